This design comes from an exercise in tuning for small area on the open sky130 flow, not from production work. At most, simulation tests tie the RTL to the original design; equivalence was not proved. The runs stand in the order in which they began. Some may have run side by side, so a run need not build on the results above it, and the first need not be the original design. Some runs may be left out. An edit can pass the tests and still lose a function that they never use. Only the layout flow was run in runs 6 and 15; the RTL was not checked for function there. Power figures rest on the tool's default switching activity, not on a simulated workload.

--- config.mk ---
export PLATFORM = sky130hd
export DESIGN_NAME = ulpdac_rb
export DESIGN_NICKNAME = ulpdac_rb
export VERILOG_FILES = /design/flow/design.v
export SDC_FILE = /design/flow/constraint.sdc
export NUM_CORES = 4
export LEC_CHECK = 0
export CAP_MARGIN = 20
export CORE_MARGIN = 2
export CORE_UTILIZATION = 40
export PLACE_DENSITY = 0.6
export SLEW_MARGIN = 20
--- constraint.sdc ---
create_clock -name core_clock -period 12.0 [get_ports {clk}]
set_input_delay 2.4000 -clock core_clock [delete_from_list [all_inputs] [get_ports {clk}]]
set_output_delay 2.4000 -clock core_clock [all_outputs]
set_load 0.01 [all_outputs]
--- design.v ---
module ulpdac_rb (
    input  wire        clk,
    input  wire        rst,
    input  wire        h_valid,
    input  wire [2:0]  h_op,       
    input  wire [15:0] h_addr,
    input  wire [31:0] h_wdata,
    output reg         h_rvalid,
    output reg  [31:0] h_rdata,
    output reg         im_re,
    output reg  [10:0] im_addr,
    input  wire [31:0] im_rdata,
    output reg         hm_re,
    output reg         hm_we,
    output reg  [10:0] hm_addr,
    output reg  [31:0] hm_wdata,
    input  wire [31:0] hm_rdata,
    output reg  [7:0]  dac_out,
    output reg         dac_strobe
);
    localparam integer P           = 64;
    localparam integer N           = 100;
    localparam integer CURSOR_ADDR = P;
    localparam integer RING_BASE   = P + 1;
    localparam integer TABLE_BASE  = P + 1 + N;
    localparam integer REGION_END  = P + 1 + N + 512;
    localparam integer TWO_N       = 2 * N;
    localparam integer K           = 8;                  
    localparam integer OFF         = (1 << (K - 1)) - N;
    localparam [3:0] C_ILLEGAL   = 4'd1;
    localparam [3:0] C_FETCH     = 4'd2;
    localparam [3:0] C_DATA      = 4'd3;
    localparam [3:0] C_CURSOR    = 4'd4;
    localparam [3:0] C_STOREPROT = 4'd5;
    localparam [2:0] OP_RREAD  = 3'd0;
    localparam [2:0] OP_RWRITE = 3'd1;
    localparam [2:0] OP_MREAD  = 3'd2;
    localparam [2:0] OP_MWRITE = 3'd3;
    localparam [2:0] OP_MLEN   = 3'd4;
    function [K-1:0] genc;
        input [K-1:0] v;
        reg   [K-1:0] b;
        begin
            b    = v + OFF[K-1:0];
            genc = b ^ (b >> 1);
        end
    endfunction
    function [K-1:0] gdec;
        input [K-1:0] g;
        reg   [K-1:0] b;
        integer i;
        begin
            b[K-1] = g[K-1];
            for (i = K - 2; i >= 0; i = i - 1)
                b[i] = b[i+1] ^ g[i];
            gdec = b - OFF[K-1:0];
        end
    endfunction
    reg  [15:0] x0, x1, x2, x3;
    reg  [15:0] pc;
    reg         run;
    reg  [3:0]  cause;
    reg  [15:0] fpc;
    reg  [16:0] cnt;           
    reg  [31:0] ir;            
    reg  [15:0] ldata;         
    reg  [7:0]  rcell;         
    reg  [K-1:0] rsync_g;      
    reg  [6:0]  wcur;
    reg         herr;
    function [15:0] rdreg;
        input [1:0] idx;
        begin
            case (idx)
                2'd0: rdreg = x0;
                2'd1: rdreg = x1;
                2'd2: rdreg = x2;
                default: rdreg = x3;
            endcase
        end
    endfunction
    wire [31:0] w = (cnt == 17'd1) ? im_rdata : ir;
    wire is_wout  = (w & 32'hFFFFFF00) == 32'h10000000;
    wire is_delay = (w & 32'hFFFF0000) == 32'h20000000;
    wire is_st    = (w & 32'hFF0FF800) == 32'h30000000;
    wire is_ld    = (w & 32'hFF0FF800) == 32'h40000000;
    wire is_movi  = (w & 32'hFF3F0000) == 32'h50000000;
    wire is_addi  = (w & 32'hFF0F0000) == 32'h51000000;
    wire is_andi  = (w & 32'hFF0F0000) == 32'h52000000;
    wire is_lshi  = (w & 32'hFF0F0000) == 32'h53000000;
    wire is_rshi  = (w & 32'hFF0F0000) == 32'h54000000;
    wire is_rshr  = (w & 32'hFF03FFFF) == 32'h64000000;
    wire is_jmp   = (w & 32'hFFFFF800) == 32'h70000000;
    wire is_jmpr  = (w & 32'hFFCFFFFF) == 32'h80000000;
    wire is_bgei  = (w & 32'hF3800000) == 32'h90000000;
    wire is_alu   = is_movi | is_addi | is_andi | is_lshi | is_rshi | is_rshr;
    wire legal    = is_wout | is_delay | is_st | is_ld | is_alu |
                    is_jmp | is_jmpr | is_bgei;
    wire [1:0]  f_rd   = w[23:22];
    wire [1:0]  f_rs   = w[21:20];
    wire [1:0]  f_rt   = w[19:18];
    wire [1:0]  f_brs  = w[27:26];
    wire [15:0] f_imm  = w[15:0];
    wire [15:0] f_off  = {5'd0, w[10:0]};
    wire [15:0] f_tgt  = {5'd0, w[22:12]};
    wire [15:0] f_thr  = {4'd0, w[11:0]};
    wire [15:0] v_rd   = rdreg(f_rd);
    wire [15:0] v_rs   = rdreg(f_rs);
    wire [15:0] v_rt   = rdreg(f_rt);
    wire [15:0] v_brs  = rdreg(f_brs);
    wire [15:0] ea     = v_rs + f_off;
    wire        ea_ok  = ea < REGION_END;
    reg  [16:0] cost;
    always @(*) begin
        if (is_delay)                    cost = 17'd6 + {1'b0, w[15:0]};
        else if (is_wout)                cost = 17'd12;
        else if (is_ld | is_st)          cost = 17'd8;
        else if (is_alu)                 cost = 17'd6;
        else                             cost = 17'd4;
    end
    wire        fetch_bad = pc >= REGION_END;
    reg         fault;
    reg  [3:0]  fault_cause;
    always @(*) begin
        fault       = 1'b1;
        fault_cause = 4'd0;
        if (fetch_bad)                               fault_cause = C_FETCH;
        else if (!legal)                             fault_cause = C_ILLEGAL;
        else if ((is_ld | is_st) && !ea_ok)          fault_cause = C_DATA;
        else if (is_st && ea != CURSOR_ADDR)         fault_cause = C_STOREPROT;
        else if (is_st && v_rd >= TWO_N)             fault_cause = C_CURSOR;
        else                                         fault = 1'b0;
    end
    reg [15:0] alu_res;
    always @(*) begin
        alu_res = 16'd0;
        if (is_movi)      alu_res = f_imm;
        else if (is_addi) alu_res = v_rs + f_imm;
        else if (is_andi) alu_res = v_rs & f_imm;
        else if (is_lshi) alu_res = (f_imm >= 16'd16) ? 16'd0 : (v_rs << f_imm[3:0]);
        else if (is_rshi) alu_res = (f_imm >= 16'd16) ? 16'd0 : (v_rs >> f_imm[3:0]);
        else if (is_rshr) alu_res = (v_rt  >= 16'd16) ? 16'd0 : (v_rs >> v_rt[3:0]);
    end
    reg [15:0] pc_next;
    always @(*) begin
        if (is_jmp)                          pc_next = {5'd0, w[10:0]};
        else if (is_jmpr)                    pc_next = v_rs;
        else if (is_bgei && v_brs >= f_thr)  pc_next = f_tgt;
        else                                 pc_next = pc + 16'd1;
    end
    wire [K-1:0] rcur      = gdec(rsync_g);
    wire [7:0]   rhalf     = {1'b0, rcur[K-1:1]};
    wire [8:0]   fdiff     = {1'b0, rhalf} + N - {2'b0, wcur};
    wire [8:0]   fmod1     = (fdiff >= N) ? fdiff - N : fdiff;
    wire [8:0]   fmod2     = (fmod1 >= N) ? fmod1 - N : fmod1;
    wire [6:0]   hfree     = fmod2[6:0];
    wire [6:0]   wcur_inc  = (wcur == N - 1) ? 7'd0 : wcur + 7'd1;
    wire h_rreg   = h_valid && h_op == OP_RREAD;
    wire h_wreg   = h_valid && h_op == OP_RWRITE;
    wire h_rmem   = h_valid && h_op == OP_MREAD;
    wire h_wmem   = h_valid && h_op == OP_MWRITE;
    wire h_mlen   = h_valid && h_op == OP_MLEN;
    wire h_badop  = h_valid && h_op > OP_MLEN;
    wire a_inrgn  = h_addr < REGION_END;
    wire a_cursor = h_addr == CURSOR_ADDR;
    wire a_ring   = h_addr >= RING_BASE && h_addr < TABLE_BASE;
    wire start    = h_wreg && h_addr == 16'd0 && h_wdata[0] && !run;
    wire stop     = h_wreg && h_addr == 16'd0 && !h_wdata[0];
    wire push     = h_wreg && h_addr == 16'd7;
    wire wcur_wr  = h_wreg && h_addr == 16'd2 && h_wdata < N;
    wire cell_wr  = h_wmem && a_cursor && !run && h_wdata < TWO_N;
    wire herr_clr = h_wreg && h_addr == 16'd1 && h_wdata[2];
    reg refuse;
    always @(*) begin
        refuse = 1'b0;
        if (h_badop) refuse = 1'b1;
        if (h_rreg && h_addr >= 16'd7) refuse = 1'b1;
        if (h_wreg && (h_addr >= 16'd8 || (h_addr >= 16'd3 && h_addr <= 16'd6)))
            refuse = 1'b1;
        if (h_wreg && h_addr == 16'd2 && h_wdata >= N) refuse = 1'b1;
        if (h_rmem && !a_inrgn) refuse = 1'b1;
        if (h_wmem && !a_inrgn) refuse = 1'b1;
        if (h_wmem && a_inrgn && !a_ring && run) refuse = 1'b1;
        if (h_wmem && a_cursor && h_wdata >= TWO_N) refuse = 1'b1;
    end
    reg [31:0] reg_rd;
    always @(*) begin
        case (h_addr[2:0])
            3'd0: reg_rd = {31'd0, run};
            3'd1: reg_rd = {8'd0, fpc, cause, 1'b0, herr, cause != 4'd0, run};
            3'd2: reg_rd = {25'd0, wcur};
            3'd3: reg_rd = {24'd0, rcur};
            3'd4: reg_rd = {24'd0, rsync_g};
            3'd5: reg_rd = {25'd0, wcur ^ (wcur >> 1)};
            3'd6: reg_rd = {25'd0, hfree};
            default: reg_rd = 32'd0;
        endcase
    end
    always @(*) begin
        hm_re    = 1'b0;
        hm_we    = 1'b0;
        hm_addr  = h_addr[10:0];
        hm_wdata = h_wdata;
        if (push) begin
            hm_we    = 1'b1;
            hm_addr  = RING_BASE[10:0] + {4'd0, wcur};
            hm_wdata = {16'd0, h_wdata[15:0]};
        end else if (h_rmem && a_inrgn && !a_cursor) begin
            hm_re    = 1'b1;
        end else if (h_wmem && a_inrgn && !a_cursor && (a_ring || !run)) begin
            hm_we    = 1'b1;
        end
    end
    reg        rsp_mem;
    reg [31:0] rsp_val;
    always @(posedge clk) begin
        if (rst) begin
            h_rvalid <= 1'b0;
            rsp_mem  <= 1'b0;
            rsp_val  <= 32'd0;
        end else begin
            h_rvalid <= h_rreg | h_rmem | h_mlen;
            rsp_mem  <= hm_re;
            if (refuse)
                rsp_val <= 32'd0;
            else if (h_rreg)
                rsp_val <= reg_rd;
            else if (h_rmem)
                rsp_val <= {24'd0, rcur};
            else
                rsp_val <= REGION_END;
        end
    end
    always @(*) h_rdata = rsp_mem ? hm_rdata : rsp_val;
    always @(*) begin
        im_re   = 1'b0;
        im_addr = pc[10:0];
        if (run && cnt == 17'd0) begin
            im_re   = !fetch_bad;
        end else if (run && cnt == 17'd1 && !fault && is_ld) begin
            im_re   = ea != CURSOR_ADDR;
            im_addr = ea[10:0];
        end
    end
    wire last = cnt == cost - 17'd1;
    always @(posedge clk) begin
        if (rst) begin
            run        <= 1'b0;
            pc         <= 16'd0;
            cause      <= 4'd0;
            fpc        <= 16'd0;
            cnt        <= 17'd0;
            rcell      <= 8'd0;
            rsync_g    <= genc(8'd0);
            wcur       <= 7'd0;
            herr       <= 1'b0;
            dac_out    <= 8'h80;
            dac_strobe <= 1'b0;
        end else begin
            dac_strobe <= 1'b0;
            rsync_g    <= genc(rcell);
            if (refuse)        herr <= 1'b1;
            else if (herr_clr) herr <= 1'b0;
            if (wcur_wr)       wcur <= h_wdata[6:0];
            if (push)          wcur <= wcur_inc;
            if (cell_wr) begin
                rcell   <= h_wdata[7:0];
                rsync_g <= genc(h_wdata[7:0]);
            end
            if (start) begin
                run   <= 1'b1;
                pc    <= 16'd0;
                cause <= 4'd0;
                fpc   <= 16'd0;
                cnt   <= 17'd0;
            end else if (stop) begin
                run   <= 1'b0;
                cnt   <= 17'd0;
            end else if (run) begin
                if (cnt == 17'd0) begin
                    cnt <= 17'd1;
                end else if (cnt == 17'd1 && fault) begin
                    run   <= 1'b0;
                    cause <= fault_cause;
                    fpc   <= pc;
                    cnt   <= 17'd0;
                end else if (last) begin
                    cnt <= 17'd0;
                    pc  <= pc_next;
                    if (is_alu) begin
                        case (f_rd)
                            2'd0: x0 <= alu_res;
                            2'd1: x1 <= alu_res;
                            2'd2: x2 <= alu_res;
                            default: x3 <= alu_res;
                        endcase
                    end
                    if (is_ld) begin
                        case (f_rd)
                            2'd0: x0 <= ldata;
                            2'd1: x1 <= ldata;
                            2'd2: x2 <= ldata;
                            default: x3 <= ldata;
                        endcase
                    end
                    if (is_st)
                        rcell <= v_rd[7:0];
                    if (is_wout) begin
                        dac_out    <= w[7:0];
                        dac_strobe <= 1'b1;
                    end
                end else begin
                    cnt <= cnt + 17'd1;
                end
                if (cnt == 17'd1)
                    ir <= im_rdata;
                if (cnt == 17'd2)
                    ldata <= ld_word;
            end
        end
    end
    reg ld_cursor;
    always @(posedge clk) begin
        if (run && cnt == 17'd1)
            ld_cursor <= ea == CURSOR_ADDR;
    end
    wire [15:0] ld_word = ld_cursor ? {8'd0, rcell} : im_rdata[15:0];
endmodule
--- run.sh ---
#!/bin/bash
# synth_recipe.tcl (not shown) runs the flow's synth.tcl, then flattens the netlist and writes it again
# the make line also repeats each setting of config.mk as NAME=value (left out here)
make -C /OpenROAD-flow-scripts/flow DESIGN_CONFIG=/design/flow/config.mk WORK_HOME=/design/flow/orfs CLKGATE_MAP_FILE= SYNTH_SCRIPT=/design/flow/synth_recipe.tcl finish
==> run notes, run 1 <==
Reported max-cap violation count -> 0
Cells after synthesis -> 2778
Arrival time reported for the critical path endpoint -> 8720 ps
Actual slew at the worst max-slew pin -> 1193 ps
Overall routed net length -> 100700 microns
Wire length of the first global-routing pass -> 146300 microns
Leakage -> 9.310 nW
Die X -> 237.8 microns
Class of the most critical setup path -> in2out
Per-cell via count in the routed design -> 6.474
IO buf count -> 216
Worst-case vdd ir drop -> 125.3 uV
Achievable frequency -> 89.90 MHz
Hold crit path type -> reg2reg
Layout-stage area growth over the synthesis result -> 17.04%
Diodes inserted -> 0
Overall track demand over capacity in global routing -> 34.30%
TNS Setup -> 0 ps
Average routed wire per standard cell -> 27.88 microns
Leading post-synthesis cells by cell area -> edfxtp_1 (16%), dfxtp_1 (10%), mux2i_1 (7.8%), nand2_1 (5.7%), ha_1 (4.1%)
Initial detailed-routing violation count -> 2485
Share of synthesized area occupied by flip-flops and latches -> 25.77%
Total die area -> 56560 sq um
Most used standard cells in the synthesized netlist -> nand2_1 (333), nor2_1 (186), mux2i_1 (171)
Cell Area, Placed -> 24610 sq um
Top cell type by total area after synthesis -> edfxtp_1
Final Hold Vio Count -> 0
Required time at the worst-slack endpoint -> 9600 ps
Routability cong. -> 0.9928
Antenna violations before repair -> 2
Final worst path period need -> 11120 ps
Worst-path fanout max -> 18
DP Wirelength -> 78180 microns
Number of failing setup endpoints in the final timing report -> 0
Number of setup buffers added after CTS -> 0
Post-synthesis cell area -> 21870 sq um
Slew margin rel. -> 19.81%
H-tree levels -> 1
Skew-Pair Late Insertion Delay -> 620 ps
CTS tree -> built
Clock root cell -> clkbuf_16
Number of rows in the core area -> 85
Number of max-slew violations in the final report -> 0
Clock Sink Count -> 225
Least setup slack across all paths after layout -> 876.2 ps
Maximum number of pins on one net before global-route repair -> 65
Setup Slack @ Placement -> 1062 ps
Worst Hold Depth -> 1
Core area -> 53920 sq um
Worst Skew -> 64.58 ps
Cells resized by post-CTS repair -> 0
Total I/O pin count -> 217
Clock Pin Slew Worst Setup and Hold Paths -> 60 ps
Share of synthesized registers carrying an async set or reset -> 0%
Post-layout net count -> 3087
Via count of the routed design -> 23390
CP Capture Type -> output port
DR pass1 iterations -> 7
Ratio of cells with drive above 1 in the final layout -> 8.468%
Final hold slack -> 457.5 ps
Number of warning messages in the yosys log -> 1
Reg2reg path depth -> 21
Post-synth EDFFs -> 113
Total non-filler cell area in the finished layout -> 25590 sq um
Outcome -> complete, no violations
Antenna Violating Nets Remaining -> 0
Fraction of the core area covered by cells at the end of the flow -> 47.47%
Power density cells -> 72.57 nW/um^2
Proportion of netlist area held by the largest area contributor -> 15.52%
Floorplan die height -> 237.8 microns
Most used standard cell by instance count after synthesis -> nand2_1
Cts hold-fix bufs -> 0
Synthesized area divided by synthesized cell count -> 7.872 sq um
Crit share post-route -> 92.70%
Number of filler instances in the final layout -> 5268
Via count of the first global-routing pass -> 21920
Register bit total from synthesis -> 225
Number of CTS-inserted buffers -> 29
Overflow left after global routing -> 0
DRC -> 0
Setup repair after global routing missed its margin -> false
Clk buf depth -> 3
Number of distinct library cell variants in the gate-level netlist after synthesis -> 96
Dominant synthesized flop cell -> edfxtp_1
Initial core utilization -> 40.56%
Kind of start point of the critical path -> input port
==> per-stage QoR <==
step	total power, W	cells
floorplan	0.0008784	2778
global placement	0.0009567	3559
detailed placement	0.0009574	3560
CTS	0.001864	3613
global route	0.001906	3613
finish	0.001857	3613
==> flip-flops by register name, indices dropped and copies added (netlist names) <==
register    flops
cause           3
cnt            17
dac_out         8
dac_strobe      1
fpc            16
h_rvalid        1
herr            1
ir             32
ld_cursor       1
ldata          16
pc             16
rcell           8
rsp_mem         1
rsp_val        24
rsync_g         8
run             1
wcur            7
x0             16
x1             16
x2             16
x3             16
==> critical path, cell delays in order <==
cell             delay, ps
clkdlybuf4s50_1        410
buf_4                  160
mux2i_2                280
buf_4                  330
mux2i_1                790
ha_1                   390
a211oi_1               330
o211ai_1               190
a41oi_1                400
o21a_1                 220
o21ai_1                 80
a2111oi_2              460
o221ai_1               270
a2111oi_0              680
nand3_1                240
buf_4                  260
o21ai_0                250
clkdlybuf4s50_1        590
==> per-layer routing <==
layer | up-vias | part of all wire [%] | track usage (%)
met1 | 11310 | 41 | 44.26
met4 | 4 | 5.6 | 16.83
met3 | 260 | 7.8 | 5.379
met2 | 1199 | 45 | 55.86
met5 | - | 0.027 | 0
li1 | 10620 | - | -
==> logic make-up after synthesis <==
| kind of cell | after synthesis | synth area share, % |
|---|---|---|
| flops | 225 | 25.77 |
| compound gates | 729 | 22.59 |
| xor+xnor | 109 | 4.365 |
| mux | 238 | 11.56 |
| buf+inv | 301 | 5.876 |
| fa+ha+maj | 74 | 4.303 |
| simple gates | 1102 | 25.54 |
==> path summary, 6_finish.rpt <==
| check | startpoint | endpoint | slack (ps) |
|---|---|---|---|
| max | im_rdata[21] | im_addr[8] | 880 |
| min | fpc[0]$_SDFFE_PP0P_ | rsp_val[8]$_SDFF_PP0_ | 460 |
| max reg2reg | cnt[0]$_SDFFE_PP0P_ | x2[4]$_DFFE_PP_ | 3560 |
| min reg2reg | fpc[0]$_SDFFE_PP0P_ | rsp_val[8]$_SDFF_PP0_ | 460 |
==> report_power, final <==
part           switching (W)  internal, W
sequential       0.000000743     0.000802
combinational      0.0000693    0.0000704
clock               0.000382     0.000533
==> cell usage in the layout (no fill, tap or decap), types with 43 or more instances in the layout <==
cell and instances:
a211oi_1 47, dfxtp_1 111, clkdlybuf4s50_1 215, nor3_1 71, ha_1 72, a21oi_1 139
o21ai_0 125, xnor2_1 66, nand3_1 116, and2_1 68, buf_4 72, nor2_1 186
mux2_2 60, nand4_1 43, inv_1 91, nor4_1 58, mux2i_1 163, o211ai_1 65
o21a_1 52, xor2_1 43, edfxtp_1 113, nand2_1 332
==> cell type report <==
| type | count | area [sq um] | share of cell area (%) |
|---|---|---|---|
| Multi-Input combinational cell | 2252 | 15030 | 58.74 |
| Clock buffer | 39 | 835.8 | 3.266 |
| Clock inverter | 14 | 145.1 | 0.5671 |
| Inverter | 99 | 374.1 | 1.462 |
| Tap cell | 696 | 870.8 | 3.402 |
| Timing Repair Buffer | 288 | 2698 | 10.54 |
| Sequential cell | 225 | 5637 | 22.02 |
==> inputs of run 2 (changes only) <==
==> design.v (replaced) <==
module ulpdac_rb (
    input  wire        clk,
    input  wire        rst,
    input  wire        h_valid,
    input  wire [2:0]  h_op,
    input  wire [15:0] h_addr,
    input  wire [31:0] h_wdata,
    output reg         h_rvalid,
    output reg  [31:0] h_rdata,
    output reg         im_re,
    output reg  [10:0] im_addr,
    input  wire [31:0] im_rdata,
    output reg         hm_re,
    output reg         hm_we,
    output reg  [10:0] hm_addr,
    output reg  [31:0] hm_wdata,
    input  wire [31:0] hm_rdata,
    output reg  [7:0]  dac_out,
    output reg         dac_strobe
);
    reg  [15:0] x0, x1, x2, x3;
    reg  [15:0] pc;
    reg         run;
    reg  [2:0]  cause;
    reg  [16:0] cnt;           
    reg         ldm;           
    reg  [1:0]  ldrd;          
    reg  [7:0]  hcell;          
    reg         stp;           
    reg  [6:0]  wcur;
    reg         herr;
    reg  [7:0]  rsp_lo;
    reg         rsp_mem, rsp_hi, rsp_len;
    wire [31:0] w = im_rdata;
    wire hi1 = &cnt[16:3];
    wire hi0 = ~|cnt[16:3];
    wire c0  = hi1 & (cnt[2:0] == 3'd3);     
    wire c1  = hi1 & (cnt[2:0] == 3'd4);     
    wire c3  = hi1 & (cnt[2:0] == 3'd6);     
    wire c5  = hi0 & (cnt[2:0] == 3'd0);     
    wire c7  = hi0 & (cnt[2:0] == 3'd2);     
    wire c11 = hi0 & (cnt[2:0] == 3'd6);     
    wire cdl = cnt == {1'b0, w[15:0]};       
    wire z15_8  = ~|w[15:8];
    wire z19_16 = ~|w[19:16];
    wire is_wout  = (w[31:24] == 8'h10) & (w[23:20] == 4'h0) & z19_16 & z15_8;
    wire is_delay = (w[31:24] == 8'h20) & (w[23:16] == 8'h00);
    wire ldst_f   = (w[19:16] == 4'h0) & (w[15:11] == 5'h0);
    wire is_st    = (w[31:24] == 8'h30) & ldst_f;
    wire is_ld    = (w[31:24] == 8'h40) & ldst_f;
    wire is_movi  = (w[31:24] == 8'h50) & (w[21:16] == 6'h0);
    wire is_addi  = (w[31:24] == 8'h51) & z19_16;
    wire is_andi  = (w[31:24] == 8'h52) & z19_16;
    wire is_lshi  = (w[31:24] == 8'h53) & z19_16;
    wire is_rshi  = (w[31:24] == 8'h54) & z19_16;
    wire is_rshr  = (w[31:24] == 8'h64) & (w[17:0] == 18'h0);
    wire is_jmp   = (w[31:24] == 8'h70) & (w[23:11] == 13'h0);
    wire is_jmpr  = (w[31:24] == 8'h80) & (w[23:22] == 2'h0) & (w[19:0] == 20'h0);
    wire is_bgei  = (w[31:28] == 4'h9) & (w[25:23] == 3'h0);
    wire is_alu   = is_movi | is_addi | is_andi | is_lshi | is_rshi | is_rshr;
    wire is_br    = is_jmp | is_jmpr | is_bgei;
    wire legal    = is_wout | is_delay | is_st | is_ld | is_alu | is_br;
    function [15:0] xsel;
        input [1:0] i;
        input [15:0] a, b, c, d;
        begin
            case (i)
                2'd0: xsel = a;
                2'd1: xsel = b;
                2'd2: xsel = c;
                default: xsel = d;
            endcase
        end
    endfunction
    wire [1:0]  pidx = stp ? w[23:22] : ((w[31] & w[28]) ? w[27:26] : w[21:20]);
    wire [15:0] vs   = xsel(pidx, x0, x1, x2, x3);
    wire h0 = |x0[15:8], h1 = |x1[15:8], h2 = |x2[15:8], h3 = |x3[15:8];
    wire g16_0 = h0 | (|x0[7:4]);
    wire g16_1 = h1 | (|x1[7:4]);
    wire g16_2 = h2 | (|x2[7:4]);
    wire g16_3 = h3 | (|x3[7:4]);
    wire g200_0 = h0 | (x0[7] & x0[6] & (|x0[5:3]));
    wire g200_1 = h1 | (x1[7] & x1[6] & (|x1[5:3]));
    wire g200_2 = h2 | (x2[7] & x2[6] & (|x2[5:3]));
    wire g200_3 = h3 | (x3[7] & x3[6] & (|x3[5:3]));
    reg rd_g200, rt_g16;
    reg [3:0] rt_lo;
    always @(*) begin
        case (w[23:22])
            2'd0: rd_g200 = g200_0;
            2'd1: rd_g200 = g200_1;
            2'd2: rd_g200 = g200_2;
            default: rd_g200 = g200_3;
        endcase
        case (w[19:18])
            2'd0: begin rt_g16 = g16_0; rt_lo = x0[3:0]; end
            2'd1: begin rt_g16 = g16_1; rt_lo = x1[3:0]; end
            2'd2: begin rt_g16 = g16_2; rt_lo = x2[3:0]; end
            default: begin rt_g16 = g16_3; rt_lo = x3[3:0]; end
        endcase
    end
    wire [15:0] sum = vs + w[15:0];
    wire        ea_ok = sum < 16'd677;
    wire        ea_cur = sum == 16'd64;
    wire        left = ~w[26];     
    wire [3:0]  sh_n = w[29] ? rt_lo : w[3:0];
    wire        sh_z = w[29] ? rt_g16 : (|w[15:4]);
    reg  [15:0] sh_in, sh_out;
    wire [15:0] sh_r = sh_in >> sh_n;
    integer k;
    always @(*) begin
        for (k = 0; k < 16; k = k + 1) begin
            sh_in[k]  = left ? vs[15-k] : vs[k];
            sh_out[k] = left ? sh_r[15-k] : sh_r[k];
        end
    end
    reg [15:0] wres;
    always @(*) begin
        if (ldm | is_movi)         wres = w[15:0];
        else if (is_ld)            wres = {8'd0, hcell};
        else if (is_addi)          wres = sum;
        else if (is_andi)          wres = vs & w[15:0];
        else if (sh_z)             wres = 16'd0;
        else                       wres = sh_out;
    end
    wire fetch_bad = pc >= 16'd677;
    reg       fault;
    reg [2:0] fcause;
    always @(*) begin
        fault  = 1'b1;
        fcause = 3'd0;
        if (fetch_bad)                             fcause = 3'd2;
        else if (!legal)                           fcause = 3'd1;
        else if ((is_ld | is_st) && !ea_ok)        fcause = 3'd3;
        else if (is_st && !ea_cur)                 fcause = 3'd5;
        else if (is_st && rd_g200)                 fcause = 3'd4;
        else                                       fault  = 1'b0;
    end
    wire last = ldm ? c7 :
                is_delay ? cdl :
                is_wout ? c11 :
                (is_ld | is_st) ? c7 :
                is_alu ? c5 : c3;
    wire bge = vs >= {4'd0, w[11:0]};
    wire [9:0] pc_inc = pc[9:0] + 10'd1;
    reg [15:0] pc_next;
    always @(*) begin
        if (ldm)                   pc_next = {6'd0, pc_inc};
        else if (is_jmp)           pc_next = {5'd0, w[10:0]};
        else if (is_jmpr)          pc_next = vs;
        else if (is_bgei & bge)    pc_next = {5'd0, w[22:12]};
        else                       pc_next = {6'd0, pc_inc};
    end
    wire ahz      = ~|h_addr[15:3];
    wire h_rreg   = h_valid && h_op == 3'd0;
    wire h_wreg   = h_valid && h_op == 3'd1;
    wire h_rmem   = h_valid && h_op == 3'd2;
    wire h_wmem   = h_valid && h_op == 3'd3;
    wire h_mlen   = h_valid && h_op == 3'd4;
    wire h_badop  = h_valid && h_op[2] && h_op[1:0] != 2'd0;
    wire a_inrgn  = h_addr < 16'd677;
    wire a_cursor = h_addr == 16'd64;
    wire a_ring   = h_addr >= 16'd65 && h_addr < 16'd165;
    wire dz       = ~|h_wdata[31:8];
    wire d_lt100  = dz && h_wdata[7:0] < 8'd100;
    wire d_lt200  = dz && h_wdata[7:0] < 8'd200;
    wire wr0      = h_wreg && ahz && h_addr[2:0] == 3'd0;
    wire start    = wr0 && h_wdata[0] && !run;
    wire stop     = wr0 && !h_wdata[0];
    wire push     = h_wreg && ahz && h_addr[2:0] == 3'd7;
    wire wr2      = h_wreg && ahz && h_addr[2:0] == 3'd2;
    wire wcur_wr  = wr2 && d_lt100;
    wire cell_wr  = h_wmem && a_cursor && !run && d_lt200;
    wire herr_clr = h_wreg && ahz && h_addr[2:0] == 3'd1 && h_wdata[2];
    wire refuse = h_badop
                | (h_rreg && !(ahz && h_addr[2:0] != 3'd7))
                | (h_wreg && !(ahz && (h_addr[2:0] <= 3'd2 || h_addr[2:0] == 3'd7)))
                | (wr2 && !d_lt100)
                | ((h_rmem | h_wmem) && !a_inrgn)
                | (h_wmem && !a_ring && run)
                | (h_wmem && a_cursor && !d_lt200);
    wire [7:0] cb    = hcell + 8'd28;
    wire [7:0] rgray = cb ^ {1'b0, cb[7:1]};
    wire [7:0] fdiff = {1'b0, hcell[7:1]} - {1'b0, wcur};
    wire [6:0] hfree = fdiff[7] ? fdiff[6:0] + 7'd100 : fdiff[6:0];
    wire cz = cause != 3'd0;
    reg [7:0] reg_lo;
    always @(*) begin
        case (h_addr[2:0])
            3'd0: reg_lo = {7'd0, run};
            3'd1: reg_lo = {1'b0, cause, 1'b0, herr, cz, run};
            3'd2: reg_lo = {1'b0, wcur};
            3'd3: reg_lo = hcell;
            3'd4: reg_lo = rgray;
            3'd5: reg_lo = {1'b0, wcur ^ {1'b0, wcur[6:1]}};
            default: reg_lo = {1'b0, hfree};
        endcase
    end
    always @(*) begin
        hm_re    = h_rmem && a_inrgn && !a_cursor;
        hm_we    = push || (h_wmem && a_inrgn && !a_cursor && (a_ring || !run));
        hm_addr  = push ? {3'd0, 8'd65 + {1'b0, wcur}} : {1'b0, h_addr[9:0]};
        hm_wdata = {push ? 16'd0 : h_wdata[31:16], h_wdata[15:0]};
    end
    always @(posedge clk) begin
        if (rst) begin
            h_rvalid <= 1'b0;
        end else begin
            h_rvalid <= h_rreg | h_rmem | h_mlen;
        end
        rsp_mem <= hm_re;
        rsp_hi  <= h_rreg && ahz && h_addr[2:0] == 3'd1 && cz;
        rsp_len <= h_mlen;
        if (h_rreg && !refuse)       rsp_lo <= reg_lo;
        else if (h_rmem && a_cursor) rsp_lo <= hcell;
        else if (h_mlen)             rsp_lo <= 8'hA5;
        else                         rsp_lo <= 8'd0;
    end
    always @(*) begin
        h_rdata = {8'd0, rsp_hi ? pc : 16'd0, 8'd0} | {22'd0, rsp_len, 1'b0, rsp_lo};
        if (rsp_mem) h_rdata = hm_rdata;
    end
    always @(*) begin
        im_re   = run && ((c0 && !fetch_bad) || (c1 && !fault && is_ld && !ea_cur));
        im_addr = {1'b0, c0 ? pc[9:0] : sum[9:0]};
    end
    wire act    = run && !stop;
    wire do_flt = act && c1 && fault;
    wire do_end = act && last;
    always @(posedge clk) begin
        if (rst) begin
            run        <= 1'b0;
            pc         <= 16'd0;
            cause      <= 3'd0;
            cnt        <= 17'h1FFFB;
            hcell       <= 8'd0;
            stp        <= 1'b0;
            wcur       <= 7'd0;
            herr       <= 1'b0;
            dac_out    <= 8'h80;
            dac_strobe <= 1'b0;
        end else begin
            dac_strobe <= do_end && !ldm && is_wout;
            stp        <= do_end && !ldm && is_st;
            if (refuse)        herr <= 1'b1;
            else if (herr_clr) herr <= 1'b0;
            if (wcur_wr)       wcur <= h_wdata[6:0];
            if (push)          wcur <= (wcur == 7'd99) ? 7'd0 : wcur + 7'd1;
            if (cell_wr)       hcell <= h_wdata[7:0];
            if (stp)           hcell <= vs[7:0];
            if (start) begin
                run   <= 1'b1;
                pc    <= 16'd0;
                cause <= 3'd0;
            end else if (stop) begin
                run   <= 1'b0;
            end else if (do_flt) begin
                run   <= 1'b0;
                cause <= fcause;
            end
            if (stop || do_flt || do_end)
                cnt <= 17'h1FFFB;
            else if (run)
                cnt <= cnt + 17'd1;
            if (do_end) begin
                pc <= pc_next;
                if (!ldm && is_wout)
                    dac_out <= w[7:0];
            end
        end
    end
    always @(posedge clk) begin
        if (c1) begin
            ldm  <= is_ld && !ea_cur;
            ldrd <= w[23:22];
        end
    end
    wire xwe = do_end && (ldm || is_alu || is_ld);
    always @(posedge clk) begin
        if (xwe) begin
            case (ldrd)
                2'd0: x0 <= wres;
                2'd1: x1 <= wres;
                2'd2: x2 <= wres;
                default: x3 <= wres;
            endcase
        end
    end
endmodule
==> run notes, run 2 <==
Floorplan die height -> 181.0 microns (-24%)
DR pass1 iterations -> 6 (-1)
Flip-flop count of the largest register after layout -> 17 (-47%)
Clock Sink Count -> 142 (-37%)
Arrival time reported for the critical path endpoint -> 8920 ps (+200 ps)
Antenna violations before repair -> 1 (-1)
Fraction of the core area covered by cells at the end of the flow -> 50.69% (+3.2 points)
CP Capture Type -> output port
Overflow left after global routing -> 0 (unchanged)
Largest family of logic cells by synthesized area -> simple AND/OR/NAND/NOR gates
Overall routed net length -> 51610 microns (-49%)
Final worst path period need -> 11320 ps (+199.9 ps)
Post-synth EDFFs -> 67 (-41%)
Clock root cell -> clkbuf_16
Share of synthesized area spent on multiplexers -> 9.204% (-2.4 points)
Worst Hold Depth -> 2 (+1)
Setup repair after global routing missed its margin -> false
Worst flop-to-flop path endpoint -> cnt[1]$_SDFFE_PP1P_
Cell Area, Placed -> 14960 sq um (-39%)
Number of max-slew violations in the final report -> 0 (unchanged)
Power density cells -> 90.85 nW/um^2 (+25%)
Post-layout net count -> 1880 (-39%)
Worst Hold Endpoint -> dac_out[5]$_SDFFE_PP0P_
Number of setup buffers added after CTS -> 0 (unchanged)
Synthesized area divided by synthesized cell count -> 8.133 sq um (+3.3%)
Most common cell after layout, fill and taps aside -> clkdlybuf4s50_1
Most used standard cell by instance count after synthesis -> nand2_1
Adder-Cell Fraction of Synth Area -> 5.511% (+1.2 points)
DRC -> 0 (unchanged)
Reg2reg path depth -> 16 (-24%)
Reported max-cap violation count -> 0 (unchanged)
Share of synthesized registers carrying an async set or reset -> 0% (unchanged)
Achievable frequency -> 88.31 MHz (-1.8%)
Clk buf depth -> 2 (-1)
Largest reg by FF count -> cnt
Core area -> 30750 sq um (-43%)
Slew margin rel. -> 28.16% (+8.4 points)
Post-synthesis cell area -> 12530 sq um (-43%)
Class of the most critical setup path -> in2out
CTS tree -> built
Maximum number of pins on one net before global-route repair -> 49 (-25%)
H-tree levels -> 4 (+3)
Actual slew at the worst max-slew pin -> 1069 ps (-123.3 ps)
Crit Reg-Reg Startpoint -> stp$_SDFF_PP0_
Cts hold-fix bufs -> 0 (unchanged)
Via count of the first global-routing pass -> 12390 (-43%)
Final hold slack -> 451.5 ps (-5.995 ps)
Required time at the worst-slack endpoint -> 9600 ps (about the same)
Number of rows in the core area -> 64 (-25%)
Layout-stage area growth over the synthesis result -> 24.37%
Cells after synthesis -> 1541 (-45%)
Critical path launch point -> im_rdata[28]
Leading post-synthesis cells by cell area -> edfxtp_1 (16%), dfxtp_1 (12%), ha_1 (5.2%), nand2_1 (5.2%), mux2i_1 (4.7%)
Initial detailed-routing violation count -> 1643 (-34%)
Die X -> 181.0 microns (-24%)
Ratio of cells with drive above 1 in the final layout -> 7.902% (-0.57 points)
IO buf count -> 214 (-0.93%)
Worst-case vdd ir drop -> 77.41 uV (-38%)
Kind of start point of the critical path -> input port
Antenna Violating Nets Remaining -> 0 (unchanged)
Commonest non-fill, non-tap cells in the layout -> clkdlybuf4s50_1 (214), nand2_1 (173), nor2_1 (121)
Overall track demand over capacity in global routing -> 30.84% (-3.5 points)
Cells resized by post-CTS repair -> 0 (unchanged)
Via count of the routed design -> 13250 (-43%)
Wire length of the first global-routing pass -> 76940 microns (-47%)
Routability cong. -> 1.005 (+1.2%)
Worst Skew -> 16.97 ps (-47.61 ps)
Number of failing setup endpoints in the final timing report -> 0 (unchanged)
Total non-filler cell area in the finished layout -> 15590 sq um (-39%)
Leakage -> 5.644 nW (-39%)
Crit share post-route -> 94.36% (+1.7 points)
Register bit total from synthesis -> 142 (-37%)
Final Hold Vio Count -> 0 (unchanged)
Worst setup slack for register-to-register paths -> 5440 ps (+1880 ps)
Initial core utilization -> 40.76% (+0.20 points)
Fraction of the mapped netlist area in compound gates -> 22.93% (+0.34 points)
Number of warning messages in the yosys log -> 1 (unchanged)
Hold crit path type -> reg2reg
Top cell type by total area after synthesis -> edfxtp_1
Diodes inserted -> 0 (unchanged)
Number of filler instances in the final layout -> 2971 (-44%)
Average routed wire per standard cell -> 24.38 microns (-13%)
DP Wirelength -> 40550 microns (-48%)
Total die area -> 32760 sq um (-42%)
Dominant synthesized flop cell -> dfxtp_1
Number of CTS-inserted buffers -> 17 (-41%)
Most used standard cells in the synthesized netlist -> nand2_1 (173), nor2_1 (122), o21ai_0 (97)
Share of synthesized area occupied by flip-flops and latches -> 28.03% (+2.3 points)
Skew-Pair Late Insertion Delay -> 440 ps (-180 ps)
Proportion of netlist area held by the largest area contributor -> 16.05% (+0.54 points)
Per-cell via count in the routed design -> 6.258 (-3.3%)
Startpoint of the most critical hold path -> dac_out[5]$_SDFFE_PP0P_
Number of distinct library cell variants in the gate-level netlist after synthesis -> 91 (-5.2%)
Total I/O pin count -> 217 (unchanged)
Outcome -> complete, no violations
Basic-gate share of the synthesized area counting and, or, nand and nor cells -> 23.30% (-2.2 points)
Xor-xnor portion of the synthesized cell area -> 4.822% (+0.46 points)
Worst-path fanout max -> 18 (unchanged)
Clock Pin Slew Worst Setup and Hold Paths -> 70 ps (about the same)
TNS Setup -> 0 ps (unchanged)
==> run 2: cell count changes in the layout (fill, tap and decap cells not counted), moves of 41 or more <==
cell | before | now
a21oi_1 | 139 | 92
edfxtp_1 | 113 | 67
mux2_2 | 60 | 19
mux2i_1 | 163 | 58
nand2_1 | 332 | 173
nand3_1 | 116 | 49
nor2_1 | 186 | 121
o211ai_1 | 65 | 15
o21a_1 | 52 | 9
==> run 2: cell type report <==
class                   instances  area (sq um)  share of cell area [%]
clock buffers                  17         425.4                   2.729
clock inverters                15         196.4                   1.260
inverters                      70         262.8                   1.686
multi-input cells            1228          8289                   53.18
flip-flops and latches        142          3513                   22.54
well taps                     396         495.5                   3.179
repair buffers                249          2405                   15.43
==> run 2: metal layers <==
layer	share of wire [%]	vias to the layer above	global-route usage, %
met3	8.8	175	7.075
met4	5.8	2	16.46
met1	41	6284	40.03
li1	-	6068	-
met2	44	720	47.74
met5	0.014	-	0
==> run 2: worst max path at each step <==
stage | end | slack, ps | cells past startpoint
after floorplan | im_re | 3220 | 19
final | im_re | 680 | 18
after CTS | im_re | 890 | 18
after global routing | im_re | 480 | 18
after detailed placement | im_re | 920 | 18
after global placement | im_re | 1090 | 18
==> run 2: through the flow <==
step,worst slack (ps),instances,total power (W)
global route,481.1,2117,0.001461
detailed placement,916.1,2085,0.0008529
finish,676.3,2117,0.001416
CTS,892.9,2117,0.001410
global placement,1095,2085,0.0008524
floorplan,3223,1542,0.0007138
==> run 2: critical path, stage by stage <==
cell and delay (ps):
clkdlybuf4s50_1 800, and2_1 350, o211a_1 750, mux2i_1 180, mux2i_1 770, inv_1 220, fa_1 490, o21bai_1 200
nand3_1 150, and3_1 190, nor4_1 670, or2_2 230, o31a_1 150, nand3_1 140, a21o_1 260, a211oi_1 240
o21a_1 170, clkdlybuf4s50_1 530
==> run 2: cell families after synthesis <==
group	after synthesis
simple gates	583
flops	142
mux	95
fa+ha+maj	54
compound gates	425
buf+inv	172
xor+xnor	69
other cells	1
==> run 2: power breakdown <==
group | internal, W | leakage (nW) | switching [W] | total, W
sequential | 0.000507 | 1.21 | 0.000000338 | 0.000507
combinational | 0.000141 | 4.14 | 0.000208 | 0.000348
clock | 0.000288 | 0.302 | 0.000273 | 0.000561
==> inputs of run 3 (changes only) <==
==> flow/run.sh (new file) <==
#!/bin/bash
# The standard layout (standard.sh), with two changes:
#  - synthesis maps the logic with an area-oriented ABC script (flow/abc_area.script)
#    instead of ORFS's speed script; everything else in synthesis is the standard flow's own
#    (synth_recipe.tcl and ORFS's synth.tcl, unchanged);
#  - the port buffers that global placement inserts are sky130_fd_sc_hd__buf_1.
# Each tool's output is in orfs/logs/; make's output in standard.log.
set -euo pipefail
HERE=$(pwd)
awk -v a="$HERE/flow/abc_area.script" '{print} /source .*synth_preamble.tcl/ {print "set abc_args [lreplace $abc_args 1 1 " a "]"}' \
    "$FLOW_HOME/scripts/synth.tcl" > my_synth.tcl
sed "s|source \$::env(SCRIPTS_DIR)/synth.tcl|source $HERE/my_synth.tcl|" synth_recipe.tcl > my_synth_recipe.tcl
grep -q "my_synth.tcl" my_synth_recipe.tcl
sed "s|SYNTH_SCRIPT=[^ ]*|SYNTH_SCRIPT=$HERE/my_synth_recipe.tcl|" standard.sh > my_standard.sh
grep -q "my_synth_recipe.tcl" my_standard.sh
export BUFFER_PORTS_ARGS="-buffer_cell sky130_fd_sc_hd__buf_1"
bash my_standard.sh > standard.log 2>&1
==> flow/abc_area.script (new file) <==
strash
dch -f
amap
strash
dch -f
amap
topo
==> standard.sh (new file) <==
#!/bin/bash
# synth_recipe.tcl (not shown) runs the flow's synth.tcl, then flattens the netlist and writes it again
# the make line also repeats each setting of config.mk as NAME=value (left out here)
make -C /OpenROAD-flow-scripts/flow DESIGN_CONFIG=/design/flow/config.mk WORK_HOME=/design/flow/orfs CLKGATE_MAP_FILE= SYNTH_SCRIPT=/design/flow/synth_recipe.tcl "${@:-finish}"
--- a/config.mk
+++ b/config.mk
@@ -10,2 +10,3 @@
 export CORE_UTILIZATION = 40
+export CTS_BUF_LIST = sky130_fd_sc_hd__clkbuf_8
 export PLACE_DENSITY = 0.6
removed: run.sh
==> run notes, run 3 <==
Proportion of netlist area held by the largest area contributor -> 18.51% (+2.5 points)
Post-synth EDFFs -> 67 (unchanged)
Die X -> 168.9 microns (-6.7%)
Arrival time reported for the critical path endpoint -> 8930 ps (about the same)
Most common cell after layout, fill and taps aside -> nor2_1
Fraction of the core area covered by cells at the end of the flow -> 47.45% (-3.2 points)
Final worst path period need -> 11330 ps (+2.781 ps)
Number of failing setup endpoints in the final timing report -> 0 (unchanged)
Worst setup slack for register-to-register paths -> 4430 ps (-1010 ps)
Number of filler instances in the final layout -> 2762 (-7.0%)
Slew margin rel. -> 23.43% (-4.7 points)
Commonest non-fill, non-tap cells in the layout -> nor2_1 (228), clkinv_1 (223), buf_1 (213)
Worst-path fanout max -> 8 (-10)
Cells resized by post-CTS repair -> 0 (unchanged)
Uppermost layer routed -> met4
Max incr delay on CP -> 560 ps (-240 ps)
DRC -> 0 (unchanged)
Leading post-synthesis cells by cell area -> edfxtp_1 (19%), dfxtp_1 (14%), nor2_1 (8.1%), clkinv_1 (7.7%), o22ai_1 (6.0%)
Floorplan die height -> 168.9 microns (-6.7%)
Class of the most critical setup path -> in2out
Cells after synthesis -> 1447 (-6.1%)
Synthesized area divided by synthesized cell count -> 7.513 sq um (-7.6%)
Final Hold Vio Count -> 0 (unchanged)
Required time at the worst-slack endpoint -> 9600 ps (about the same)
Crit share post-route -> 94.39% (about the same)
Worst Hold Endpoint -> cause[1]$_SDFFE_PP0P_
Number of rows in the core area -> 60 (-6.3%)
Cts hold-fix bufs -> 0 (unchanged)
Maximum number of pins on one net before global-route repair -> 46 (-6.1%)
Via count of the first global-routing pass -> 11820 (-4.6%)
Ratio of cells with drive above 1 in the final layout -> 5.140% (-2.8 points)
Worst flop-to-flop path endpoint -> cnt[3]$_SDFFE_PP1P_
Antenna violations before repair -> 0 (-1)
Post-synthesis cell area -> 10870 sq um (-13%)
Worst Skew -> 21.45 ps (+4.481 ps)
Wire length of the first global-routing pass -> 70730 microns (-8.1%)
Worst Hold Depth -> 2 (unchanged)
Overall track demand over capacity in global routing -> 33.05% (+2.2 points)
Cell Area, Placed -> 12280 sq um (-18%)
Total non-filler cell area in the finished layout -> 12720 sq um (-18%)
Hold crit path type -> reg2reg
Via count of the routed design -> 12620 (-4.7%)
Achievable frequency -> 88.29 MHz (about the same)
Cell with the biggest individual delay on the critical path -> or4_1
Share of synthesized area occupied by flip-flops and latches -> 32.32% (+4.3 points)
Most used standard cell by instance count after synthesis -> nor2_1
Number of setup buffers added after CTS -> 0 (unchanged)
Crit Reg-Reg Startpoint -> stp$_SDFF_PP0_
IO buf count -> 214 (unchanged)
Detail Route met3 WL -> 3956 microns (-13%)
Outcome -> complete, no violations
Share of synthesized registers carrying an async set or reset -> 0% (unchanged)
Routed met1 length -> 19620 microns (-7.9%)
Initial core utilization -> 40.56% (-0.19 points)
DR pass1 iterations -> 6 (unchanged)
Kind of start point of the critical path -> input port
Core area -> 26800 sq um (-13%)
H-tree levels -> 4 (unchanged)
Met2 wire length -> 22250 microns (-2.3%)
Skew-Pair Late Insertion Delay -> 470 ps (+30 ps)
Number of distinct library cell variants in the gate-level netlist after synthesis -> 52 (-43%)
Dominant synthesized flop cell -> dfxtp_1
Total die area -> 28510 sq um (-13%)
Power after layout -> 0.001190 W (-16%)
Most used standard cells in the synthesized netlist -> nor2_1 (234), clkinv_1 (224), o22ai_1 (105)
DP Wirelength -> 38460 microns (-5.1%)
CP Capture Type -> output port
Per-cell via count in the routed design -> 6.147 (-1.8%)
TNS Setup -> 0 ps (unchanged)
Clk buf depth -> 2 (unchanged)
Most numerous cell on the critical path -> nor2_1
Reported max-cap violation count -> 0 (unchanged)
Actual slew at the worst max-slew pin -> 1137 ps (+67.23 ps)
Layout-stage area growth over the synthesis result -> 16.98%
Initial detailed-routing violation count -> 1405 (-14%)
Number of CTS-inserted buffers -> 17 (unchanged)
Total I/O pin count -> 217 (unchanged)
Overall routed net length -> 47680 microns (-7.6%)
Startpoint of the most critical hold path -> cause[1]$_SDFFE_PP0P_
Final hold slack -> 491.6 ps (+40.12 ps)
Average routed wire per standard cell -> 23.22 microns (-4.8%)
Worst-case vdd ir drop -> 69.48 uV (-10%)
Clock Sink Count -> 142 (unchanged)
Routability cong. -> 1.037 (+3.2%)
Power density cells -> 93.55 nW/um^2 (+3.0%)
Leakage -> 4.213 nW (-25%)
Reg2reg path depth -> 41 (+25)
Number of warning messages in the yosys log -> 1 (unchanged)
Overflow left after global routing -> 0 (unchanged)
Register bit total from synthesis -> 142 (unchanged)
Antenna Violating Nets Remaining -> 0 (unchanged)
CTS tree -> built
Flip-flop count of the largest register after layout -> 17 (unchanged)
Number of max-slew violations in the final report -> 0 (unchanged)
Clock Pin Slew Worst Setup and Hold Paths -> 90 ps (+20 ps)
Diodes inserted -> 0 (unchanged)
Top cell type by total area after synthesis -> edfxtp_1
Clock root cell -> clkbuf_8
Largest reg by FF count -> cnt
Post-layout net count -> 1871 (-0.48%)
## run 3: cell types whose count changed after synthesis, sizes merged, moves of 27 or more
| cell | before | now |
|---|---|---|
| and2 | 33 | 1 |
| clkbuf | 65 | 0 |
| clkinv | 3 | 224 |
| inv | 67 | 0 |
| mux2i | 62 | 0 |
| nand2 | 173 | 104 |
| nor2 | 122 | 234 |
| o221ai | 6 | 33 |
| o22ai | 3 | 105 |
| xnor2 | 37 | 0 |
| xor2 | 32 | 0 |
## run 3: kinds of logic after synthesis
kind of cell	Yosys count	share of synthesized area [%]
and+or+nand+nor	518	21.19
AOI/OAI and AO/OA	488	31.06
buffers and inverters	244	9.046
DFF	142	32.32
adders and majority gates	54	6.353
other	1	0.03449
## run 3: worst max-delay path by stage
stage | end | slack (ps) | startpoint | cells after the start
5_1_grt | im_re | -30 | im_rdata[28] | 42
3_5_place_dp | im_re | 420 | im_rdata[28] | 36
3_3_place_gp | im_re | 490 | im_rdata[28] | 36
6_report | im_re | 670 | im_rdata[28] | 37
2_1_floorplan | im_re | 1470 | im_rdata[31] | 35
4_1_cts | im_re | 380 | im_rdata[28] | 36
## run 3: cell type report
type / count / area (sq um) / area share (%)
inverters: 224 / 840.8 / 6.612
flip-flops and latches: 142 / 3513 / 27.63
multi-input cells: 1062 / 6457 / 50.78
repair buffers: 252 / 1090 / 8.569
clock buffers: 18 / 247.7 / 1.948
clock inverters: 14 / 141.4 / 1.112
well taps: 341 / 426.7 / 3.355
## run 3: routing by layer
| metal | GRT usage (%) | up-vias |
|---|---|---|
| met5 | 0 | - |
| met4 | 13.01 | 0 |
| met3 | 5.682 | 106 |
| met2 | 54.99 | 705 |
| met1 | 42.81 | 5865 |
| li1 | - | 5944 |
## run 3: through the flow
| step | worst slack (ps) | std cells |
|---|---|---|
| 2_1_floorplan | 1471 | 1448 |
| 3_3_place_gp | 493.1 | 2021 |
| 3_5_place_dp | 417.4 | 2021 |
| 4_1_cts | 382.3 | 2053 |
| 5_1_grt | -32.28 | 2053 |
| 6_report | 673.5 | 2053 |
## run 3: power by group
part	total (W)	leakage [nW]	switching (W)	internal (W)
clock	0.000390	0.197	0.000229	0.000161
combinational	0.000293	2.81	0.000198	0.0000941
sequential	0.000507	1.21	0.000000417	0.000507
total	0.00119	4.21	0.000428	0.000761
## run 3: critical path: cells and delay by family
family | cells | cell delay, ps
compound gates | 13 | 2460
fa+ha+maj | 1 | 360
buf+inv | 7 | 1130
simple gates | 16 | 2560
==> inputs of run 4 (changes only) <==
--- a/flow/run.sh
+++ b/flow/run.sh
@@ -16,2 +16,3 @@
 export BUFFER_PORTS_ARGS="-buffer_cell sky130_fd_sc_hd__buf_1"
+export SYNTH_INSBUF=0
 bash my_standard.sh > standard.log 2>&1
--- a/config.mk
+++ b/config.mk
@@ -10,3 +10,2 @@
 export CORE_UTILIZATION = 40
-export CTS_BUF_LIST = sky130_fd_sc_hd__clkbuf_8
 export PLACE_DENSITY = 0.6
==> run notes, run 4 <==
Outcome -> complete, no violations
Dominant synthesized flop cell -> dfxtp_1
Most numerous cell on the critical path -> nor2_1
Antenna violations before repair -> 0 (unchanged)
Setup Slack @ Placement -> 304.9 ps (-112.5 ps)
Crit share post-route -> 94.42% (about the same)
Final worst path period need -> 11330 ps (+3.908 ps)
Leakage -> 4.349 nW (+3.2%)
Cts hold-fix bufs -> 0 (unchanged)
Number of placed instances with taps included -> 2019 (-0.099%)
Die X -> 167.8 microns (-0.61%)
Hold crit path type -> reg2reg
Number of max-slew violations in the final report -> 0 (unchanged)
Worst Skew -> 16.98 ps (-4.474 ps)
Number of CTS-inserted buffers -> 17 (unchanged)
Max incr delay on CP -> 550 ps (about the same)
H-tree levels -> 4 (unchanged)
Power density cells -> 105.9 nW/um^2 (+13%)
Arrival time reported for the critical path endpoint -> 8930 ps (about the same)
Share of synthesized registers carrying an async set or reset -> 0% (unchanged)
Core area -> 26210 sq um (-2.2%)
Proportion of netlist area held by the largest area contributor -> 18.74% (+0.23 points)
Cells after synthesis -> 1429 (-1.2%)
Most common cell after layout, fill and taps aside -> nor2_1
Diodes inserted -> 0 (unchanged)
Achievable frequency -> 88.26 MHz (about the same)
Ratio of cells with drive above 1 in the final layout -> 5.361% (+0.22 points)
CTS tree -> built
Final Hold Vio Count -> 0 (unchanged)
Post-synth EDFFs -> 67 (unchanged)
Via count of the routed design -> 12690 (+0.56%)
Clock Pin Slew Worst Setup and Hold Paths -> 70 ps (-20 ps)
Post-synthesis cell area -> 10740 sq um (-1.2%)
Number of distinct library cell variants in the gate-level netlist after synthesis -> 51 (-1.9%)
Per-cell via count in the routed design -> 6.188 (+0.66%)
Cells resized by post-CTS repair -> 0 (unchanged)
Antenna Violating Nets Remaining -> 0 (unchanged)
Total die area -> 28170 sq um (-1.2%)
Initial core utilization -> 40.97% (+0.40 points)
Clock root cell -> clkbuf_16
Register bit total from synthesis -> 142 (unchanged)
Clock Sink Count -> 142 (unchanged)
Layout-stage area growth over the synthesis result -> 20.85%
Leading post-synthesis cells by cell area -> edfxtp_1 (19%), dfxtp_1 (14%), nor2_1 (8.2%), clkinv_1 (7.8%), o22ai_1 (6.1%)
Least setup slack across all paths after layout -> 669.6 ps (-3.908 ps)
Number of failing setup endpoints in the final timing report -> 0 (unchanged)
Worst-case vdd ir drop -> 69.56 uV (+0.12%)
Overflow left after global routing -> 0 (unchanged)
Class of the most critical setup path -> in2out
CP Capture Type -> output port
Number of cells in the finished layout apart from fillers -> 2051 (-0.097%)
Largest reg by FF count -> cnt
Top cell type by total area after synthesis -> edfxtp_1
Reported max-cap violation count -> 0 (unchanged)
Clk buf depth -> 2 (unchanged)
Overall routed net length -> 47980 microns (+0.64%)
Post-layout net count -> 1875 (+0.21%)
Wire length of the first global-routing pass -> 71290 microns (+0.79%)
IO buf count -> 214 (unchanged)
Number of setup buffers added after CTS -> 0 (unchanged)
DP Wirelength -> 38590 microns (+0.34%)
Most used standard cells in the synthesized netlist -> nor2_1 (234), clkinv_1 (224), o22ai_1 (105)
Floorplan die height -> 167.8 microns (-0.61%)
Number of warning messages in the yosys log -> 1 (unchanged)
Overall track demand over capacity in global routing -> 33.24% (+0.19 points)
Power after layout -> 0.001373 W (+15%)
Number of rows in the core area -> 59 (-1.7%)
Maximum number of pins on one net before global-route repair -> 46 (unchanged)
Via count of the first global-routing pass -> 11900 (+0.68%)
Average routed wire per standard cell -> 23.39 microns (+0.73%)
Required time at the worst-slack endpoint -> 9600 ps (about the same)
Slew margin rel. -> 33.42% (+10 points)
Total I/O pin count -> 217 (unchanged)
Setup repair after global routing missed its margin -> false
Synthesized area divided by synthesized cell count -> 7.513 sq um (about the same)
Actual slew at the worst max-slew pin -> 997.6 ps (-139.0 ps)
Cell with the biggest individual delay on the critical path -> or4_1
Kind of start point of the critical path -> input port
Most used standard cell by instance count after synthesis -> nor2_1
Buffers plus inverters on the worst setup path -> 6 (-1)
Share of synthesized area occupied by flip-flops and latches -> 32.72% (+0.41 points)
Worst-path fanout max -> 8 (unchanged)
TNS Setup -> 0 ps (unchanged)
DRC -> 0 (unchanged)
Initial detailed-routing violation count -> 1355 (-3.6%)
Commonest non-fill, non-tap cells in the layout -> nor2_1 (229), clkinv_1 (223), buf_1 (213)
Routability cong. -> 1.030 (-0.61%)
DR pass1 iterations -> 7 (+1)
Skew-Pair Late Insertion Delay -> 440 ps (-30 ps)
Cell class contributing the biggest share of worst-path delay -> simple AND/OR/NAND/NOR gates
Flip-flop count of the largest register after layout -> 17 (unchanged)
run 4: cell types whose count changed in the layout (fill, tap and decap cells not counted), moves of 2 or more:
cell       delta
buf_4         +4
clkbuf_16    +18
clkbuf_8     -17
clkinv_4      -2
run 4: logic make-up (layout without fill, tap and decap cells):
logic type / Yosys count / count (layout) / share of synthesized area [%]
AND/OR/NAND/NOR: 518 / 518 / 21.45
AO/OA/AOI/OAI: 488 / 488 / 31.45
buffers and inverters: 226 / 512 / 7.901
flip-flops: 142 / 142 / 32.72
adder cells (fa/ha/maj): 54 / 54 / 6.433
other: 1 / 2 / 0.03493
run 4: worst min-delay path: cells and delay by family, from the launching register on:
family | cells | cell delay (ps)
flip-flops | 1 | 330
AO/OA/AOI/OAI | 2 | 130
run 4: where the power goes:
part           total [W]  internal [W]  switching, W  leakage [nW]
logic           0.000294     0.0000945      0.000199          2.84
clock network   0.000572      0.000317      0.000255         0.309
registers       0.000507      0.000507   0.000000550          1.21
total            0.00137      0.000918      0.000455          4.35
run 4: metrics by stage:
stage | hold WS [ps] | instance area, sq um | util, %
2_1_floorplan | 431.5 | 10740 | -
3_3_place_gp | 453.6 | 12290 | 46.91
3_5_place_dp | 467.3 | 12290 | 46.91
4_1_cts | 484.1 | 12920 | 49.29
5_1_grt | 528.4 | 12970 | 49.51
6_report | 491.0 | 12970 | 49.51
run 4: cell type report:
| cell class | instances | area (sq um) |
|---|---|---|
| Tap cell | 335 | 419.2 |
| Inverter | 224 | 840.8 |
| Clock buffer | 19 | 464.2 |
| Fill cell | 2677 | 13230 |
| Sequential cell | 142 | 3513 |
| Timing Repair Buffer | 256 | 1120 |
| Multi-Input combinational cell | 1062 | 6460 |
| Clock inverter | 13 | 157.7 |
run 4: worst paths after layout:
| path | startpoint | cells after the start | slack, ps | to |
|---|---|---|---|---|
| max | im_rdata[28] | 38 | 670 | im_re |
| min | dac_out[7]$_SDFFE_PP1P_ | 2 | 490 | dac_out[7]$_SDFFE_PP1P_ |
| max reg2reg | stp$_SDFF_PP0_ | 36 | 4520 | cnt[12]$_SDFFE_PP1P_ |
| min reg2reg | dac_out[7]$_SDFFE_PP1P_ | 2 | 490 | dac_out[7]$_SDFFE_PP1P_ |
run 4: routing by layer:
metal	up-vias	global-route usage (%)	part of all wire, %
met5	-	0	0
li1	5972	-	-
met3	107	5.219	8.2
met4	0	12.33	3.9
met1	5915	43.03	42
met2	697	56.11	46
==> inputs of run 5 (changes only) <==
--- a/flow/run.sh
+++ b/flow/run.sh
@@ -17,2 +17,3 @@
 export SYNTH_INSBUF=0
+export CTS_ARGS="-sink_clustering_enable -repair_clock_nets -dont_use_dummy_load -buf_list sky130_fd_sc_hd__clkbuf_8"
 bash my_standard.sh > standard.log 2>&1
--- a/config.mk
+++ b/config.mk
@@ -10,2 +10,3 @@
 export CORE_UTILIZATION = 40
+export GPL_TIMING_DRIVEN = 0
 export PLACE_DENSITY = 0.6
==> run notes, run 5 <==
Arrival time reported for the critical path endpoint -> 9280 ps (+350 ps)
Kind of start point of the critical path -> input port
Routability cong. -> 1.010 (-2.0%)
Critical path launch point -> im_rdata[28]
Number of placed instances with taps included -> 1986 (-1.6%)
Clock Sink Count -> 142 (unchanged)
Reported max-cap violation count -> 0 (unchanged)
Post-layout net count -> 1857 (-0.96%)
DR pass1 iterations -> 5 (-2)
Clk buf depth -> 2 (unchanged)
Most common cell after layout, fill and taps aside -> nor2_1
Top cell type by total area after synthesis -> edfxtp_1
Overflow left after global routing -> 0 (unchanged)
Basic-gate share of the synthesized area counting and, or, nand and nor cells -> 21.45% (unchanged)
Per-cell via count in the routed design -> 6.200 (+0.20%)
Most used standard cell by instance count after synthesis -> nor2_1
Power after layout -> 0.001099 W (-20%)
Hold crit path type -> reg2reg
Ratio of cells with drive above 1 in the final layout -> 4.456% (-0.90 points)
Number of warning messages in the yosys log -> 1 (unchanged)
Met2 usage -> 52.57% (-3.5 points)
Share of synthesized registers carrying an async set or reset -> 0% (unchanged)
IO buf count -> 214 (unchanged)
Synthesized area divided by synthesized cell count -> 7.513 sq um (unchanged)
Least setup slack across all paths after layout -> 315.6 ps (-354.0 ps)
Setup repair after global routing missed its margin -> false
Floorplan die height -> 167.8 microns (unchanged)
Most used standard cells in the synthesized netlist -> nor2_1 (234), clkinv_1 (224), o22ai_1 (105)
Crit share post-route -> 97.37% (+3.0 points)
Actual slew at the worst max-slew pin -> 1215 ps (+217.5 ps)
Total die area -> 28170 sq um (unchanged)
Diodes inserted -> 0 (unchanged)
H-tree levels -> 4 (unchanged)
Number of rows in the core area -> 59 (unchanged)
Layout-stage area growth over the synthesis result -> 17.56%
Final worst path period need -> 11680 ps (+354.0 ps)
CTS tree -> built
Leading post-synthesis cells by cell area -> edfxtp_1 (19%), dfxtp_1 (14%), nor2_1 (8.2%), clkinv_1 (7.8%), o22ai_1 (6.1%)
Achievable frequency -> 85.58 MHz (-3.0%)
Power density cells -> 87.05 nW/um^2 (-18%)
Clock root cell -> clkbuf_8
Fraction of the mapped netlist area in compound gates -> 31.45% (unchanged)
Worst-path fanout max -> 7 (-1)
Post-synthesis cell area -> 10740 sq um (unchanged)
Average routed wire per standard cell -> 22.52 microns (-3.7%)
Xor-xnor portion of the synthesized cell area -> 0% (unchanged)
Antenna violations before repair -> 0 (unchanged)
Initial detailed-routing violation count -> 1121 (-17%)
Largest family of logic cells by synthesized area -> compound AO/OA/AOI/OAI gates
Clock Pin Slew Worst Setup and Hold Paths -> 50 ps (-20 ps)
Global-route track usage on met3 -> 4.819% (-0.40 points)
Skew-Pair Late Insertion Delay -> 470 ps (+30 ps)
Startpoint of the most critical hold path -> cause[1]$_SDFFE_PP0P_
Initial core utilization -> 40.97% (unchanged)
Number of distinct library cell variants in the gate-level netlist after synthesis -> 51 (unchanged)
Number of CTS-inserted buffers -> 17 (unchanged)
Number of cells in the finished layout apart from fillers -> 2018 (-1.6%)
Slew margin rel. -> 19.00% (-14 points)
Via count of the routed design -> 12510 (-1.4%)
Final Hold Vio Count -> 0 (unchanged)
Adder-Cell Fraction of Synth Area -> 6.433% (unchanged)
Flip-flop count of the largest register after layout -> 17 (unchanged)
Footprint of the multi-input gates -> 6604 sq um (+2.2%)
Commonest non-fill, non-tap cells in the layout -> nor2_1 (225), clkinv_1 (220), buf_1 (214)
Buffers plus inverters on the worst setup path -> 8 (+2)
Cell class contributing the biggest share of worst-path delay -> compound AO/OA/AOI/OAI gates
Required time at the worst-slack endpoint -> 9600 ps (about the same)
Overall track demand over capacity in global routing -> 31.66% (-1.6 points)
Setup Slack @ Placement -> -1110 ps (-1415 ps)
Share of synthesized area occupied by flip-flops and latches -> 32.72% (unchanged)
Proportion of netlist area held by the largest area contributor -> 18.74% (unchanged)
Antenna Violating Nets Remaining -> 0 (unchanged)
Cells after synthesis -> 1429 (unchanged)
Largest reg by FF count -> cnt
Total I/O pin count -> 217 (unchanged)
CP Capture Type -> output port
Class of the most critical setup path -> in2out
DRC -> 0 (unchanged)
Number of filler instances in the final layout -> 2667 (-0.37%)
Via count of the first global-routing pass -> 11690 (-1.7%)
Cell Area, Placed -> 12120 sq um (-1.4%)
Share of synthesized area spent on multiplexers -> 0% (unchanged)
Total non-filler cell area in the finished layout -> 12620 sq um (-2.7%)
Global-route layer with the greatest usage -> met2
Leakage -> 4.117 nW (-5.4%)
Number of max-slew violations in the final report -> 0 (unchanged)
Global routing usage on met1 -> 41.35% (-1.7 points)
Core area -> 26210 sq um (unchanged)
TNS Setup -> 0 ps (unchanged)
Wire length of the first global-routing pass -> 68400 microns (-4.1%)
Worst Skew -> 46.36 ps (+29.39 ps)
Number of failing setup endpoints in the final timing report -> 0 (unchanged)
Crit Reg-Reg Startpoint -> stp$_SDFF_PP0_
Outcome -> complete, no violations
Cell with the biggest individual delay on the critical path -> a221oi_2
Worst-case vdd ir drop -> 41.06 uV (-41%)
Dominant synthesized flop cell -> dfxtp_1
Die X -> 167.8 microns (unchanged)
Register bit total from synthesis -> 142 (unchanged)
Overall routed net length -> 45440 microns (-5.3%)
DP Wirelength -> 36480 microns (-5.5%)
Max incr delay on CP -> 550 ps (about the same)
Combined flip-flop and latch cell area -> 3513 sq um (unchanged)
Maximum number of pins on one net before global-route repair -> 38 (-17%)
Post-synth EDFFs -> 67 (unchanged)
run 5: cell counts after synthesis:
No cell type changed its count.
run 5: path summary, 6_finish.rpt:
path                                         endpoint  slack, ps  depth (start not counted)
worst max-delay path                            im_re        320                         33
worst max register to register    cnt[9]$_SDFFE_PP1P_       4190                         30
worst min-delay path            cause[1]$_SDFFE_PP0P_        460                          2
worst min register to register  cause[1]$_SDFFE_PP0P_        460                          2
run 5: worst min-delay path, stage by stage, from the launching register on:
cell and delay (ps):
dfxtp_1 310, clkinv_1 50, a21oi_1 50
run 5: report_power, final:
group / internal, W / switching (W)
sequential: 0.000507 / 0.000000395
combinational: 0.0000929 / 0.000204
clock: 0.000125 / 0.000170
total: 0.000725 / 0.000374
run 5: cells by family after synthesis:
kind of cell	Yosys count
compound gates	488
fa+ha+maj	54
buf+inv	226
flops	142
other cells	1
simple gates	518
run 5: final cells by class:
cell class | instances | share of cell area [%]
Timing Repair Buffer | 236 | 7.861
Inverter | 224 | 6.751
Buffer | 2 | 0.05948
Multi-Input combinational cell | 1062 | 52.32
Clock buffer | 17 | 1.854
Sequential cell | 142 | 27.84
Tap cell | 335 | 3.321
run 5: routing by layer:
layer	vias to the layer above	part of all wire, %
met5	-	0
met4	0	4.1
met3	98	8.0
met2	649	46
met1	5844	42
li1	5921	-
run 5: stage by stage:
stage | utilization (%) | hold WS (ps)
floorplan | - | 431.5
global placement | 45.65 | 451.4
detailed placement | 46.24 | 457.6
CTS | 47.52 | 467.8
global route | 48.16 | 479.7
finish | 48.16 | 463.6
run 5: timing repair:
item,4_1_cts,5_1_grt
pin swaps,1,5
setup buffers,1,13
endpoints found under the setup margin,1,1
hold buffers,0,0
resized for setup,19,11
==> inputs of run 6 (changes only) <==
--- a/design.v
+++ b/design.v
@@ -33,2 +33,37 @@
     reg         rsp_mem, rsp_hi, rsp_len;
+    function [15:0] add16;
+        input [15:0] a, b;
+        reg c;
+        integer i;
+        begin
+            c = 1'b0;
+            for (i = 0; i < 16; i = i + 1) begin
+                add16[i] = a[i] ^ b[i] ^ c;
+                c = (a[i] & b[i]) | (c & (a[i] ^ b[i]));
+            end
+        end
+    endfunction
+    function ge16;
+        input [15:0] a, b;
+        reg c;
+        integer i;
+        begin
+            c = 1'b1;
+            for (i = 0; i < 16; i = i + 1)
+                c = (a[i] & ~b[i]) | (c & ~(a[i] ^ b[i]));
+            ge16 = c;
+        end
+    endfunction
+    function [16:0] inc17;
+        input [16:0] a;
+        reg c;
+        integer i;
+        begin
+            c = 1'b1;
+            for (i = 0; i < 17; i = i + 1) begin
+                inc17[i] = a[i] ^ c;
+                c = c & a[i];
+            end
+        end
+    endfunction
     wire [31:0] w = im_rdata;
@@ -101,4 +136,4 @@
     end
-    wire [15:0] sum = vs + w[15:0];
-    wire        ea_ok = sum < 16'd677;
+    wire [15:0] sum = add16(vs, w[15:0]);
+    wire        ea_ok = ~ge16(sum, 16'd677);
     wire        ea_cur = sum == 16'd64;
@@ -125,3 +160,3 @@
     end
-    wire fetch_bad = pc >= 16'd677;
+    wire fetch_bad = ge16(pc, 16'd677);
     reg       fault;
@@ -143,4 +178,5 @@
                 is_alu ? c5 : c3;
-    wire bge = vs >= {4'd0, w[11:0]};
-    wire [9:0] pc_inc = pc[9:0] + 10'd1;
+    wire bge = ge16(vs, {4'd0, w[11:0]});
+    wire [16:0] pc_inc17 = inc17({7'd0, pc[9:0]});
+    wire [9:0] pc_inc = pc_inc17[9:0];
     reg [15:0] pc_next;
@@ -160,8 +196,9 @@
     wire h_badop  = h_valid && h_op[2] && h_op[1:0] != 2'd0;
-    wire a_inrgn  = h_addr < 16'd677;
+    wire [16:0] wc1 = inc17({10'd0, wcur});
+    wire a_inrgn  = ~ge16(h_addr, 16'd677);
     wire a_cursor = h_addr == 16'd64;
-    wire a_ring   = h_addr >= 16'd65 && h_addr < 16'd165;
+    wire a_ring   = ge16(h_addr, 16'd65) & ~ge16(h_addr, 16'd165);
     wire dz       = ~|h_wdata[31:8];
-    wire d_lt100  = dz && h_wdata[7:0] < 8'd100;
-    wire d_lt200  = dz && h_wdata[7:0] < 8'd200;
+    wire d_lt100  = dz && ~ge16({8'd0, h_wdata[7:0]}, 16'd100);
+    wire d_lt200  = dz && ~ge16({8'd0, h_wdata[7:0]}, 16'd200);
     wire wr0      = h_wreg && ahz && h_addr[2:0] == 3'd0;
@@ -181,6 +218,11 @@
                 | (h_wmem && a_cursor && !d_lt200);
-    wire [7:0] cb    = hcell + 8'd28;
+    wire [15:0] cb16 = add16({8'd0, hcell}, 16'd28);
+    wire [7:0] cb    = cb16[7:0];
     wire [7:0] rgray = cb ^ {1'b0, cb[7:1]};
-    wire [7:0] fdiff = {1'b0, hcell[7:1]} - {1'b0, wcur};
-    wire [6:0] hfree = fdiff[7] ? fdiff[6:0] + 7'd100 : fdiff[6:0];
+    wire [15:0] fd16 = add16({9'd0, hcell[7:1]}, ~{9'd0, wcur}) ;
+    wire [16:0] fd17b = inc17({1'b0, fd16});
+    wire [15:0] fd16b = fd17b[15:0];
+    wire [7:0] fdiff = fd16b[7:0];
+    wire [15:0] fp100 = add16({9'd0, fdiff[6:0]}, 16'd100);
+    wire [6:0] hfree = fdiff[7] ? fp100[6:0] : fdiff[6:0];
     wire cz = cause != 3'd0;
@@ -201,3 +243,3 @@
         hm_we    = push || (h_wmem && a_inrgn && !a_cursor && (a_ring || !run));
-        hm_addr  = push ? {3'd0, 8'd65 + {1'b0, wcur}} : {1'b0, h_addr[9:0]};
+        hm_addr  = push ? {3'd0, wc1[6], ~wc1[6], wc1[5:0]} : {1'b0, h_addr[9:0]};
         hm_wdata = {push ? 16'd0 : h_wdata[31:16], h_wdata[15:0]};
@@ -247,3 +289,3 @@
             if (wcur_wr)       wcur <= h_wdata[6:0];
-            if (push)          wcur <= (wcur == 7'd99) ? 7'd0 : wcur + 7'd1;
+            if (push)          wcur <= (wcur == 7'd99) ? 7'd0 : wc1[6:0];
             if (cell_wr)       hcell <= h_wdata[7:0];
@@ -263,3 +305,3 @@
             else if (run)
-                cnt <= cnt + 17'd1;
+                cnt <= inc17(cnt);
             if (do_end) begin
==> flow/run.sh (replaced) <==
#!/bin/bash
# The standard layout (standard.sh), with these changes:
#  - synthesis maps the logic with an area-oriented ABC script (flow/abc_area.script)
#    instead of ORFS's speed script, and leaves adders to ABC (no ADDER_MAP_FILE);
#    everything else in synthesis is the standard flow's own (synth_recipe.tcl, ORFS synth.tcl);
#  - no pass-through buffers in synthesis (the port buffers take their place);
#  - the port buffers that global placement inserts are sky130_fd_sc_hd__buf_1;
#  - CTS without dummy loads, with the clock buffers listed below.
# Each tool's output is in orfs/logs/; make's output in standard.log.
set -euo pipefail
HERE=$(pwd)
awk -v a="$HERE/flow/abc_area.script" '{print} /source .*synth_preamble.tcl/ {print "set abc_args [lreplace $abc_args 1 1 " a "]"}' \
    "$FLOW_HOME/scripts/synth.tcl" > my_synth.tcl
sed "s|source \$::env(SCRIPTS_DIR)/synth.tcl|source $HERE/my_synth.tcl|" synth_recipe.tcl > my_synth_recipe.tcl
grep -q "my_synth.tcl" my_synth_recipe.tcl
sed -e "s|SYNTH_SCRIPT=[^ ]*|SYNTH_SCRIPT=$HERE/my_synth_recipe.tcl ADDER_MAP_FILE= SYNTH_INSBUF=0|" standard.sh > my_standard.sh
grep -q "my_synth_recipe.tcl ADDER_MAP_FILE= " my_standard.sh
export BUFFER_PORTS_ARGS="-buffer_cell sky130_fd_sc_hd__buf_1"
export CTS_ARGS="-sink_clustering_enable -repair_clock_nets -dont_use_dummy_load -buf_list sky130_fd_sc_hd__clkbuf_8"
bash my_standard.sh > standard.log 2>&1
==> run notes, run 6 <==
Outcome -> complete, no violations
Maximum number of pins on one net before global-route repair -> 37 (-2.6%)
Register bit total from synthesis -> 142 (unchanged)
Crit share post-route -> 95.42% (-2.0 points)
Ratio of cells with drive above 1 in the final layout -> 6.169% (+1.7 points)
Final worst path period need -> 11450 ps (-234.3 ps)
Overall routed net length -> 41910 microns (-7.8%)
Cell Area, Placed -> 11420 sq um (-5.8%)
Number of distinct library cell variants in the gate-level netlist after synthesis -> 52 (+2.0%)
Average routed wire per standard cell -> 21.55 microns (-4.3%)
Clock root cell -> clkbuf_8
Achievable frequency -> 87.34 MHz (+2.0%)
Largest reg by FF count -> cnt
Number of warning messages in the yosys log -> 1 (unchanged)
Skew-Pair Late Insertion Delay -> 470 ps (about the same)
Routability cong. -> 1.022 (+1.1%)
Proportion of netlist area held by the largest area contributor -> 20.17% (+1.4 points)
Power after layout -> 0.001072 W (-2.4%)
Number of cells in the finished layout apart from fillers -> 1945 (-3.6%)
Hold crit path type -> reg2reg
IO buf count -> 214 (unchanged)
CP Capture Type -> output port
Cells after synthesis -> 1358 (-5.0%)
Slew margin rel. -> 24.56% (+5.6 points)
DRC -> 0 (unchanged)
Leakage -> 3.748 nW (-8.9%)
Leading post-synthesis cells by cell area -> edfxtp_1 (20%), dfxtp_1 (15%), nor2_1 (8.2%), o22ai_1 (7.3%), clkinv_1 (6.7%)
Post-layout net count -> 1741 (-6.2%)
Wire length of the first global-routing pass -> 62600 microns (-8.5%)
Dominant synthesized flop cell -> dfxtp_1
CTS tree -> built
H-tree levels -> 4 (unchanged)
Number of failing setup endpoints in the final timing report -> 0 (unchanged)
Overall track demand over capacity in global routing -> 31.21% (-0.45 points)
Layout-stage area growth over the synthesis result -> 20.08%
Total die area -> 26220 sq um (-6.9%)
Worst-case vdd ir drop -> 62.02 uV (+51%)
Number of rows in the core area -> 57 (-3.4%)
Diodes inserted -> 0 (unchanged)
Initial detailed-routing violation count -> 1460 (+30%)
Core area -> 24390 sq um (-6.9%)
Share of synthesized registers carrying an async set or reset -> 0% (unchanged)
Flip-flop count of the largest register after layout -> 17 (unchanged)
Floorplan die height -> 161.9 microns (-3.5%)
Actual slew at the worst max-slew pin -> 1120 ps (-95.28 ps)
Initial core utilization -> 40.90% (-0.064 points)
Class of the most critical setup path -> in2out
Via count of the routed design -> 12030 (-3.9%)
Total non-filler cell area in the finished layout -> 11980 sq um (-5.1%)
Number of max-slew violations in the final report -> 0 (unchanged)
Reported max-cap violation count -> 0 (unchanged)
Most common cell after layout, fill and taps aside -> buf_1
Most used standard cell by instance count after synthesis -> nor2_1
DP Wirelength -> 33430 microns (-8.4%)
Share of synthesized area occupied by flip-flops and latches -> 35.21% (+2.5 points)
Commonest non-fill, non-tap cells in the layout -> buf_1 (212), nor2_1 (210), clkinv_1 (169)
Post-synth EDFFs -> 67 (unchanged)
Most numerous cell on the critical path -> nand2_1
Overflow left after global routing -> 0 (unchanged)
Top cell type by total area after synthesis -> edfxtp_1
Kind of start point of the critical path -> input port
Arrival time reported for the critical path endpoint -> 9050 ps (-230 ps)
Buffers plus inverters on the worst setup path -> 6 (-2)
Setup Slack @ Placement -> -1646 ps (-535.7 ps)
Antenna violations before repair -> 0 (unchanged)
Clock Sink Count -> 142 (unchanged)
Clk buf depth -> 2 (unchanged)
Least setup slack across all paths after layout -> 549.9 ps (+234.3 ps)
Power density cells -> 89.48 nW/um^2 (+2.8%)
Worst Skew -> 40.24 ps (-6.128 ps)
Most used standard cells in the synthesized netlist -> nor2_1 (219), clkinv_1 (178), nand2_1 (126)
Number of CTS-inserted buffers -> 17 (unchanged)
Total I/O pin count -> 217 (unchanged)
Cell class contributing the biggest share of worst-path delay -> simple AND/OR/NAND/NOR gates
Max incr delay on CP -> 480 ps (-70 ps)
Cell with the biggest individual delay on the critical path -> or4_4
Antenna Violating Nets Remaining -> 0 (unchanged)
TNS Setup -> 0 ps (unchanged)
Worst-path fanout max -> 6 (-1)
Via count of the first global-routing pass -> 10990 (-6.0%)
Post-synthesis cell area -> 9977 sq um (-7.1%)
Synthesized area divided by synthesized cell count -> 7.347 sq um (-2.2%)
Number of placed instances with taps included -> 1911 (-3.8%)
Clock Pin Slew Worst Setup and Hold Paths -> 60 ps (about the same)
Die X -> 161.9 microns (-3.5%)
Required time at the worst-slack endpoint -> 9600 ps (about the same)
Final Hold Vio Count -> 0 (unchanged)
Per-cell via count in the routed design -> 6.184 (-0.26%)
DR pass1 iterations -> 6 (+1)
==> run 6: cell type report <==
class | instances | area, sq um
plain buffers | 2 | 7.507
flip-flops and latches | 142 | 3513
multi-input cells | 1037 | 6068
inverters | 178 | 691.9
repair buffers | 245 | 1060
clock buffers | 17 | 234.0
well taps | 324 | 405.4
fillers | 2495 | 12410
==> run 6: path summary, 6_finish.rpt <==
check                           cells after the start                    start                      end  slack (ps)
worst max-delay path                               48             im_rdata[31]                    im_re         550
worst min-delay path                                2  dac_out[7]$_SDFFE_PP1P_  dac_out[7]$_SDFFE_PP1P_         480
worst max register to register                     47           stp$_SDFF_PP0_     cnt[16]$_SDFFE_PP1P_        3940
worst min register to register                      2  dac_out[7]$_SDFFE_PP1P_  dac_out[7]$_SDFFE_PP1P_         480
==> run 6: power breakdown <==
part / internal, W / switching, W
combinational: 0.0000873 / 0.000183
sequential: 0.000509 / 0.000000419
clock: 0.000125 / 0.000168
total: 0.000721 / 0.000351
==> run 6: what timing repair did <==
| action | CTS | global route |
|---|---|---|
| resized for setup | 19 | 29 |
| setup buffers | 3 | 13 |
| hold buffers | 0 | 0 |
| pin swaps | 3 | 9 |
| endpoints found under the setup margin | 1 | 1 |
==> run 6: cells by family (layout without fill, tap and decap cells) <==
| kind of cell | count (synthesis) | in the layout | share of synthesized area, % |
|---|---|---|---|
| buf+inv | 180 | 442 | 6.772 |
| flops | 142 | 142 | 35.21 |
| simple gates | 509 | 509 | 22.69 |
| other cells | 1 | 2 | 0.03759 |
| compound gates | 526 | 526 | 35.29 |
==> run 6: routing by layer <==
metal / global-route usage (%) / vias up / wire, microns
met4: 13.88 / 0 / 1909
met1: 40.12 / 5548 / 17230
li1: - / 5728 / -
met2: 51.22 / 640 / 19160
met5: 0 / - / 0
met3: 5.771 / 112 / 3610
==> run 6: per-stage QoR <==
step / hold slack (ps) / utilization [%]
final: 482.7 / 49.12
after global routing: 516.6 / 49.12
after CTS: 481.7 / 48.26
after detailed placement: 467.5 / 46.82
after global placement: 461.7 / 45.88
after floorplan: 452.6 / -
==> run 6: worst min-delay path: stages, from the launching register on <==
cell	delay, ps
dfxtp_1	330
a21oi_1	60
o21ai_0	60
==> inputs of run 7 (changes only) <==
--- a/design.v
+++ b/design.v
@@ -110,3 +110,4 @@
     wire [1:0]  pidx = stp ? w[23:22] : ((w[31] & w[28]) ? w[27:26] : w[21:20]);
-    wire [15:0] vs   = xsel(pidx, x0, x1, x2, x3);
+    wire        vz   = ldm | (~w[31] & w[30] & w[28] & (w[29] | (w[27:24] == 4'd0)));
+    wire [15:0] vs   = vz ? 16'd0 : xsel(pidx, x0, x1, x2, x3);
     wire h0 = |x0[15:8], h1 = |x1[15:8], h2 = |x2[15:8], h3 = |x3[15:8];
@@ -153,5 +154,4 @@
     always @(*) begin
-        if (ldm | is_movi)         wres = w[15:0];
+        if (ldm | is_movi | is_addi) wres = sum;
         else if (is_ld)            wres = {8'd0, hcell};
-        else if (is_addi)          wres = sum;
         else if (is_andi)          wres = vs & w[15:0];
@@ -184,4 +184,3 @@
         if (ldm)                   pc_next = {6'd0, pc_inc};
-        else if (is_jmp)           pc_next = {5'd0, w[10:0]};
-        else if (is_jmpr)          pc_next = vs;
+        else if (is_jmp | is_jmpr) pc_next = sum;
         else if (is_bgei & bge)    pc_next = {5'd0, w[22:12]};
@@ -314,2 +313,4 @@
     always @(posedge clk) begin
+        if (c0)
+            ldm  <= 1'b0;
         if (c1) begin
==> run notes, run 7 <==
Outcome -> complete, no violations
IO buf count -> 214 (unchanged)
Crit Reg-Reg Startpoint -> stp$_SDFF_PP0_
Worst Hold Depth -> 2 (unchanged)
Total I/O pin count -> 217 (unchanged)
Diodes inserted -> 0 (unchanged)
Most common cell after layout, fill and taps aside -> nor2_1
Achievable frequency -> 87.57 MHz (+0.27%)
Worst flop-to-flop path endpoint -> cnt[6]$_SDFFE_PP1P_
Number of cells in the finished layout apart from fillers -> 1923 (-1.1%)
Reg2reg path depth -> 39 (-17%)
Per-cell via count in the routed design -> 6.209 (+0.40%)
Overall routed net length -> 39780 microns (-5.1%)
Synthesized area divided by synthesized cell count -> 7.364 sq um (+0.23%)
Top cell type by total area after synthesis -> edfxtp_1
Leading post-synthesis cells by cell area -> edfxtp_1 (20%), dfxtp_1 (15%), nor2_1 (8.7%), o21ai_0 (6.5%), clkinv_1 (6.2%)
Die X -> 161.2 microns (-0.46%)
Hold crit path type -> reg2reg
Total die area -> 25980 sq um (-0.92%)
Leakage -> 3.769 nW (+0.56%)
Combined flip-flop and latch cell area -> 3513 sq um (unchanged)
Core area -> 24320 sq um (-0.29%)
Worst Skew -> 36.31 ps (-3.925 ps)
Number of CTS-inserted buffers -> 17 (unchanged)
Critical path launch point -> im_rdata[31]
Class of the most critical setup path -> in2out
Cells after synthesis -> 1342 (-1.2%)
Via count of the routed design -> 11940 (-0.74%)
Number of max-slew violations in the final report -> 0 (unchanged)
Global-route layer with the greatest usage -> met2
CP Capture Type -> output port
Clock Pin Slew Worst Setup and Hold Paths -> 80 ps (+20 ps)
Initial core utilization -> 40.63% (-0.27 points)
Power after layout -> 0.001089 W (+1.6%)
Dominant synthesized flop cell -> dfxtp_1
Commonest non-fill, non-tap cells in the layout -> nor2_1 (218), buf_1 (211), clkinv_1 (158)
Post-synthesis cell area -> 9882 sq um (-0.95%)
Number of failing setup endpoints in the final timing report -> 0 (unchanged)
Average routed wire per standard cell -> 20.68 microns (-4.0%)
Final worst path period need -> 11420 ps (-30.33 ps)
Clk buf depth -> 2 (unchanged)
DRC -> 0 (unchanged)
Cell with the biggest individual delay on the critical path -> a221oi_1
Clock root cell -> clkbuf_8
Worst setup slack for register-to-register paths -> 2730 ps (-1210 ps)
Via count of the first global-routing pass -> 10350 (-5.9%)
Kind of start point of the critical path -> input port
Global routing usage on met1 -> 41.92% (+1.8 points)
TNS Setup -> 0 ps (unchanged)
Actual slew at the worst max-slew pin -> 1100 ps (-19.59 ps)
Post-layout net count -> 1719 (-1.3%)
Clock Sink Count -> 142 (unchanged)
Floorplan die height -> 161.2 microns (-0.46%)
Power density cells -> 92.74 nW/um^2 (+3.6%)
Reported max-cap violation count -> 0 (unchanged)
Required time at the worst-slack endpoint -> 9600 ps (about the same)
Number of rows in the core area -> 57 (unchanged)
Number of distinct library cell variants in the gate-level netlist after synthesis -> 50 (-3.8%)
Skew-Pair Late Insertion Delay -> 470 ps (about the same)
Maximum number of pins on one net before global-route repair -> 37 (unchanged)
Met2 usage -> 46.06% (-5.2 points)
Number of warning messages in the yosys log -> 1 (unchanged)
Worst-path fanout max -> 5 (-1)
Most used standard cells in the synthesized netlist -> nor2_1 (228), clkinv_1 (164), o21ai_0 (129)
Final hold slack -> 487.5 ps (+4.811 ps)
Overall track demand over capacity in global routing -> 29.56% (-1.6 points)
Most used standard cell by instance count after synthesis -> nor2_1
Post-synth EDFFs -> 67 (unchanged)
Share of synthesized registers carrying an async set or reset -> 0% (unchanged)
Largest reg by FF count -> cnt
Crit share post-route -> 95.16% (-0.25 points)
Startpoint of the most critical hold path -> dac_out[7]$_SDFFE_PP1P_
Number of filler instances in the final layout -> 2507 (+0.48%)
Flip-flop count of the largest register after layout -> 17 (unchanged)
Share of synthesized area occupied by flip-flops and latches -> 35.55% (+0.34 points)
CTS tree -> built
Layout-stage area growth over the synthesis result -> 18.88%
Max incr delay on CP -> 940 ps (+460 ps)
Initial detailed-routing violation count -> 1210 (-17%)
Overflow left after global routing -> 0 (unchanged)
Arrival time reported for the critical path endpoint -> 9020 ps (-30 ps)
Worst Hold Endpoint -> dac_out[7]$_SDFFE_PP1P_
Footprint of the multi-input gates -> 5942 sq um (-2.1%)
Global-route track usage on met3 -> 5.598% (-0.17 points)
Register bit total from synthesis -> 142 (unchanged)
Number of placed instances with taps included -> 1890 (-1.1%)
DP Wirelength -> 31560 microns (-5.6%)
Slew margin rel. -> 26.16% (+1.6 points)
Wire length of the first global-routing pass -> 59660 microns (-4.7%)
Final Hold Vio Count -> 0 (unchanged)
Worst-case vdd ir drop -> 44.68 uV (-28%)
Routability cong. -> 0.9786 (-4.2%)
H-tree levels -> 4 (unchanged)
DR pass1 iterations -> 7 (+1)
Ratio of cells with drive above 1 in the final layout -> 5.566% (-0.60 points)
Antenna violations before repair -> 0 (unchanged)
Fraction of the core area covered by cells at the end of the flow -> 48.30% (-0.81 points)
Proportion of netlist area held by the largest area contributor -> 20.36% (+0.19 points)
Antenna Violating Nets Remaining -> 0 (unchanged)
## run 7: changes by cell type in the layout (fill, tap and decap cells not counted), sizes merged, moves of 10 or more
cell / previous run / this run
o22ai: 117 / 97
o221a: 1 / 11
a21oi: 70 / 87
a22oi: 16 / 26
o21ai: 118 / 129
nand2: 126 / 111
a31oi: 20 / 9
## run 7: metal layers
metal | vias up | wire [microns]
met3 | 76 | 3319
met4 | 0 | 1010
met1 | 5581 | 17890
li1 | 5659 | -
met5 | - | 0
met2 | 623 | 17560
## run 7: worst max-delay path by stage
| stage | to | slack, ps | depth (start not counted) |
|---|---|---|---|
| floorplan | im_re | 1540 | 45 |
| global placement | cnt[2]$_SDFFE_PP0P_ | -1990 | 44 |
| detailed placement | im_re | -1280 | 43 |
| CTS | im_re | 40 | 46 |
| global route | im_re | -80 | 50 |
| finish | im_re | 580 | 34 |
## run 7: final cells by class
type	instances	share of cell area (%)
multi-input cells	1035	50.58
flip-flops and latches	142	29.91
repair buffers	239	8.680
inverters	164	5.325
well taps	324	3.451
clock buffers	17	1.992
plain buffers	2	0.06390
## run 7: metrics by stage
stage,area [sq um],worst slack [ps]
after floorplan,9886,1536
after global placement,11090,-1991
after detailed placement,11230,-1284
after CTS,11580,40.52
after global routing,11750,-76.27
final,11750,580.2
## run 7: kinds of logic (layout without fill, tap and decap cells)
group | after synthesis | in the layout | share of synthesized area (%)
DFF | 142 | 142 | 35.55
AOI/OAI and AO/OA | 518 | 518 | 34.93
other | 1 | 2 | 0.03795
buffers and inverters | 166 | 422 | 6.305
and+or+nand+nor | 515 | 515 | 23.17
## run 7: report_power, final
group          switching [W]  internal, W
clock               0.000167     0.000125
combinational       0.000200    0.0000887
sequential       0.000000424     0.000509
total               0.000367     0.000722
## run 7: critical path, delay by kind of cell
| family | cells | cell delay [ps] |
|---|---|---|
| compound gates | 14 | 3250 |
| simple gates | 14 | 2380 |
| buf+inv | 6 | 980 |
## run 7: repair_timing
item | in CTS | in global routing
setup buffers | 4 | 12
setup endpoints to repair | 1 | 1
pin swaps | 0 | 13
resized for setup | 20 | 30
hold buffers | 0 | 0
cloned | 0 | 0
==> inputs of run 8 (changes only) <==
--- a/flow/run.sh
+++ b/flow/run.sh
@@ -18,3 +18,3 @@
 export BUFFER_PORTS_ARGS="-buffer_cell sky130_fd_sc_hd__buf_1"
-export CTS_ARGS="-sink_clustering_enable -repair_clock_nets -dont_use_dummy_load -buf_list sky130_fd_sc_hd__clkbuf_8"
+export CTS_ARGS="-sink_clustering_enable -repair_clock_nets -dont_use_dummy_load -buf_list sky130_fd_sc_hd__clkbuf_8 -sink_clustering_size 20 -sink_clustering_max_diameter 200"
 bash my_standard.sh > standard.log 2>&1
==> run notes, run 8 <==
DP Wirelength -> 31560 microns (unchanged)
Worst Skew -> 36.31 ps (unchanged)
Die X -> 161.2 microns (unchanged)
Share of synthesized area occupied by flip-flops and latches -> 35.55% (unchanged)
Leakage -> 3.769 nW (unchanged)
Cells after synthesis -> 1342 (unchanged)
Initial detailed-routing violation count -> 1210 (unchanged)
Proportion of netlist area held by the largest area contributor -> 20.36% (unchanged)
Reg2reg path depth -> 39 (unchanged)
Wire length of the first global-routing pass -> 59660 microns (unchanged)
Maximum number of pins on one net before global-route repair -> 37 (unchanged)
Register bit total from synthesis -> 142 (unchanged)
Synthesized area divided by synthesized cell count -> 7.364 sq um (unchanged)
Overall routed net length -> 39780 microns (unchanged)
IO buf count -> 214 (unchanged)
Required time at the worst-slack endpoint -> 9600 ps (about the same)
Total die area -> 25980 sq um (unchanged)
Per-cell via count in the routed design -> 6.209 (unchanged)
Portion of total power attributed to combinational logic -> 26.5% (about the same)
Switching part of the total -> 33.73% (unchanged)
Cell with the biggest individual delay on the critical path -> a221oi_1
Worst-case vdd ir drop -> 44.68 uV (unchanged)
Clock Sink Count -> 142 (unchanged)
Diodes inserted -> 0 (unchanged)
Most used standard cell by instance count after synthesis -> nor2_1
Initial core utilization -> 40.63% (unchanged)
CP Capture Type -> output port
Least setup slack across all paths after layout -> 580.2 ps (unchanged)
Number of max-slew violations in the final report -> 0 (unchanged)
Clock root cell -> clkbuf_8
Slew margin rel. -> 26.16% (unchanged)
Overflow left after global routing -> 0 (unchanged)
Power after layout -> 0.001089 W (unchanged)
Dominant synthesized flop cell -> dfxtp_1
Number of warning messages in the yosys log -> 1 (unchanged)
Hold crit path type -> reg2reg
Largest reg by FF count -> cnt
Ratio of cells with drive above 1 in the final layout -> 5.566% (unchanged)
Worst Hold Depth -> 2 (unchanged)
Number of rows in the core area -> 57 (unchanged)
Overall track demand over capacity in global routing -> 29.56% (unchanged)
Final worst path period need -> 11420 ps (unchanged)
Post-layout net count -> 1719 (unchanged)
Via count of the routed design -> 11940 (unchanged)
Total I/O pin count -> 217 (unchanged)
Class of the most critical setup path -> in2out
Core area -> 24320 sq um (unchanged)
Crit. path cell count -> 34 (unchanged)
Clk buf depth -> 2 (unchanged)
Cts hold-fix bufs -> 0 (unchanged)
Antenna violations before repair -> 0 (unchanged)
Via count of the first global-routing pass -> 10350 (unchanged)
Final Hold Vio Count -> 0 (unchanged)
Outcome -> complete, no violations
Power density cells -> 92.74 nW/um^2 (unchanged)
Cell class contributing the biggest share of worst-path delay -> compound AO/OA/AOI/OAI gates
Seq pwr share -> 46.7% (about the same)
DR pass1 iterations -> 7 (unchanged)
Max incr delay on CP -> 940 ps (about the same)
Achievable frequency -> 87.57 MHz (unchanged)
Layout-stage area growth over the synthesis result -> 18.88% (unchanged)
Actual slew at the worst max-slew pin -> 1100 ps (unchanged)
Number of filler instances in the final layout -> 2507 (unchanged)
Skew-Pair Late Insertion Delay -> 470 ps (about the same)
Post-synthesis cell area -> 9882 sq um (unchanged)
Reported max-cap violation count -> 0 (unchanged)
Top cell type by total area after synthesis -> edfxtp_1
Routability cong. -> 0.9786 (unchanged)
Switching power -> 0.0003675 W (unchanged)
Clock Pin Slew Worst Setup and Hold Paths -> 80 ps (about the same)
Kind of start point of the critical path -> input port
Worst-path fanout max -> 5 (unchanged)
Post-synth EDFFs -> 67 (unchanged)
Cell Area, Placed -> 11230 sq um (unchanged)
Most common cell after layout, fill and taps aside -> nor2_1
Number of failing setup endpoints in the final timing report -> 0 (unchanged)
Crit share post-route -> 95.16% (unchanged)
Share of synthesized registers carrying an async set or reset -> 0% (unchanged)
Antenna Violating Nets Remaining -> 0 (unchanged)
CTS tree -> built
Commonest non-fill, non-tap cells in the layout -> nor2_1 (218), buf_1 (211), clkinv_1 (158)
Leading post-synthesis cells by cell area -> edfxtp_1 (20%), dfxtp_1 (15%), nor2_1 (8.7%), o21ai_0 (6.5%), clkinv_1 (6.2%)
Number of distinct library cell variants in the gate-level netlist after synthesis -> 50 (unchanged)
Total non-filler cell area in the finished layout -> 11750 sq um (unchanged)
Average routed wire per standard cell -> 20.68 microns (unchanged)
Number of CTS-inserted buffers -> 17 (unchanged)
Arrival time reported for the critical path endpoint -> 9020 ps (about the same)
Buffers plus inverters on the worst setup path -> 6 (unchanged)
Pint -> 0.0007220 W (unchanged)
DRC -> 0 (unchanged)
Most used standard cells in the synthesized netlist -> nor2_1 (228), clkinv_1 (164), o21ai_0 (129)
Flip-flop count of the largest register after layout -> 17 (unchanged)
Setup Slack @ Placement -> -1284 ps (unchanged)
Final hold slack -> 487.5 ps (unchanged)
H-tree levels -> 4 (unchanged)
Clock power frac -> 26.8% (about the same)
Floorplan die height -> 161.2 microns (unchanged)
[run 8: path summary, 6_finish.rpt]
check                       endpoint  slack (ps)               startpoint
min          dac_out[7]$_SDFFE_PP1P_         490  dac_out[7]$_SDFFE_PP1P_
max reg2reg      cnt[6]$_SDFFE_PP1P_        2730           stp$_SDFF_PP0_
min reg2reg  dac_out[7]$_SDFFE_PP1P_         490  dac_out[7]$_SDFFE_PP1P_
max                            im_re         580             im_rdata[31]
[run 8: what timing repair did]
item,in CTS,in global routing
pin swaps,0,13
setup buffers,4,12
resized for setup,20,30
endpoints found under the hold margin,0,0
endpoints found under the setup margin,1,1
[run 8: worst min-delay path, delay by kind of cell (launching register included)]
family	cells	cell delay, ps
AO/OA/AOI/OAI	2	120
flip-flops	1	340
[run 8: logic make-up after synthesis]
logic type,count (synthesis),share of synthesized area [%]
other,1,0.03795
DFF,142,35.55
AOI/OAI and AO/OA,518,34.93
and+or+nand+nor,515,23.17
buffers and inverters,166,6.305
[run 8: per-stage QoR]
stage	setup TNS, ps	std cells	util [%]
final	0	1923	48.30
after global routing	-76.27	1923	48.30
after detailed placement	-5953	1890	46.20
after floorplan	0	1343	-
after CTS	0	1911	47.61
after global placement	-35530	1881	45.62
[run 8: per-layer routing]
layer  vias to the layer above  routed length, microns  GRT usage [%]
li1                       5659                       -              -
met1                      5581                   17890          41.92
met2                       623                   17560          46.06
met3                        76                    3319          5.598
met4                         0                    1010          8.320
met5                         -                       0              0
[run 8: power groups by stage]
| stage | registers (W) | logic [W] | clock network (W) |
|---|---|---|---|
| after detailed placement | 0.000520 | 0.000258 | 0 |
| after CTS | 0.000509 | 0.000266 | 0.000300 |
| after global routing | 0.000509 | 0.000309 | 0.000318 |
| after global placement | 0.000520 | 0.000257 | 0 |
| after floorplan | 0.000520 | 0.000151 | 0 |
| final | 0.000509 | 0.000288 | 0.000292 |
[run 8: area by class of cell]
type	instances	area, sq um	area share, %
multi-input cells	1035	5942	50.58
flip-flops and latches	142	3513	29.91
repair buffers	239	1020	8.680
inverters	164	625.6	5.325
well taps	324	405.4	3.451
clock buffers	17	234.0	1.992
plain buffers	2	7.507	0.06390
==> inputs of run 9 (changes only) <==
--- a/flow/run.sh
+++ b/flow/run.sh
@@ -18,3 +18,3 @@
 export BUFFER_PORTS_ARGS="-buffer_cell sky130_fd_sc_hd__buf_1"
-export CTS_ARGS="-sink_clustering_enable -repair_clock_nets -dont_use_dummy_load -buf_list sky130_fd_sc_hd__clkbuf_8 -sink_clustering_size 20 -sink_clustering_max_diameter 200"
+export CTS_ARGS="-sink_clustering_enable -repair_clock_nets -dont_use_dummy_load -buf_list sky130_fd_sc_hd__clkbuf_16 -sink_clustering_size 40 -sink_clustering_max_diameter 300"
 bash my_standard.sh > standard.log 2>&1
==> run notes, run 9 <==
Worst-path fanout max -> 7 (+2)
Clock root cell -> clkbuf_16
Ratio of cells with drive above 1 in the final layout -> 5.559% (-0.0070 points)
Post-synthesis cell area -> 9882 sq um (unchanged)
Achievable frequency -> 88.24 MHz (+0.77%)
Cell with the biggest individual delay on the critical path -> a221oi_1
Worst Skew -> 25.10 ps (-11.21 ps)
Number of rows in the core area -> 57 (unchanged)
Via count of the first global-routing pass -> 10310 (-0.33%)
Seq pwr share -> 41.6% (-5.1 points)
Most used standard cells in the synthesized netlist -> nor2_1 (228), clkinv_1 (164), o21ai_0 (129)
Final worst path period need -> 11330 ps (-86.97 ps)
Slew margin rel. -> 27.63% (+1.5 points)
Max incr delay on CP -> 920 ps (-20 ps)
Clock Sink Count -> 142 (unchanged)
Clock Pin Slew Worst Setup and Hold Paths -> 60 ps (-20 ps)
Required time at the worst-slack endpoint -> 9600 ps (about the same)
Die X -> 161.2 microns (unchanged)
Via count of the routed design -> 11810 (-1.1%)
Dominant synthesized flop cell -> dfxtp_1
Wire length of the first global-routing pass -> 59640 microns (about the same)
Outcome -> complete, no violations
CP Capture Type -> output port
Share of synthesized area occupied by flip-flops and latches -> 35.55% (unchanged)
Cells after synthesis -> 1342 (unchanged)
DP Wirelength -> 31560 microns (unchanged)
DRC -> 0 (unchanged)
Reported max-cap violation count -> 0 (unchanged)
Kind of start point of the critical path -> input port
Overall routed net length -> 39780 microns (about the same)
Worst-case vdd ir drop -> 60.96 uV (+36%)
Post-synth EDFFs -> 67 (unchanged)
Number of placed instances with taps included -> 1890 (unchanged)
Flip-flop count of the largest register after layout -> 17 (unchanged)
Commonest non-fill, non-tap cells in the layout -> nor2_1 (218), buf_1 (211), clkinv_1 (158)
Final hold slack -> 483.2 ps (-4.224 ps)
Class of the most critical setup path -> in2out
Floorplan die height -> 161.2 microns (unchanged)
Fraction of the core area covered by cells at the end of the flow -> 49.13% (+0.82 points)
Power density cells -> 102.6 nW/um^2 (+11%)
CTS tree -> built
Crit share post-route -> 94.44% (-0.72 points)
Leakage -> 3.867 nW (+2.6%)
Layout-stage area growth over the synthesis result -> 20.90%
Portion of total power attributed to combinational logic -> 23.4% (-3.1 points)
Largest reg by FF count -> cnt
Antenna Violating Nets Remaining -> 0 (unchanged)
Switching power -> 0.0003822 W (+4.0%)
Final Hold Vio Count -> 0 (unchanged)
Actual slew at the worst max-slew pin -> 1078 ps (-21.87 ps)
Core area -> 24320 sq um (unchanged)
Hold crit path type -> reg2reg
Post-layout net count -> 1721 (+0.12%)
Total non-filler cell area in the finished layout -> 11950 sq um (+1.7%)
Most common cell after layout, fill and taps aside -> nor2_1
Antenna violations before repair -> 0 (unchanged)
Routability cong. -> 0.9786 (unchanged)
Cell Area, Placed -> 11230 sq um (unchanged)
Skew-Pair Late Insertion Delay -> 430 ps (-40 ps)
Total I/O pin count -> 217 (unchanged)
TNS Setup -> 0 ps (unchanged)
Clock power frac -> 35.0% (+8.2 points)
Top cell type by total area after synthesis -> edfxtp_1
Clk buf depth -> 2 (unchanged)
Number of distinct library cell variants in the gate-level netlist after synthesis -> 50 (unchanged)
Number of warning messages in the yosys log -> 1 (unchanged)
Maximum number of pins on one net before global-route repair -> 37 (unchanged)
Number of max-slew violations in the final report -> 0 (unchanged)
Per-cell via count in the routed design -> 6.133 (-1.2%)
Proportion of netlist area held by the largest area contributor -> 20.36% (unchanged)
Synthesized area divided by synthesized cell count -> 7.364 sq um (unchanged)
Most used standard cell by instance count after synthesis -> nor2_1
Number of cells in the finished layout apart from fillers -> 1925 (+0.10%)
IO buf count -> 214 (unchanged)
Register bit total from synthesis -> 142 (unchanged)
Overflow left after global routing -> 0 (unchanged)
Number of failing setup endpoints in the final timing report -> 0 (unchanged)
Number of CTS-inserted buffers -> 17 (unchanged)
Diodes inserted -> 0 (unchanged)
Most numerous cell on the critical path -> nand2_1
Arrival time reported for the critical path endpoint -> 8930 ps (-90 ps)
Average routed wire per standard cell -> 20.67 microns (about the same)
Initial core utilization -> 40.63% (unchanged)
Total die area -> 25980 sq um (unchanged)
Cts hold-fix bufs -> 0 (unchanged)
Initial detailed-routing violation count -> 1376 (+14%)
Pint -> 0.0008430 W (+17%)
Share of synthesized registers carrying an async set or reset -> 0% (unchanged)
Overall track demand over capacity in global routing -> 29.58% (about the same)
Leading post-synthesis cells by cell area -> edfxtp_1 (20%), dfxtp_1 (15%), nor2_1 (8.7%), o21ai_0 (6.5%), clkinv_1 (6.2%)
H-tree levels -> 4 (unchanged)
DR pass1 iterations -> 5 (-2)
Switching part of the total -> 31.20% (-2.5 points)
==> run 9: cell counts after synthesis <==
Identical to the previous run, type by type.
==> run 9: final timing paths <==
path / startpoint / endpoint / slack, ps / depth (start not counted)
hold / removal: dac_out[7]$_SDFFE_PP1P_ / dac_out[7]$_SDFFE_PP1P_ / 480 / 2
hold reg to reg: dac_out[7]$_SDFFE_PP1P_ / dac_out[7]$_SDFFE_PP1P_ / 480 / 2
setup / recovery: im_rdata[31] / im_re / 670 / 39
setup reg to reg: stp$_SDFF_PP0_ / cnt[11]$_SDFFE_PP1P_ / 2770 / 43
==> run 9: layout make-up <==
class,count,area (sq um)
fillers,2477,12370
multi-input cells,1035,5936
flip-flops and latches,142,3513
repair buffers,241,1035
inverters,164,625.6
clock buffers,17,425.4
well taps,324,405.4
plain buffers,2,7.507
==> run 9: power groups by stage <==
stage          clock network, W  registers [W]  logic [W]
2_1_floorplan                 0       0.000520   0.000151
3_3_place_gp                  0       0.000520   0.000257
4_1_cts                0.000435       0.000510   0.000266
3_5_place_dp                  0       0.000520   0.000258
5_1_grt                0.000455       0.000510   0.000308
6_report               0.000429       0.000510   0.000287
==> run 9: worst max-delay path: cells and delay by family <==
| family | cells | cell delay [ps] |
|---|---|---|
| AOI/OAI and AO/OA | 16 | 3090 |
| buffers and inverters | 7 | 1060 |
| and+or+nand+nor | 16 | 2360 |
==> run 9: cells by family (layout without fill, tap and decap cells) <==
logic type	Yosys count	count (layout)	share of synthesized area (%)
other	1	2	0.03795
and+or+nand+nor	515	515	23.17
AOI/OAI and AO/OA	518	518	34.93
buffers and inverters	166	424	6.305
DFF	142	142	35.55
==> run 9: per-stage QoR <==
step	setup slack, ps	power [W]
global route	-81.21	0.001273
finish	667.2	0.001225
global placement	-1991	0.0007768
detailed placement	-1284	0.0007783
floorplan	1536	0.0006710
CTS	40.10	0.001211
==> run 9: repair_timing <==
item,in CTS,in global routing
gates resized for setup,20,28
cloned,0,0
pin swaps,0,12
setup endpoints to repair,1,1
setup buffers,4,14
==> run 9: metal layers <==
layer,track usage (%),part of all wire [%]
met1,41.99,44
met5,0,0
met4,8.685,2.6
met2,46.27,44
met3,5.033,8.8
==> inputs of run 10 (changes only) <==
--- a/flow/run.sh
+++ b/flow/run.sh
@@ -18,3 +18,3 @@
 export BUFFER_PORTS_ARGS="-buffer_cell sky130_fd_sc_hd__buf_1"
-export CTS_ARGS="-sink_clustering_enable -repair_clock_nets -dont_use_dummy_load -buf_list sky130_fd_sc_hd__clkbuf_16 -sink_clustering_size 40 -sink_clustering_max_diameter 300"
+export CTS_ARGS="-sink_clustering_enable -repair_clock_nets -dont_use_dummy_load -buf_list sky130_fd_sc_hd__clkbuf_8"
 bash my_standard.sh > standard.log 2>&1
==> flow/abc_area.script (replaced) <==
strash
&get -n
&deepsyn -T 120
&put
dch -f
amap
strash
dch -f
amap
strash
dch -f
amap
strash
dch -f
amap
topo
==> run notes, run 10 <==
Outcome -> complete, no violations
Largest reg by FF count -> cnt
DR pass1 iterations -> 6 (+1)
Achievable frequency -> 86.15 MHz (-2.4%)
Per-cell via count in the routed design -> 6.121 (-0.20%)
Antenna Violating Nets Remaining -> 0 (unchanged)
DP Wirelength -> 32790 microns (+3.9%)
Post-synthesis cell area -> 9473 sq um (-4.1%)
Post-synth EDFFs -> 67 (unchanged)
Overall track demand over capacity in global routing -> 32.09% (+2.5 points)
IO buf count -> 214 (unchanged)
Worst Skew -> 34.87 ps (+9.768 ps)
Commonest non-fill, non-tap cells in the layout -> nor2_1 (234), buf_1 (212), clkinv_1 (160)
Worst setup slack for register-to-register paths -> 3970 ps (+1200 ps)
Arrival time reported for the critical path endpoint -> 9210 ps (+280 ps)
Slew margin rel. -> 18.90% (-8.7 points)
Hold crit path type -> reg2reg
Via count of the first global-routing pass -> 10380 (+0.65%)
Cells after synthesis -> 1293 (-3.7%)
Flip-flop count of the largest register after layout -> 17 (unchanged)
DRC -> 0 (unchanged)
Reported max-cap violation count -> 0 (unchanged)
H-tree levels -> 4 (unchanged)
Via count of the routed design -> 11400 (-3.5%)
Most used standard cells in the synthesized netlist -> nor2_1 (247), clkinv_1 (169), o21ai_0 (112)
Number of failing setup endpoints in the final timing report -> 0 (unchanged)
Number of rows in the core area -> 56 (-1.8%)
Clock root cell -> clkbuf_8
Overflow left after global routing -> 0 (unchanged)
Number of max-slew violations in the final report -> 0 (unchanged)
Worst-case vdd ir drop -> 47.75 uV (-22%)
Top cell type by total area after synthesis -> edfxtp_1
Class of the most critical setup path -> in2out
Synthesized area divided by synthesized cell count -> 7.326 sq um (-0.51%)
Core area -> 23330 sq um (-4.1%)
Maximum number of pins on one net before global-route repair -> 26 (-30%)
Cell with the biggest individual delay on the critical path -> nor3_1
Reg2reg path depth -> 37 (-14%)
Proportion of netlist area held by the largest area contributor -> 21.24% (+0.88 points)
Number of distinct library cell variants in the gate-level netlist after synthesis -> 50 (unchanged)
Power after layout -> 0.001081 W (-12%)
Register bit total from synthesis -> 142 (unchanged)
Initial core utilization -> 40.60% (about the same)
Crit Reg-Reg Startpoint -> stp$_SDFF_PP0_
Max incr delay on CP -> 900 ps (-20 ps)
Endpoint of the most critical setup path -> im_re
Kind of start point of the critical path -> input port
Worst flop-to-flop path endpoint -> cnt[12]$_SDFFE_PP1P_
Antenna violations before repair -> 0 (unchanged)
CTS tree -> built
Power density cells -> 94.94 nW/um^2 (-7.4%)
Worst-path fanout max -> 7 (unchanged)
Routability cong. -> 0.9787 (about the same)
Dominant synthesized flop cell -> dfxtp_1
Required time at the worst-slack endpoint -> 9600 ps (about the same)
Average routed wire per standard cell -> 21.94 microns (+6.2%)
Post-layout net count -> 1663 (-3.4%)
Final Hold Vio Count -> 0 (unchanged)
Die X -> 157.9 microns (-2.0%)
Startpoint of the most critical hold path -> cause[0]$_SDFFE_PP0P_
CP Capture Type -> output port
Ratio of cells with drive above 1 in the final layout -> 5.703% (+0.14 points)
Total die area -> 24930 sq um (-4.0%)
Share of synthesized area occupied by flip-flops and latches -> 37.09% (+1.5 points)
Clock Sink Count -> 142 (unchanged)
Most numerous cell on the critical path -> nor2_1
Floorplan die height -> 157.9 microns (-2.0%)
Most common cell after layout, fill and taps aside -> nor2_1
Leakage -> 3.652 nW (-5.6%)
Clock Pin Slew Worst Setup and Hold Paths -> 60 ps (about the same)
Crit. path cell count -> 40 (+2.6%)
Crit share post-route -> 96.73% (+2.3 points)
Total I/O pin count -> 217 (unchanged)
Critical path launch point -> im_rdata[28]
Final hold slack -> 480.7 ps (-2.542 ps)
Overall routed net length -> 40860 microns (+2.7%)
Number of warning messages in the yosys log -> 1 (unchanged)
Layout-stage area growth over the synthesis result -> 20.22%
Cts hold-fix bufs -> 0 (unchanged)
Buffers plus inverters on the worst setup path -> 7 (unchanged)
Diodes inserted -> 0 (unchanged)
Share of synthesized registers carrying an async set or reset -> 0% (unchanged)
Most used standard cell by instance count after synthesis -> nor2_1
Combined flip-flop and latch cell area -> 3513 sq um (unchanged)
Leading post-synthesis cells by cell area -> edfxtp_1 (21%), dfxtp_1 (16%), nor2_1 (9.8%), clkinv_1 (6.7%), o22ai_1 (6.1%)
Actual slew at the worst max-slew pin -> 1207 ps (+128.8 ps)
Number of CTS-inserted buffers -> 17 (unchanged)
Initial detailed-routing violation count -> 1245 (-9.5%)
Footprint of the multi-input gates -> 5603 sq um (-5.6%)
Clk buf depth -> 2 (unchanged)
Final worst path period need -> 11610 ps (+274.8 ps)
Number of filler instances in the final layout -> 2384 (-3.8%)
Wire length of the first global-routing pass -> 59890 microns (+0.42%)
Skew-Pair Late Insertion Delay -> 470 ps (+40 ps)
Cell class contributing the biggest share of worst-path delay -> simple AND/OR/NAND/NOR gates
[run 10: kinds of logic (layout without fill, tap and decap cells)]
| group | after synthesis | after routing | share of synthesized area (%) |
|---|---|---|---|
| buffers and inverters | 171 | 420 | 6.776 |
| and+or+nand+nor | 539 | 539 | 25.16 |
| AOI/OAI and AO/OA | 440 | 440 | 30.93 |
| other | 1 | 2 | 0.03959 |
| DFF | 142 | 142 | 37.09 |
[run 10: cell type report]
| cell class | count | area share, % |
|---|---|---|
| multi-input combinational | 981 | 49.20 |
| tap | 319 | 3.505 |
| inverter | 169 | 5.636 |
| clock buffer | 17 | 2.054 |
| sequential | 142 | 30.85 |
| timing repair buffer | 232 | 8.690 |
| buffer | 2 | 0.06592 |
[run 10: per-layer routing]
metal  vias up  share of wire (%)  wire, microns  global-route usage [%]
met5         -                  0              0                       0
met4         0                3.9           1601                   14.33
met3        90                9.5           3890                   6.324
met2       702                 45          18530                   51.35
met1      5270                 41          16840                   41.92
li1       5335                  -              -                       -
[run 10: timing repair]
item                                    4_1_cts  5_1_grt
endpoints found under the setup margin       18        1
setup buffers                                 4        7
hold endpoints to repair                      0        0
gates resized for setup                      40       33
pin swaps                                     4        7
[run 10: worst min path at each step]
stage | endpoint | slack (ps) | cells past startpoint
after detailed placement | cause[0]$_SDFFE_PP0P_ | 480 | 2
after global routing | pc[14]$_SDFFE_PP0P_ | 500 | 2
after global placement | dac_out[6]$_SDFFE_PP0P_ | 470 | 2
after CTS | cause[0]$_SDFFE_PP0P_ | 490 | 2
after floorplan | cause[1]$_SDFFE_PP0P_ | 430 | 2
final | cause[0]$_SDFFE_PP0P_ | 480 | 2
[run 10: tightest hold or removal path, stage by stage (launching register included)]
cell      delay, ps
dfxtp_1         300
clkinv_1         70
a21oi_1          60
[run 10: power breakdown]
part / total (W) / switching [W] / leakage (nW) / internal, W
sequential: 0.000508 / 0.000000369 / 1.23 / 0.000508
clock: 0.000290 / 0.000166 / 0.122 / 0.000125
combinational: 0.000283 / 0.000200 / 2.30 / 0.0000828
[run 10: metrics by stage]
| step | std cells | TNS [ps] | setup slack (ps) | utilization [%] | cell area (sq um) |
|---|---|---|---|---|---|
| global route | 1862 | -10.66 | -10.66 | 48.81 | 11390 |
| global placement | 1827 | -31240 | -2657 | 45.77 | 10680 |
| finish | 1862 | 0 | 392.4 | 48.81 | 11390 |
| detailed placement | 1834 | -13890 | -2176 | 46.35 | 10810 |
| floorplan | 1294 | 0 | 998.1 | - | 9477 |
| CTS | 1855 | 0 | 6.764 | 48.06 | 11210 |
==> inputs of run 11 (changes only) <==
--- a/config.mk
+++ b/config.mk
@@ -9,5 +9,5 @@
 export CORE_MARGIN = 2
-export CORE_UTILIZATION = 40
+export CORE_UTILIZATION = 50
 export GPL_TIMING_DRIVEN = 0
-export PLACE_DENSITY = 0.6
+export PLACE_DENSITY = 0.7
 export SLEW_MARGIN = 20
==> run notes, run 11 <==
Layout-stage area growth over the synthesis result -> 18.43%
CTS tree -> built
Antenna Violating Nets Remaining -> 0 (unchanged)
Cells after synthesis -> 1293 (unchanged)
Buffers plus inverters on the worst setup path -> 7 (unchanged)
Post-synth EDFFs -> 67 (unchanged)
Outcome -> complete, no violations
Die X -> 141.6 microns (-10%)
Proportion of netlist area held by the largest area contributor -> 21.24% (unchanged)
Most used standard cell by instance count after synthesis -> nor2_1
Reported max-cap violation count -> 0 (unchanged)
Wire length of the first global-routing pass -> 57490 microns (-4.0%)
Most numerous cell on the critical path -> nand2_1
Crit. path cell count -> 50 (+25%)
Class of the most critical setup path -> in2out
Flip-flop count of the largest register after layout -> 17 (unchanged)
Leakage -> 3.632 nW (-0.55%)
Initial core utilization -> 50.81% (+10 points)
Average routed wire per standard cell -> 21.68 microns (-1.2%)
Fraction of the core area covered by cells at the end of the flow -> 60.17% (+11 points)
Number of warning messages in the yosys log -> 1 (unchanged)
Floorplan die height -> 141.6 microns (-10%)
Clk buf depth -> 2 (unchanged)
Total I/O pin count -> 217 (unchanged)
Number of distinct library cell variants in the gate-level netlist after synthesis -> 50 (unchanged)
Clock Sink Count -> 142 (unchanged)
Final worst path period need -> 11580 ps (-24.39 ps)
Number of max-slew violations in the final report -> 0 (unchanged)
Clock root cell -> clkbuf_8
Worst flop-to-flop path endpoint -> cnt[6]$_SDFFE_PP1P_
Final Hold Vio Count -> 0 (unchanged)
Overall routed net length -> 38520 microns (-5.7%)
Cell class contributing the biggest share of worst-path delay -> simple AND/OR/NAND/NOR gates
DR pass1 iterations -> 8 (+2)
IO buf count -> 214 (unchanged)
Maximum number of pins on one net before global-route repair -> 26 (unchanged)
Post-layout net count -> 1663 (unchanged)
Top cell type by total area after synthesis -> edfxtp_1
Number of rows in the core area -> 50 (-11%)
Endpoint of the most critical setup path -> im_re
CP Capture Type -> output port
Arrival time reported for the critical path endpoint -> 9180 ps (-30 ps)
Core area -> 18640 sq um (-20%)
Worst-path fanout max -> 7 (unchanged)
Number of filler instances in the final layout -> 1787 (-25%)
Post-synthesis cell area -> 9473 sq um (unchanged)
Slew margin rel. -> 16.10% (-2.8 points)
Critical path launch point -> im_rdata[28]
Worst-case vdd ir drop -> 70.52 uV (+48%)
Initial detailed-routing violation count -> 1519 (+22%)
Reg2reg path depth -> 47 (+27%)
Cell with the biggest individual delay on the critical path -> nor4_4
Number of failing setup endpoints in the final timing report -> 0 (unchanged)
DP Wirelength -> 30580 microns (-6.8%)
Cell Area, Placed -> 10680 sq um (-1.2%)
Most common cell after layout, fill and taps aside -> nor2_1
Commonest non-fill, non-tap cells in the layout -> nor2_1 (235), buf_1 (212), clkinv_1 (161)
Least setup slack across all paths after layout -> 416.8 ps (+24.39 ps)
Register bit total from synthesis -> 142 (unchanged)
Hold crit path type -> reg2reg
Setup Slack @ Placement -> -1770 ps (+405.7 ps)
Overall track demand over capacity in global routing -> 37.41% (+5.3 points)
Power density cells -> 96.22 nW/um^2 (+1.4%)
H-tree levels -> 4 (unchanged)
Worst setup slack for register-to-register paths -> 4070 ps (+100 ps)
Share of synthesized area occupied by flip-flops and latches -> 37.09% (unchanged)
Total non-filler cell area in the finished layout -> 11220 sq um (-1.5%)
Most used standard cells in the synthesized netlist -> nor2_1 (247), clkinv_1 (169), o21ai_0 (112)
Share of synthesized registers carrying an async set or reset -> 0% (unchanged)
Clock Pin Slew Worst Setup and Hold Paths -> 60 ps (about the same)
Worst Skew -> 33.67 ps (-1.206 ps)
Per-cell via count in the routed design -> 6.449 (+5.4%)
Skew-Pair Late Insertion Delay -> 490 ps (+20 ps)
Routability cong. -> 1.013 (+3.5%)
Overflow left after global routing -> 0 (unchanged)
Antenna violations before repair -> 1 (+1)
Max incr delay on CP -> 410 ps (-490 ps)
Achievable frequency -> 86.33 MHz (+0.21%)
Number of CTS-inserted buffers -> 17 (unchanged)
Ratio of cells with drive above 1 in the final layout -> 5.444% (-0.26 points)
Crit share post-route -> 96.53% (-0.20 points)
Actual slew at the worst max-slew pin -> 1245 ps (+38.23 ps)
Crit Reg-Reg Startpoint -> stp$_SDFF_PP0_
Leading post-synthesis cells by cell area -> edfxtp_1 (21%), dfxtp_1 (16%), nor2_1 (9.8%), clkinv_1 (6.7%), o22ai_1 (6.1%)
DRC -> 0 (unchanged)
Power after layout -> 0.001079 W (-0.16%)
Total die area -> 20060 sq um (-20%)
Required time at the worst-slack endpoint -> 9600 ps (about the same)
Via count of the routed design -> 11460 (+0.55%)
Largest reg by FF count -> cnt
Via count of the first global-routing pass -> 10150 (-2.2%)
Dominant synthesized flop cell -> dfxtp_1
Diodes inserted -> 0 (unchanged)
Synthesized area divided by synthesized cell count -> 7.326 sq um (unchanged)
TNS Setup -> 0 ps (unchanged)
Kind of start point of the critical path -> input port
run 11: per-stage QoR:
stage | cells | hold WS [ps]
after floorplan | 1294 | 431.6
after global placement | 1742 | 470.5
after detailed placement | 1749 | 476.5
after CTS | 1768 | 487.5
after global routing | 1777 | 493.7
final | 1777 | 491.2
run 11: logic make-up (layout without fill, tap and decap cells):
family	after synthesis	after routing	synth area share, %
AND/OR/NAND/NOR	539	539	25.16
flip-flops	142	142	37.09
other	1	2	0.03959
buffers and inverters	171	420	6.776
AO/OA/AOI/OAI	440	440	30.93
run 11: worst min path at each step:
| stage | start | endpoint | depth (start not counted) |
|---|---|---|---|
| after floorplan | cause[1]$_SDFFE_PP0P_ | cause[1]$_SDFFE_PP0P_ | 2 |
| after global placement | dac_out[1]$_SDFFE_PP0P_ | dac_out[1]$_SDFFE_PP0P_ | 2 |
| after detailed placement | cause[0]$_SDFFE_PP0P_ | cause[0]$_SDFFE_PP0P_ | 2 |
| after CTS | cause[0]$_SDFFE_PP0P_ | cause[0]$_SDFFE_PP0P_ | 2 |
| after global routing | cause[0]$_SDFFE_PP0P_ | cause[0]$_SDFFE_PP0P_ | 2 |
| final | dac_out[1]$_SDFFE_PP0P_ | dac_out[1]$_SDFFE_PP0P_ | 2 |
run 11: worst reg2reg max path, delay by kind of cell (launching register included):
kind / cells / cell delay (ps)
AOI/OAI and AO/OA: 20 / 3040
DFF: 1 / 520
and+or+nand+nor: 22 / 3370
buffers and inverters: 5 / 800
run 11: timing repair:
action | 4_1_cts | 5_1_grt
hold buffers | 0 | 0
endpoints found under the setup margin | 1 | 1
setup buffers | 2 | 9
gates cloned | 0 | 0
pin swaps | 1 | 9
gates resized for setup | 32 | 37
run 11: cell type report:
class | instances | area, sq um | share of cell area, %
clock buffers | 17 | 234.0 | 2.086
multi-input cells | 981 | 5569 | 49.64
well taps | 234 | 292.8 | 2.610
repair buffers | 232 | 962.2 | 8.577
inverters | 169 | 639.4 | 5.699
plain buffers | 2 | 7.507 | 0.06692
flip-flops and latches | 142 | 3513 | 31.32
run 11: layer usage:
layer,track usage (%),routed length [microns],vias to the layer above
met5,0,0,-
met4,13.89,1283,0
met3,6.109,4231,103
met2,59.20,17040,775
met1,51.76,15960,5239
li1,-,-,5343
run 11: power breakdown:
part,total (W),internal [W],switching [W],leakage [nW]
combinational,0.000273,0.0000803,0.000192,2.28
sequential,0.000508,0.000507,0.000000375,1.23
clock,0.000299,0.000125,0.000174,0.122
==> inputs of run 12 (changes only) <==
--- a/design.v
+++ b/design.v
@@ -18,3 +18,3 @@
     output reg  [7:0]  dac_out,
-    output reg         dac_strobe
+    output wire        dac_strobe
 );
@@ -28,3 +28,3 @@
     reg  [7:0]  hcell;          
-    reg         stp;           
+    reg         post;          
     reg  [6:0]  wcur;
@@ -109,3 +109,3 @@
     endfunction
-    wire [1:0]  pidx = stp ? w[23:22] : ((w[31] & w[28]) ? w[27:26] : w[21:20]);
+    wire [1:0]  pidx = post ? w[23:22] : ((w[31] & w[28]) ? w[27:26] : w[21:20]);
     wire        vz   = ldm | (~w[31] & w[30] & w[28] & (w[29] | (w[27:24] == 4'd0)));
@@ -267,2 +267,3 @@
     end
+    assign dac_strobe = post && is_wout;
     wire act    = run && !stop;
@@ -277,3 +278,3 @@
             hcell       <= 8'd0;
-            stp        <= 1'b0;
+            post       <= 1'b0;
             wcur       <= 7'd0;
@@ -281,6 +282,4 @@
             dac_out    <= 8'h80;
-            dac_strobe <= 1'b0;
         end else begin
-            dac_strobe <= do_end && !ldm && is_wout;
-            stp        <= do_end && !ldm && is_st;
+            post       <= do_end && !ldm;
             if (refuse)        herr <= 1'b1;
@@ -290,3 +289,3 @@
             if (cell_wr)       hcell <= h_wdata[7:0];
-            if (stp)           hcell <= vs[7:0];
+            if (post && is_st) hcell <= vs[7:0];
             if (start) begin
--- a/config.mk
+++ b/config.mk
@@ -9,5 +9,5 @@
 export CORE_MARGIN = 2
-export CORE_UTILIZATION = 50
+export CORE_UTILIZATION = 40
 export GPL_TIMING_DRIVEN = 0
-export PLACE_DENSITY = 0.7
+export PLACE_DENSITY = 0.6
 export SLEW_MARGIN = 20
==> run notes, run 12 <==
Worst-path fanout max -> 10 (+3)
Post-synthesis cell area -> 9418 sq um (-0.58%)
Clock root cell -> clkbuf_8
Most used standard cell by instance count after synthesis -> nor2_1
Worst Hold Depth -> 2 (unchanged)
CP Capture Type -> output port
Initial detailed-routing violation count -> 1348 (-11%)
Worst flop-to-flop path endpoint -> cnt[2]$_SDFFE_PP0P_
Worst-case vdd ir drop -> 58.59 uV (-17%)
Final Hold Vio Count -> 0 (unchanged)
Class of the most critical setup path -> in2out
Share of synthesized registers carrying an async set or reset -> 0% (unchanged)
Number of filler instances in the final layout -> 2450 (+37%)
Average routed wire per standard cell -> 21.52 microns (-0.72%)
Via count of the first global-routing pass -> 9849 (-2.9%)
Leakage -> 3.507 nW (-3.4%)
Share of synthesized area occupied by flip-flops and latches -> 37.09% (about the same)
Setup repair after global routing missed its margin -> false
Overflow left after global routing -> 0 (unchanged)
Number of rows in the core area -> 56 (+12%)
Worst setup slack for register-to-register paths -> 4400 ps (+330 ps)
Synthesized area divided by synthesized cell count -> 7.398 sq um (+0.98%)
Worst Skew -> 37.31 ps (+3.645 ps)
Via count of the routed design -> 11440 (-0.14%)
Most common cell after layout, fill and taps aside -> buf_1
Number of failing setup endpoints in the final timing report -> 0 (unchanged)
Top cell type by total area after synthesis -> edfxtp_1
Number of CTS-inserted buffers -> 17 (unchanged)
Hold crit path type -> reg2reg
Number of max-slew violations in the final report -> 0 (unchanged)
Number of distinct library cell variants in the gate-level netlist after synthesis -> 52 (+4.0%)
Core area -> 23260 sq um (+25%)
Number of placed instances with taps included -> 1816 (+3.8%)
IO buf count -> 214 (unchanged)
Number of warning messages in the yosys log -> 1 (unchanged)
Overall routed net length -> 39680 microns (+3.0%)
Post-synth EDFFs -> 67 (unchanged)
Slew margin rel. -> 21.24% (+5.1 points)
Proportion of netlist area held by the largest area contributor -> 21.36% (+0.12 points)
Actual slew at the worst max-slew pin -> 1181 ps (-64.00 ps)
Ratio of cells with drive above 1 in the final layout -> 4.462% (-0.98 points)
Maximum number of pins on one net before global-route repair -> 26 (unchanged)
Largest reg by FF count -> cnt
Leading post-synthesis cells by cell area -> edfxtp_1 (21%), dfxtp_1 (16%), nor2_1 (8.6%), clkinv_1 (7.4%), o21ai_0 (6.2%)
Clock Sink Count -> 141 (-0.70%)
Worst Hold Endpoint -> dac_out[6]$_SDFFE_PP0P_
Antenna violations before repair -> 0 (-1)
Cells after synthesis -> 1273 (-1.5%)
Wire length of the first global-routing pass -> 57460 microns (about the same)
Register bit total from synthesis -> 141 (-0.70%)
Initial core utilization -> 40.49% (-10 points)
Commonest non-fill, non-tap cells in the layout -> buf_1 (214), nor2_1 (209), clkinv_1 (181)
DRC -> 0 (unchanged)
Antenna Violating Nets Remaining -> 0 (unchanged)
Achievable frequency -> 86.92 MHz (+0.68%)
CTS tree -> built
H-tree levels -> 4 (unchanged)
Arrival time reported for the critical path endpoint -> 9100 ps (-80 ps)
Layout-stage area growth over the synthesis result -> 18.48% (about the same)
Number of cells in the finished layout apart from fillers -> 1844 (+3.8%)
Kind of start point of the critical path -> input port
Per-cell via count in the routed design -> 6.206 (-3.8%)
Outcome -> complete, no violations
Startpoint of the most critical hold path -> dac_out[6]$_SDFFE_PP0P_
Total I/O pin count -> 217 (unchanged)
Cell with the biggest individual delay on the critical path -> o21ai_0
Total die area -> 24790 sq um (+24%)
Post-layout net count -> 1644 (-1.1%)
Power density cells -> 94.81 nW/um^2 (-1.5%)
Flip-flop count of the largest register after layout -> 17 (unchanged)
Final worst path period need -> 11500 ps (-78.78 ps)
Clk buf depth -> 2 (unchanged)
DR pass1 iterations -> 6 (-2)
Skew-Pair Late Insertion Delay -> 460 ps (-30 ps)
Power after layout -> 0.001058 W (-2.0%)
Crit share post-route -> 95.87% (-0.66 points)
Reported max-cap violation count -> 0 (unchanged)
Floorplan die height -> 157.4 microns (+11%)
Crit Reg-Reg Startpoint -> post$_SDFF_PP0_
Overall track demand over capacity in global routing -> 30.82% (-6.6 points)
Most numerous cell on the critical path -> o21ai_0
Max incr delay on CP -> 790 ps (+380 ps)
Die X -> 157.4 microns (+11%)
DP Wirelength -> 31820 microns (+4.1%)
Reg2reg path depth -> 46 (-2.1%)
Required time at the worst-slack endpoint -> 9600 ps (about the same)
Dominant synthesized flop cell -> dfxtp_1
Most used standard cells in the synthesized netlist -> nor2_1 (217), clkinv_1 (185), o21ai_0 (117)
Routability cong. -> 0.9968 (-1.6%)
Clock Pin Slew Worst Setup and Hold Paths -> 70 ps (about the same)
run 12: layout make-up:
class	instances	area (sq um)	share of cell area [%]
diodes	1	2.502	0.02243
multi-input cells	946	5366	48.09
flip-flops and latches	141	3493	31.31
inverters	185	694.4	6.223
clock buffers	17	234.0	2.097
plain buffers	2	7.507	0.06728
well taps	319	399.1	3.577
repair buffers	233	960.9	8.612
run 12: per-stage QoR:
step	worst slack (ps)	instance area [sq um]	utilization, %	setup TNS (ps)	hold WS, ps
6_report	495.6	11160	47.97	0	470.2
5_1_grt	22.55	11160	47.96	0	509.1
4_1_cts	0.5942	11030	47.42	0	477.9
3_5_place_dp	-195.7	10760	46.25	-195.7	460.7
3_3_place_gp	-1230	10620	45.67	-1230	463.5
2_1_floorplan	1480	9422	-	0	446.9
run 12: how the worst max path moves through the flow:
stage,from,end
2_1_floorplan,im_rdata[28],im_re
3_5_place_dp,im_rdata[26],im_re
5_1_grt,im_rdata[25],im_re
4_1_cts,im_rdata[26],im_re
3_3_place_gp,im_rdata[28],im_re
6_report,im_rdata[28],im_re
run 12: routing by layer:
layer	vias up	GRT usage (%)	part of all wire [%]
met3	110	5.892	10
li1	5294	-	-
met5	-	0	0
met1	5328	42.46	42
met4	0	11.65	3.8
met2	712	47.85	44
run 12: report_power, final:
part	leakage, nW	internal, W	switching [W]
clock network	0.122	0.000125	0.000164
registers	1.22	0.000502	0.000000447
logic	2.17	0.0000770	0.000189
run 12: cell families after synthesis:
kind of cell	after synthesis	share of synthesized area, %
other cells	1	0.03982
flops	141	37.09
compound gates	449	31.99
buf+inv	187	7.453
simple gates	495	23.42
run 12: what timing repair did:
action	CTS	global route
setup buffers	2	6
pin swaps	0	3
hold endpoints to repair	0	0
setup endpoints to repair	1	1
hold buffers	0	0
gates resized for setup	4	20
gates cloned	0	0
run 12: worst max-delay path, delay by kind of cell:
kind | cells | cell delay (ps)
AOI/OAI and AO/OA | 14 | 2720
buffers and inverters | 8 | 1710
and+or+nand+nor | 16 | 2250
==> inputs of run 13 (changes only) <==
--- a/design.v
+++ b/design.v
@@ -18,3 +18,3 @@
     output reg  [7:0]  dac_out,
-    output wire        dac_strobe
+    output reg         dac_strobe
 );
@@ -28,3 +28,3 @@
     reg  [7:0]  hcell;          
-    reg         post;          
+    reg         stp;           
     reg  [6:0]  wcur;
@@ -109,3 +109,3 @@
     endfunction
-    wire [1:0]  pidx = post ? w[23:22] : ((w[31] & w[28]) ? w[27:26] : w[21:20]);
+    wire [1:0]  pidx = stp ? w[23:22] : ((w[31] & w[28]) ? w[27:26] : w[21:20]);
     wire        vz   = ldm | (~w[31] & w[30] & w[28] & (w[29] | (w[27:24] == 4'd0)));
@@ -267,3 +267,2 @@
     end
-    assign dac_strobe = post && is_wout;
     wire act    = run && !stop;
@@ -278,3 +277,3 @@
             hcell       <= 8'd0;
-            post       <= 1'b0;
+            stp        <= 1'b0;
             wcur       <= 7'd0;
@@ -282,4 +281,6 @@
             dac_out    <= 8'h80;
+            dac_strobe <= 1'b0;
         end else begin
-            post       <= do_end && !ldm;
+            dac_strobe <= do_end && !ldm && is_wout;
+            stp        <= do_end && !ldm && is_st;
             if (refuse)        herr <= 1'b1;
@@ -289,3 +290,3 @@
             if (cell_wr)       hcell <= h_wdata[7:0];
-            if (post && is_st) hcell <= vs[7:0];
+            if (stp)           hcell <= vs[7:0];
             if (start) begin
--- a/config.mk
+++ b/config.mk
@@ -9,5 +9,5 @@
 export CORE_MARGIN = 2
-export CORE_UTILIZATION = 40
+export CORE_UTILIZATION = 55
 export GPL_TIMING_DRIVEN = 0
-export PLACE_DENSITY = 0.6
+export PLACE_DENSITY = 0.75
 export SLEW_MARGIN = 20
==> run notes, run 13 <==
Startpoint of the most critical hold path -> cause[0]$_SDFFE_PP0P_
Floorplan die height -> 135.2 microns (-14%)
Via count of the first global-routing pass -> 10510 (+6.7%)
Flip-flop count of the largest register after layout -> 17 (unchanged)
Dominant synthesized flop cell -> dfxtp_1
Setup Slack @ Placement -> -1773 ps (-1577 ps)
Class of the most critical setup path -> in2out
Share of synthesized registers carrying an async set or reset -> 0% (unchanged)
Worst Skew -> 39.02 ps (+1.712 ps)
Worst-path fanout max -> 11 (+1)
Top cell type by total area after synthesis -> edfxtp_1
Total non-filler cell area in the finished layout -> 11220 sq um (+0.56%)
Worst flop-to-flop path endpoint -> cnt[6]$_SDFFE_PP1P_
Number of failing setup endpoints in the final timing report -> 0 (unchanged)
Kind of start point of the critical path -> input port
Cell with the biggest individual delay on the critical path -> buf_1
Initial detailed-routing violation count -> 1768 (+31%)
Worst Hold Depth -> 2 (unchanged)
Synthesized area divided by synthesized cell count -> 7.326 sq um (-0.97%)
Final worst path period need -> 11710 ps (+207.8 ps)
Most used standard cell by instance count after synthesis -> nor2_1
Portion of total power attributed to combinational logic -> 26.1% (+1.0 points)
Number of rows in the core area -> 47 (-16%)
Final Hold Vio Count -> 0 (unchanged)
Crit share post-route -> 97.60% (+1.7 points)
Clock root cell -> clkbuf_8
Number of distinct library cell variants in the gate-level netlist after synthesis -> 50 (-3.8%)
Diodes inserted -> 0 (-1)
Core area -> 16700 sq um (-28%)
Post-layout net count -> 1661 (+1.0%)
Number of max-slew violations in the final report -> 0 (unchanged)
Post-synth EDFFs -> 67 (unchanged)
Most used standard cells in the synthesized netlist -> nor2_1 (247), clkinv_1 (169), o21ai_0 (112)
CTS tree -> built
Reg2reg path depth -> 48 (+4.3%)
Total die area -> 18290 sq um (-26%)
Cell Area, Placed -> 10670 sq um (-0.87%)
Antenna Violating Nets Remaining -> 0 (unchanged)
CP Capture Type -> output port
Max incr delay on CP -> 460 ps (-330 ps)
Actual slew at the worst max-slew pin -> 1261 ps (+79.88 ps)
Pint -> 0.0007143 W (+1.4%)
Maximum number of pins on one net before global-route repair -> 26 (unchanged)
Power density cells -> 96.90 nW/um^2 (+2.2%)
Slew margin rel. -> 15.03% (-6.2 points)
Arrival time reported for the critical path endpoint -> 9310 ps (+210 ps)
Average routed wire per standard cell -> 22.53 microns (+4.7%)
Leakage -> 3.630 nW (+3.5%)
Crit Reg-Reg Startpoint -> stp$_SDFF_PP0_
Register bit total from synthesis -> 142 (+0.71%)
Wire length of the first global-routing pass -> 58190 microns (+1.3%)
Most numerous cell on the critical path -> nand2_1
Achievable frequency -> 85.38 MHz (-1.8%)
DRC -> 0 (unchanged)
Antenna violations before repair -> 0 (unchanged)
Cts hold-fix bufs -> 0 (unchanged)
Required time at the worst-slack endpoint -> 9600 ps (about the same)
Via count of the routed design -> 11800 (+3.1%)
DP Wirelength -> 30720 microns (-3.5%)
Proportion of netlist area held by the largest area contributor -> 21.24% (-0.12 points)
Overflow left after global routing -> 0 (unchanged)
Number of CTS-inserted buffers -> 17 (unchanged)
Skew-Pair Late Insertion Delay -> 480 ps (+20 ps)
Ratio of cells with drive above 1 in the final layout -> 5.775% (+1.3 points)
Per-cell via count in the routed design -> 6.700 (+8.0%)
IO buf count -> 214 (unchanged)
Commonest non-fill, non-tap cells in the layout -> nor2_1 (233), buf_1 (212), clkinv_1 (162)
Leading post-synthesis cells by cell area -> edfxtp_1 (21%), dfxtp_1 (16%), nor2_1 (9.8%), clkinv_1 (6.7%), o22ai_1 (6.1%)
Hold crit path type -> reg2reg
Outcome -> complete, no violations
Reported max-cap violation count -> 0 (unchanged)
Share of synthesized area occupied by flip-flops and latches -> 37.09% (about the same)
Post-synthesis cell area -> 9473 sq um (+0.58%)
Overall track demand over capacity in global routing -> 41.81% (+11 points)
Largest reg by FF count -> cnt
Power after layout -> 0.001087 W (+2.8%)
Least setup slack across all paths after layout -> 287.8 ps (-207.8 ps)
Number of warning messages in the yosys log -> 1 (unchanged)
Most common cell after layout, fill and taps aside -> nor2_1
DR pass1 iterations -> 8 (+2)
Clock power frac -> 27.2% (about the same)
Overall routed net length -> 39680 microns (about the same)
Routability cong. -> 1.022 (+2.5%)
Worst setup slack for register-to-register paths -> 4490 ps (+90 ps)
Seq pwr share -> 46.7% (-0.8 points)
Die X -> 135.2 microns (-14%)
Clk buf depth -> 2 (unchanged)
Switching part of the total -> 34.30% (+0.87 points)
Layout-stage area growth over the synthesis result -> 18.45% (about the same)
Cells after synthesis -> 1293 (+1.6%)
Clock Sink Count -> 142 (+0.71%)
Clock Pin Slew Worst Setup and Hold Paths -> 70 ps (about the same)
Total I/O pin count -> 217 (unchanged)
Worst Hold Endpoint -> cause[0]$_SDFFE_PP0P_
Initial core utilization -> 56.72% (+16 points)
H-tree levels -> 4 (unchanged)
Switching power -> 0.0003730 W (+5.4%)
Worst-case vdd ir drop -> 69.45 uV (+19%)
==> run 13: worst max-delay path: cells and delay by family <==
| family | cells | cell delay (ps) |
|---|---|---|
| compound gates | 16 | 2680 |
| simple gates | 19 | 2500 |
| buf+inv | 7 | 1710 |
==> run 13: cells by family after synthesis <==
| family | synth area share, % |
|---|---|
| other cells | 0.03959 |
| buf+inv | 6.776 |
| compound gates | 30.93 |
| simple gates | 25.16 |
| flops | 37.09 |
==> run 13: metrics by stage <==
stage	instances	TNS (ps)	hold WS [ps]	utilization [%]
after floorplan	1294	0	431.6	-
after detailed placement	1735	-1773	455.0	63.86
after CTS	1752	0	466.8	65.88
final	1761	0	471.2	67.19
after global routing	1761	-96.44	490.8	67.19
after global placement	1728	-21690	450.6	63.20
==> run 13: per-layer routing <==
metal / GRT usage (%) / wire, microns / vias up
met2: 65.71 / 17440 / 934
met3: 9.315 / 5028 / 198
met1: 54.43 / 14770 / 5333
met5: 0 / 0 / -
met4: 21.01 / 2432 / 0
li1: - / - / 5334
==> run 13: worst max-delay path by stage <==
| stage | from | end | cells after the start |
|---|---|---|---|
| after floorplan | im_rdata[25] | im_re | 40 |
| after global placement | im_rdata[26] | im_re | 43 |
| after detailed placement | im_rdata[26] | im_re | 44 |
| after CTS | im_rdata[31] | im_re | 50 |
| after global routing | im_rdata[28] | im_re | 50 |
| final | im_rdata[29] | im_re | 42 |
==> run 13: layout make-up <==
cell class | count | area [sq um]
multi-input cells | 981 | 5608
inverters | 169 | 639.4
plain buffers | 2 | 7.507
fillers | 1525 | 5480
clock buffers | 17 | 234.0
repair buffers | 230 | 943.4
well taps | 220 | 275.3
flip-flops and latches | 142 | 3513
==> run 13: timing repair <==
action	4_1_cts	5_1_grt
pin swaps	1	10
hold endpoints to repair	0	0
gates resized for setup	31	46
endpoints found under the setup margin	1	1
setup buffers	0	9
==> run 13: power groups by stage <==
stage	Clock [W]	Combinational [W]	Sequential, W
floorplan	0	0.000143	0.000519
global placement	0	0.000241	0.000519
detailed placement	0	0.000244	0.000519
CTS	0.000295	0.000252	0.000508
global route	0.000308	0.000296	0.000508
finish	0.000295	0.000284	0.000508
==> inputs of run 14 (changes only) <==
--- a/design.v
+++ b/design.v
@@ -18,3 +18,3 @@
     output reg  [7:0]  dac_out,
-    output reg         dac_strobe
+    output wire        dac_strobe
 );
@@ -28,3 +28,3 @@
     reg  [7:0]  hcell;          
-    reg         stp;           
+    reg         post;          
     reg  [6:0]  wcur;
@@ -109,3 +109,3 @@
     endfunction
-    wire [1:0]  pidx = stp ? w[23:22] : ((w[31] & w[28]) ? w[27:26] : w[21:20]);
+    wire [1:0]  pidx = post ? w[23:22] : ((w[31] & w[28]) ? w[27:26] : w[21:20]);
     wire        vz   = ldm | (~w[31] & w[30] & w[28] & (w[29] | (w[27:24] == 4'd0)));
@@ -267,2 +267,3 @@
     end
+    assign dac_strobe = post && is_wout;
     wire act    = run && !stop;
@@ -277,3 +278,3 @@
             hcell       <= 8'd0;
-            stp        <= 1'b0;
+            post       <= 1'b0;
             wcur       <= 7'd0;
@@ -281,6 +282,4 @@
             dac_out    <= 8'h80;
-            dac_strobe <= 1'b0;
         end else begin
-            dac_strobe <= do_end && !ldm && is_wout;
-            stp        <= do_end && !ldm && is_st;
+            post       <= do_end && !ldm;
             if (refuse)        herr <= 1'b1;
@@ -290,3 +289,3 @@
             if (cell_wr)       hcell <= h_wdata[7:0];
-            if (stp)           hcell <= vs[7:0];
+            if (post && is_st) hcell <= vs[7:0];
             if (start) begin
--- a/config.mk
+++ b/config.mk
@@ -9,5 +9,5 @@
 export CORE_MARGIN = 2
-export CORE_UTILIZATION = 55
+export CORE_UTILIZATION = 50
 export GPL_TIMING_DRIVEN = 0
-export PLACE_DENSITY = 0.75
+export PLACE_DENSITY = 0.7
 export SLEW_MARGIN = 20
==> run notes, run 14 <==
Post-layout net count -> 1633 (-1.7%)
Antenna violations before repair -> 0 (unchanged)
Largest reg by FF count -> cnt
Ratio of cells with drive above 1 in the final layout -> 4.693% (-1.1 points)
Adder-Cell Fraction of Synth Area -> 0% (unchanged)
Routed met1 length -> 15390 microns (+4.2%)
Achievable frequency -> 86.45 MHz (+1.2%)
Diodes inserted -> 0 (unchanged)
Cells after synthesis -> 1264 (-2.2%)
Arrival time reported for the critical path endpoint -> 9170 ps (-140 ps)
Initial detailed-routing violation count -> 1441 (-18%)
Total I/O pin count -> 217 (unchanged)
Number of CTS-inserted buffers -> 17 (unchanged)
Met2 wire length -> 16030 microns (-8.1%)
Die X -> 141.3 microns (+4.5%)
Max incr delay on CP -> 270 ps (-190 ps)
Number of placed instances with taps included -> 1722 (-0.75%)
Crit share post-route -> 96.40% (-1.2 points)
Worst Skew -> 35.11 ps (-3.911 ps)
Floorplan die height -> 141.3 microns (+4.5%)
Clock Sink Count -> 141 (-0.70%)
Leakage -> 3.476 nW (-4.3%)
Reg2reg path depth -> 47 (-2.1%)
Uppermost layer routed -> met4
Post-synth EDFFs -> 67 (unchanged)
Total non-filler cell area in the finished layout -> 11060 sq um (-1.4%)
Required time at the worst-slack endpoint -> 9600 ps (about the same)
Worst Hold Depth -> 2 (unchanged)
Post-synthesis cell area -> 9423 sq um (-0.53%)
Share of synthesized registers carrying an async set or reset -> 0% (unchanged)
Leading post-synthesis cells by cell area -> edfxtp_1 (21%), dfxtp_1 (16%), nor2_1 (8.6%), clkinv_1 (7.5%), o21ai_0 (6.1%)
Number of max-slew violations in the final report -> 0 (unchanged)
Core area -> 18580 sq um (+11%)
CP Capture Type -> output port
Least setup slack across all paths after layout -> 432.4 ps (+144.6 ps)
Per-cell via count in the routed design -> 6.476 (-3.3%)
Setup repair after global routing missed its margin -> false
DR pass1 iterations -> 8 (unchanged)
Actual slew at the worst max-slew pin -> 1130 ps (-131.4 ps)
Via count of the first global-routing pass -> 9821 (-6.5%)
Worst-path fanout max -> 12 (+1)
Basic-gate share of the synthesized area counting and, or, nand and nor cells -> 22.08% (-3.1 points)
Synthesized area divided by synthesized cell count -> 7.455 sq um (+1.8%)
Clock Pin Slew Worst Setup and Hold Paths -> 70 ps (about the same)
Final Hold Vio Count -> 0 (unchanged)
Via count of the routed design -> 11310 (-4.1%)
Register bit total from synthesis -> 141 (-0.70%)
Cell class contributing the biggest share of worst-path delay -> compound AO/OA/AOI/OAI gates
Kind of start point of the critical path -> input port
Number of failing setup endpoints in the final timing report -> 0 (unchanged)
Number of distinct library cell variants in the gate-level netlist after synthesis -> 47 (-6.0%)
Share of synthesized area spent on multiplexers -> 0% (unchanged)
Fraction of the mapped netlist area in compound gates -> 33.24% (+2.3 points)
Worst-case vdd ir drop -> 69.72 uV (+0.39%)
Power density cells -> 94.22 nW/um^2 (-2.8%)
IO buf count -> 214 (unchanged)
Flip-flop count of the largest register after layout -> 17 (unchanged)
Outcome -> complete, no violations
Commonest non-fill, non-tap cells in the layout -> buf_1 (215), nor2_1 (209), clkinv_1 (183)
Skew-Pair Late Insertion Delay -> 480 ps (about the same)
Number of rows in the core area -> 50 (+6.4%)
Most common cell after layout, fill and taps aside -> buf_1
Slew margin rel. -> 23.88% (+8.9 points)
DP Wirelength -> 29870 microns (-2.7%)
Total die area -> 19960 sq um (+9.1%)
Clk buf depth -> 2 (unchanged)
Class of the most critical setup path -> in2out
Overflow left after global routing -> 0 (unchanged)
Proportion of netlist area held by the largest area contributor -> 21.35% (+0.11 points)
Top cell type by total area after synthesis -> edfxtp_1
Xor-xnor portion of the synthesized cell area -> 0% (unchanged)
Reported max-cap violation count -> 0 (unchanged)
Antenna Violating Nets Remaining -> 0 (unchanged)
Overall routed net length -> 37140 microns (-6.4%)
Cell Area, Placed -> 10660 sq um (about the same)
Layout-stage area growth over the synthesis result -> 17.41%
DRC -> 0 (unchanged)
Wire length of the first global-routing pass -> 55290 microns (-5.0%)
Buffers plus inverters on the worst setup path -> 9 (+2)
Most used standard cells in the synthesized netlist -> nor2_1 (217), clkinv_1 (188), o21ai_0 (114)
Setup Slack @ Placement -> -928.7 ps (+843.9 ps)
CTS tree -> built
Overall track demand over capacity in global routing -> 35.97% (-5.8 points)
H-tree levels -> 4 (unchanged)
Dominant synthesized flop cell -> dfxtp_1
Initial core utilization -> 50.71% (-6.0 points)
Hold crit path type -> reg2reg
Maximum number of pins on one net before global-route repair -> 26 (unchanged)
Cell with the biggest individual delay on the critical path -> buf_1
Most numerous cell on the critical path -> nand2_1
Power after layout -> 0.001042 W (-4.1%)
Most used standard cell by instance count after synthesis -> nor2_1
Clock root cell -> clkbuf_8
Largest family of logic cells by synthesized area -> compound AO/OA/AOI/OAI gates
Average routed wire per standard cell -> 21.26 microns (-5.7%)
Routability cong. -> 1.048 (+2.5%)
Detail Route met3 WL -> 4172 microns (-17%)
Crit. path cell count -> 47 (+12%)
Number of warning messages in the yosys log -> 1 (unchanged)
Number of cells in the finished layout apart from fillers -> 1747 (-0.80%)
Share of synthesized area occupied by flip-flops and latches -> 37.07% (about the same)
Final worst path period need -> 11570 ps (-144.6 ps)
[run 14: area by class of cell]
cell class                 instances  area [sq um]
buffer                             2         7.507
inverter                         188         710.7
fill                            1835          7517
timing repair buffer             231         942.2
multi-input combinational        934          5383
sequential                       141          3493
tap                              234         292.8
clock buffer                      17         234.0
[run 14: through the flow]
stage	hold WS, ps	setup TNS (ps)	utilization, %
after floorplan	438.9	0	-
after global placement	459.0	-24620	56.63
after detailed placement	461.9	-928.7	57.37
after CTS	477.6	0	58.81
after global routing	500.4	0	59.54
final	474.7	0	59.54
[run 14: worst paths after layout]
check                           from                 endpoint  slack, ps
max                     im_rdata[28]                    im_re        430
min          dac_out[6]$_SDFFE_PP0P_  dac_out[6]$_SDFFE_PP0P_        470
max reg2reg        ldm$_SDFFCE_PN0P_      cnt[2]$_SDFFE_PP0P_       4320
min reg2reg  dac_out[6]$_SDFFE_PP0P_  dac_out[6]$_SDFFE_PP0P_        470
[run 14: cell families after synthesis]
kind of cell | count (synthesis)
flip-flops | 141
other | 1
AO/OA/AOI/OAI | 466
AND/OR/NAND/NOR | 466
buffers and inverters | 190
[run 14: worst reg2reg max path, delay by kind of cell, from the launching register on]
kind                   cells  cell delay [ps]
AOI/OAI and AO/OA         21             3370
buffers and inverters      8             1520
DFF                        1              440
and+or+nand+nor           18             2300
[run 14: report_power, final]
group	leakage, nW	switching [W]	total, W	internal (W)
logic	2.13	0.000180	0.000252	0.0000721
clock network	0.122	0.000163	0.000288	0.000125
registers	1.22	0.000000483	0.000502	0.000502
[run 14: routing by layer]
metal / vias to the layer above / global-route usage [%]
met5: - / 0
met4: 0 / 15.68
met3: 112 / 7.830
met2: 706 / 53.63
met1: 5218 / 50.49
li1: 5278 / -
[run 14: repair_timing]
item / 4_1_cts / 5_1_grt
gates resized for setup: 9 / 24
pin swaps: 0 / 2
setup buffers: 0 / 8
hold buffers: 0 / 0
hold endpoints to repair: 0 / 0
setup endpoints to repair: 1 / 1
==> inputs of run 15 (changes only) <==
--- a/design.v
+++ b/design.v
@@ -137,5 +137,15 @@
     end
-    wire [15:0] sum = add16(vs, w[15:0]);
-    wire        ea_ok = ~ge16(sum, 16'd677);
-    wire        ea_cur = sum == 16'd64;
+    reg  [15:0] sum;
+    reg  [16:0] cy;
+    integer j;
+    always @(*) begin
+        cy[0] = 1'b0;
+        for (j = 0; j < 16; j = j + 1) begin
+            sum[j]  = vs[j] ^ w[j] ^ cy[j];
+            cy[j+1] = (vs[j] & w[j]) | (cy[j] & (vs[j] ^ w[j]));
+        end
+    end
+    wire        ea_hz  = cy[11] ? (&vs[15:11]) : ~|vs[15:11];
+    wire        ea_ok  = ea_hz & ~sum[10] & ~ge16({6'd0, sum[9:0]}, 16'd677);
+    wire        ea_cur = ea_hz & (sum[10:0] == 11'd64);
     wire        left = ~w[26];     
@@ -264,3 +274,3 @@
     always @(*) begin
-        im_re   = run && ((c0 && !fetch_bad) || (c1 && !fault && is_ld && !ea_cur));
+        im_re   = run && ((c0 && !fetch_bad) || (c1 && is_ld && !fetch_bad && ea_ok && !ea_cur));
         im_addr = {1'b0, c0 ? pc[9:0] : sum[9:0]};
==> run notes, run 15 <==
Antenna Violating Nets Remaining -> 0 (unchanged)
Overall track demand over capacity in global routing -> 37.02% (+1.0 points)
Worst Skew -> 30.56 ps (-4.553 ps)
Most used standard cells in the synthesized netlist -> nor2_1 (250), clkinv_1 (181), o21ai_0 (119)
Largest reg by FF count -> cnt
Actual slew at the worst max-slew pin -> 1163 ps (+33.07 ps)
Number of distinct library cell variants in the gate-level netlist after synthesis -> 52 (+11%)
Seq pwr share -> 48.0% (-0.2 points)
Initial detailed-routing violation count -> 1387 (-3.7%)
Clk buf depth -> 2 (unchanged)
Crit share post-route -> 95.49% (-0.91 points)
Skew-Pair Late Insertion Delay -> 470 ps (about the same)
H-tree levels -> 4 (unchanged)
Synthesized area divided by synthesized cell count -> 7.276 sq um (-2.4%)
Leading post-synthesis cells by cell area -> edfxtp_1 (21%), dfxtp_1 (15%), nor2_1 (9.7%), o22ai_1 (7.1%), clkinv_1 (7.0%)
Share of synthesized area occupied by flip-flops and latches -> 36.24% (-0.84 points)
Share of synthesized registers carrying an async set or reset -> 0% (unchanged)
Ratio of cells with drive above 1 in the final layout -> 2.239% (-2.5 points)
Reg2reg path depth -> 34 (-28%)
DP Wirelength -> 30860 microns (+3.3%)
CTS tree -> built
Achievable frequency -> 87.27 MHz (+0.95%)
Via count of the routed design -> 11600 (+2.5%)
Floorplan die height -> 142.9 microns (+1.1%)
Commonest non-fill, non-tap cells in the layout -> nor2_1 (245), buf_1 (215), clkinv_1 (181)
Average routed wire per standard cell -> 21.04 microns (-1.0%)
TNS Setup -> 0 ps (unchanged)
Switching power -> 0.0003519 W (+2.3%)
Number of failing setup endpoints in the final timing report -> 0 (unchanged)
Outcome -> complete, no violations
Wire length of the first global-routing pass -> 57450 microns (+3.9%)
Top cell type by total area after synthesis -> edfxtp_1
Initial core utilization -> 51.20% (+0.48 points)
Via count of the first global-routing pass -> 10350 (+5.3%)
Final Hold Vio Count -> 0 (unchanged)
Register bit total from synthesis -> 141 (unchanged)
Routability cong. -> 1.046 (-0.20%)
Fraction of the core area covered by cells at the end of the flow -> 59.01% (-0.53 points)
Total I/O pin count -> 217 (unchanged)
DR pass1 iterations -> 6 (-2)
Clock root cell -> clkbuf_8
Kind of start point of the critical path -> input port
Die X -> 142.9 microns (+1.1%)
CP Capture Type -> output port
Most used standard cell by instance count after synthesis -> nor2_1
DRC -> 0 (unchanged)
Dominant synthesized flop cell -> dfxtp_1
Class of the most critical setup path -> in2out
Setup repair after global routing missed its margin -> false
Number of max-slew violations in the final report -> 0 (unchanged)
Clock power frac -> 28.1% (+0.5 points)
Arrival time reported for the critical path endpoint -> 9060 ps (-110 ps)
Diodes inserted -> 0 (unchanged)
Switching part of the total -> 33.38% (+0.39 points)
Worst-path fanout max -> 12 (unchanged)
Most common cell after layout, fill and taps aside -> nor2_1
Clock Sink Count -> 141 (unchanged)
Per-cell via count in the routed design -> 6.361 (-1.8%)
Power density cells -> 94.86 nW/um^2 (+0.68%)
Cell with the biggest individual delay on the critical path -> o21ai_2
Proportion of netlist area held by the largest area contributor -> 20.87% (-0.48 points)
Post-synthesis cell area -> 9640 sq um (+2.3%)
Worst-case vdd ir drop -> 75.49 uV (+8.3%)
Number of CTS-inserted buffers -> 17 (unchanged)
Required time at the worst-slack endpoint -> 9600 ps (about the same)
Overall routed net length -> 38360 microns (+3.3%)
IO buf count -> 214 (unchanged)
Layout-stage area growth over the synthesis result -> 15.26%
Clock Pin Slew Worst Setup and Hold Paths -> 80 ps (about the same)
Pint -> 0.0007022 W (+0.53%)
Core area -> 18830 sq um (+1.3%)
Number of rows in the core area -> 50 (unchanged)
Worst Hold Depth -> 2 (unchanged)
Portion of total power attributed to combinational logic -> 23.9% (-0.3 points)
Overflow left after global routing -> 0 (unchanged)
Number of filler instances in the final layout -> 1827 (-0.44%)
Post-synth EDFFs -> 67 (unchanged)
Maximum number of pins on one net before global-route repair -> 26 (unchanged)
Leakage -> 3.505 nW (+0.86%)
Total die area -> 20410 sq um (+2.2%)
Slew margin rel. -> 22.47% (-1.4 points)
Post-layout net count -> 1683 (+3.1%)
Antenna violations before repair -> 0 (unchanged)
Cells after synthesis -> 1325 (+4.8%)
Flip-flop count of the largest register after layout -> 17 (unchanged)
Final worst path period need -> 11460 ps (-108.7 ps)
Hold crit path type -> reg2reg
Max incr delay on CP -> 640 ps (+370 ps)
Reported max-cap violation count -> 0 (unchanged)
Number of warning messages in the yosys log -> 1 (unchanged)
## run 15: layout make-up
type | instances | area [sq um] | area share, %
multi-input combinational | 1002 | 5514 | 49.62
sequential | 141 | 3493 | 31.44
timing repair buffer | 220 | 858.3 | 7.724
inverter | 181 | 679.4 | 6.114
tap | 260 | 325.3 | 2.928
clock buffer | 17 | 234.0 | 2.106
buffer | 2 | 7.507 | 0.06756
## run 15: path summary, 6_finish.rpt
path | start | endpoint | slack [ps]
setup / recovery | im_rdata[28] | im_re | 540
hold / removal | pc[15]$_SDFFE_PP0P_ | pc[15]$_SDFFE_PP0P_ | 480
setup reg to reg | post$_SDFF_PP0_ | cnt[4]$_SDFFE_PP1P_ | 4640
hold reg to reg | pc[15]$_SDFFE_PP0P_ | pc[15]$_SDFFE_PP0P_ | 480
## run 15: cell families after synthesis
logic type	synth area share, %
buffers and inverters	7.125
AOI/OAI and AO/OA	30.08
xor gates and xnor gates	0.09087
other	0.03890
DFF	36.24
and+or+nand+nor	26.42
## run 15: worst max-delay path, delay by kind of cell
family	cells	cell delay, ps
AOI/OAI and AO/OA	13	2820
and+or+nand+nor	15	2200
buffers and inverters	6	1600
## run 15: repair_timing
action                                  CTS  global route
endpoints found under the setup margin    0             1
hold buffers                              0             0
setup buffers                             0             0
resized for setup                         0             4
## run 15: per-layer routing
| metal | vias to the layer above | routed length (microns) | GRT usage (%) |
|---|---|---|---|
| met2 | 746 | 16870 | 58.17 |
| met4 | 0 | 1811 | 16.26 |
| met5 | - | 0 | 0 |
| li1 | 5400 | - | - |
| met1 | 5340 | 15380 | 49.46 |
| met3 | 111 | 4297 | 7.579 |
## run 15: stage by stage
step	power, W	cell area, sq um	setup slack (ps)	hold WS, ps	cells
after global placement	0.0007546	10770	131.2	469.1	1800
after floorplan	0.0006591	9644	2795	450.2	1326
after CTS	0.001043	11080	517.5	486.8	1823
after global routing	0.001084	11110	82.22	495.1	1823
final	0.001054	11110	541.0	481.8	1823
after detailed placement	0.0007567	10850	542.7	474.3	1806
## run 15: power by group through the flow
stage	clock (W)	combinational (W)	sequential [W]
after CTS	0.000296	0.000241	0.000506
after global placement	0	0.000238	0.000517
after floorplan	0	0.000142	0.000517
after detailed placement	0	0.000240	0.000517
after global routing	0.000310	0.000268	0.000506
final	0.000296	0.000252	0.000506

separate check: timing with driven ports:
Ports are ideal in the flow. The routed layouts listed here were re-timed in OpenROAD. Step 1 (the two cells are an assumption about what drives the block):
set clk [get_ports {clk}]
set_driving_cell -lib_cell sky130_fd_sc_hd__clkbuf_16 $clk
set_driving_cell -lib_cell sky130_fd_sc_hd__buf_2 [delete_from_list [all_inputs] $clk]
Step 2 moves the port delays by t, midway between the first and last clock arrival at a register: inputs arrive t later, outputs are due t later. That takes back most of the time a late clock gives input paths. a / b / c = ideal ports / drivers / drivers and shift; a / b = the first two.
| run | t (ns) | setup slack, ns | worst hold slack (ns) | pins driven straight from the clock port |
|---|---|---|---|---|
| run 1 | 0.648 | 0.876 / 0.854 / 0.854 | 0.458 / 0.458 / 0.458 | 1 |
| run 2 | 0.488 | 0.676 / 0.646 / 0.646 | 0.452 / 0.452 / 0.452 | 1 |
| run 3 | 0.506 | 0.674 / 0.652 / 0.652 | 0.492 / 0.492 / 0.492 | 1 |
| run 4 | 0.477 | 0.670 / 0.643 / 0.643 | 0.491 / 0.491 / 0.491 | 1 |
| run 5 | 0.495 | 0.316 / 0.289 / 0.289 | 0.464 / 0.464 / 0.464 | 1 |
| run 6 | 0.495 | 0.550 / 0.528 / 0.528 | 0.483 / 0.483 / 0.483 | 1 |
| run 7 | 0.490 | 0.580 / 0.550 / 0.550 | 0.487 / 0.487 / 0.487 | 1 |
| run 8 | 0.490 | 0.580 / 0.550 / 0.550 | 0.487 / 0.487 / 0.487 | 1 |
| run 9 | 0.469 | 0.667 / 0.637 / 0.637 | 0.483 / 0.483 / 0.483 | 1 |
| run 10 | 0.502 | 0.392 / 0.363 / 0.363 | 0.481 / 0.481 / 0.481 | 1 |
| run 11 | 0.508 | 0.417 / 0.380 / 0.380 | 0.491 / 0.491 / 0.491 | 1 |
| run 12 | 0.487 | 0.496 / 0.474 / 0.474 | 0.470 / 0.470 / 0.470 | 1 |
| run 13 | 0.504 | 0.288 / 0.265 / 0.265 | 0.471 / 0.471 / 0.471 | 1 |
| run 14 | 0.504 | 0.432 / 0.408 / 0.408 | 0.475 / 0.475 / 0.475 | 1 |
| run 15 | 0.487 | 0.541 / 0.519 / 0.519 | 0.482 / 0.482 / 0.482 | 1 |
After both steps every run listed still meets setup and hold. The setup slack of run 11, which loses most, moves by -0.037 ns with the drivers and by -0.037 ns with both steps.
